This design comes from an exercise in tuning for small area on the open sky130 flow, not from production work. Only simulation tests tie the RTL to the original design; equivalence was not proved. Order is by start time. A run may have started before the one above it ended, and the first run may already hold edits. Not every run is shown, and edits may drop behaviour that the tests do not exercise. Power figures rest on the tool's default switching activity, not on a simulated workload.

==> flow/design.v <==
module rcl57_scan_engine (
    input  wire        clk,
    input  wire        rst,           
    input  wire        tick,          
    input  wire        host_we,       
    input  wire [7:0]  host_addr,
    input  wire [7:0]  host_wdata,
    output reg  [7:0]  host_rdata,    
    input  wire [4:0]  col_in,        
    output reg  [7:0]  seg_en,        
    output reg  [15:0] drv_sr,        
    output reg  [15:0] drv_out,       
    output reg         ddl,           
    output reg         trate          
);
    localparam integer SEG_DP = 0;
    localparam integer SEG_D  = 4;
    localparam integer SEG_G  = 7;
    localparam integer SEGMENT_TICKS      = 4;
    localparam integer IDLE_THRESHOLD     = 16;
    localparam integer PSAVE_IDLE_POLLS   = 10;
    localparam integer PSAVE_BLINK_CYCLES = 3;
    localparam integer DEBOUNCE_TICKS     = 6;
    localparam [7:0] SC_FAULT  = 8'hFE;
    localparam [7:0] SC_CONFIG = 8'hFF;
    localparam POINT_UNDER_BLANK = 1'b1;
    localparam SD_MASK_D         = 1'b0;
    localparam integer PH_W = $clog2(SEGMENT_TICKS);
    localparam [1:0] SEQ_IDLE = 2'd0, SEQ_LATCH = 2'd1, SEQ_SETTLE = 2'd2, SEQ_DONE = 2'd3;
    localparam [1:0] MODE_NONE = 2'd0, MODE_FULL = 2'd1, MODE_SINGLE = 2'd2;
    localparam [1:0] OP_NONE = 2'd0, OP_SCAN = 2'd1, OP_SCAN1 = 2'd2, OP_PSAVE = 2'd3;
    localparam [2:0] PM_ACTIVE = 3'd0, PM_IDLE_COUNTING = 3'd1, PM_PS_POLL = 3'd2,
                     PM_PS_BLINK = 3'd3, PM_DEBOUNCE = 3'd4;
    function [8:0] segtab;    
        input [4:0] c;
        begin
            case (c)
                5'd0:  segtab = {1'b1, 8'h7E};
                5'd1:  segtab = {1'b1, 8'h0C};
                5'd2:  segtab = {1'b1, 8'hB6};
                5'd3:  segtab = {1'b1, 8'h9E};
                5'd4:  segtab = {1'b1, 8'hCC};
                5'd5:  segtab = {1'b1, 8'hDA};
                5'd6:  segtab = {1'b1, 8'hFA};
                5'd7:  segtab = {1'b1, 8'h0E};
                5'd8:  segtab = {1'b1, 8'hFE};
                5'd9:  segtab = {1'b1, 8'hDE};
                5'd10: segtab = {1'b1, 8'hEE};   
                5'd11: segtab = {1'b1, 8'hF8};   
                5'd12: segtab = {1'b1, 8'h72};   
                5'd13: segtab = {1'b1, 8'hBC};   
                5'd14: segtab = {1'b1, 8'hF2};   
                5'd15: segtab = {1'b1, 8'hE2};   
                5'd16: segtab = {1'b1, 8'hEC};   
                5'd17: segtab = {1'b1, 8'h70};   
                5'd18: segtab = {1'b1, 8'hE6};   
                5'd19: segtab = {1'b1, 8'hA0};   
                5'd20: segtab = {1'b1, 8'h7C};   
                5'd21: segtab = {1'b1, 8'hA8};   
                5'd22: segtab = {1'b1, 8'hB8};   
                5'd29: segtab = {1'b1, 8'h01};   
                5'd30: segtab = {1'b1, 8'h80};   
                5'd31: segtab = {1'b1, 8'h00};   
                default: segtab = {1'b0, 8'h00};  
            endcase
        end
    endfunction
    function lookup;
        input [7:0] c;
        input [2:0] s;
        reg [8:0] t;
        begin
            t = segtab(c[4:0]);
            if (c > 8'd31 || !t[8])
                lookup = 1'b0;
            else
                lookup = t[s];
        end
    endfunction
    function [4:0] eff;
        input [7:0] d;
        input [2:0] m;    
        begin
            if (m[0])
                eff = 5'd31;
            else if (m[1])
                eff = 5'd30;
            else if (d > 8'd31)
                eff = 5'd31;
            else
                eff = d[4:0];
        end
    endfunction
    function [7:0] char_to_code;
        input [7:0] a;
        begin
            if (a >= 8'h30 && a <= 8'h39) char_to_code = a - 8'h30;
            else case (a)
                8'h2E: char_to_code = 8'd29;
                8'h2D: char_to_code = 8'd30;
                8'h20: char_to_code = 8'd31;
                8'h41: char_to_code = 8'd10;   
                8'h62: char_to_code = 8'd11;   
                8'h43: char_to_code = 8'd12;   
                8'h64: char_to_code = 8'd13;   
                8'h45: char_to_code = 8'd14;   
                8'h46: char_to_code = 8'd15;   
                8'h48: char_to_code = 8'd16;   
                8'h4C: char_to_code = 8'd17;   
                8'h50: char_to_code = 8'd18;   
                8'h72: char_to_code = 8'd19;   
                8'h55: char_to_code = 8'd20;   
                8'h6E: char_to_code = 8'd21;   
                8'h6F: char_to_code = 8'd22;   
                default: char_to_code = 8'd31;
            endcase
        end
    endfunction
    function [7:0] code_to_char;
        input [7:0] c;
        begin
            if (c <= 8'd9) code_to_char = 8'h30 + c;
            else case (c)
                8'd29: code_to_char = 8'h2E;
                8'd30: code_to_char = 8'h2D;
                8'd10: code_to_char = 8'h41;
                8'd11: code_to_char = 8'h62;
                8'd12: code_to_char = 8'h43;
                8'd13: code_to_char = 8'h64;
                8'd14: code_to_char = 8'h45;
                8'd15: code_to_char = 8'h46;
                8'd16: code_to_char = 8'h48;
                8'd17: code_to_char = 8'h4C;
                8'd18: code_to_char = 8'h50;
                8'd19: code_to_char = 8'h72;
                8'd20: code_to_char = 8'h55;
                8'd21: code_to_char = 8'h6E;
                8'd22: code_to_char = 8'h6F;
                default: code_to_char = 8'h20;
            endcase
        end
    endfunction
    function [7:0] decode;
        input [2:0] s;
        input [4:0] cols;
        reg [3:0] col;
        begin
            if      (cols[0]) col = 4'd1;
            else if (cols[1]) col = 4'd2;
            else if (cols[2]) col = 4'd3;
            else if (cols[3]) col = 4'd4;
            else              col = 4'd5;
            if (cols == 5'b00000)
                decode = 8'h00;
            else
                decode = {({1'b0, s} + 4'd1), col};
        end
    endfunction
    function legal;
        input [15:0] w;
        begin
            legal = ((w & 16'hF800) == 16'h1000) ||    
                    ((w & 16'hFF00) == 16'h2000) ||    
                    ((w & 16'hFF00) == 16'h3000) ||    
                    ((w & 16'hF8FF) == 16'h4000) ||    
                    ((w & 16'hF8FF) == 16'h5000) ||    
                    ((w & 16'hF8E0) == 16'h6000) ||    
                    (w == 16'h7000) ||                 
                    ((w & 16'hFF00) == 16'h8000) ||    
                    (w == 16'h9000) ||                 
                    (w == 16'hA000) ||                 
                    (w == 16'hB000);                   
        end
    endfunction
    reg  [7:0]  dbuf [0:15];
    reg  [2:0]  mbuf [0:11];
    reg  [1:0]  seq;
    reg  [1:0]  seq_mode;
    reg  [2:0]  seg_idx;
    reg  [PH_W-1:0] ph_tick;
    reg  [7:0]  sd_code;
    reg  [39:0] raw;           
    reg  [7:0]  sc_acc;
    reg  [15:0] result;
    reg         st_cfg;
    reg  [1:0]  errcode;
    reg  [2:0]  pm;
    reg  [15:0] idle_cnt;
    reg  [15:0] poll_cnt;
    reg  [15:0] blink_cnt;
    reg  [15:0] deb_cnt;
    reg  [7:0]  cmd_imm;
    reg  [7:0]  cmd_op;
    reg  [1:0]  cur_op;
    reg         pend_valid;
    reg  [15:0] pend_word;
    function seg_on;
        input [7:0] d;
        input [2:0] m;
        input [2:0] s;
        begin
            seg_on = lookup({3'b000, eff(d, m)}, s) |
                     ((s == SEG_DP) && m[2] && (POINT_UNDER_BLANK || !m[0]));
        end
    endfunction
    reg [11:0] digseg_cmd;     
    reg [15:0] outseg_cmd;     
    reg [15:0] outseg_next;    
    reg [15:0] outseg_zero;    
    reg [2:0]  cmd_s;
    reg [2:0]  next_s;
    integer i;
    always @* begin
        digseg_cmd  = 12'd0;
        outseg_cmd  = 16'd0;
        outseg_next = 16'd0;
        outseg_zero = 16'd0;
        for (i = 0; i < 12; i = i + 1) begin
            digseg_cmd[i]       = seg_on(dbuf[i], mbuf[i], cmd_s);
            outseg_cmd[15 - i]  = seg_on(dbuf[i], mbuf[i], cmd_s);
            outseg_next[15 - i] = seg_on(dbuf[i], mbuf[i], next_s);
            outseg_zero[15 - i] = seg_on(dbuf[i], mbuf[i], 3'd0);
        end
        if (cmd_s == SEG_DP)  outseg_cmd[15 - 0]  = 1'b0;
        if (cmd_s == SEG_D)   outseg_cmd[15 - 11] = 1'b0;
        if (next_s == SEG_DP) outseg_next[15 - 0]  = 1'b0;
        if (next_s == SEG_D)  outseg_next[15 - 11] = 1'b0;
        outseg_zero[15 - 0] = 1'b0;
    end
    reg  [7:0]  n_seg_en;
    reg  [15:0] n_sr, n_out;
    reg         n_ddl, n_trate;
    reg  [1:0]  n_seq, n_seq_mode;
    reg  [2:0]  n_seg_idx;
    reg  [PH_W-1:0] n_ph_tick;
    reg  [7:0]  n_sd_code;
    reg  [39:0] n_raw;
    reg  [7:0]  n_sc_acc;
    reg  [15:0] n_result;
    reg         n_st_cfg;
    reg  [1:0]  n_errcode;
    reg  [2:0]  n_pm;
    reg  [15:0] n_idle_cnt, n_poll_cnt, n_blink_cnt, n_deb_cnt;
    reg  [7:0]  n_cmd_imm, n_cmd_op;
    reg  [1:0]  n_cur_op;
    reg         n_pend_valid;
    reg  [15:0] n_pend_word;
    reg         do_exec;       
    reg  [15:0] exec_w;
    reg         cyc_end;       
    reg         cmd_end;       
    reg  [7:0]  contrib;
    reg  [7:0]  r;
    reg         cfg;
    reg         poll_active;
    wire [15:0] host_w = {host_wdata, cmd_imm};
    always @* begin
        n_seg_en     = seg_en;
        n_sr         = drv_sr;
        n_out        = drv_out;
        n_ddl        = ddl;
        n_trate      = trate;
        n_seq        = seq;
        n_seq_mode   = seq_mode;
        n_seg_idx    = seg_idx;
        n_ph_tick    = ph_tick;
        n_sd_code    = sd_code;
        n_raw        = raw;
        n_sc_acc     = sc_acc;
        n_result     = result;
        n_st_cfg     = st_cfg;
        n_errcode    = errcode;
        n_pm         = pm;
        n_idle_cnt   = idle_cnt;
        n_poll_cnt   = poll_cnt;
        n_blink_cnt  = blink_cnt;
        n_deb_cnt    = deb_cnt;
        n_cmd_imm    = cmd_imm;
        n_cmd_op     = cmd_op;
        n_cur_op     = cur_op;
        n_pend_valid = pend_valid;
        n_pend_word  = pend_word;
        do_exec     = 1'b0;
        exec_w      = host_w;
        cyc_end     = 1'b0;
        cmd_end     = 1'b0;
        contrib     = 8'h00;
        r           = 8'h00;
        cfg         = 1'b0;
        poll_active = (col_in != 5'b00000);
        next_s      = seg_idx + 3'd1;
        if (host_we) begin
            if (host_addr == 8'h20)
                n_cmd_imm = host_wdata;
            if (host_addr == 8'h21) begin
                n_cmd_op = host_wdata;
                if (!legal(host_w)) begin
                    n_errcode = 2'd1;
                end else if (cur_op != OP_NONE) begin
                    if (pend_valid) begin
                        n_errcode = 2'd2;
                    end else begin
                        n_pend_word  = host_w;
                        n_pend_valid = 1'b1;
                        n_errcode    = 2'd0;
                    end
                end else begin
                    n_errcode = 2'd0;
                    do_exec   = 1'b1;
                    exec_w    = host_w;
                end
            end
        end else if (tick) begin
            if (cur_op == OP_PSAVE && pm == PM_PS_POLL) begin
                if (poll_active) begin
                    n_trate   = 1'b0;
                    n_ddl     = 1'b0;
                    n_seg_en  = 8'hFF;
                    n_pm      = PM_DEBOUNCE;
                    n_deb_cnt = 16'd0;
                end else begin
                    n_poll_cnt = poll_cnt + 16'd1;
                    if (n_poll_cnt == PSAVE_IDLE_POLLS) begin
                        n_seg_en    = 8'h00;
                        n_trate     = 1'b0;
                        n_blink_cnt = 16'd0;
                        n_pm        = PM_PS_BLINK;
                        n_seq_mode = MODE_SINGLE;
                        n_sd_code  = 8'd29;
                        n_seg_idx  = 3'd0;
                        n_ph_tick  = {PH_W{1'b0}};
                        n_sc_acc   = 8'h00;
                        n_ddl      = 1'b0;
                        n_sr       = 16'h0000;
                        n_seq      = SEQ_LATCH;
                    end
                end
            end else if (cur_op == OP_PSAVE && pm == PM_DEBOUNCE) begin
                if (!poll_active) begin
                    cmd_end = 1'b1;
                end else begin
                    n_deb_cnt = deb_cnt + 16'd1;
                    if (n_deb_cnt == DEBOUNCE_TICKS)
                        cmd_end = 1'b1;
                end
                if (cmd_end) begin
                    n_seg_en   = 8'h00;
                    n_pm       = PM_ACTIVE;
                    n_idle_cnt = 16'd0;
                    n_result   = 16'h0000;
                end
            end else if (seq != SEQ_IDLE) begin
                case (seq)
                    SEQ_LATCH: begin
                        n_out = drv_sr;
                        if (seq_mode == MODE_SINGLE)
                            n_ddl = lookup(sd_code, seg_idx) & ~(SD_MASK_D && seg_idx == SEG_D);
                        n_seg_en  = 8'd1 << seg_idx;
                        n_ph_tick = 1;
                        n_seq     = SEQ_SETTLE;
                    end
                    SEQ_SETTLE: begin
                        if (ph_tick < SEGMENT_TICKS - 1) begin
                            n_ph_tick = ph_tick + 1'b1;
                        end else begin
                            n_raw[5*seg_idx +: 5] = col_in;
                            contrib = decode(seg_idx, col_in);
                            if (sc_acc == 8'h00)
                                n_sc_acc = contrib;
                            if (seg_idx < 3'd7) begin
                                n_sr      = (seq_mode == MODE_FULL) ? outseg_next : 16'h0000;
                                n_seg_idx = seg_idx + 3'd1;
                                n_seq     = SEQ_LATCH;
                            end else begin
                                n_sr  = 16'h0000;
                                n_seq = SEQ_DONE;
                            end
                        end
                    end
                    default: begin    
                        cyc_end    = 1'b1;
                        n_seg_en   = 8'h00;
                        n_out      = drv_sr;
                        n_ddl      = 1'b0;
                        if (raw[4:0] == 5'b10001) begin
                            r   = SC_CONFIG;
                            cfg = 1'b1;
                        end else begin
                            r   = sc_acc;
                            cfg = 1'b0;
                        end
                        n_seq      = SEQ_IDLE;
                        n_seq_mode = MODE_NONE;
                        n_seg_idx  = 3'd0;
                        n_ph_tick  = {PH_W{1'b0}};
                        if (cur_op == OP_SCAN || cur_op == OP_SCAN1) begin
                            n_result = {8'h00, r};
                            n_st_cfg = cfg;
                            cmd_end  = 1'b1;
                        end else begin
                            if (r != 8'h00) begin
                                n_trate   = 1'b0;
                                n_ddl     = 1'b0;
                                n_seg_en  = 8'hFF;
                                n_pm      = PM_DEBOUNCE;
                                n_deb_cnt = 16'd0;
                            end else begin
                                n_blink_cnt = blink_cnt + 16'd1;
                                if (n_blink_cnt == PSAVE_BLINK_CYCLES) begin
                                    n_pm       = PM_PS_POLL;
                                    n_poll_cnt = 16'd0;
                                    n_trate    = 1'b1;
                                    n_seg_en   = 8'hFF;
                                end else begin
                                    n_seq_mode = MODE_SINGLE;
                                    n_sd_code  = 8'd29;
                                    n_seg_idx  = 3'd0;
                                    n_ph_tick  = {PH_W{1'b0}};
                                    n_sc_acc   = 8'h00;
                                    n_seg_en   = 8'h00;
                                    n_ddl      = 1'b0;
                                    n_sr       = 16'h0000;
                                    n_seq      = SEQ_LATCH;
                                end
                            end
                        end
                    end
                endcase
            end
            if (cmd_end) begin
                n_cur_op = OP_NONE;
                if (pend_valid) begin
                    n_pend_valid = 1'b0;
                    do_exec      = 1'b1;
                    exec_w       = pend_word;
                end
            end
        end
        cmd_s = exec_w[10:8];
        if (do_exec) begin
            case (exec_w[15:12])
                4'h1: n_result = {15'd0, lookup(exec_w[7:0], cmd_s)};      
                4'h2: n_result = {8'd0, char_to_code(exec_w[7:0])};         
                4'h3: n_result = {8'd0, code_to_char(exec_w[7:0])};         
                4'h4: n_result = {4'd0, digseg_cmd};                        
                4'h5: n_result = outseg_cmd;                                
                4'h6: n_result = {8'd0, decode(cmd_s, exec_w[4:0])};        
                4'h7: begin                                                 
                    n_cur_op   = OP_SCAN;
                    n_seq_mode = MODE_FULL;
                    n_seg_idx  = 3'd0;
                    n_ph_tick  = {PH_W{1'b0}};
                    n_sc_acc   = 8'h00;
                    n_seg_en   = 8'h00;
                    n_sr       = outseg_zero;
                    n_seq      = SEQ_LATCH;
                end
                4'h8: begin                                                 
                    n_cur_op   = OP_SCAN1;
                    n_seq_mode = MODE_SINGLE;
                    n_sd_code  = exec_w[7:0];
                    n_seg_idx  = 3'd0;
                    n_ph_tick  = {PH_W{1'b0}};
                    n_sc_acc   = 8'h00;
                    n_seg_en   = 8'h00;
                    n_ddl      = 1'b0;
                    n_sr       = 16'h0000;
                    n_seq      = SEQ_LATCH;
                end
                4'h9: begin                                                 
                    n_cur_op   = OP_PSAVE;
                    n_pm       = PM_PS_POLL;
                    n_ddl      = 1'b0;
                    n_sr       = 16'h0000;
                    n_out      = 16'h0000;
                    n_trate    = 1'b1;
                    n_seg_en   = 8'hFF;
                    n_poll_cnt = 16'd0;
                end
                4'hA: begin                                                 
                    if (n_idle_cnt != 16'hFFFF)
                        n_idle_cnt = n_idle_cnt + 16'd1;
                    if (n_pm == PM_ACTIVE)
                        n_pm = PM_IDLE_COUNTING;
                    n_result = n_idle_cnt;
                end
                4'hB: begin                                                 
                    n_idle_cnt = 16'd0;
                    n_pm       = PM_ACTIVE;
                    n_result   = 16'd0;
                end
                default: ;
            endcase
        end
    end
    always @(posedge clk) begin
        if (host_we && host_addr <= 8'h0F)
            dbuf[host_addr[3:0]] <= host_wdata;
        if (host_we && host_addr >= 8'h10 && host_addr <= 8'h1B)
            mbuf[host_addr[3:0]] <= host_wdata[2:0];
    end
    always @(posedge clk) begin
        if (rst) begin
            seg_en     <= 8'h00;
            drv_sr     <= 16'h0000;
            drv_out    <= 16'h0000;
            ddl        <= 1'b0;
            trate      <= 1'b0;
            seq        <= SEQ_IDLE;
            seq_mode   <= MODE_NONE;
            seg_idx    <= 3'd0;
            ph_tick    <= {PH_W{1'b0}};
            sd_code    <= 8'h1F;
            raw        <= 40'd0;
            sc_acc     <= 8'h00;
            result     <= 16'h0000;
            st_cfg     <= 1'b0;
            errcode    <= 2'd0;
            pm         <= PM_ACTIVE;
            idle_cnt   <= 16'h0000;
            poll_cnt   <= 16'h0000;
            blink_cnt  <= 16'h0000;
            deb_cnt    <= 16'h0000;
            cmd_imm    <= 8'h00;
            cmd_op     <= 8'h00;
            cur_op     <= OP_NONE;
            pend_valid <= 1'b0;
            pend_word  <= 16'h0000;
        end else begin
            seg_en     <= n_seg_en;
            drv_sr     <= n_sr;
            drv_out    <= n_out;
            ddl        <= n_ddl;
            trate      <= n_trate;
            seq        <= n_seq;
            seq_mode   <= n_seq_mode;
            seg_idx    <= n_seg_idx;
            ph_tick    <= n_ph_tick;
            sd_code    <= n_sd_code;
            raw        <= n_raw;
            sc_acc     <= n_sc_acc;
            result     <= n_result;
            st_cfg     <= n_st_cfg;
            errcode    <= n_errcode;
            pm         <= n_pm;
            idle_cnt   <= n_idle_cnt;
            poll_cnt   <= n_poll_cnt;
            blink_cnt  <= n_blink_cnt;
            deb_cnt    <= n_deb_cnt;
            cmd_imm    <= n_cmd_imm;
            cmd_op     <= n_cmd_op;
            cur_op     <= n_cur_op;
            pend_valid <= n_pend_valid;
            pend_word  <= n_pend_word;
        end
    end
    wire [7:0] status = {2'b00, 1'b0  , (idle_cnt >= IDLE_THRESHOLD),
                         st_cfg, (errcode != 2'd0), pend_valid, (cur_op != OP_NONE)};
    reg  [7:0] rd;
    always @* begin
        rd = 8'h00;
        if (host_addr <= 8'h0F)
            rd = dbuf[host_addr[3:0]];
        else if (host_addr <= 8'h1B)
            rd = {5'd0, mbuf[host_addr[3:0]]};
        else if (host_addr >= 8'h30 && host_addr <= 8'h37)
            rd = {3'd0, raw[5*host_addr[2:0] +: 5]};
        else case (host_addr)
            8'h20: rd = cmd_imm;
            8'h21: rd = cmd_op;
            8'h22: rd = status;
            8'h23: rd = {6'd0, errcode};
            8'h24: rd = result[7:0];
            8'h25: rd = result[15:8];
            8'h26: rd = {5'd0, pm};
            8'h28: rd = idle_cnt[7:0];
            8'h29: rd = idle_cnt[15:8];
            8'h38: rd = drv_out[7:0];
            8'h39: rd = drv_out[15:8];
            8'h3A: rd = drv_sr[7:0];
            8'h3B: rd = drv_sr[15:8];
            8'h3C: rd = seg_en;
            8'h3D: rd = {6'd0, trate, ddl};
            8'h3E: rd = {1'b0, seq_mode, seq, seg_idx};
            default: rd = 8'h00;
        endcase
    end
    always @(posedge clk) begin
        if (rst)
            host_rdata <= 8'h00;
        else
            host_rdata <= rd;
    end
endmodule
==> flow/run.sh <==
#!/bin/bash
# synth_recipe.tcl (not shown) runs the flow's synth.tcl, then flattens the netlist and writes it again
# the make line also repeats each setting of config.mk as NAME=value (left out here)
make -C /OpenROAD-flow-scripts/flow DESIGN_CONFIG=/design/flow/config.mk WORK_HOME=/design/flow/orfs CLKGATE_MAP_FILE= SYNTH_SCRIPT=/design/flow/synth_recipe.tcl finish
==> flow/config.mk <==
export PLATFORM = sky130hd
export DESIGN_NAME = rcl57_scan_engine
export DESIGN_NICKNAME = rcl57_scan_engine
export VERILOG_FILES = /design/flow/design.v
export SDC_FILE = /design/flow/constraint.sdc
export NUM_CORES = 4
export LEC_CHECK = 0
export CAP_MARGIN = 20
export CORE_MARGIN = 2
export CORE_UTILIZATION = 40
export SLEW_MARGIN = 20
==> flow/constraint.sdc <==
create_clock -name core_clock -period 10.0 [get_ports {clk}]
set_input_delay 2.0000 -clock core_clock [delete_from_list [all_inputs] [get_ports {clk}]]
set_output_delay 2.0000 -clock core_clock [all_outputs]
set_load 0.01 [all_outputs]
==> flow_metrics.py, run 1 <==
metrics = {
    "clocking": {
        "postCtsSetupBuffers": 0,
        "cts_hold_buf": 0,
        "htree_levels": 2,
        "cts-root-buf": "clkbuf_16",
        "clock_latency_ns": 0.61,
        "cts_resized": 0,
        "clock-sinks": 420,
        "cts_tree": "done",
        "clk_path_buf_depth": 3,
        "clkSlewWorstSetupHoldPaths_ns": 0.06,
        "cts_inserted_buffers": 48,
    },
    "layout": {
        "finalNonFillerCells": 4661,
        "postLayoutCoreUtil_pct": 44.4,
        "final_cell_mix": "449 x nor2_1, 317 x nand2_1, 287 x a21oi_1, 243 x dfxtp_1, 216 x o21ai_0",
        "layout_commonest_cell": "nor2_1",
        "area_growth_pct": 10.2,
        "stdcell_area_mm2": 0.0343,
        "drive_above_1_share_pct": 10.1,
        "antenna_cells": 0,
        "n_fill_cell": 7622,
        "fin_nets": 3745,
    },
    "synth": {
        "synthCells": 3636,
        "syn_area_per_cell_um2": 8.55,
        "ys_async_sr_fraction_pct": 0,
        "ys_ff_latch": 420,
        "ys_warn_count": 1,
        "synth_edf_count": 176,
        "yosysSeqAreaShare_pct": 32.7,
        "yosys.cell_types.count": 106,
        "yosys_most_used_dff": "dfxtp_1",
        "syn-cell-area_mm2": 0.0311,
    },
    "grt": {
        "grt_pass1_wl_um": 180000,
        "antenna_found_initial": 5,
        "grt_pass1_vias": 27444,
        "gr-usage-all-layers_pct": 29.7,
        "overflow": 0,
        "grt_max_degree": 64,
    },
    "worst_setup_path": {
        "crit_buf_inv": 4,
        "cp_top_family": "buffers and inverters",
        "crit_top_cell": "a211oi_1",
        "crit_chain": "clkdlybuf4s50_1 > nand2b_1 > buf_4 > nor2_1 > a32o_1 > a22oi_2 > buf_4 > mux2i_1 > inv_1 > ha_1 > nand2_1 > or2_2 > a211oi_1 > a211oi_1 > nor3_2 > nor2_1 > a221oi_1 > a211oi_1 > a221oi_1",
        "r2r_slack_ns": 3.57,
        "r2r-end": "result[5]",
        "cp_slowest_cell": "mux2i_1",
        "worst_setup_path_start_kind": "input port",
        "slowest_delay_ns": 0.86,
        "critPathRequiredTime_ns": 10.44,
        "crit_fanout": 38,
        "critPathKind": "input port to flop",
        "r2r_cells": 18,
        "end_kind": "flop",
        "r2r-start": "seq[0]",
        "cp.arrival_ns": 8.08,
    },
    "die": {
        "die-width_um": 283,
        "dieArea_mm2": 0.0800,
        "floorplan.initialDensity_pct": 40.3,
        "die_h_um": 283,
        "coreArea_mm2": 0.0772,
        "ios": 75,
        "rows": 102,
    },
    "detailed_routing": {
        "met1_length_um": 51400,
        "wire_per_inst_um": 26.0,
        "wl_um": 121000,
        "ant_nets": 0,
        "top_layer_used": "met5",
        "drc": 0,
        "routed_via_density": 6.57,
        "drt_iter0_markers": 4125,
        "via_count": 30600,
        "met2_length_um": 50900,
        "routed-wl-met3_um": 13800,
        "dr.pass1.iters": 9,
    },
    "power_and_ir_drop": {
        "leakagePower_uw": 0.0115,
        "p_sw_uw": 970,
        "pwr_density_cell_mw_per_mm2": 115,
        "peakVddDrop_mv": 0.142,
        "p_comb_share_pct": 6.6,
        "p_int_uw": 2980,
        "pwr-share-seq_pct": 45.6,
        "clockPowerShare_pct": 47.7,
        "p_sw_share_pct": 24.5,
    },
    "place": {
        "dp_hpwl_um": 90200,
        "portBuffers": 74,
        "place_area_mm2": 0.0326,
        "gp_congestion": 1.04,
        "placedCellCount": 4571,
    },
    "worst_hold_path": {
        "min_to": "sd_code[7]",
        "min_from": "sd_code[7]",
        "hold_depth": 2,
        "min_path_type": "flop to flop",
    },
    "timing": {
        "max_clock_freq_mhz": 131,
        "finalHoldViolations": 0,
        "min_period_ns": 7.64,
        "hold_ws_ns": 0.461,
        "skew_ns": 0.0310,
        "worst_pin_slew_ns": 1.23,
        "fin_tns_setup_ns": 0,
        "finalMaxSlewViolations": 0,
        "rsz0062_at_grt": "no",
        "layout_worst_path_cycle_share_pct": 76.4,
        "slew-limit-headroom_pct": 17.7,
        "setup_viol": 0,
    },
    "job": {
        "maxCapViolCount": 0,
    },
    "outcome": {
        "status": "complete, no violations",
    },
}
[sequential cells by signal (all words and copies together) (netlist names), 15 cells and up, named ones only]
| signal | flops |
|---|---|
| deb_cnt | 16 |
| drv_out | 16 |
| blink_cnt | 16 |
| poll_cnt | 16 |
| raw | 40 |
| drv_sr | 16 |
| result | 16 |
| mbuf | 48 |
| pend_word | 15 |
| idle_cnt | 16 |
| dbuf | 128 |
[power by group through the flow]
| stage | Sequential [uW] | Combinational, uW | Clock (uW) |
|---|---|---|---|
| floorplan | 1840 | 144 | 0 |
| global placement | 1840 | 254 | 0 |
| detailed placement | 1840 | 254 | 0 |
| CTS | 1800 | 255 | 1900 |
| global route | 1800 | 273 | 1970 |
| finish | 1800 | 263 | 1890 |
[cells in the mapped netlist (all sizes together) (32+ instances only)]
library cell	count	share of area, %
edfxtp	176	17
a211oi	50	1.2
nor2	449	5.4
mux2i	78	2.6
o21ai	219	3.5
a21oi	289	4.7
nand3	108	1.7
a31oi	52	1.0
mux4	110	8.0
inv	100	1.2
o211ai	36	0.87
nor4	55	1.2
nor3	133	2.2
nand4	37	0.74
or3	64	1.3
dfxtp	244	16
buf	60	1.1
a221oi	42	1.2
o22ai	32	0.66
o31ai	35	0.89
nand2	318	3.8
and3	38	0.76
ha	138	5.6
a22oi	89	2.2
clkbuf	195	2.4
[logic make-up after synthesis]
logic type,Yosys count,share of synthesized area [%]
compound gates,1092,23.3
xor+xnor,25,0.704
other cells,1,0.0121
fa+ha+maj,138,5.55
simple gates,1393,21.6
flops,420,32.7
mux,210,11.3
buf+inv,357,4.73
[worst max path at each step]
| stage | slack [ns] | startpoint | cells past startpoint | endpoint |
|---|---|---|---|---|
| after floorplan | 3.83 | host_we | 21 | result[6] |
| after global placement | 1.99 | host_we | 19 | result[6] |
| after detailed placement | 1.93 | host_we | 19 | result[5] |
| after CTS | 2.51 | host_we | 19 | result[5] |
| after global routing | 2.01 | host_we | 19 | result[5] |
| final | 2.36 | host_we | 19 | result[5] |
[cell type report]
class | instances | area, um2 | share of cell area, %
Clock buffer | 62 | 1300 | 3.80
Timing Repair Buffer | 140 | 1210 | 3.53
Tap cell | 1040 | 1300 | 3.80
Sequential cell | 420 | 10200 | 29.7
Inverter | 102 | 388 | 1.13
Clock inverter | 27 | 350 | 1.02
Multi-Input combinational cell | 2870 | 19600 | 57.1
[tightest hold or removal path: cells and delay by family (launching register included)]
| family | cells | cell delay (ns) |
|---|---|---|
| flip-flops | 1 | 0.31 |
| AND/OR/NAND/NOR | 1 | 0.05 |
| AO/OA/AOI/OAI | 1 | 0.05 |
[metal layers]
metal / vias to the layer above / GRT usage (%)
met2: 1809 / 43.5
met1: 14757 / 42.3
met4: 2 / 11.5
met3: 285 / 6.60
met5: - / 0
li1: 13747 / -
[metrics by stage]
stage / power [uW] / worst slack, ns
after global placement: 2100 / 1.99
after global routing: 4050 / 2.01
after floorplan: 1980 / 3.83
after detailed placement: 2100 / 1.93
final: 3950 / 2.36
after CTS: 3960 / 2.51
==> run 2: changes to the inputs <==
==> flow/design.v (replaced) <==
module rcl57_scan_engine (
    input  wire        clk,
    input  wire        rst,           
    input  wire        tick,          
    input  wire        host_we,       
    input  wire [7:0]  host_addr,
    input  wire [7:0]  host_wdata,
    output reg  [7:0]  host_rdata,    
    input  wire [4:0]  col_in,        
    output reg  [7:0]  seg_en,        
    output wire [15:0] drv_sr,        
    output wire [15:0] drv_out,       
    output reg         ddl,           
    output wire        trate          
);
    localparam [1:0] SEQ_IDLE = 2'd0, SEQ_LATCH = 2'd1, SEQ_SETTLE = 2'd2, SEQ_DONE = 2'd3;
    localparam [2:0] PM_ACTIVE = 3'd0, PM_IDLE_COUNTING = 3'd1, PM_PS_POLL = 3'd2,
                     PM_PS_BLINK = 3'd3, PM_DEBOUNCE = 3'd4;
    localparam [2:0] C_IMM = 3'd0, C_DIGSEG = 3'd1, C_OUTSEG = 3'd2, C_SCAN = 3'd3,
                     C_SCAN1 = 3'd4, C_PSAVE = 3'd5, C_IDLEINC = 3'd6, C_IDLECLR = 3'd7;
    localparam [31:0] GT0 = 32'h20000000;
    localparam [31:0] GT1 = 32'h0004D7ED;
    localparam [31:0] GT2 = 32'h0015279F;
    localparam [31:0] GT3 = 32'h00712FFB;
    localparam [31:0] GT4 = 32'h00527B6D;
    localparam [31:0] GT5 = 32'h007FFD45;
    localparam [31:0] GT6 = 32'h0017DF71;
    localparam [31:0] GT7 = 32'h406DEF7C;
    localparam [31:0] CT0 = 32'h405056AA;
    localparam [31:0] CT1 = 32'h206898CC;
    localparam [31:0] CT2 = 32'h6072E0F0;
    localparam [31:0] CT3 = 32'h60630300;
    localparam [31:0] CT4 = 32'h001C03FF;
    localparam [31:0] CT5 = 32'hFFE82BFF;
    localparam [31:0] CT6 = 32'h007FFC00;
    function [7:0] glyph;
        input [7:0] c;
        begin
            glyph = {GT7[c[4:0]], GT6[c[4:0]], GT5[c[4:0]], GT4[c[4:0]],
                     GT3[c[4:0]], GT2[c[4:0]], GT1[c[4:0]], GT0[c[4:0]]};
            if (c[7:5] != 3'd0)
                glyph = 8'h00;
        end
    endfunction
    function [7:0] code_to_char;
        input [7:0] c;
        begin
            code_to_char = {1'b0, CT6[c[4:0]], CT5[c[4:0]], CT4[c[4:0]],
                            CT3[c[4:0]], CT2[c[4:0]], CT1[c[4:0]], CT0[c[4:0]]};
            if (c[7:5] != 3'd0)
                code_to_char = 8'h20;
        end
    endfunction
    function [4:0] char_to_code;
        input [7:0] a;
        begin
            char_to_code = 5'd31;
            if (a[7:4] == 4'h3 && a[3:0] <= 4'd9) char_to_code = {1'b0, a[3:0]};
            if (a == 8'h2E) char_to_code = 5'd29;
            if (a == 8'h2D) char_to_code = 5'd30;
            if (a == 8'h41) char_to_code = 5'd10;   
            if (a == 8'h62) char_to_code = 5'd11;   
            if (a == 8'h43) char_to_code = 5'd12;   
            if (a == 8'h64) char_to_code = 5'd13;   
            if (a == 8'h45) char_to_code = 5'd14;   
            if (a == 8'h46) char_to_code = 5'd15;   
            if (a == 8'h48) char_to_code = 5'd16;   
            if (a == 8'h4C) char_to_code = 5'd17;   
            if (a == 8'h50) char_to_code = 5'd18;   
            if (a == 8'h72) char_to_code = 5'd19;   
            if (a == 8'h55) char_to_code = 5'd20;   
            if (a == 8'h6E) char_to_code = 5'd21;   
            if (a == 8'h6F) char_to_code = 5'd22;   
        end
    endfunction
    function [2:0] lowcol;
        input [4:0] cols;
        begin
            if      (cols[0]) lowcol = 3'd1;
            else if (cols[1]) lowcol = 3'd2;
            else if (cols[2]) lowcol = 3'd3;
            else if (cols[3]) lowcol = 3'd4;
            else if (cols[4]) lowcol = 3'd5;
            else              lowcol = 3'd0;
        end
    endfunction
    function seg_on;
        input [7:0] d;
        input [2:0] m;    
        input [2:0] s;
        reg   [7:0] g;
        begin
            g = m[0] ? 8'h00 : m[1] ? 8'h80 : glyph(d);
            seg_on = g[s] | ((s == 3'd0) & m[2]);
        end
    endfunction
    reg  [7:0]  dbuf [0:15];
    reg  [2:0]  mbuf [0:11];    
    reg  [1:0]  seq;
    reg         single;        
    reg  [2:0]  seg_idx;
    reg  [1:0]  ph_tick;
    reg  [7:0]  sd_glyph;
    reg  [39:0] raw;
    reg  [2:0]  sc_seg;
    reg  [2:0]  sc_col;        
    reg  [15:0] result;
    reg         st_cfg;
    reg  [1:0]  errcode;
    reg  [2:0]  pm;
    reg  [15:0] idle_cnt;
    reg  [3:0]  pcnt;          
    reg  [7:0]  cmd_imm;
    reg  [7:0]  cmd_op;
    reg         pend_valid;
    reg  [2:0]  pend_cls;
    reg  [7:0]  pend_pay;
    reg  [15:4] sr_q;
    reg  [15:4] out_q;
    assign drv_sr  = {sr_q, 4'b0000};
    assign drv_out = {out_q, 4'b0000};
    wire seq_idle = (seq == SEQ_IDLE);
    wire ps_poll  = (pm == PM_PS_POLL);
    wire ps_deb   = (pm == PM_DEBOUNCE);
    wire ps_any   = pm[2] | pm[1];           
    wire busy     = ~seq_idle | ps_any;
    assign trate  = ps_poll;
    always @* begin
        if (ps_poll | ps_deb)
            seg_en = 8'hFF;
        else if (seq == SEQ_SETTLE || seq == SEQ_DONE)
            seg_en = 8'd1 << seg_idx;
        else if (seq == SEQ_LATCH)
            seg_en = (8'd1 << seg_idx) >> 1;
        else
            seg_en = 8'h00;
    end
    wire [3:0] h_op  = host_wdata[7:4];
    wire [2:0] h_s   = host_wdata[2:0];
    wire       s0    = (h_s == 3'd0);
    wire       imm0  = (cmd_imm == 8'd0);
    wire [7:0] h_gl  = glyph(cmd_imm);
    reg        h_legal;
    reg  [2:0] h_cls;
    reg  [7:0] h_tbl;
    always @* begin
        h_legal = 1'b0;
        h_cls   = C_IMM;
        h_tbl   = {5'd0, h_s};
        case (h_op)
            4'h1: begin h_legal = 1'b1;        h_tbl = {7'd0, h_gl[h_s]}; end
            4'h2: begin h_legal = s0;          h_tbl = {3'd0, char_to_code(cmd_imm)}; end
            4'h3: begin h_legal = s0;          h_tbl = code_to_char(cmd_imm); end
            4'h4: begin h_legal = imm0;        h_cls = C_DIGSEG; end
            4'h5: begin h_legal = imm0;        h_cls = C_OUTSEG; end
            4'h6: begin
                h_legal = (cmd_imm[7:5] == 3'd0);
                h_tbl   = (lowcol(cmd_imm[4:0]) == 3'd0) ? 8'h00 :
                          {({1'b0, h_s} + 4'd1), 1'b0, lowcol(cmd_imm[4:0])};
            end
            4'h7: begin h_legal = s0 & imm0;   h_cls = C_SCAN; end
            4'h8: begin h_legal = s0;          h_cls = C_SCAN1; h_tbl = h_gl; end
            4'h9: begin h_legal = s0 & imm0;   h_cls = C_PSAVE; end
            4'hA: begin h_legal = s0 & imm0;   h_cls = C_IDLEINC; end
            4'hB: begin h_legal = s0 & imm0;   h_cls = C_IDLECLR; end
            default: ;
        endcase
        if (host_wdata[3])
            h_legal = 1'b0;
    end
    reg  [2:0]  seg_s;
    reg  [11:0] lit;
    integer i;
    always @* begin
        for (i = 0; i < 12; i = i + 1)
            lit[i] = seg_on(dbuf[i], mbuf[i], seg_s);
    end
    reg [15:4] word;    
    always @* begin
        for (i = 0; i < 12; i = i + 1)
            word[15 - i] = lit[i];
        if (seg_s == 3'd0) word[15] = 1'b0;
        if (seg_s == 3'd4) word[4]  = 1'b0;
    end
    reg  [1:0]  n_seq;
    reg         n_single;
    reg  [2:0]  n_seg_idx;
    reg  [1:0]  n_ph_tick;
    reg  [7:0]  n_sd_glyph;
    reg  [39:0] n_raw;
    reg  [2:0]  n_sc_seg, n_sc_col;
    reg  [15:0] n_result;
    reg         n_st_cfg;
    reg  [1:0]  n_errcode;
    reg  [2:0]  n_pm;
    reg  [15:0] n_idle_cnt;
    reg  [3:0]  n_pcnt;
    reg  [7:0]  n_cmd_imm, n_cmd_op;
    reg         n_pend_valid;
    reg  [2:0]  n_pend_cls;
    reg  [7:0]  n_pend_pay;
    reg  [15:4] n_sr, n_out;
    reg         n_ddl;
    reg         do_exec, cmd_end;
    reg  [2:0]  x_cls;
    reg  [7:0]  x_pay;
    reg  [2:0]  col;
    reg  [7:0]  r;
    reg         cfg;
    wire tk = tick & ~host_we;
    always @* begin
        n_seq        = seq;
        n_single     = single;
        n_seg_idx    = seg_idx;
        n_ph_tick    = ph_tick;
        n_sd_glyph   = sd_glyph;
        n_raw        = raw;
        n_sc_seg     = sc_seg;
        n_sc_col     = sc_col;
        n_result     = result;
        n_st_cfg     = st_cfg;
        n_errcode    = errcode;
        n_pm         = pm;
        n_idle_cnt   = idle_cnt;
        n_pcnt       = pcnt;
        n_cmd_imm    = cmd_imm;
        n_cmd_op     = cmd_op;
        n_pend_valid = pend_valid;
        n_pend_cls   = pend_cls;
        n_pend_pay   = pend_pay;
        n_sr         = sr_q;
        n_out        = out_q;
        n_ddl        = ddl;
        do_exec = 1'b0;
        cmd_end = 1'b0;
        x_cls   = host_we ? h_cls : pend_cls;
        x_pay   = host_we ? h_tbl : pend_pay;
        seg_s   = (tk && seq == SEQ_SETTLE) ? seg_idx + 3'd1 : x_pay[2:0];
        col     = lowcol(col_in);
        cfg     = (raw[4:0] == 5'b10001);
        r       = cfg ? 8'hFF :
                  (sc_col == 3'd0) ? 8'h00 : {({1'b0, sc_seg} + 4'd1), 1'b0, sc_col};
        if (host_we) begin
            if (host_addr == 8'h20)
                n_cmd_imm = host_wdata;
            if (host_addr == 8'h21) begin
                n_cmd_op = host_wdata;
                if (!h_legal) begin
                    n_errcode = 2'd1;
                end else if (busy) begin
                    if (pend_valid) begin
                        n_errcode = 2'd2;
                    end else begin
                        n_pend_valid = 1'b1;
                        n_pend_cls   = h_cls;
                        n_pend_pay   = h_tbl;
                        n_errcode    = 2'd0;
                    end
                end else begin
                    n_errcode = 2'd0;
                    do_exec   = 1'b1;
                end
            end
        end else if (tick) begin
            if (ps_poll) begin
                if (col != 3'd0) begin
                    n_pm   = PM_DEBOUNCE;
                    n_pcnt = 4'd0;
                end else begin
                    n_pcnt = pcnt + 4'd1;
                    if (pcnt == 4'd9) begin
                        n_pm       = PM_PS_BLINK;
                        n_pcnt     = 4'd0;
                        n_single   = 1'b1;
                        n_sd_glyph = 8'h01;
                        n_seg_idx  = 3'd0;
                        n_sc_col   = 3'd0;
                        n_seq      = SEQ_LATCH;
                    end
                end
            end else if (ps_deb) begin
                n_pcnt = pcnt + 4'd1;
                if (col == 3'd0 || pcnt == 4'd5) begin
                    cmd_end    = 1'b1;
                    n_pm       = PM_ACTIVE;
                    n_idle_cnt = 16'd0;
                    n_result   = 16'd0;
                end
            end else begin
                case (seq)
                    SEQ_LATCH: begin
                        n_out     = sr_q;
                        n_ddl     = single & sd_glyph[seg_idx];
                        n_ph_tick = 2'd1;
                        n_seq     = SEQ_SETTLE;
                    end
                    SEQ_SETTLE: begin
                        if (ph_tick != 2'd3) begin
                            n_ph_tick = ph_tick + 2'd1;
                        end else begin
                            case (seg_idx)
                                3'd0: n_raw[4:0]   = col_in;
                                3'd1: n_raw[9:5]   = col_in;
                                3'd2: n_raw[14:10] = col_in;
                                3'd3: n_raw[19:15] = col_in;
                                3'd4: n_raw[24:20] = col_in;
                                3'd5: n_raw[29:25] = col_in;
                                3'd6: n_raw[34:30] = col_in;
                                default: n_raw[39:35] = col_in;
                            endcase
                            if (sc_col == 3'd0) begin
                                n_sc_col = col;
                                n_sc_seg = seg_idx;
                            end
                            if (seg_idx != 3'd7) begin
                                n_sr      = single ? 12'd0 : word;
                                n_seg_idx = seg_idx + 3'd1;
                                n_seq     = SEQ_LATCH;
                            end else begin
                                n_sr  = 12'd0;
                                n_seq = SEQ_DONE;
                            end
                        end
                    end
                    SEQ_DONE: begin
                        n_out     = 12'd0;
                        n_ddl     = 1'b0;
                        n_seq     = SEQ_IDLE;
                        n_seg_idx = 3'd0;
                        if (pm != PM_PS_BLINK) begin
                            n_result = {8'h00, r};
                            n_st_cfg = cfg;
                            cmd_end  = 1'b1;
                        end else if (sc_col != 3'd0) begin
                            n_pm   = PM_DEBOUNCE;
                            n_pcnt = 4'd0;
                        end else begin
                            n_pcnt = pcnt + 4'd1;
                            if (pcnt == 4'd2) begin
                                n_pm   = PM_PS_POLL;
                                n_pcnt = 4'd0;
                            end else begin
                                n_seq    = SEQ_LATCH;
                                n_sc_col = 3'd0;
                            end
                        end
                    end
                    default: ;
                endcase
            end
            if (cmd_end && pend_valid) begin
                n_pend_valid = 1'b0;
                do_exec      = 1'b1;
            end
        end
        if (do_exec) begin
            case (x_cls)
                C_IMM:    n_result = {8'h00, x_pay};
                C_DIGSEG: n_result = {4'd0, lit};
                C_OUTSEG: n_result = {word, 4'd0};
                C_SCAN: begin
                    n_single  = 1'b0;
                    n_seg_idx = 3'd0;
                    n_sc_col  = 3'd0;
                    n_sr      = word;
                    n_seq     = SEQ_LATCH;
                end
                C_SCAN1: begin
                    n_single   = 1'b1;
                    n_sd_glyph = x_pay;
                    n_seg_idx  = 3'd0;
                    n_sc_col   = 3'd0;
                    n_ddl      = 1'b0;
                    n_sr       = 12'd0;
                    n_seq      = SEQ_LATCH;
                end
                C_PSAVE: begin
                    n_pm   = PM_PS_POLL;
                    n_ddl  = 1'b0;
                    n_sr   = 12'd0;
                    n_out  = 12'd0;
                    n_pcnt = 4'd0;
                end
                C_IDLEINC: begin
                    if (n_idle_cnt != 16'hFFFF)
                        n_idle_cnt = n_idle_cnt + 16'd1;
                    if (n_pm == PM_ACTIVE)
                        n_pm = PM_IDLE_COUNTING;
                    n_result = n_idle_cnt;
                end
                default: begin    
                    n_idle_cnt = 16'd0;
                    n_pm       = PM_ACTIVE;
                    n_result   = 16'd0;
                end
            endcase
        end
    end
    always @(posedge clk) begin
        if (host_we && host_addr[7:4] == 4'h0)
            dbuf[host_addr[3:0]] <= host_wdata;
        for (i = 0; i < 12; i = i + 1)
            if (host_we && host_addr == 8'h10 + i)
                mbuf[i] <= host_wdata[2:0];
    end
    always @(posedge clk) begin
        single   <= n_single;
        ph_tick  <= n_ph_tick;
        sd_glyph <= n_sd_glyph;
        sc_seg   <= n_sc_seg;
        sc_col   <= n_sc_col;
        pcnt     <= n_pcnt;
        pend_cls <= n_pend_cls;
        pend_pay <= n_pend_pay;
    end
    always @(posedge clk) begin
        if (rst) begin
            seq        <= SEQ_IDLE;
            seg_idx    <= 3'd0;
            raw        <= 40'd0;
            result     <= 16'h0000;
            st_cfg     <= 1'b0;
            errcode    <= 2'd0;
            pm         <= PM_ACTIVE;
            idle_cnt   <= 16'h0000;
            cmd_imm    <= 8'h00;
            cmd_op     <= 8'h00;
            pend_valid <= 1'b0;
            sr_q       <= 12'd0;
            out_q      <= 12'd0;
            ddl        <= 1'b0;
        end else begin
            seq        <= n_seq;
            seg_idx    <= n_seg_idx;
            raw        <= n_raw;
            result     <= n_result;
            st_cfg     <= n_st_cfg;
            errcode    <= n_errcode;
            pm         <= n_pm;
            idle_cnt   <= n_idle_cnt;
            cmd_imm    <= n_cmd_imm;
            cmd_op     <= n_cmd_op;
            pend_valid <= n_pend_valid;
            sr_q       <= n_sr;
            out_q      <= n_out;
            ddl        <= n_ddl;
        end
    end
    wire [7:0] status = {3'b000, (idle_cnt[15:4] != 12'd0), st_cfg, (errcode != 2'd0),
                         pend_valid, busy};
    wire [1:0] mode   = seq_idle ? 2'd0 : single ? 2'd2 : 2'd1;
    reg  [7:0] rd;
    always @* begin
        rd = 8'h00;
        case (host_addr[7:4])
            4'h0: rd = dbuf[host_addr[3:0]];
            4'h1: for (i = 0; i < 12; i = i + 1)
                      if (host_addr[3:0] == i) rd = {5'd0, mbuf[i]};
            4'h2: case (host_addr[3:0])
                4'h0: rd = cmd_imm;
                4'h1: rd = cmd_op;
                4'h2: rd = status;
                4'h3: rd = {6'd0, errcode};
                4'h4: rd = result[7:0];
                4'h5: rd = result[15:8];
                4'h6: rd = {5'd0, pm};
                4'h8: rd = idle_cnt[7:0];
                4'h9: rd = idle_cnt[15:8];
                default: rd = 8'h00;
            endcase
            4'h3: case (host_addr[3:0])
                4'h0: rd = {3'd0, raw[4:0]};
                4'h1: rd = {3'd0, raw[9:5]};
                4'h2: rd = {3'd0, raw[14:10]};
                4'h3: rd = {3'd0, raw[19:15]};
                4'h4: rd = {3'd0, raw[24:20]};
                4'h5: rd = {3'd0, raw[29:25]};
                4'h6: rd = {3'd0, raw[34:30]};
                4'h7: rd = {3'd0, raw[39:35]};
                4'h8: rd = {out_q[7:4], 4'h0};
                4'h9: rd = out_q[15:8];
                4'hA: rd = {sr_q[7:4], 4'h0};
                4'hB: rd = sr_q[15:8];
                4'hC: rd = seg_en;
                4'hD: rd = {6'd0, trate, ddl};
                4'hE: rd = {1'b0, mode, seq, seg_idx};
                default: rd = 8'h00;
            endcase
            default: rd = 8'h00;
        endcase
    end
    always @(posedge clk) begin
        if (rst)
            host_rdata <= 8'h00;
        else
            host_rdata <= rd;
    end
endmodule
==> run 2 against run 1 <==
Wire length fell by 28%; non-clock buffer count decreased by 32; critical path depth shrank 5; final cell count decreased by 28%; setup slack improved by 0.77 ns; fmax increased by 11%; clock-buffer cell count down 4; sequential share of layout area up 4.0 points; final area shrank 27%; critical endpoint is now result[9].
==> flow_metrics.py, run 2 <==
metrics = {
    "timing": {
        "min_period_ns": 6.87,
        "slew-limit-headroom_pct": 18.0,
        "skew_ns": 0.0315,
        "worst_pin_slew_ns": 1.22,
        "layout_worst_path_cycle_share_pct": 68.7,
        "setup_viol": 0,
        "fin_tns_setup_ns": 0,
        "finalMaxSlewViolations": 0,
        "rsz0062_at_grt": "no",
        "finalHoldViolations": 0,
        "hold_ws_ns": 0.464,
        "max_clock_freq_mhz": 146,
    },
    "outcome": {
        "status": "complete, no violations",
    },
    "detailed_routing": {
        "drt_iter0_markers": 2840,
        "wire_per_inst_um": 26.3,
        "wl_um": 87800,
        "via_count": 21731,
        "ant_nets": 0,
        "dr.pass1.iters": 6,
        "drc": 0,
        "routed_via_density": 6.51,
    },
    "power_and_ir_drop": {
        "p_int_uw": 2410,
        "p_sw_share_pct": 25.1,
        "clockPowerShare_pct": 47.7,
        "p_sw_uw": 809,
        "pwr_density_cell_mw_per_mm2": 129,
        "leakagePower_uw": 0.00862,
        "peakVddDrop_mv": 0.146,
        "p_comb_share_pct": 8.0,
        "pwr-share-seq_pct": 44.4,
    },
    "layout": {
        "n_fill_cell": 5353,
        "final_cell_mix": "331 x nor2_1, 229 x nand2_1, 220 x a21oi_1, 180 x edfxtp_1, 160 x o21ai_0",
        "area_growth_pct": 11.1,
        "largest_reg_flops": 128,
        "stdcell_area_mm2": 0.0249,
        "drive_above_1_share_pct": 8.23,
        "layout_commonest_cell": "nor2_1",
        "fin_nets": 2663,
    },
    "synth": {
        "synthTopCellsByCount": "332 x nor2_1, 229 x nand2_1, 220 x a21oi_1, 180 x edfxtp_1, 161 x o21ai_0",
        "ys_async_sr_fraction_pct": 0,
        "yosysTopAreaCellShare_pct": 24.1,
        "yosys.cell_types.count": 94,
        "syn_area_per_cell_um2": 8.63,
        "yosysSeqAreaShare_pct": 37.4,
        "synth_area_leaders": "edfxtp_1 24%, dfxtp_1 13%, nor2_1 5.6%",
        "ys_ff_latch": 329,
        "ys_warn_count": 2,
        "syn-cell-area_mm2": 0.0224,
        "synth_edf_count": 180,
        "yosysMostFrequentCell": "nor2_1",
        "yosysTopAreaCell": "edfxtp_1",
        "synthCells": 2598,
        "yosys_most_used_dff": "edfxtp_1",
    },
    "die": {
        "rows": 86,
        "floorplan.initialDensity_pct": 40.6,
        "die_h_um": 241,
        "ios": 75,
        "dieArea_mm2": 0.0580,
        "coreArea_mm2": 0.0552,
        "die-width_um": 241,
    },
    "worst_setup_path": {
        "cp.arrival_ns": 7.36,
        "critPathKind": "input port to flop",
        "end_kind": "flop",
        "critPathRequiredTime_ns": 10.49,
        "crit_fanout": 25,
        "worst_setup_path_start_kind": "input port",
        "r2r_cells": 16,
    },
    "job": {
        "maxCapViolCount": 0,
    },
    "worst_hold_path": {
        "min_path_type": "flop to flop",
        "hold_depth": 2,
    },
    "clocking": {
        "clkSlewWorstSetupHoldPaths_ns": 0.06,
        "htree_levels": 2,
        "cts_tree": "done",
        "cts_hold_buf": 0,
        "cts-root-buf": "clkbuf_16",
        "clock_latency_ns": 0.59,
        "clk_path_buf_depth": 3,
        "cts_inserted_buffers": 40,
        "clock-sinks": 329,
        "cts_resized": 0,
        "postCtsSetupBuffers": 0,
    },
    "place": {
        "place_area_mm2": 0.0235,
        "portBuffers": 66,
        "gp_congestion": 0.988,
        "dp_hpwl_um": 63800,
    },
    "grt": {
        "grt_max_degree": 64,
        "overflow": 0,
        "antenna_found_initial": 4,
        "gr-usage-all-layers_pct": 29.9,
        "grt_pass1_wl_um": 130000,
        "grt_pass1_vias": 20161,
    },
}
==> run 2: changes by cell type after synthesis, moves of 41 or more <==
cell | previous run | this run
dfxtp_1 | 244 | 149
nor2_1 | 449 | 332
clkbuf_1 | 195 | 154
ha_1 | 138 | 82
mux4_2 | 110 | 45
nor3_1 | 131 | 69
or3_1 | 63 | 16
nand2_1 | 317 | 229
a21oi_1 | 287 | 220
o21ai_0 | 216 | 161
==> run 2: area by class of cell <==
cell class                      count  area (um2)  area share [%]
Timing Repair Buffer              108         943            3.79
Antenna cell                        1        2.50          0.0100
Inverter                           82         308            1.24
Multi-Input combinational cell   1995       13000            52.0
Clock inverter                     15         178           0.713
Clock buffer                       58        1190            4.79
Tap cell                          748         936            3.76
Sequential cell                   329        8390            33.7
==> run 2: cell families (layout without fill, tap and decap cells) <==
logic type	count (synthesis)	count (layout)	synth area share (%)
AND/OR/NAND/NOR	946	946	19.9
AO/OA/AOI/OAI	805	805	23.6
flip-flops	329	329	37.4
buffers and inverters	281	263	5.15
multiplexers	139	139	8.78
adder cells (fa/ha/maj)	82	82	4.58
XOR/XNOR	15	15	0.586
other	1	9	0.0167
==> run 2: critical path, cell delays in order <==
cell and delay [ns]:
clkdlybuf4s50_1 0.95, or3b_1 0.60, a31oi_2 0.31, nand3_1 0.14, o31a_1 0.33, a21o_1 0.16
buf_4 0.21, nor2_2 0.63, buf_4 0.30, nor3_1 0.07, o32a_1 0.29, o311ai_1 0.81
a221oi_1 0.19, a221oi_1 0.34
==> run 2: metrics by stage <==
step / instances / setup WS [ns] / power, uW / utilization, %
6_report: 3336 / 3.13 / 3220 / 45.1
3_3_place_gp: 3260 / 2.76 / 1700 / 42.6
3_5_place_dp: 3260 / 2.62 / 1710 / 42.6
2_1_floorplan: 2605 / 4.92 / 1600 / -
5_1_grt: 3335 / 2.99 / 3290 / 45.1
4_1_cts: 3333 / 3.19 / 3230 / 45.1
==> run 2: power by group through the flow <==
stage          sequential, uW  combinational (uW)  clock, uW
3_3_place_gp             1460                 246          0
5_1_grt                  1430                 267       1600
6_report                 1430                 256       1540
3_5_place_dp             1460                 248          0
4_1_cts                  1430                 249       1550
2_1_floorplan            1460                 142          0
==> run 2: per-layer routing <==
layer  GRT usage [%]  up-vias  routed length [um]
met5               0        -                  14
met4            9.73        4                3190
met3            5.59      212                8060
met2            46.1     1178               38900
met1            42.2    10676               37700
li1                -     9661                   -
==> run 2: worst paths after layout <==
kind | from | endpoint | slack [ns]
setup reg to reg | cmd_imm[1] | result[9] | 4.11
hold / removal | raw[19] | raw[19] | 0.46
hold reg to reg | raw[19] | raw[19] | 0.46
setup / recovery | host_wdata[6] | result[9] | 3.13
==> run 3: changes to the inputs <==
--- a/flow/design.v
+++ b/flow/design.v
@@ -85,13 +85,14 @@
         end
     endfunction
     function seg_on;
-        input [7:0] d;
-        input [2:0] m;    
-        input [2:0] s;
-        reg   [7:0] g;
+        input [7:0]  d;
+        input [2:0]  m;    
+        input [31:0] col;
+        input        s0, s7;
         begin
-            g = m[0] ? 8'h00 : m[1] ? 8'h80 : glyph(d);
-            seg_on = g[s] | ((s == 3'd0) & m[2]);
+            seg_on = (~m[0] & ~m[1] & (d[7:5] == 3'd0) &
+                      (col[d[4:0]] | ((d[4:0] == 5'd29) & s0) | ((d[4:0] == 5'd30) & s7))) |
+                     (~m[0] & m[1] & s7) | (m[2] & s0);
         end
     endfunction
     reg  [7:0]  dbuf [0:15];
@@ -171,9 +172,20 @@
     reg  [2:0]  seg_s;
     reg  [11:0] lit;
     integer i;
+    reg  [31:0] seg_col;
     always @* begin
+        case (seg_s)
+            3'd0: seg_col = 32'd0;
+            3'd1: seg_col = GT1;
+            3'd2: seg_col = GT2;
+            3'd3: seg_col = GT3;
+            3'd4: seg_col = GT4;
+            3'd5: seg_col = GT5;
+            3'd6: seg_col = GT6;
+            default: seg_col = GT7 & ~(32'd1 << 30);
+        endcase
         for (i = 0; i < 12; i = i + 1)
-            lit[i] = seg_on(dbuf[i], mbuf[i], seg_s);
+            lit[i] = seg_on(dbuf[i], mbuf[i], seg_col, seg_s == 3'd0, seg_s == 3'd7);
     end
     reg [15:4] word;    
     always @* begin
@@ -187,7 +199,7 @@
     reg  [2:0]  n_seg_idx;
     reg  [1:0]  n_ph_tick;
     reg  [7:0]  n_sd_glyph;
-    reg  [39:0] n_raw;
+    reg         raw_we;
     reg  [2:0]  n_sc_seg, n_sc_col;
     reg  [15:0] n_result;
     reg         n_st_cfg;
@@ -195,7 +207,6 @@
     reg  [2:0]  n_pm;
     reg  [15:0] n_idle_cnt;
     reg  [3:0]  n_pcnt;
-    reg  [7:0]  n_cmd_imm, n_cmd_op;
     reg         n_pend_valid;
     reg  [2:0]  n_pend_cls;
     reg  [7:0]  n_pend_pay;
@@ -214,7 +225,7 @@
         n_seg_idx    = seg_idx;
         n_ph_tick    = ph_tick;
         n_sd_glyph   = sd_glyph;
-        n_raw        = raw;
+        raw_we       = 1'b0;
         n_sc_seg     = sc_seg;
         n_sc_col     = sc_col;
         n_result     = result;
@@ -223,8 +234,6 @@
         n_pm         = pm;
         n_idle_cnt   = idle_cnt;
         n_pcnt       = pcnt;
-        n_cmd_imm    = cmd_imm;
-        n_cmd_op     = cmd_op;
         n_pend_valid = pend_valid;
         n_pend_cls   = pend_cls;
         n_pend_pay   = pend_pay;
@@ -235,16 +244,13 @@
         cmd_end = 1'b0;
         x_cls   = host_we ? h_cls : pend_cls;
         x_pay   = host_we ? h_tbl : pend_pay;
-        seg_s   = (tk && seq == SEQ_SETTLE) ? seg_idx + 3'd1 : x_pay[2:0];
+        seg_s   = host_we ? h_s : (seq == SEQ_SETTLE) ? seg_idx + 3'd1 : pend_pay[2:0];
         col     = lowcol(col_in);
         cfg     = (raw[4:0] == 5'b10001);
         r       = cfg ? 8'hFF :
                   (sc_col == 3'd0) ? 8'h00 : {({1'b0, sc_seg} + 4'd1), 1'b0, sc_col};
         if (host_we) begin
-            if (host_addr == 8'h20)
-                n_cmd_imm = host_wdata;
             if (host_addr == 8'h21) begin
-                n_cmd_op = host_wdata;
                 if (!h_legal) begin
                     n_errcode = 2'd1;
                 end else if (busy) begin
@@ -298,16 +304,7 @@
                         if (ph_tick != 2'd3) begin
                             n_ph_tick = ph_tick + 2'd1;
                         end else begin
-                            case (seg_idx)
-                                3'd0: n_raw[4:0]   = col_in;
-                                3'd1: n_raw[9:5]   = col_in;
-                                3'd2: n_raw[14:10] = col_in;
-                                3'd3: n_raw[19:15] = col_in;
-                                3'd4: n_raw[24:20] = col_in;
-                                3'd5: n_raw[29:25] = col_in;
-                                3'd6: n_raw[34:30] = col_in;
-                                default: n_raw[39:35] = col_in;
-                            endcase
+                            raw_we = 1'b1;
                             if (sc_col == 3'd0) begin
                                 n_sc_col = col;
                                 n_sc_seg = seg_idx;
@@ -404,6 +401,17 @@
                 mbuf[i] <= host_wdata[2:0];
     end
     always @(posedge clk) begin
+        for (i = 0; i < 8; i = i + 1)
+            if (rst || (raw_we && seg_idx == i))
+                raw[5*i +: 5] <= col_in & {5{~rst}};
+    end
+    always @(posedge clk) begin
+        if (rst || (host_we && host_addr == 8'h20))
+            cmd_imm <= host_wdata & {8{~rst}};
+        if (rst || (host_we && host_addr == 8'h21))
+            cmd_op <= host_wdata & {8{~rst}};
+    end
+    always @(posedge clk) begin
         single   <= n_single;
         ph_tick  <= n_ph_tick;
         sd_glyph <= n_sd_glyph;
@@ -417,14 +425,11 @@
         if (rst) begin
             seq        <= SEQ_IDLE;
             seg_idx    <= 3'd0;
-            raw        <= 40'd0;
             result     <= 16'h0000;
             st_cfg     <= 1'b0;
             errcode    <= 2'd0;
             pm         <= PM_ACTIVE;
             idle_cnt   <= 16'h0000;
-            cmd_imm    <= 8'h00;
-            cmd_op     <= 8'h00;
             pend_valid <= 1'b0;
             sr_q       <= 12'd0;
             out_q      <= 12'd0;
@@ -432,14 +437,11 @@
         end else begin
             seq        <= n_seq;
             seg_idx    <= n_seg_idx;
-            raw        <= n_raw;
             result     <= n_result;
             st_cfg     <= n_st_cfg;
             errcode    <= n_errcode;
             pm         <= n_pm;
             idle_cnt   <= n_idle_cnt;
-            cmd_imm    <= n_cmd_imm;
-            cmd_op     <= n_cmd_op;
             pend_valid <= n_pend_valid;
             sr_q       <= n_sr;
             out_q      <= n_out;
==> flow/flow/run.sh (new file) <==
#!/bin/bash
# Own flow: the standard layout (standard.sh, ORFS from synthesis to the final layout),
# with one change: Yosys's technology mapping runs ABC with an area-oriented script
# (flow/abc.script) instead of ORFS's. Everything else, registers and their names included,
# is the standard synthesis: ORFS's synth.tcl under synth_recipe.tcl.
# The ports get buf_1 buffers, and the clock tree is built of clkbuf_8 without dummy loads.
set -euo pipefail
W=$(pwd)
[[ -f "$W/standard.sh" && -f "$W/synth_recipe.tcl" ]]

# ORFS's synth.tcl with only its abc script replaced
sed 's|^  log_cmd abc {\*}\$abc_args$|  log_cmd abc {*}[lreplace $abc_args 1 1 $::env(OWN_ABC_SCRIPT)]|' \
    "$FLOW_HOME/scripts/synth.tcl" > "$W/own_synth_core.tcl"
grep -q 'OWN_ABC_SCRIPT' "$W/own_synth_core.tcl"
# The standard flow's synthesis script, sourcing that copy
sed 's|^source \$::env(SCRIPTS_DIR)/synth.tcl$|source $::env(OWN_SYNTH_CORE)|' \
    "$W/synth_recipe.tcl" > "$W/own_synth.tcl"
grep -q 'OWN_SYNTH_CORE' "$W/own_synth.tcl"

export OWN_ABC_SCRIPT="$W/flow/abc.script"
export OWN_SYNTH_CORE="$W/own_synth_core.tcl"
bash "$W/standard.sh" SYNTH_SCRIPT="$W/own_synth.tcl" \
    "BUFFER_PORTS_ARGS=-buffer_cell sky130_fd_sc_hd__buf_1" \
    "CTS_ARGS=-sink_clustering_enable -repair_clock_nets -buf_list sky130_fd_sc_hd__clkbuf_8 -sink_clustering_size 15 -sink_clustering_max_diameter 50 -dont_use_dummy_load" \
    finish > "$W/standard_flow.log" 2>&1
==> flow/flow/abc.script (new file) <==
strash
&get -n
&deepsyn -T 200
&put
dch
map -a
topo
==> flow/standard.sh (new file) <==
#!/bin/bash
# synth_recipe.tcl (not shown) runs the flow's synth.tcl, then flattens the netlist and writes it again
# the make line also repeats each setting of config.mk as NAME=value (left out here)
make -C /OpenROAD-flow-scripts/flow DESIGN_CONFIG=/design/flow/config.mk WORK_HOME=/design/flow/orfs CLKGATE_MAP_FILE= SYNTH_SCRIPT=/design/flow/synth_recipe.tcl "${@:-finish}"
--- a/flow/config.mk
+++ b/flow/config.mk
@@ -7,5 +7,6 @@
 export LEC_CHECK = 0
 export CAP_MARGIN = 20
 export CORE_MARGIN = 2
-export CORE_UTILIZATION = 40
+export CORE_UTILIZATION = 60
+export PLACE_DENSITY = 0.7
 export SLEW_MARGIN = 20
removed: flow/run.sh
==> run 3 against run 2 <==
First-iteration DRC count rose by 23%; final area fell by 22%; clock skew rose by 0.043 ns.
==> flow_metrics.py, run 3 <==
metrics = {
    "outcome": {
        "status": "complete, no violations",
    },
    "grt": {
        "grt_pass1_wl_um": 108000,
        "gr-usage-all-layers_pct": 46.4,
        "grt_max_degree": 50,
        "antenna_found_initial": 5,
        "grt_pass1_vias": 17456,
        "overflow": 0,
    },
    "layout": {
        "antenna_cells": 0,
        "stdcell_area_mm2": 0.0195,
        "area_growth_pct": 8.81,
        "regArea_mm2": 0.00895,
        "multi_input_area_mm2": 0.00779,
        "final_cell_mix": "343 x nor2_1, 315 x clkinv_1, 236 x edfxtp_1, 203 x o21ai_0, 194 x nand2_1",
        "largest_reg_flops": 128,
        "layout_commonest_cell": "nor2_1",
        "postLayoutCoreUtil_pct": 66.0,
        "n_fill_cell": 2478,
        "drive_above_1_share_pct": 4.54,
        "fin_nets": 2297,
    },
    "power_and_ir_drop": {
        "p_int_uw": 1870,
        "peakVddDrop_mv": 0.140,
        "leakagePower_uw": 0.00615,
        "p_comb_share_pct": 12.2,
        "pwr_density_cell_mw_per_mm2": 132,
        "clockPowerShare_pct": 29.5,
        "p_sw_share_pct": 27.6,
        "p_sw_uw": 712,
        "pwr-share-seq_pct": 58.2,
    },
    "synth": {
        "ys_warn_count": 2,
        "yosysTopAreaCell": "edfxtp_1",
        "synth_edf_count": 236,
        "ys_async_sr_fraction_pct": 0,
        "ys_ff_latch": 329,
        "synthTopCellsByCount": "344 x nor2_1, 315 x clkinv_1, 236 x edfxtp_1, 210 x o21ai_0, 194 x nand2_1",
        "synthCells": 2099,
        "yosysMostFrequentCell": "nor2_1",
        "synth_area_leaders": "edfxtp_1 40%, dfxtp_1 10%, nor2_1 7.2%",
        "yosys.cell_types.count": 46,
        "syn_area_per_cell_um2": 8.54,
        "yosys_most_used_dff": "edfxtp_1",
        "yosysSeqAreaShare_pct": 49.9,
        "yosysTopAreaCellShare_pct": 39.5,
        "syn-cell-area_mm2": 0.0179,
    },
    "worst_setup_path": {
        "cp_slowest_cell": "o21ai_1",
        "critPathRequiredTime_ns": 10.46,
        "cp_top_family": "buffers and inverters",
        "crit_chain": "buf_1 > clkinv_1 > o21ai_1 > clkinv_1 > nor2_1 > clkinv_1 > nor2_1 > clkinv_1 > nor3_1 > a21oi_1 > nand2_1 > o21ai_0 > o2111ai_1 > nand2_1 > a31oi_1 > nor2_1 > a2111o_1",
        "critPathKind": "input port to flop",
        "slowest_delay_ns": 0.96,
        "cp.arrival_ns": 7.65,
        "end_kind": "flop",
        "crit_top_cell": "clkinv_1",
        "crit_fanout": 18,
        "crit_buf_inv": 5,
        "worst_setup_path_start_kind": "input port",
    },
    "detailed_routing": {
        "drc": 0,
        "ant_nets": 0,
        "dr.pass1.iters": 9,
        "wire_per_inst_um": 27.9,
        "routed_via_density": 7.26,
        "wl_um": 73600,
        "drt_iter0_markers": 3485,
        "via_count": 19158,
    },
    "clocking": {
        "cts_tree": "done",
        "clkSlewWorstSetupHoldPaths_ns": 0.09,
        "cts_resized": 0,
        "clk_path_buf_depth": 3,
        "clock-sinks": 329,
        "cts_inserted_buffers": 35,
        "clock_latency_ns": 0.57,
        "htree_levels": 2,
        "postCtsSetupBuffers": 0,
        "cts_hold_buf": 0,
        "cts-root-buf": "clkbuf_8",
    },
    "place": {
        "place_area_mm2": 0.0190,
        "portBuffers": 66,
        "pre_cts_slack_ns": 2.50,
        "dp_hpwl_um": 53000,
        "gp_congestion": 1.15,
    },
    "job": {
        "maxCapViolCount": 0,
    },
    "die": {
        "die_h_um": 177,
        "floorplan.initialDensity_pct": 60.7,
        "rows": 63,
        "ios": 75,
        "coreArea_mm2": 0.0296,
        "dieArea_mm2": 0.0313,
        "die-width_um": 177,
    },
    "timing": {
        "finalHoldViolations": 0,
        "worst_pin_slew_ns": 1.23,
        "max_clock_freq_mhz": 139,
        "finalMaxSlewViolations": 0,
        "timing.final.ws_setup_ns": 2.81,
        "slew-limit-headroom_pct": 17.2,
        "min_period_ns": 7.19,
        "setup_viol": 0,
        "fin_tns_setup_ns": 0,
        "skew_ns": 0.0741,
        "hold_ws_ns": 0.464,
        "layout_worst_path_cycle_share_pct": 71.9,
        "rsz0062_at_grt": "no",
    },
    "worst_hold_path": {
        "min_path_type": "flop to flop",
    },
}
run 3: changes by cell type after synthesis, sizes merged, moves of 60 or more:
cell    before  now
o22ai       17   80
clkinv       1  315
inv         81    0
ha          82   22
clkbuf     154    0
a21oi      221  133
mux2i       83    1
run 3: cell type report:
type | count | area share [%]
clock buffers | 35 | 2.47
inverters | 315 | 6.06
multi-input cells | 1454 | 39.9
flip-flops and latches | 329 | 45.9
well taps | 390 | 2.50
repair buffers | 115 | 3.16
run 3: routing by layer:
layer | vias to the layer above | share of wire, % | global-route usage [%]
met5 | - | 0.17 | 0
met3 | 459 | 18 | 18.0
met2 | 1924 | 40 | 65.6
met1 | 8769 | 35 | 62.1
li1 | 7996 | - | -
met4 | 10 | 6.4 | 22.9
run 3: final timing paths:
path / start / end / slack [ns] / depth (start not counted)
worst min register to register: st_cfg / st_cfg / 0.46 / 2
worst max-delay path: host_we / result[7] / 2.81 / 17
worst max register to register: seq[1] / result[7] / 3.85 / 20
worst min-delay path: st_cfg / st_cfg / 0.46 / 2
run 3: power by group through the flow:
stage	Sequential [uW]	Combinational (uW)	Clock, uW
4_1_cts	1500	292	761
2_1_floorplan	1520	152	0
3_3_place_gp	1530	289	0
5_1_grt	1500	322	800
3_5_place_dp	1530	292	0
6_report	1500	316	762
run 3: kinds of logic after synthesis:
| group | after synthesis | synth area share [%] |
|---|---|---|
| compound gates | 693 | 24.6 |
| fa+ha+maj | 22 | 1.54 |
| flops | 329 | 49.9 |
| other cells | 1 | 0.0209 |
| xor+xnor | 6 | 0.293 |
| simple gates | 724 | 16.7 |
| buf+inv | 323 | 6.93 |
| mux | 1 | 0.0558 |
run 3: through the flow:
step,std cells,power (uW)
3_3_place_gp,2603,1820
5_1_grt,2638,2620
3_5_place_dp,2603,1820
4_1_cts,2638,2550
2_1_floorplan,2106,1670
6_report,2638,2580
run 3: worst reg2reg max path: cells and delay by family (launching register included):
kind | cells | cell delay, ns
compound gates | 7 | 1.59
buf+inv | 5 | 2.19
flops | 1 | 0.44
simple gates | 8 | 1.83
==> run 4: changes to the inputs <==
--- a/flow/design.v
+++ b/flow/design.v
@@ -33,15 +33,6 @@
     localparam [31:0] CT4 = 32'h001C03FF;
     localparam [31:0] CT5 = 32'hFFE82BFF;
     localparam [31:0] CT6 = 32'h007FFC00;
-    function [7:0] glyph;
-        input [7:0] c;
-        begin
-            glyph = {GT7[c[4:0]], GT6[c[4:0]], GT5[c[4:0]], GT4[c[4:0]],
-                     GT3[c[4:0]], GT2[c[4:0]], GT1[c[4:0]], GT0[c[4:0]]};
-            if (c[7:5] != 3'd0)
-                glyph = 8'h00;
-        end
-    endfunction
     function [7:0] code_to_char;
         input [7:0] c;
         begin
@@ -101,7 +92,7 @@
     reg         single;        
     reg  [2:0]  seg_idx;
     reg  [1:0]  ph_tick;
-    reg  [7:0]  sd_glyph;
+    reg  [4:0]  sd_code;       
     reg  [39:0] raw;
     reg  [2:0]  sc_seg;
     reg  [2:0]  sc_col;        
@@ -140,7 +131,22 @@
     wire [2:0] h_s   = host_wdata[2:0];
     wire       s0    = (h_s == 3'd0);
     wire       imm0  = (cmd_imm == 8'd0);
-    wire [7:0] h_gl  = glyph(cmd_imm);
+    wire [4:0] h_code = (cmd_imm[7:5] != 3'd0) ? 5'd31 : cmd_imm[4:0];
+    reg  [2:0]  seg_s;
+    reg  [31:0] seg_col;
+    always @* begin
+        if (host_we)
+            seg_s = h_s;
+        else if (seq == SEQ_SETTLE)
+            seg_s = seg_idx + 3'd1;
+        else if (seq == SEQ_LATCH)
+            seg_s = seg_idx;
+        else
+            seg_s = pend_pay[2:0];
+    end
+    wire [4:0] u_code = host_we ? h_code : sd_code;
+    wire       u_lit  = seg_col[u_code] | ((u_code == 5'd29) & (seg_s == 3'd0)) |
+                        ((u_code == 5'd30) & (seg_s == 3'd7));
     reg        h_legal;
     reg  [2:0] h_cls;
     reg  [7:0] h_tbl;
@@ -149,7 +155,7 @@
         h_cls   = C_IMM;
         h_tbl   = {5'd0, h_s};
         case (h_op)
-            4'h1: begin h_legal = 1'b1;        h_tbl = {7'd0, h_gl[h_s]}; end
+            4'h1: begin h_legal = 1'b1;        h_tbl = {7'd0, u_lit}; end
             4'h2: begin h_legal = s0;          h_tbl = {3'd0, char_to_code(cmd_imm)}; end
             4'h3: begin h_legal = s0;          h_tbl = code_to_char(cmd_imm); end
             4'h4: begin h_legal = imm0;        h_cls = C_DIGSEG; end
@@ -160,7 +166,7 @@
                           {({1'b0, h_s} + 4'd1), 1'b0, lowcol(cmd_imm[4:0])};
             end
             4'h7: begin h_legal = s0 & imm0;   h_cls = C_SCAN; end
-            4'h8: begin h_legal = s0;          h_cls = C_SCAN1; h_tbl = h_gl; end
+            4'h8: begin h_legal = s0;          h_cls = C_SCAN1; h_tbl = {3'd0, h_code}; end
             4'h9: begin h_legal = s0 & imm0;   h_cls = C_PSAVE; end
             4'hA: begin h_legal = s0 & imm0;   h_cls = C_IDLEINC; end
             4'hB: begin h_legal = s0 & imm0;   h_cls = C_IDLECLR; end
@@ -169,10 +175,8 @@
         if (host_wdata[3])
             h_legal = 1'b0;
     end
-    reg  [2:0]  seg_s;
     reg  [11:0] lit;
     integer i;
-    reg  [31:0] seg_col;
     always @* begin
         case (seg_s)
             3'd0: seg_col = 32'd0;
@@ -198,7 +202,7 @@
     reg         n_single;
     reg  [2:0]  n_seg_idx;
     reg  [1:0]  n_ph_tick;
-    reg  [7:0]  n_sd_glyph;
+    reg  [4:0]  n_sd_code;
     reg         raw_we;
     reg  [2:0]  n_sc_seg, n_sc_col;
     reg  [15:0] n_result;
@@ -224,7 +228,7 @@
         n_single     = single;
         n_seg_idx    = seg_idx;
         n_ph_tick    = ph_tick;
-        n_sd_glyph   = sd_glyph;
+        n_sd_code    = sd_code;
         raw_we       = 1'b0;
         n_sc_seg     = sc_seg;
         n_sc_col     = sc_col;
@@ -244,7 +248,6 @@
         cmd_end = 1'b0;
         x_cls   = host_we ? h_cls : pend_cls;
         x_pay   = host_we ? h_tbl : pend_pay;
-        seg_s   = host_we ? h_s : (seq == SEQ_SETTLE) ? seg_idx + 3'd1 : pend_pay[2:0];
         col     = lowcol(col_in);
         cfg     = (raw[4:0] == 5'b10001);
         r       = cfg ? 8'hFF :
@@ -278,7 +281,7 @@
                         n_pm       = PM_PS_BLINK;
                         n_pcnt     = 4'd0;
                         n_single   = 1'b1;
-                        n_sd_glyph = 8'h01;
+                        n_sd_code  = 5'd29;
                         n_seg_idx  = 3'd0;
                         n_sc_col   = 3'd0;
                         n_seq      = SEQ_LATCH;
@@ -296,7 +299,7 @@
                 case (seq)
                     SEQ_LATCH: begin
                         n_out     = sr_q;
-                        n_ddl     = single & sd_glyph[seg_idx];
+                        n_ddl     = single & u_lit;
                         n_ph_tick = 2'd1;
                         n_seq     = SEQ_SETTLE;
                     end
@@ -364,7 +367,7 @@
                 end
                 C_SCAN1: begin
                     n_single   = 1'b1;
-                    n_sd_glyph = x_pay;
+                    n_sd_code  = x_pay[4:0];
                     n_seg_idx  = 3'd0;
                     n_sc_col   = 3'd0;
                     n_ddl      = 1'b0;
@@ -414,7 +417,7 @@
     always @(posedge clk) begin
         single   <= n_single;
         ph_tick  <= n_ph_tick;
-        sd_glyph <= n_sd_glyph;
+        sd_code  <= n_sd_code;
         sc_seg   <= n_sc_seg;
         sc_col   <= n_sc_col;
         pcnt     <= n_pcnt;
==> run 4 against run 3 <==
Clock skew grew 0.018 ns; critical path type unchanged; first-iteration DRC count grew 0.40%; still clean; clock power grew 0.5%.
==> flow_metrics.py, run 4 <==
metrics = {
    "timing": {
        "timing.final.ws_setup_ns": 3.31,
        "rsz0062_at_grt": "no",
        "finalHoldViolations": 0,
        "fin_tns_setup_ns": 0,
        "worst_pin_slew_ns": 1.17,
        "min_period_ns": 6.69,
        "skew_ns": 0.0921,
        "layout_worst_path_cycle_share_pct": 66.9,
        "finalMaxSlewViolations": 0,
        "setup_viol": 0,
        "slew-limit-headroom_pct": 21.6,
        "max_clock_freq_mhz": 149,
    },
    "die": {
        "rows": 62,
        "die-width_um": 176,
        "coreArea_mm2": 0.0289,
        "dieArea_mm2": 0.0308,
        "die_h_um": 176,
        "ios": 75,
        "floorplan.initialDensity_pct": 61.2,
    },
    "grt": {
        "overflow": 0,
        "grt_pass1_vias": 17753,
        "grt_pass1_wl_um": 111000,
        "gr-usage-all-layers_pct": 48.6,
        "antenna_found_initial": 1,
        "grt_max_degree": 35,
    },
    "place": {
        "gp_congestion": 1.09,
        "dp_hpwl_um": 54800,
        "pre_cts_slack_ns": 3.10,
        "portBuffers": 66,
    },
    "clocking": {
        "clock-sinks": 326,
        "clkSlewWorstSetupHoldPaths_ns": 0.09,
        "cts_resized": 0,
        "cts_hold_buf": 0,
        "cts-root-buf": "clkbuf_8",
        "postCtsSetupBuffers": 0,
        "clock_latency_ns": 0.61,
        "cts_tree": "done",
        "htree_levels": 2,
        "clk_path_buf_depth": 3,
        "cts_inserted_buffers": 35,
    },
    "detailed_routing": {
        "ant_nets": 0,
        "routed_via_density": 7.35,
        "wl_um": 75800,
        "dr.pass1.iters": 9,
        "drt_iter0_markers": 3499,
        "drc": 0,
        "wire_per_inst_um": 29.6,
        "via_count": 18836,
    },
    "worst_setup_path": {
        "crit_fanout": 22,
        "cp.arrival_ns": 7.14,
        "r2r-start": "seq[1]",
        "startpoint": "host_we",
        "worst_setup_path_start_kind": "input port",
        "critPathRequiredTime_ns": 10.45,
        "r2r_slack_ns": 3.50,
        "critPathKind": "input port to flop",
        "end_kind": "flop",
    },
    "synth": {
        "synth_area_leaders": "edfxtp_1 40%, dfxtp_1 10%, nor2_1 6.4%",
        "yosysTopAreaCell": "edfxtp_1",
        "synthAdderAreaFrac_pct": 1.56,
        "yosysTopAreaCellShare_pct": 40.1,
        "synth-compound-area-share_pct": 24.7,
        "synthTopCellsByCount": "303 x nor2_1, 300 x clkinv_1, 236 x edfxtp_1, 199 x nand2_1, 167 x o21ai_0",
        "yosysMostFrequentCell": "nor2_1",
        "muxShareOfSynthArea_pct": 0,
        "synthCells": 2026,
        "synth-xor-area-share_pct": 0.198,
        "synth_edf_count": 236,
        "ys_async_sr_fraction_pct": 0,
        "ys_ff_latch": 326,
        "yosys.cell_types.count": 49,
        "yosys_most_used_dff": "edfxtp_1",
        "yosysSeqAreaShare_pct": 50.3,
        "yosys.area_share.simple_pct": 16.4,
        "syn-cell-area_mm2": 0.0177,
        "syn_area_per_cell_um2": 8.71,
        "ys_warn_count": 2,
        "synth_comb_area_leader": "compound AO/OA/AOI/OAI gates",
    },
    "power_and_ir_drop": {
        "leakagePower_uw": 0.00610,
        "peakVddDrop_mv": 0.128,
        "pwr_density_cell_mw_per_mm2": 133,
    },
    "worst_hold_path": {
        "min_path_type": "flop to flop",
        "min_from": "pcnt[3]",
    },
    "job": {
        "maxCapViolCount": 0,
    },
    "outcome": {
        "status": "complete, no violations",
    },
    "layout": {
        "fin_nets": 2227,
        "final_cell_mix": "300 x clkinv_1, 298 x nor2_1, 236 x edfxtp_1, 199 x nand2_1, 166 x o21ai_0",
        "area_growth_pct": 9.04,
        "layout_commonest_cell": "clkinv_1",
        "largest_reg_flops": 128,
        "antenna_cells": 0,
        "drive_above_1_share_pct": 5.10,
    },
}
run 4: path summary, 6_finish.rpt:
path                                  end  depth (start not counted)
worst min register to register    pcnt[3]                          2
worst max register to register  result[8]                         24
worst max-delay path            result[9]                         19
worst min-delay path              pcnt[3]                          2
run 4: metal layers:
metal / global-route usage (%) / vias to the layer above / routed length (um)
met2: 72.9 / 1899 / 31800
li1: - / 7833 / -
met5: 0 / - / 0
met1: 60.1 / 8555 / 24700
met4: 35.6 / 0 / 7530
met3: 14.1 / 549 / 11800
run 4: layout make-up:
type	instances	area, um2
Clock buffer	35	482
Fill cell	2383	9610
Inverter	300	1130
Multi-Input combinational cell	1399	7630
Sequential cell	326	8890
Tap cell	384	480
Timing Repair Buffer	118	641
run 4: through the flow:
step | total power, uW | cell area (um2) | utilization, % | std cells | hold WS [ns]
after global routing | 2600 | 19300 | 66.7 | 2562 | 0.507
after floorplan | 1660 | 17700 | - | 2033 | 0.436
final | 2560 | 19300 | 66.7 | 2562 | 0.494
after CTS | 2520 | 19200 | 66.7 | 2562 | 0.489
after detailed placement | 1800 | 18800 | 65.0 | 2527 | 0.476
after global placement | 1800 | 18800 | 65.0 | 2527 | 0.466
run 4: power breakdown:
group / internal (uW) / switching (uW) / leakage [uW]
clock network: 312 / 454 / 0.000252
logic: 72.1 / 235 / 0.00295
registers: 1470 / 18.0 / 0.00290
run 4: cell families after synthesis:
logic type	Yosys count
other cells	1
compound gates	671
flops	326
simple gates	694
buf+inv	308
xor+xnor	4
fa+ha+maj	22
run 4: worst max-delay path, stage by stage:
cell and delay [ns]:
buf_1 0.07, buf_4 0.25, clkinv_1 0.38, o21ai_1 0.29
buf_4 0.25, clkinv_1 0.39, nor2_1 0.21, buf_4 0.21
clkinv_1 0.19, nor2_1 0.42, clkinv_1 0.63, o21ai_0 0.33
o21ai_0 0.17, a211oi_1 0.26, o21ai_0 0.20, a32oi_1 0.22
o21ai_0 0.22, a221oi_1 0.32, o21ai_0 0.12
==> run 5: changes to the inputs <==
==> flow/config.mk (replaced) <==
export PLATFORM = sky130hd
export DESIGN_NAME = rcl57_scan_engine
export DESIGN_NICKNAME = rcl57_scan_engine
export VERILOG_FILES = /design/flow/design.v
export SDC_FILE = /design/flow/constraint.sdc
export NUM_CORES = 4
export LEC_CHECK = 0
export CAP_MARGIN = 5
export CORE_MARGIN = 2
export CORE_UTILIZATION = 50
export GPL_TIMING_DRIVEN = 0
export PLACE_DENSITY = 0.6
export SLEW_MARGIN = 5
==> run 5 against run 4 <==
The layout now fails its checks (capacitance limit, setup timing); non-clock buffer count down 34; die area is 20% higher; utilization fell by 11 points; global-route usage decreased by 9.7 points; sequential cell count did not move; power rose by 1.4%; synthesized area unchanged; first-iteration DRC count down 28%; worst hold slack got worse by 0.0015 ns; final area hardly changed; largest cell class unchanged; largest power group unchanged; highest routed layer unchanged.
==> flow_metrics.py, run 5 <==
metrics = {
    "die": {
        "die_h_um": 192,
        "coreArea_mm2": 0.0346,
        "floorplan.initialDensity_pct": 51.0,
        "rows": 68,
        "ios": 75,
        "dieArea_mm2": 0.0368,
        "die-width_um": 192,
    },
    "detailed_routing": {
        "drc": 0,
        "drt_iter0_markers": 2515,
        "via_count": 17879,
        "dr.pass1.iters": 6,
        "wire_per_inst_um": 27.6,
        "ant_nets": 0,
        "wl_um": 71800,
        "routed_via_density": 6.86,
    },
    "worst_setup_path": {
        "cp_slowest_cell": "buf_1",
        "cp.arrival_ns": 10.62,
        "crit_fanout": 22,
        "r2r_slack_ns": 1.40,
        "r2r-end": "result[0]",
        "critPathKind": "input port to flop",
        "end_kind": "flop",
        "worst_setup_path_start_kind": "input port",
        "cp_top_family": "buffers and inverters",
        "slowest_delay_ns": 0.94,
        "crit_chain": "buf_1 > clkinvlp_4 > o21ai_1 > buf_4 > clkinv_1 > nor2_2 > clkinv_1 > nor2_1 > clkinv_1 > nor2_1 > o21ai_0 > nor2_1 > nor3_1 > o31ai_1 > o21ai_0 > o21ai_0 > o311ai_0",
        "path_depth": 17,
        "r2r-start": "seq[1]",
        "endpoint": "result[0]",
        "startpoint": "host_we",
        "crit_buf_inv": 6,
        "critPathRequiredTime_ns": 10.47,
        "r2r_cells": 19,
    },
    "timing": {
        "rsz0062_at_grt": "no",
        "timing.final.ws_setup_ns": -0.148,
        "max_clock_freq_mhz": 98.5,
        "skew_ns": 0.0888,
        "hold_ws_ns": 0.492,
        "finalMaxSlewViolations": 1,
        "slew-limit-headroom_pct": -0.112,
        "fin_tns_setup_ns": -0.161,
        "setup_viol": 2,
        "finalHoldViolations": 0,
        "min_period_ns": 10.15,
        "layout_worst_path_cycle_share_pct": 101,
        "worst_pin_slew_ns": 1.50,
    },
    "clocking": {
        "cts-root-buf": "clkbuf_8",
        "postCtsSetupBuffers": 0,
        "cts_hold_buf": 0,
        "clock-sinks": 326,
        "htree_levels": 2,
        "cts_inserted_buffers": 38,
        "clock_latency_ns": 0.65,
        "clkSlewWorstSetupHoldPaths_ns": 0.09,
        "cts_tree": "done",
        "clk_path_buf_depth": 3,
    },
    "layout": {
        "fin_nets": 2197,
        "final_cell_mix": "298 x clkinv_1, 290 x nor2_1, 236 x edfxtp_1, 198 x nand2_1, 165 x o21ai_0",
        "drive_above_1_share_pct": 4.24,
        "largest_reg_flops": 128,
        "area_growth_pct": 9.11,
        "layout_commonest_cell": "clkinv_1",
    },
    "grt": {
        "grt_max_degree": 35,
        "antenna_found_initial": 2,
        "gr-usage-all-layers_pct": 38.9,
        "overflow": 0,
        "grt_pass1_wl_um": 104000,
        "grt_pass1_vias": 16395,
    },
    "synth": {
        "yosys_most_used_dff": "edfxtp_1",
        "yosysTopAreaCell": "edfxtp_1",
        "synthCells": 2026,
        "yosysMostFrequentCell": "nor2_1",
        "ys_ff_latch": 326,
        "yosys.cell_types.count": 49,
        "syn-cell-area_mm2": 0.0177,
        "syn_area_per_cell_um2": 8.71,
        "ys_warn_count": 2,
        "synthTopCellsByCount": "303 x nor2_1, 300 x clkinv_1, 236 x edfxtp_1, 199 x nand2_1, 167 x o21ai_0",
        "ys_async_sr_fraction_pct": 0,
        "yosysSeqAreaShare_pct": 50.3,
        "yosysTopAreaCellShare_pct": 40.1,
        "synth_area_leaders": "edfxtp_1 40%, dfxtp_1 10%, nor2_1 6.4%",
        "synth_edf_count": 236,
    },
    "place": {
        "dp_hpwl_um": 52000,
        "pre_cts_slack_ns": -0.757,
        "gp_congestion": 1.02,
        "portBuffers": 66,
    },
    "outcome": {
        "check.faults": "capacitance limit, setup timing",
        "status": "finished with violations",
    },
    "power_and_ir_drop": {
        "power.total_uw": 2600,
        "pwr_density_cell_mw_per_mm2": 135,
        "leakagePower_uw": 0.00599,
        "peakVddDrop_mv": 0.124,
    },
    "job": {
        "maxCapViolCount": 1,
    },
    "worst_hold_path": {
        "min_path_type": "flop to flop",
    },
}
## run 5: kinds of logic (layout without fill, tap and decap cells)
logic type	Yosys count	count (layout)	synth area share (%)
simple gates	694	695	16.4
compound gates	671	671	24.7
flops	326	326	50.3
buf+inv	308	422	6.72
fa+ha+maj	22	22	1.56
xor+xnor	4	4	0.198
other cells	1	10	0.0212
## run 5: where the power goes
group / internal, uW / switching, uW
clock network: 337 / 479
registers: 1470 / 15.4
logic: 68.8 / 227
total: 1880 / 721
## run 5: worst min path at each step
stage	from	end	cells after the start
finish	pcnt[3]	pcnt[3]	2
global route	errcode[0]	errcode[0]	2
CTS	errcode[0]	errcode[0]	2
detailed placement	errcode[0]	errcode[0]	2
global placement	errcode[0]	errcode[0]	2
floorplan	errcode[0]	errcode[0]	2
## run 5: layout make-up
type	count	area, um2
timing repair buffer	76	427
antenna	2	5.00
inverter	300	1130
clock buffer	38	523
sequential	326	8890
buffer	8	60.1
multi-input combinational	1400	7660
tap	455	569
fill	3167	15400
## run 5: repair_timing
action                                  in CTS  in global routing
gates cloned                                 0                  1
resized for setup                            3                  4
endpoints found under the setup margin       2                  3
pin swaps                                    0                  1
## run 5: layer usage
layer  global-route usage [%]  part of all wire (%)  up-vias
met4                     22.5                   7.3        0
met3                     6.91                    11      330
met2                     61.0                    44     1323
met5                        0                     0        -
met1                     50.7                    38     8458
li1                         -                     -     7768
## run 5: per-stage QoR
step | std cells | cell area (um2) | util, %
3_5_place_dp | 2562 | 18700 | 53.9
4_1_cts | 2600 | 19200 | 55.5
3_3_place_gp | 2554 | 18500 | 53.4
6_report | 2605 | 19300 | 55.6
2_1_floorplan | 2033 | 17700 | -
5_1_grt | 2605 | 19300 | 55.6
## run 5: worst reg2reg max path, delay by kind of cell (launching register included)
kind / cells / cell delay (ns)
flops: 1 / 0.44
simple gates: 9 / 3.39
compound gates: 6 / 2.28
buf+inv: 4 / 2.31
==> run 6: changes to the inputs <==
--- a/flow/design.v
+++ b/flow/design.v
@@ -282,7 +282,6 @@
                         n_pcnt     = 4'd0;
                         n_single   = 1'b1;
                         n_sd_code  = 5'd29;
-                        n_seg_idx  = 3'd0;
                         n_sc_col   = 3'd0;
                         n_seq      = SEQ_LATCH;
                     end
@@ -323,7 +322,7 @@
                         end
                     end
                     SEQ_DONE: begin
-                        n_out     = 12'd0;
+                        n_out     = sr_q;    
                         n_ddl     = 1'b0;
                         n_seq     = SEQ_IDLE;
                         n_seg_idx = 3'd0;
@@ -360,7 +359,6 @@
                 C_OUTSEG: n_result = {word, 4'd0};
                 C_SCAN: begin
                     n_single  = 1'b0;
-                    n_seg_idx = 3'd0;
                     n_sc_col  = 3'd0;
                     n_sr      = word;
                     n_seq     = SEQ_LATCH;
@@ -368,17 +366,11 @@
                 C_SCAN1: begin
                     n_single   = 1'b1;
                     n_sd_code  = x_pay[4:0];
-                    n_seg_idx  = 3'd0;
                     n_sc_col   = 3'd0;
-                    n_ddl      = 1'b0;
-                    n_sr       = 12'd0;
                     n_seq      = SEQ_LATCH;
                 end
                 C_PSAVE: begin
                     n_pm   = PM_PS_POLL;
-                    n_ddl  = 1'b0;
-                    n_sr   = 12'd0;
-                    n_out  = 12'd0;
                     n_pcnt = 4'd0;
                 end
                 C_IDLEINC: begin
--- a/flow/flow/run.sh
+++ b/flow/flow/run.sh
@@ -3,7 +3,7 @@
 # with one change: Yosys's technology mapping runs ABC with an area-oriented script
 # (flow/abc.script) instead of ORFS's. Everything else, registers and their names included,
 # is the standard synthesis: ORFS's synth.tcl under synth_recipe.tcl.
-# The ports get buf_1 buffers, and the clock tree is built of clkbuf_8 without dummy loads.
+# The ports get buf_1 buffers, and the clock tree is built of clkbuf_16 without dummy loads.
 set -euo pipefail
 W=$(pwd)
 [[ -f "$W/standard.sh" && -f "$W/synth_recipe.tcl" ]]
@@ -21,5 +21,5 @@
 export OWN_SYNTH_CORE="$W/own_synth_core.tcl"
 bash "$W/standard.sh" SYNTH_SCRIPT="$W/own_synth.tcl" \
     "BUFFER_PORTS_ARGS=-buffer_cell sky130_fd_sc_hd__buf_1" \
-    "CTS_ARGS=-sink_clustering_enable -repair_clock_nets -buf_list sky130_fd_sc_hd__clkbuf_8 -sink_clustering_size 15 -sink_clustering_max_diameter 50 -dont_use_dummy_load" \
+    "CTS_ARGS=-sink_clustering_enable -repair_clock_nets -buf_list sky130_fd_sc_hd__clkbuf_16 -sink_clustering_size 30 -sink_clustering_max_diameter 80 -dont_use_dummy_load" \
     finish > "$W/standard_flow.log" 2>&1
==> flow/config.mk (replaced) <==
export PLATFORM = sky130hd
export DESIGN_NAME = rcl57_scan_engine
export DESIGN_NICKNAME = rcl57_scan_engine
export VERILOG_FILES = /design/flow/design.v
export SDC_FILE = /design/flow/constraint.sdc
export NUM_CORES = 4
export LEC_CHECK = 0
export CAP_MARGIN = 20
export CORE_MARGIN = 2
export CORE_UTILIZATION = 60
export PLACE_DENSITY = 0.7
export SLEW_MARGIN = 20
==> run 6 against run 5 <==
Now clean on timing, DRC and antenna; first-iteration DRC count grew 27%; critical path type unchanged; sequential cell count unchanged; die area down 17%; clock skew is 0.033 ns lower; synthesized area down 0.23%; setup slack improved by 2.3 ns; critical endpoint is now result[4]; final cell count down 3.2%; register-to-register slack improved by 1.3 ns; power is 4.0% lower; sequential power hardly changed.
==> flow_metrics.py, run 6 <==
metrics = {
    "outcome": {
        "status": "complete, no violations",
    },
    "worst_setup_path": {
        "worst_setup_path_start_kind": "input port",
        "critPathRequiredTime_ns": 10.38,
        "r2r_cells": 21,
        "end_kind": "flop",
        "cp.arrival_ns": 8.24,
        "critPathKind": "input port to flop",
        "crit_fanout": 26,
    },
    "grt": {
        "antenna_found_initial": 2,
        "grt_pass1_wl_um": 105000,
        "grt_max_degree": 33,
        "overflow": 0,
        "grt_pass1_vias": 16886,
        "gr-usage-all-layers_pct": 45.9,
    },
    "job": {
        "maxCapViolCount": 0,
    },
    "place": {
        "dp_hpwl_um": 52500,
        "portBuffers": 66,
        "gp_congestion": 1.07,
        "placedCellCount": 2504,
    },
    "detailed_routing": {
        "via_count": 18500,
        "ant_nets": 0,
        "wire_per_inst_um": 28.6,
        "drc": 0,
        "drt_iter0_markers": 3195,
        "dr.pass1.iters": 10,
        "wl_um": 72100,
        "routed_via_density": 7.34,
    },
    "timing": {
        "min_period_ns": 7.86,
        "skew_ns": 0.0559,
        "setup_viol": 0,
        "finalHoldViolations": 0,
        "rsz0062_at_grt": "no",
        "slew-limit-headroom_pct": 10.8,
        "max_clock_freq_mhz": 127,
        "layout_worst_path_cycle_share_pct": 78.6,
        "finalMaxSlewViolations": 0,
        "fin_tns_setup_ns": 0,
        "worst_pin_slew_ns": 1.33,
    },
    "synth": {
        "yosys.cell_types.count": 50,
        "ys_async_sr_fraction_pct": 0,
        "syn_area_per_cell_um2": 8.74,
        "synthTopCellsByCount": "293 x clkinv_1, 293 x nor2_1, 236 x edfxtp_1, 225 x nand2_1, 186 x o21ai_0",
        "synth_area_leaders": "edfxtp_1 40%, dfxtp_1 10%, clkinv_1 6.2%",
        "yosysTopAreaCellShare_pct": 40.2,
        "yosysTopAreaCell": "edfxtp_1",
        "ys_ff_latch": 326,
        "yosys_most_used_dff": "edfxtp_1",
        "ys_warn_count": 2,
        "yosysSeqAreaShare_pct": 50.5,
        "synth_edf_count": 236,
        "syn-cell-area_mm2": 0.0176,
        "synthCells": 2016,
    },
    "clocking": {
        "cts_resized": 0,
        "cts_tree": "done",
        "htree_levels": 1,
        "cts-root-buf": "clkbuf_16",
        "clock_latency_ns": 0.54,
        "clkSlewWorstSetupHoldPaths_ns": 0.12,
        "postCtsSetupBuffers": 0,
        "clock-sinks": 326,
        "cts_inserted_buffers": 16,
        "clk_path_buf_depth": 3,
        "cts_hold_buf": 0,
    },
    "power_and_ir_drop": {
        "pwr-share-seq_pct": 59.5,
        "p_sw_uw": 671,
        "peakVddDrop_mv": 0.161,
        "p_int_uw": 1820,
        "p_sw_share_pct": 26.9,
        "leakagePower_uw": 0.00596,
        "clockPowerShare_pct": 28.7,
        "p_comb_share_pct": 11.8,
        "pwr_density_cell_mw_per_mm2": 131,
    },
    "layout": {
        "drive_above_1_share_pct": 3.74,
        "fin_nets": 2183,
        "final_cell_mix": "293 x clkinv_1, 288 x nor2_1, 236 x edfxtp_1, 225 x nand2_1, 184 x o21ai_0",
        "largest_reg_flops": 128,
        "n_fill_cell": 2345,
        "finalNonFillerCells": 2522,
        "area_growth_pct": 8.05,
        "layout_commonest_cell": "clkinv_1",
    },
    "die": {
        "die_h_um": 175,
        "rows": 62,
        "dieArea_mm2": 0.0307,
        "floorplan.initialDensity_pct": 61.2,
        "coreArea_mm2": 0.0288,
        "die-width_um": 175,
        "ios": 75,
    },
    "worst_hold_path": {
        "hold_depth": 1,
        "min_path_type": "flop to flop",
    },
}
-- run 6: cell count changes in the layout (fill, tap and decap cells not counted), sizes merged, moves of 8 or more --
cell,previous run,this run
nand2,199,225
nor3,70,57
o22ai,80,72
a22oi,34,51
buf,83,106
clkbuf,39,16
nand3,83,70
nor2,304,293
a21oi,133,117
o21ai,167,186
o2111ai,29,21
-- run 6: power groups by stage --
| stage | combinational [uW] | clock, uW | sequential [uW] |
|---|---|---|---|
| finish | 293 | 716 | 1490 |
| floorplan | 144 | 0 | 1510 |
| global route | 300 | 743 | 1490 |
| detailed placement | 271 | 0 | 1510 |
| CTS | 273 | 703 | 1480 |
| global placement | 269 | 0 | 1510 |
-- run 6: cell type report --
type | count | area [um2] | area share (%)
diodes | 1 | 2.50 | 0.0131
clock buffers | 16 | 400 | 2.10
inverters | 293 | 1100 | 5.78
multi-input cells | 1396 | 7610 | 40.0
flip-flops and latches | 326 | 8890 | 46.7
well taps | 384 | 480 | 2.52
repair buffers | 106 | 546 | 2.87
-- run 6: critical path, cell delays in order --
cell	delay [ns]
buf_1	0.07
buf_4	0.21
clkinv_1	0.35
nor2_1	0.10
nor2_2	0.12
buf_4	0.39
clkinv_1	0.80
nor2_1	0.73
clkinv_1	0.42
nor2_1	0.61
clkinv_1	0.50
nor2_1	0.25
a21oi_1	0.09
o2111ai_1	0.08
o31ai_1	0.10
a22oi_1	0.28
nor4_1	0.09
a22oi_1	0.28
a2bb2oi_1	0.45
o211a_1	0.20
o21ai_0	0.09
-- run 6: path summary, 6_finish.rpt --
kind | start | end | slack (ns)
min reg2reg | sd_code[2] | sd_code[2] | 0.50
max reg2reg | seq[1] | result[4] | 2.73
max | host_we | result[4] | 2.14
min | sd_code[2] | sd_code[2] | 0.50
-- run 6: kinds of logic (layout without fill, tap and decap cells) --
kind of cell	count (synthesis)	after routing	share of synthesized area [%]
simple gates	691	691	16.3
compound gates	671	671	24.9
flops	326	326	50.5
buf+inv	301	415	6.58
fa+ha+maj	19	19	1.35
xor+xnor	6	6	0.298
other cells	1	9	0.0213
mux	1	1	0.0568
-- run 6: routing by layer --
metal  part of all wire (%)  track usage [%]
met5                  0.017                0
met4                    8.9             31.7
met1                     33             57.2
met3                     14             10.4
met2                     44             71.3
-- run 6: through the flow --
| step | area (um2) | total power, uW | hold WS [ns] | utilization [%] | setup WS [ns] |
|---|---|---|---|---|---|
| after floorplan | 17600 | 1650 | 0.429 | - | 2.98 |
| after global placement | 18600 | 1780 | 0.450 | 64.7 | 2.22 |
| after detailed placement | 18600 | 1790 | 0.467 | 64.7 | 2.01 |
| after CTS | 19000 | 2460 | 0.492 | 66.1 | 2.55 |
| after global routing | 19000 | 2530 | 0.500 | 66.1 | 2.09 |
| final | 19000 | 2490 | 0.500 | 66.1 | 2.14 |
==> run 7: changes to the inputs <==
--- a/flow/flow/run.sh
+++ b/flow/flow/run.sh
@@ -3,7 +3,7 @@
 # with one change: Yosys's technology mapping runs ABC with an area-oriented script
 # (flow/abc.script) instead of ORFS's. Everything else, registers and their names included,
 # is the standard synthesis: ORFS's synth.tcl under synth_recipe.tcl.
-# The ports get buf_1 buffers, and the clock tree is built of clkbuf_16 without dummy loads.
+# The ports get buf_1 buffers, and the clock tree is built of clkbuf_8 without dummy loads.
 set -euo pipefail
 W=$(pwd)
 [[ -f "$W/standard.sh" && -f "$W/synth_recipe.tcl" ]]
@@ -21,5 +21,5 @@
 export OWN_SYNTH_CORE="$W/own_synth_core.tcl"
 bash "$W/standard.sh" SYNTH_SCRIPT="$W/own_synth.tcl" \
     "BUFFER_PORTS_ARGS=-buffer_cell sky130_fd_sc_hd__buf_1" \
-    "CTS_ARGS=-sink_clustering_enable -repair_clock_nets -buf_list sky130_fd_sc_hd__clkbuf_16 -sink_clustering_size 30 -sink_clustering_max_diameter 80 -dont_use_dummy_load" \
+    "CTS_ARGS=-sink_clustering_enable -repair_clock_nets -buf_list sky130_fd_sc_hd__clkbuf_8 -sink_clustering_size 15 -sink_clustering_max_diameter 50 -dont_use_dummy_load" \
     finish > "$W/standard_flow.log" 2>&1
==> run 7 against run 6 <==
Die area did not move; power fell by 0.67%; still clean; sequential cell count did not move.
==> flow_metrics.py, run 7 <==
metrics = {
    "clocking": {
        "cts_hold_buf": 0,
        "cts_resized": 0,
        "cts-root-buf": "clkbuf_8",
        "cts_tree": "done",
        "cts_inserted_buffers": 30,
        "postCtsSetupBuffers": 0,
        "htree_levels": 1,
        "clkSlewWorstSetupHoldPaths_ns": 0.06,
        "clk_path_buf_depth": 3,
        "clock_latency_ns": 0.64,
        "clock-sinks": 326,
    },
    "synth": {
        "yosys.cell_types.count": 50,
        "synth_area_leaders": "edfxtp_1 40%, dfxtp_1 10%, clkinv_1 6.2%",
        "yosysSeqAreaShare_pct": 50.5,
        "synthCells": 2016,
        "yosysTopAreaCellShare_pct": 40.2,
        "ys_ff_latch": 326,
        "synthTopCellsByCount": "293 x clkinv_1, 293 x nor2_1, 236 x edfxtp_1, 225 x nand2_1, 186 x o21ai_0",
        "ys_warn_count": 2,
        "synth_edf_count": 236,
        "yosys_most_used_dff": "edfxtp_1",
        "syn_area_per_cell_um2": 8.74,
        "syn-cell-area_mm2": 0.0176,
        "yosysTopAreaCell": "edfxtp_1",
        "ys_async_sr_fraction_pct": 0,
    },
    "power_and_ir_drop": {
        "pwr_density_cell_mw_per_mm2": 130,
        "p_comb_share_pct": 11.9,
        "pwr-share-seq_pct": 59.9,
        "clockPowerShare_pct": 28.2,
        "p_int_uw": 1800,
        "p_sw_uw": 679,
        "peakVddDrop_mv": 0.136,
        "p_sw_share_pct": 27.4,
        "leakagePower_uw": 0.00598,
    },
    "detailed_routing": {
        "drt_iter0_markers": 3297,
        "ant_nets": 0,
        "wl_um": 72300,
        "dr.pass1.iters": 10,
        "routed_via_density": 7.29,
        "wire_per_inst_um": 28.5,
        "via_count": 18487,
        "drc": 0,
    },
    "layout": {
        "drive_above_1_share_pct": 4.33,
        "layout_commonest_cell": "clkinv_1",
        "area_growth_pct": 8.08,
        "stdcell_area_mm2": 0.0190,
        "final_cell_mix": "293 x clkinv_1, 288 x nor2_1, 236 x edfxtp_1, 225 x nand2_1, 184 x o21ai_0",
        "fin_nets": 2196,
        "largest_reg_flops": 128,
    },
    "worst_setup_path": {
        "worst_setup_path_start_kind": "input port",
        "slowest_delay_ns": 0.77,
        "crit_fanout": 26,
        "cp_top_family": "buffers and inverters",
        "cp.arrival_ns": 8.29,
        "end_kind": "flop",
        "r2r-end": "result[1]",
        "r2r-start": "seq[1]",
        "r2r_slack_ns": 2.64,
        "cp_slowest_cell": "clkinv_1",
        "critPathKind": "input port to flop",
        "crit_chain": "buf_1 > buf_4 > clkinv_1 > nor2_1 > nor2_2 > buf_4 > clkinv_1 > nor2_1 > clkinv_1 > nor2_1 > clkinv_1 > o221ai_1 > nand2_1 > nand3_1 > o21ai_0 > a21oi_1 > a311oi_1 > a21oi_1 > nor2_1 > a21oi_1 > o221a_2 > o21ai_0",
        "critPathRequiredTime_ns": 10.50,
        "r2r_cells": 22,
        "crit_buf_inv": 7,
    },
    "grt": {
        "grt_pass1_vias": 17060,
        "gr-usage-all-layers_pct": 46.0,
        "antenna_found_initial": 2,
        "grt_max_degree": 33,
        "grt_pass1_wl_um": 106000,
        "overflow": 0,
    },
    "die": {
        "die_h_um": 175,
        "die-width_um": 175,
        "rows": 62,
        "ios": 75,
        "floorplan.initialDensity_pct": 61.2,
        "coreArea_mm2": 0.0288,
        "dieArea_mm2": 0.0307,
    },
    "timing": {
        "finalHoldViolations": 0,
        "skew_ns": 0.0525,
        "max_clock_freq_mhz": 128,
        "worst_pin_slew_ns": 1.26,
        "min_period_ns": 7.79,
        "hold_ws_ns": 0.493,
        "slew-limit-headroom_pct": 15.6,
        "finalMaxSlewViolations": 0,
        "rsz0062_at_grt": "no",
        "fin_tns_setup_ns": 0,
        "setup_viol": 0,
        "layout_worst_path_cycle_share_pct": 77.9,
    },
    "worst_hold_path": {
        "min_path_type": "flop to flop",
        "min_to": "sd_code[1]",
        "hold_depth": 2,
        "min_from": "sd_code[1]",
    },
    "place": {
        "gp_congestion": 1.07,
        "portBuffers": 66,
        "place_area_mm2": 0.0186,
        "dp_hpwl_um": 52500,
    },
    "outcome": {
        "status": "complete, no violations",
    },
    "job": {
        "maxCapViolCount": 0,
    },
}
-- run 7: cell types whose count changed in the layout (fill, tap and decap cells not counted), sizes merged --
cell,change
clkbuf,+14
buf,-1
-- run 7: how the worst max path moves through the flow --
stage,from,to,slack [ns],cells past startpoint
floorplan,host_we,result[1],2.98,15
global placement,host_we,result[4],2.22,21
detailed placement,host_we,result[4],2.01,21
CTS,host_we,result[4],2.65,21
global route,host_we,result[1],2.15,22
finish,host_we,result[1],2.21,22
-- run 7: worst reg2reg max path, stage by stage, from the launching register on --
cell and delay, ns:
dfxtp_1 0.51, clkinv_1 0.34, nor2_1 0.34, clkinv_1 0.23
o221a_2 0.32, nor2_2 0.07, buf_4 0.38, clkinv_1 0.80
nor2_1 0.73, clkinv_1 0.43, nor2_1 0.62, clkinv_1 0.50
o221ai_1 0.29, nand2_1 0.08, nand3_1 0.07, o21ai_0 0.09
a21oi_1 0.13, a311oi_1 0.09, a21oi_1 0.20, nor2_1 0.06
a21oi_1 0.56, o221a_2 0.32, o21ai_0 0.07
-- run 7: routing by layer --
layer / wire (um) / vias to the layer above / global-route usage [%]
met1: 24000 / 8350 / 56.5
met4: 6580 / 2 / 32.2
met5: 13 / - / 0
met2: 31400 / 1854 / 71.4
li1: - / 7764 / -
met3: 10400 / 517 / 11.7
-- run 7: final cells by class --
cell class	instances	area [um2]
Antenna cell	1	2.50
Clock buffer	30	413
Fill cell	2337	9740
Inverter	293	1100
Multi-Input combinational cell	1396	7610
Sequential cell	326	8890
Tap cell	384	480
Timing Repair Buffer	105	538
-- run 7: power groups by stage --
stage                     Clock (uW)  Combinational, uW  Sequential [uW]
after global placement             0                269             1510
after CTS                        683                272             1480
after detailed placement           0                271             1510
after floorplan                    0                144             1510
final                            699                294             1490
after global routing             735                300             1490
-- run 7: cell families after synthesis --
kind of cell             after synthesis  share of synthesized area (%)
multiplexers                           1                         0.0568
flip-flops                           326                           50.5
buffers and inverters                301                           6.58
AND/OR/NAND/NOR                      691                           16.3
adder cells (fa/ha/maj)               19                           1.35
other                                  1                         0.0213
AO/OA/AOI/OAI                        671                           24.9
XOR/XNOR                               6                          0.298
-- run 7: stage by stage --
step	setup WS, ns	instances	utilization (%)	total power (uW)
after global placement	2.22	2503	64.7	1780
after detailed placement	2.01	2504	64.7	1790
after floorplan	2.98	2023	-	1650
final	2.21	2535	66.1	2480
after global routing	2.15	2534	66.1	2520
after CTS	2.65	2534	66.1	2440
==> run 8: changes to the inputs <==
--- a/flow/config.mk
+++ b/flow/config.mk
@@ -7,6 +7,6 @@
 export LEC_CHECK = 0
 export CAP_MARGIN = 20
 export CORE_MARGIN = 2
-export CORE_UTILIZATION = 60
-export PLACE_DENSITY = 0.7
+export CORE_UTILIZATION = 45
+export PLACE_DENSITY = 0.6
 export SLEW_MARGIN = 20
==> run 8 against run 7 <==
Clock power rose by 15%; wire length rose by 5.1%; power rose by 4.2%; clock-buffer cell count rose by 7; largest power group unchanged; non-clock buffer count rose by 6; setup slack improved by 0.077 ns; sequential share of layout area fell by 0.72 points; critical endpoint unchanged.
==> flow_metrics.py, run 8 <==
metrics = {
    "place": {
        "place_area_mm2": 0.0188,
        "gp_congestion": 1.02,
        "dp_hpwl_um": 55500,
        "portBuffers": 66,
        "placedCellCount": 2644,
    },
    "synth": {
        "synthCells": 2016,
        "synth_area_leaders": "edfxtp_1 40%, dfxtp_1 10%, clkinv_1 6.2%",
        "ys_ff_latch": 326,
        "yosys_most_used_dff": "edfxtp_1",
        "syn_area_per_cell_um2": 8.74,
        "yosysTopAreaCell": "edfxtp_1",
        "yosysSeqAreaShare_pct": 50.5,
        "ys_warn_count": 2,
        "yosysTopAreaCellShare_pct": 40.2,
        "synthTopCellsByCount": "293 x clkinv_1, 293 x nor2_1, 236 x edfxtp_1, 225 x nand2_1, 186 x o21ai_0",
        "yosys.cell_types.count": 50,
        "syn-cell-area_mm2": 0.0176,
        "ys_async_sr_fraction_pct": 0,
        "synth_edf_count": 236,
    },
    "timing": {
        "fin_tns_setup_ns": 0,
        "worst_pin_slew_ns": 1.25,
        "hold_ws_ns": 0.486,
        "rsz0062_at_grt": "no",
        "finalHoldViolations": 0,
        "slew-limit-headroom_pct": 15.5,
        "finalMaxSlewViolations": 0,
        "setup_viol": 0,
        "min_period_ns": 7.71,
        "layout_worst_path_cycle_share_pct": 77.1,
        "max_clock_freq_mhz": 130,
        "skew_ns": 0.0922,
    },
    "worst_setup_path": {
        "slowest_delay_ns": 0.77,
        "crit_buf_inv": 7,
        "cp_top_family": "buffers and inverters",
        "crit_fanout": 26,
        "end_kind": "flop",
        "r2r-end": "result[1]",
        "r2r_cells": 21,
        "crit_chain": "buf_1 > buf_4 > clkinv_1 > nor2_1 > nor2_2 > buf_4 > clkinv_1 > nor2_1 > clkinv_1 > nor2_1 > clkinv_1 > o221ai_1 > nand2_1 > nand3_1 > o21ai_0 > a21oi_1 > a311oi_1 > a21oi_1 > nor2_1 > a21oi_1 > o221a_2 > o21ai_0",
        "worst_setup_path_start_kind": "input port",
        "cp.arrival_ns": 8.24,
        "critPathKind": "input port to flop",
        "cp_slowest_cell": "clkinv_1",
        "r2r-start": "seg_idx[2]",
        "r2r_slack_ns": 2.81,
        "critPathRequiredTime_ns": 10.52,
    },
    "worst_hold_path": {
        "min_to": "sd_code[2]",
        "min_from": "sd_code[2]",
        "min_path_type": "flop to flop",
        "hold_depth": 1,
    },
    "clocking": {
        "cts_inserted_buffers": 37,
        "clk_path_buf_depth": 3,
        "cts_resized": 0,
        "clock-sinks": 326,
        "cts_hold_buf": 0,
        "clkSlewWorstSetupHoldPaths_ns": 0.09,
        "postCtsSetupBuffers": 0,
        "cts-root-buf": "clkbuf_8",
        "htree_levels": 2,
        "clock_latency_ns": 0.64,
        "cts_tree": "done",
    },
    "die": {
        "coreArea_mm2": 0.0386,
        "rows": 72,
        "floorplan.initialDensity_pct": 45.6,
        "ios": 75,
        "die-width_um": 202,
        "die_h_um": 202,
        "dieArea_mm2": 0.0407,
    },
    "detailed_routing": {
        "ant_nets": 0,
        "wire_per_inst_um": 28.4,
        "wl_um": 76000,
        "routed_via_density": 6.65,
        "via_count": 17833,
        "dr.pass1.iters": 6,
        "drc": 0,
        "drt_iter0_markers": 2790,
    },
    "layout": {
        "final_cell_mix": "293 x clkinv_1, 289 x nor2_1, 236 x edfxtp_1, 225 x nand2_1, 185 x o21ai_0",
        "largest_reg_flops": 128,
        "antenna_cells": 0,
        "finalNonFillerCells": 2681,
        "stdcell_area_mm2": 0.0193,
        "layout_commonest_cell": "clkinv_1",
        "drive_above_1_share_pct": 4.76,
        "area_growth_pct": 9.76,
        "fin_nets": 2209,
    },
    "power_and_ir_drop": {
        "leakagePower_uw": 0.00606,
        "pwr_density_cell_mw_per_mm2": 134,
        "peakVddDrop_mv": 0.109,
    },
    "outcome": {
        "status": "complete, no violations",
    },
    "grt": {
        "gr-usage-all-layers_pct": 36.7,
        "grt_pass1_wl_um": 111000,
        "grt_max_degree": 33,
        "overflow": 0,
        "grt_pass1_vias": 16562,
        "antenna_found_initial": 2,
    },
    "job": {
        "maxCapViolCount": 0,
    },
}
==> run 8: worst register-to-register path, delay by kind of cell (launching register included) <==
kind	cells	cell delay [ns]
AO/OA/AOI/OAI	9	2.03
adder cells (fa/ha/maj)	1	0.43
buffers and inverters	5	2.43
flip-flops	1	0.57
AND/OR/NAND/NOR	6	1.65
==> run 8: power by group <==
group          total, uW  internal (uW)  switching, uW
registers           1490           1470           18.0
logic                291           67.1            224
clock network        804            329            475
total               2580           1860            717
==> run 8: stage by stage <==
| stage | setup slack [ns] | total power, uW | utilization (%) |
|---|---|---|---|
| finish | 2.29 | 2580 | 50.0 |
| global route | 2.26 | 2650 | 50.0 |
| CTS | 2.69 | 2570 | 50.0 |
| detailed placement | 2.04 | 1790 | 48.7 |
| global placement | 2.22 | 1790 | 48.7 |
| floorplan | 2.98 | 1650 | - |
==> run 8: how the worst max path moves through the flow <==
stage                     startpoint        end  slack [ns]  cells past startpoint
final                        host_we  result[1]        2.29                     22
after global routing         host_we   sr_q[15]        2.26                     20
after CTS                    host_we   sr_q[15]        2.69                     20
after global placement       host_we  result[1]        2.22                     22
after detailed placement     host_we  result[1]        2.04                     22
after floorplan              host_we  result[1]        2.98                     15
==> run 8: cell type report <==
cell class              count  area, um2
clock buffers              37        509
well taps                 518        648
inverters                 293       1100
repair buffers            111        586
fillers                  3710      19300
multi-input cells        1396       7600
flip-flops and latches    326       8890
==> run 8: logic make-up (layout without fill, tap and decap cells) <==
kind of cell / count (synthesis) / in the layout / share of synthesized area [%]
and+or+nand+nor: 691 / 691 / 16.3
xor gates and xnor gates: 6 / 6 / 0.298
AOI/OAI and AO/OA: 671 / 671 / 24.9
DFF: 326 / 326 / 50.5
adders and majority gates: 19 / 19 / 1.35
other: 1 / 8 / 0.0213
buffers and inverters: 301 / 441 / 6.58
muxes: 1 / 1 / 0.0568
==> run 8: routing by layer <==
layer	wire, um	vias to the layer above	part of all wire, %	global-route usage (%)
li1	-	7811	-	-
met1	29000	8448	38	47.4
met2	33800	1261	44	57.4
met3	7770	311	10	7.35
met4	5440	2	7.2	21.8
met5	16	-	0.021	0
==> run 9: changes to the inputs <==
--- a/flow/config.mk
+++ b/flow/config.mk
@@ -7,6 +7,7 @@
 export LEC_CHECK = 0
 export CAP_MARGIN = 20
 export CORE_MARGIN = 2
-export CORE_UTILIZATION = 45
-export PLACE_DENSITY = 0.6
+export CORE_UTILIZATION = 60
+export GPL_TIMING_DRIVEN = 0
+export PLACE_DENSITY = 0.7
 export SLEW_MARGIN = 20
==> run 9 against run 8 <==
Fmax is 11% lower; combinational power hardly changed; sequential power hardly changed; worst hold slack hardly changed; critical path depth is 3 lower; still clean; clock power is 14% lower; power is 4.3% lower; highest routed layer is now met4; first-iteration DRC count is 10% higher; global-route usage is 5.8 points higher; clock skew is 0.052 ns lower; register-to-register slack worse by 0.78 ns.
==> flow_metrics.py, run 9 <==
metrics = {
    "synth": {
        "yosys_most_used_dff": "edfxtp_1",
        "yosys.cell_types.count": 50,
        "syn_area_per_cell_um2": 8.74,
        "ys_warn_count": 2,
        "synth_edf_count": 236,
        "yosysTopAreaCell": "edfxtp_1",
        "ys_ff_latch": 326,
        "ys_async_sr_fraction_pct": 0,
        "synthTopCellsByCount": "293 x clkinv_1, 293 x nor2_1, 236 x edfxtp_1, 225 x nand2_1, 186 x o21ai_0",
        "syn-cell-area_mm2": 0.0176,
        "synth_area_leaders": "edfxtp_1 40%, dfxtp_1 10%, clkinv_1 6.2%",
        "yosysSeqAreaShare_pct": 50.5,
        "yosysTopAreaCellShare_pct": 40.2,
        "synthCells": 2016,
    },
    "power_and_ir_drop": {
        "pwr_density_cell_mw_per_mm2": 129,
        "leakagePower_uw": 0.00600,
        "peakVddDrop_mv": 0.0923,
    },
    "detailed_routing": {
        "routed_via_density": 7.07,
        "wire_per_inst_um": 26.3,
        "drt_iter0_markers": 3074,
        "via_count": 17808,
        "dr.pass1.iters": 8,
        "ant_nets": 0,
        "drc": 0,
        "wl_um": 66300,
    },
    "timing": {
        "hold_ws_ns": 0.485,
        "finalMaxSlewViolations": 0,
        "max_clock_freq_mhz": 115,
        "min_period_ns": 8.68,
        "skew_ns": 0.0402,
        "setup_viol": 0,
        "rsz0062_at_grt": "no",
        "layout_worst_path_cycle_share_pct": 86.8,
        "slew-limit-headroom_pct": 15.6,
        "worst_pin_slew_ns": 1.26,
        "finalHoldViolations": 0,
    },
    "job": {
        "maxCapViolCount": 0,
    },
    "worst_setup_path": {
        "r2r_cells": 19,
        "critPathKind": "input port to flop",
        "r2r-start": "seg_idx[2]",
        "endpoint": "result[15]",
        "critPathRequiredTime_ns": 10.55,
        "r2r-end": "result[15]",
        "end_kind": "flop",
        "crit_fanout": 26,
        "cp.arrival_ns": 9.23,
        "startpoint": "host_we",
        "worst_setup_path_start_kind": "input port",
        "r2r_slack_ns": 2.03,
    },
    "place": {
        "placedCellCount": 2485,
        "portBuffers": 66,
        "dp_hpwl_um": 48800,
        "gp_congestion": 1.05,
    },
    "layout": {
        "largest_reg_flops": 128,
        "fin_nets": 2180,
        "area_growth_pct": 8.90,
        "final_cell_mix": "291 x clkinv_1, 278 x nor2_1, 236 x edfxtp_1, 225 x nand2_1, 182 x o21ai_0",
        "postLayoutCoreUtil_pct": 66.7,
        "finalNonFillerCells": 2519,
        "layout_commonest_cell": "clkinv_1",
        "n_fill_cell": 2407,
        "drive_above_1_share_pct": 4.64,
    },
    "clocking": {
        "cts_inserted_buffers": 31,
        "clkSlewWorstSetupHoldPaths_ns": 0.09,
        "clk_path_buf_depth": 3,
        "cts_resized": 0,
        "cts-root-buf": "clkbuf_8",
        "postCtsSetupBuffers": 0,
        "clock_latency_ns": 0.61,
        "cts_tree": "done",
        "clock-sinks": 326,
        "cts_hold_buf": 0,
        "htree_levels": 1,
    },
    "grt": {
        "overflow": 0,
        "grt_pass1_vias": 16424,
        "grt_max_degree": 32,
        "grt_pass1_wl_um": 98200,
        "gr-usage-all-layers_pct": 42.5,
        "antenna_found_initial": 1,
    },
    "die": {
        "floorplan.initialDensity_pct": 61.2,
        "rows": 62,
        "coreArea_mm2": 0.0288,
        "die_h_um": 175,
        "dieArea_mm2": 0.0307,
        "die-width_um": 175,
        "ios": 75,
    },
    "worst_hold_path": {
        "min_path_type": "flop to flop",
    },
    "outcome": {
        "status": "complete, no violations",
    },
}
run 9: how the worst min path moves through the flow:
stage                from    endpoint  slack, ns  cells past startpoint
3_3_place_gp   sd_code[1]  sd_code[1]       0.45                      2
4_1_cts        sd_code[1]  sd_code[1]       0.48                      2
5_1_grt        sd_code[4]  sd_code[4]       0.50                      1
2_1_floorplan  sd_code[1]  sd_code[1]       0.43                      2
6_report       sd_code[1]  sd_code[1]       0.49                      2
3_5_place_dp   sd_code[1]  sd_code[1]       0.47                      2
run 9: area by class of cell:
| type | count | area (um2) | share of cell area [%] |
|---|---|---|---|
| Antenna cell | 1 | 2.50 | 0.0130 |
| Buffer | 8 | 60.1 | 0.313 |
| Clock buffer | 31 | 427 | 2.22 |
| Inverter | 293 | 1100 | 5.75 |
| Multi-Input combinational cell | 1396 | 7680 | 40.0 |
| Sequential cell | 326 | 8890 | 46.3 |
| Tap cell | 384 | 480 | 2.50 |
| Timing Repair Buffer | 80 | 543 | 2.83 |
run 9: power breakdown:
part	switching (uW)	internal, uW	leakage [uW]	total, uW
clock network	420	274	0.000223	694
logic	221	72.0	0.00287	293
registers	16.4	1470	0.00291	1480
total	657	1810	0.00600	2470
run 9: worst max-delay path, stage by stage:
cell and delay [ns]:
clkbuf_2 0.35, clkinv_1 0.45, nor2_1 0.13, nor2_4 0.15
buf_12 0.22, clkinv_1 0.76, nor2_1 0.86, clkinv_1 0.54
nor2_1 0.84, clkinv_1 0.58, nor3_1 0.26, a2111oi_0 0.12
o21ai_0 0.52, nand2_1 0.11, o31ai_1 0.53, nand2_1 0.13
nor2_1 0.36, nand2_1 0.18, nand3_1 0.11
run 9: kinds of logic (layout without fill, tap and decap cells):
family / count (synthesis) / in the layout / share of synthesized area [%]
xor gates and xnor gates: 6 / 6 / 0.298
adders and majority gates: 19 / 19 / 1.35
AOI/OAI and AO/OA: 671 / 671 / 24.9
DFF: 326 / 326 / 50.5
and+or+nand+nor: 691 / 691 / 16.3
buffers and inverters: 301 / 412 / 6.58
other: 1 / 9 / 0.0213
muxes: 1 / 1 / 0.0568
run 9: per-layer routing:
| metal | part of all wire, % | global-route usage [%] | vias to the layer above |
|---|---|---|---|
| met2 | 44 | 65.1 | 1514 |
| li1 | - | - | 7736 |
| met3 | 13 | 9.76 | 389 |
| met4 | 9.3 | 31.4 | 0 |
| met5 | 0 | 0 | - |
| met1 | 34 | 52.9 | 8169 |
run 9: stage by stage:
stage	TNS, ns	worst slack [ns]	power, uW	area (um2)
floorplan	0	2.98	1650	17600
global placement	-127.55	-4.73	1770	18400
detailed placement	0	0.804	1790	18700
CTS	0	1.42	2450	19100
global route	0	1.50	2520	19200
finish	0	1.32	2470	19200
==> run 10: changes to the inputs <==
--- a/flow/design.v
+++ b/flow/design.v
@@ -97,6 +97,7 @@
     reg  [2:0]  sc_seg;
     reg  [2:0]  sc_col;        
     reg  [15:0] result;
+    reg         res_idle;      
     reg         st_cfg;
     reg  [1:0]  errcode;
     reg  [2:0]  pm;
@@ -206,6 +207,7 @@
     reg         raw_we;
     reg  [2:0]  n_sc_seg, n_sc_col;
     reg  [15:0] n_result;
+    reg         n_res_idle;
     reg         n_st_cfg;
     reg  [1:0]  n_errcode;
     reg  [2:0]  n_pm;
@@ -233,6 +235,7 @@
         n_sc_seg     = sc_seg;
         n_sc_col     = sc_col;
         n_result     = result;
+        n_res_idle   = res_idle;
         n_st_cfg     = st_cfg;
         n_errcode    = errcode;
         n_pm         = pm;
@@ -292,7 +295,7 @@
                     cmd_end    = 1'b1;
                     n_pm       = PM_ACTIVE;
                     n_idle_cnt = 16'd0;
-                    n_result   = 16'd0;
+                    n_res_idle = 1'b1;
                 end
             end else begin
                 case (seq)
@@ -327,7 +330,8 @@
                         n_seq     = SEQ_IDLE;
                         n_seg_idx = 3'd0;
                         if (pm != PM_PS_BLINK) begin
-                            n_result = {8'h00, r};
+                            n_result   = {8'h00, r};
+                            n_res_idle = 1'b0;
                             n_st_cfg = cfg;
                             cmd_end  = 1'b1;
                         end else if (sc_col != 3'd0) begin
@@ -354,9 +358,9 @@
         end
         if (do_exec) begin
             case (x_cls)
-                C_IMM:    n_result = {8'h00, x_pay};
-                C_DIGSEG: n_result = {4'd0, lit};
-                C_OUTSEG: n_result = {word, 4'd0};
+                C_IMM:    begin n_result = {8'h00, x_pay}; n_res_idle = 1'b0; end
+                C_DIGSEG: begin n_result = {4'd0, lit};    n_res_idle = 1'b0; end
+                C_OUTSEG: begin n_result = {word, 4'd0};   n_res_idle = 1'b0; end
                 C_SCAN: begin
                     n_single  = 1'b0;
                     n_sc_col  = 3'd0;
@@ -378,12 +382,12 @@
                         n_idle_cnt = n_idle_cnt + 16'd1;
                     if (n_pm == PM_ACTIVE)
                         n_pm = PM_IDLE_COUNTING;
-                    n_result = n_idle_cnt;
+                    n_res_idle = 1'b1;
                 end
                 default: begin    
                     n_idle_cnt = 16'd0;
                     n_pm       = PM_ACTIVE;
-                    n_result   = 16'd0;
+                    n_res_idle = 1'b1;
                 end
             endcase
         end
@@ -421,6 +425,7 @@
             seq        <= SEQ_IDLE;
             seg_idx    <= 3'd0;
             result     <= 16'h0000;
+            res_idle   <= 1'b1;
             st_cfg     <= 1'b0;
             errcode    <= 2'd0;
             pm         <= PM_ACTIVE;
@@ -433,6 +438,7 @@
             seq        <= n_seq;
             seg_idx    <= n_seg_idx;
             result     <= n_result;
+            res_idle   <= n_res_idle;
             st_cfg     <= n_st_cfg;
             errcode    <= n_errcode;
             pm         <= n_pm;
@@ -458,8 +464,8 @@
                 4'h1: rd = cmd_op;
                 4'h2: rd = status;
                 4'h3: rd = {6'd0, errcode};
-                4'h4: rd = result[7:0];
-                4'h5: rd = result[15:8];
+                4'h4: rd = res_idle ? idle_cnt[7:0] : result[7:0];
+                4'h5: rd = res_idle ? idle_cnt[15:8] : result[15:8];
                 4'h6: rd = {5'd0, pm};
                 4'h8: rd = idle_cnt[7:0];
                 4'h9: rd = idle_cnt[15:8];
--- a/flow/config.mk
+++ b/flow/config.mk
@@ -8,6 +8,5 @@
 export CAP_MARGIN = 20
 export CORE_MARGIN = 2
 export CORE_UTILIZATION = 60
-export GPL_TIMING_DRIVEN = 0
 export PLACE_DENSITY = 0.7
 export SLEW_MARGIN = 20
==> run 10 against run 9 <==
Non-clock buffer count rose by 23; first-iteration DRC count rose by 9.5%; synthesized cell count up 0.20%; highest routed layer unchanged; synthesized area is essentially flat; wire length grew 8.8%; clock power increased by 2%; critical path type unchanged; sequential power barely moved; register-to-register slack improved by 0.70 ns; clock-buffer cell count did not move; via count is 3.6% higher; largest cell class unchanged; die area about the same.
==> flow_metrics.py, run 10 <==
metrics = {
    "layout": {
        "fin_nets": 2209,
        "antenna_cells": 0,
        "final_cell_mix": "303 x nor2_1, 289 x clkinv_1, 236 x edfxtp_1, 204 x nand2_1, 186 x o21ai_0",
        "stdcell_area_mm2": 0.0191,
        "largest_reg_flops": 128,
        "area_growth_pct": 8.45,
        "layout_commonest_cell": "nor2_1",
        "drive_above_1_share_pct": 4.49,
    },
    "timing": {
        "layout_worst_path_cycle_share_pct": 79.3,
        "slew-limit-headroom_pct": 28.4,
        "worst_pin_slew_ns": 1.06,
        "finalMaxSlewViolations": 0,
        "fin_tns_setup_ns": 0,
        "rsz0062_at_grt": "no",
        "skew_ns": 0.0531,
        "setup_viol": 0,
        "min_period_ns": 7.93,
        "max_clock_freq_mhz": 126,
        "finalHoldViolations": 0,
    },
    "synth": {
        "ys_async_sr_fraction_pct": 0,
        "synth_edf_count": 236,
        "ys_ff_latch": 327,
        "synth_area_leaders": "edfxtp_1 40%, dfxtp_1 10%, nor2_1 6.5%",
        "yosysTopAreaCell": "edfxtp_1",
        "yosys.cell_types.count": 47,
        "synthCells": 2020,
        "yosysSeqAreaShare_pct": 50.6,
        "synthTopCellsByCount": "305 x nor2_1, 289 x clkinv_1, 236 x edfxtp_1, 204 x nand2_1, 188 x o21ai_0",
        "yosys_most_used_dff": "edfxtp_1",
        "syn-cell-area_mm2": 0.0176,
        "syn_area_per_cell_um2": 8.71,
        "ys_warn_count": 2,
        "yosysMostFrequentCell": "nor2_1",
        "yosysTopAreaCellShare_pct": 40.3,
    },
    "die": {
        "die_h_um": 175,
        "coreArea_mm2": 0.0288,
        "dieArea_mm2": 0.0307,
        "die-width_um": 175,
        "ios": 75,
        "floorplan.initialDensity_pct": 61.1,
        "rows": 62,
    },
    "detailed_routing": {
        "dr.pass1.iters": 7,
        "routed_via_density": 7.25,
        "drt_iter0_markers": 3367,
        "via_count": 18449,
        "ant_nets": 0,
        "wire_per_inst_um": 28.3,
        "wl_um": 72100,
        "drc": 0,
    },
    "power_and_ir_drop": {
        "peakVddDrop_mv": 0.144,
        "leakagePower_uw": 0.00602,
        "pwr_density_cell_mw_per_mm2": 132,
    },
    "place": {
        "dp_hpwl_um": 52400,
        "gp_congestion": 1.12,
        "portBuffers": 66,
        "place_area_mm2": 0.0186,
    },
    "worst_setup_path": {
        "r2r_slack_ns": 2.73,
        "r2r-start": "seq[0]",
        "critPathRequiredTime_ns": 10.54,
        "cp.arrival_ns": 8.47,
        "worst_setup_path_start_kind": "input port",
        "end_kind": "flop",
        "r2r_cells": 21,
        "critPathKind": "input port to flop",
        "r2r-end": "result[5]",
        "crit_fanout": 26,
    },
    "grt": {
        "grt_max_degree": 35,
        "grt_pass1_vias": 17262,
        "antenna_found_initial": 0,
        "grt_pass1_wl_um": 107000,
        "gr-usage-all-layers_pct": 46.7,
        "overflow": 0,
    },
    "clocking": {
        "htree_levels": 1,
        "clk_path_buf_depth": 3,
        "cts_resized": 0,
        "clock_latency_ns": 0.63,
        "cts_tree": "done",
        "clock-sinks": 327,
        "cts-root-buf": "clkbuf_8",
        "cts_hold_buf": 0,
        "clkSlewWorstSetupHoldPaths_ns": 0.10,
        "cts_inserted_buffers": 31,
        "postCtsSetupBuffers": 0,
    },
    "outcome": {
        "status": "complete, no violations",
    },
    "worst_hold_path": {
        "min_from": "pcnt[3]",
        "min_to": "pcnt[3]",
        "min_path_type": "flop to flop",
        "hold_depth": 2,
    },
    "job": {
        "maxCapViolCount": 0,
    },
}
run 10: how the worst max path moves through the flow:
stage,from,endpoint,cells after the start
floorplan,host_addr[0],idle_cnt[11],22
global placement,host_we,result[5],21
detailed placement,host_we,result[5],21
CTS,host_we,result[5],21
global route,host_we,result[5],21
finish,host_we,result[5],21
run 10: through the flow:
stage | util (%) | setup slack, ns | power, uW | hold WS, ns | instances
detailed placement | 64.7 | 2.06 | 1810 | 0.476 | 2513
CTS | 66.2 | 2.69 | 2470 | 0.491 | 2544
global route | 66.3 | 1.92 | 2550 | 0.506 | 2545
global placement | 64.7 | 2.43 | 1800 | 0.470 | 2513
floorplan | - | 3.54 | 1670 | 0.422 | 2027
finish | 66.3 | 2.07 | 2510 | 0.491 | 2545
run 10: kinds of logic (layout without fill, tap and decap cells):
logic type	Yosys count	count (layout)	share of synthesized area, %
AOI/OAI and AO/OA	663	663	24.4
xor gates and xnor gates	2	2	0.0996
adders and majority gates	21	21	1.49
buffers and inverters	297	431	6.51
DFF	327	327	50.6
other	1	8	0.0213
and+or+nand+nor	709	709	16.9
run 10: cell type report:
type                       count  area (um2)
tap                          384         480
timing repair buffer         111         587
multi-input combinational   1403        7600
fill                        2298        9700
inverter                     289        1080
sequential                   327        8910
clock buffer                  31         427
run 10: power breakdown:
part	total (uW)	internal (uW)	switching, uW	leakage (uW)
clock	710	274	436	0.000223
combinational	308	74.0	234	0.00289
sequential	1490	1470	19.2	0.00291
run 10: worst max-delay path, stage by stage:
cell	delay [ns]
buf_1	0.06
buf_4	0.28
clkinv_1	0.37
o2111ai_1	0.26
nand2_1	0.10
buf_4	0.22
nor2_1	0.76
clkinv_1	0.62
nor2_1	0.89
clkinv_1	0.61
o21ai_0	0.30
o21ai_0	0.12
nand3_1	0.08
o21ai_0	0.08
a32oi_1	0.42
nor4_1	0.09
a22oi_1	0.21
nor2_1	0.06
a21oi_1	0.53
o21ai_0	0.16
o21a_1	0.21
run 10: routing by layer:
| layer | vias to the layer above | global-route usage [%] | wire length [um] |
|---|---|---|---|
| met3 | 385 | 12.7 | 12000 |
| met5 | - | 0 | 0 |
| li1 | 7789 | - | - |
| met1 | 8386 | 64.7 | 25700 |
| met2 | 1889 | 65.8 | 29300 |
| met4 | 0 | 27.3 | 5100 |
==> run 11: changes to the inputs <==
==> flow/design.v: back to that of run 6 <==
--- a/flow/config.mk
+++ b/flow/config.mk
@@ -5,8 +5,8 @@
 export SDC_FILE = /design/flow/constraint.sdc
 export NUM_CORES = 4
 export LEC_CHECK = 0
-export CAP_MARGIN = 20
+export CAP_MARGIN = 10
 export CORE_MARGIN = 2
 export CORE_UTILIZATION = 60
 export PLACE_DENSITY = 0.7
-export SLEW_MARGIN = 20
+export SLEW_MARGIN = 10
==> run 11 against run 10 <==
Still clean; sequential cell count down 1; wire length decreased by 0.12%; critical path depth rose by 1; critical path type unchanged.
==> flow_metrics.py, run 11 <==
metrics = {
    "grt": {
        "overflow": 0,
        "grt_max_degree": 33,
        "antenna_found_initial": 0,
        "grt_pass1_vias": 17183,
        "gr-usage-all-layers_pct": 45.9,
        "grt_pass1_wl_um": 105000,
    },
    "timing": {
        "fin_tns_setup_ns": 0,
        "slew-limit-headroom_pct": 11.1,
        "rsz0062_at_grt": "no",
        "max_clock_freq_mhz": 130,
        "min_period_ns": 7.70,
        "timing.final.ws_setup_ns": 2.30,
        "skew_ns": 0.0619,
        "setup_viol": 0,
        "worst_pin_slew_ns": 1.32,
        "layout_worst_path_cycle_share_pct": 77.0,
        "hold_ws_ns": 0.476,
        "finalMaxSlewViolations": 0,
        "finalHoldViolations": 0,
    },
    "clocking": {
        "clk_path_buf_depth": 3,
        "clock-sinks": 326,
        "cts_tree": "done",
        "postCtsSetupBuffers": 0,
        "clock_latency_ns": 0.64,
        "cts_inserted_buffers": 31,
        "cts_hold_buf": 0,
        "cts-root-buf": "clkbuf_8",
        "cts_resized": 0,
        "htree_levels": 1,
        "clkSlewWorstSetupHoldPaths_ns": 0.09,
    },
    "die": {
        "ios": 75,
        "die-width_um": 175,
        "dieArea_mm2": 0.0307,
        "floorplan.initialDensity_pct": 61.2,
        "die_h_um": 175,
        "coreArea_mm2": 0.0288,
        "rows": 62,
    },
    "job": {
        "maxCapViolCount": 0,
    },
    "power_and_ir_drop": {
        "p_sw_share_pct": 27.3,
        "peakVddDrop_mv": 0.121,
        "pwr_density_cell_mw_per_mm2": 131,
        "p_int_uw": 1810,
        "p_comb_share_pct": 11.7,
        "leakagePower_uw": 0.00598,
        "pwr-share-seq_pct": 59.7,
        "power.total_uw": 2490,
        "p_sw_uw": 678,
        "clockPowerShare_pct": 28.5,
    },
    "synth": {
        "synth-compound-area-share_pct": 24.9,
        "ys_ff_latch": 326,
        "syn-cell-area_mm2": 0.0176,
        "yosys_most_used_dff": "edfxtp_1",
        "yosys.area_share.simple_pct": 16.3,
        "yosysTopAreaCell": "edfxtp_1",
        "ys_warn_count": 2,
        "yosysSeqAreaShare_pct": 50.5,
        "syn_area_per_cell_um2": 8.74,
        "synthTopCellsByCount": "293 x clkinv_1, 293 x nor2_1, 236 x edfxtp_1, 225 x nand2_1, 186 x o21ai_0",
        "synth_area_leaders": "edfxtp_1 40%, dfxtp_1 10%, clkinv_1 6.2%",
        "synth_comb_area_leader": "compound AO/OA/AOI/OAI gates",
        "ys_async_sr_fraction_pct": 0,
        "synthCells": 2016,
        "synthAdderAreaFrac_pct": 1.35,
        "yosys.cell_types.count": 50,
        "muxShareOfSynthArea_pct": 0.0568,
        "synth_edf_count": 236,
        "synth-xor-area-share_pct": 0.298,
        "yosysTopAreaCellShare_pct": 40.2,
    },
    "layout": {
        "drive_above_1_share_pct": 4.33,
        "final_cell_mix": "293 x clkinv_1, 288 x nor2_1, 236 x edfxtp_1, 225 x nand2_1, 184 x o21ai_0",
        "antenna_cells": 0,
        "area_growth_pct": 8.11,
        "fin_nets": 2196,
        "largest_reg_flops": 128,
        "layout_commonest_cell": "clkinv_1",
    },
    "detailed_routing": {
        "drt_iter0_markers": 3345,
        "routed_via_density": 7.31,
        "dr.pass1.iters": 8,
        "via_count": 18516,
        "wire_per_inst_um": 28.4,
        "wl_um": 72000,
        "drc": 0,
        "ant_nets": 0,
    },
    "worst_setup_path": {
        "cp.arrival_ns": 8.20,
        "crit_buf_inv": 7,
        "worst_setup_path_start_kind": "input port",
        "slowest_delay_ns": 0.76,
        "critPathKind": "input port to flop",
        "end_kind": "flop",
        "crit_chain": "buf_1 > buf_4 > clkinv_1 > nor2_1 > nor2_2 > buf_4 > clkinv_1 > nor2_1 > clkinv_1 > nor2_1 > clkinv_1 > o221ai_1 > nand2_1 > nand3_1 > o21ai_0 > a21oi_1 > a311oi_1 > a21oi_1 > nor2_1 > a21oi_1 > o221a_2 > o21ai_0",
        "crit_fanout": 26,
        "critPathRequiredTime_ns": 10.50,
        "cp_slowest_cell": "clkinv_1",
        "cp_top_family": "buffers and inverters",
    },
    "outcome": {
        "status": "complete, no violations",
    },
    "worst_hold_path": {
        "min_path_type": "flop to flop",
    },
    "place": {
        "dp_hpwl_um": 52400,
        "pre_cts_slack_ns": 1.95,
        "portBuffers": 66,
        "gp_congestion": 1.07,
    },
}
[run 11: changes by cell type in the layout (fill, tap and decap cells not counted), moves of 7 or more]
| cell | before | now |
|---|---|---|
| buf_4 | 45 | 38 |
| nor2_1 | 303 | 288 |
| nand2_1 | 204 | 225 |
| nand3_1 | 87 | 70 |
| nor3_1 | 67 | 55 |
| a211oi_1 | 11 | 21 |
[run 11: power groups by stage]
stage	clock network [uW]	logic, uW	registers [uW]
CTS	691	272	1480
global route	744	299	1490
detailed placement	0	271	1510
global placement	0	269	1510
finish	709	292	1490
floorplan	0	144	1510
[run 11: final cells by class]
| class | count | area (um2) |
|---|---|---|
| multi-input cells | 1396 | 7610 |
| fillers | 2382 | 9740 |
| flip-flops and latches | 326 | 8890 |
| well taps | 384 | 480 |
| clock buffers | 31 | 427 |
| repair buffers | 104 | 533 |
| inverters | 293 | 1100 |
[run 11: kinds of logic after synthesis]
kind of cell | after synthesis
muxes | 1
buffers and inverters | 301
and+or+nand+nor | 691
other | 1
DFF | 326
xor gates and xnor gates | 6
adders and majority gates | 19
AOI/OAI and AO/OA | 671
[run 11: final timing paths]
path                    from          to  slack [ns]  cells after the start
setup / recovery     host_we   result[1]        2.30                     22
hold / removal    sd_code[1]  sd_code[1]        0.48                      2
setup reg to reg      seq[1]   result[1]        2.77                     22
hold reg to reg   sd_code[1]  sd_code[1]        0.48                      2
[run 11: metrics by stage]
step / util (%) / cell area [um2] / std cells
6_report: 66.2 / 19000 / 2534
5_1_grt: 66.2 / 19000 / 2534
4_1_cts: 66.1 / 19000 / 2534
3_3_place_gp: 64.7 / 18600 / 2503
3_5_place_dp: 64.7 / 18600 / 2503
2_1_floorplan: - / 17600 / 2023
[run 11: tightest hold or removal path, stage by stage, from the launching register on]
cell,delay (ns)
dfxtp_1,0.34
nand2_1,0.05
o21ai_0,0.06
[run 11: routing by layer]
layer  wire length [um]  up-vias  track usage [%]
met1              23700     8458             55.9
li1                   -     7756                -
met5                  0        -                0
met4               6390        0             31.9
met3              10300      487             12.0
met2              31700     1815             71.4

## separate check: timing with driven ports
In the flow no input, the clock included, has a driving cell. The finished layouts below were timed again as built, in two steps.
Step 1: set_driving_cell puts a clkbuf_16 on clk and a buf_2 on each other input, an assumption about the parent block.
Step 2 times the ports against the registers' clock, not the clock port: input delays grow and output delays shrink by t, the midpoint of the rising clock arrivals with the driver on.
Slacks: no drivers / after step 1 / after step 2; pairs: no drivers / after step 1.
run	t (ns)	setup WS [ns]	worst setup path at the end	worst data-port slew with drivers (ns)
run 1	0.665	2.364 / 2.411 / 1.746	input to register	0.07
run 2	0.632	3.130 / 3.171 / 2.539	input to register	0.04
run 3	0.587	2.815 / 2.843 / 2.256	input to register	0.05
run 4	0.611	3.306 / 3.329 / 2.718	input to register	0.06
run 5	0.662	-0.148 / -0.131 / -0.793	input to register	0.09
run 6	0.563	2.140 / 2.172 / 1.609	input to register	0.04
run 7	0.665	2.210 / 2.244 / 1.579	input to register	0.04
run 8	0.652	2.287 / 2.320 / 1.668	input to register	0.04
run 9	0.637	1.320 / 1.344 / 0.706	input to register	0.03
run 10	0.656	2.066 / 2.088 / 1.432	input to register	0.05
run 11	0.662	2.296 / 2.329 / 1.666	input to register	0.04
For run 5, which loses most, drivers alone change the setup slack by +0.017 ns; drivers and shift together by -0.645 ns.
